Source: an optimization exercise on an open RTL-to-GDS flow (aim: a short achievable clock period and few clock cycles per item). Production flows keep margins and buffers that such runs may drop.
In this exercise RTL edits were held to simulation tests only and were not proved equivalent to the original.
Runs are listed by start time; runs that overlapped did not see each other's results, and the first one shown may already differ from the original design.
The series may have gaps, and a smaller design here may also do less where the tests do not look.
Power figures rest on the tool's default switching activity, not on a simulated workload.

File: design/flow/run.sh
#!/bin/bash
# synth_recipe.tcl (not shown) runs the flow's synth.tcl, then flattens the netlist and writes it again
# the make line also repeats each setting of config.mk as NAME=value (left out here)
make -C /OpenROAD-flow-scripts/flow DESIGN_CONFIG=/design/flow/config.mk WORK_HOME=/design/flow/orfs CLKGATE_MAP_FILE= SYNTH_SCRIPT=/design/flow/synth_recipe.tcl finish
File: design/flow/config.mk
export PLATFORM = sky130hd
export DESIGN_NAME = bcs
export DESIGN_NICKNAME = bcs
export VERILOG_FILES = /design/flow/design.v
export SDC_FILE = /design/flow/constraint.sdc
export NUM_CORES = 4
export LEC_CHECK = 0
export CAP_MARGIN = 20
export CORE_MARGIN = 2
export CORE_UTILIZATION = 40
export PLACE_DENSITY = 0.6
export SLEW_MARGIN = 20
File: design/flow/constraint.sdc
create_clock -name core_clock -period 6.0 [get_ports {clk}]
set_input_delay 1.2000 -clock core_clock [delete_from_list [all_inputs] [get_ports {clk}]]
set_output_delay 1.2000 -clock core_clock [all_outputs]
set_load 0.01 [all_outputs]
File: design/flow/design.v
module bcs (
    input  wire       clk,
    input  wire       rst,           
    input  wire       we,
    input  wire [4:0] addr,
    input  wire [7:0] wdata,
    output reg  [7:0] rdata,
    input  wire       push_valid,
    input  wire [7:0] push_data,
    output wire       push_ready,
    output wire       pop_valid,
    output wire [7:0] pop_data,
    input  wire       pop_ready
);
    localparam [2:0] PH_IDLE     = 3'd0,
                     PH_LEN_LO   = 3'd1,
                     PH_LEN_HI   = 3'd2,
                     PH_FLAG     = 3'd3,
                     PH_PAYLOAD  = 3'd4,
                     PH_CHECKSUM = 3'd5;
    localparam [1:0] OP_NONE = 2'd0,
                     OP_ENC  = 2'd1,
                     OP_HDR  = 2'd2,
                     OP_HBLK = 2'd3;
    localparam [7:0] ERR_NONE     = 8'h00,
                     ERR_ILLEGAL  = 8'h01,
                     ERR_BUSY     = 8'h02,
                     ERR_OVERFLOW = 8'h03;
    reg        ovfchk;
    reg [7:0]  flag;
    reg [7:0]  namelen;
    reg [7:0]  htype;
    reg [31:0] plen;
    reg [15:0] hdlen;
    reg [15:0] hparam1;
    reg [15:0] hparam2;
    reg [7:0]  name [0:9];
    reg [7:0]  errcode;
    reg [7:0]  chk;
    reg [15:0] blen;
    reg [2:0]  phase;
    reg [1:0]  op;
    reg [31:0] remain;
    reg [4:0]  idx;
    reg [7:0]  w_flag;
    reg [7:0]  hrec [0:16];
    reg [7:0]  outbuf;
    reg        outvld;
    reg        done;
    wire busy  = (phase != PH_IDLE) || outvld;
    wire inrdy = (phase == PH_PAYLOAD) && (op == OP_ENC) && !outvld;
    wire [7:0] status = {phase, outvld, inrdy, (errcode != ERR_NONE), done, busy};
    assign push_ready = inrdy;
    assign pop_valid  = outvld;
    assign pop_data   = outbuf;
    reg [7:0] packed_hdr [0:16];
    integer k;
    always @(*) begin
        packed_hdr[0] = htype;
        for (k = 0; k < 10; k = k + 1)
            packed_hdr[1 + k] = (k < namelen) ? name[k] : 8'h20;
        packed_hdr[11] = hdlen[7:0];
        packed_hdr[12] = hdlen[15:8];
        packed_hdr[13] = hparam1[7:0];
        packed_hdr[14] = hparam1[15:8];
        packed_hdr[15] = hparam2[7:0];
        packed_hdr[16] = hparam2[15:8];
    end
    wire [4:0] name_off = addr - 5'h12;
    wire [3:0] name_sel = name_off[3:0];
    always @(*) begin
        case (addr)
            5'h00: rdata = 8'h00;
            5'h01: rdata = status;
            5'h02: rdata = errcode;
            5'h03: rdata = {7'b0, ovfchk};
            5'h04: rdata = flag;
            5'h05: rdata = namelen;
            5'h06: rdata = htype;
            5'h08: rdata = plen[7:0];
            5'h09: rdata = plen[15:8];
            5'h0A: rdata = plen[23:16];
            5'h0B: rdata = plen[31:24];
            5'h0C: rdata = hdlen[7:0];
            5'h0D: rdata = hdlen[15:8];
            5'h0E: rdata = hparam1[7:0];
            5'h0F: rdata = hparam1[15:8];
            5'h10: rdata = hparam2[7:0];
            5'h11: rdata = hparam2[15:8];
            5'h12, 5'h13, 5'h14, 5'h15, 5'h16,
            5'h17, 5'h18, 5'h19, 5'h1A, 5'h1B:
                   rdata = name[name_sel];
            5'h1C: rdata = chk;
            5'h1D: rdata = blen[7:0];
            5'h1E: rdata = blen[15:8];
            default: rdata = 8'h00;
        endcase
    end
    wire cmd_wr      = we && (addr == 5'h00);
    wire cmd_legal   = (wdata[7:4] == 4'h0) && (wdata[3:0] <= 4'h4);
    wire plen_ovf    = ovfchk && (plen > 32'h0000_FFFD);
    wire [31:0] plen_plus2 = plen + 32'd2;
    wire pop_fire  = pop_ready && outvld;
    wire push_fire = push_valid && inrdy;
    always @(posedge clk) begin
        if (rst) begin
            ovfchk  <= 1'b0;
            flag    <= 8'h00;
            namelen <= 8'd5;
            htype   <= 8'h00;
            plen    <= 32'h0;
            hdlen   <= 16'h0;
            hparam1 <= 16'h0;
            hparam2 <= 16'h0;
            name[0] <= 8'h48;    
            name[1] <= 8'h45;    
            name[2] <= 8'h4C;    
            name[3] <= 8'h4C;    
            name[4] <= 8'h4F;    
            name[5] <= 8'h00;
            name[6] <= 8'h00;
            name[7] <= 8'h00;
            name[8] <= 8'h00;
            name[9] <= 8'h00;
        end else if (we) begin
            case (addr)
                5'h03: ovfchk        <= wdata[0];
                5'h04: flag          <= wdata;
                5'h05: namelen       <= wdata;
                5'h06: htype         <= wdata;
                5'h08: plen[7:0]     <= wdata;
                5'h09: plen[15:8]    <= wdata;
                5'h0A: plen[23:16]   <= wdata;
                5'h0B: plen[31:24]   <= wdata;
                5'h0C: hdlen[7:0]    <= wdata;
                5'h0D: hdlen[15:8]   <= wdata;
                5'h0E: hparam1[7:0]  <= wdata;
                5'h0F: hparam1[15:8] <= wdata;
                5'h10: hparam2[7:0]  <= wdata;
                5'h11: hparam2[15:8] <= wdata;
                5'h12, 5'h13, 5'h14, 5'h15, 5'h16,
                5'h17, 5'h18, 5'h19, 5'h1A, 5'h1B:
                       name[name_sel] <= wdata;
                default: ;
            endcase
        end
    end
    always @(posedge clk) begin
        if (rst) begin
            errcode <= ERR_NONE;
            chk     <= 8'h00;
            blen    <= 16'h0;
            phase   <= PH_IDLE;
            op      <= OP_NONE;
            remain  <= 32'h0;
            idx     <= 5'd0;
            w_flag  <= 8'h00;
            for (k = 0; k < 17; k = k + 1)
                hrec[k] <= 8'h00;
            outbuf  <= 8'h00;
            outvld  <= 1'b0;
            done    <= 1'b0;
        end else begin
            if (pop_fire)
                outvld <= 1'b0;
            if (cmd_wr) begin
                if (busy) begin
                    errcode <= ERR_BUSY;
                end else if (!cmd_legal) begin
                    errcode <= ERR_ILLEGAL;
                end else begin
                    case (wdata[2:0])
                        3'd1: begin  
                            if (plen_ovf) begin
                                errcode <= ERR_OVERFLOW;
                            end else begin
                                op     <= OP_ENC;
                                w_flag <= flag;
                                remain <= plen;
                                blen   <= plen_plus2[15:0];
                                chk    <= 8'h00;
                                done   <= 1'b0;
                                phase  <= PH_LEN_LO;
                            end
                        end
                        3'd2: begin  
                            op    <= OP_HDR;
                            for (k = 0; k < 17; k = k + 1)
                                hrec[k] <= packed_hdr[k];
                            idx   <= 5'd0;
                            chk   <= 8'h00;
                            done  <= 1'b0;
                            phase <= PH_PAYLOAD;
                        end
                        3'd3: begin  
                            op     <= OP_HBLK;
                            for (k = 0; k < 17; k = k + 1)
                                hrec[k] <= packed_hdr[k];
                            idx    <= 5'd0;
                            w_flag <= 8'h00;
                            blen   <= 16'd19;
                            chk    <= 8'h00;
                            done   <= 1'b0;
                            phase  <= PH_LEN_LO;
                        end
                        3'd4: begin  
                            errcode <= ERR_NONE;
                            done    <= 1'b0;
                        end
                        default: ;  
                    endcase
                end
            end
            if (!outvld) begin
                case (phase)
                    PH_LEN_LO: begin
                        outbuf <= blen[7:0];
                        outvld <= 1'b1;
                        phase  <= PH_LEN_HI;
                    end
                    PH_LEN_HI: begin
                        outbuf <= blen[15:8];
                        outvld <= 1'b1;
                        phase  <= PH_FLAG;
                    end
                    PH_FLAG: begin
                        outbuf <= w_flag;
                        outvld <= 1'b1;
                        chk    <= chk ^ w_flag;
                        if (op == OP_ENC && remain == 32'h0)
                            phase <= PH_CHECKSUM;
                        else
                            phase <= PH_PAYLOAD;
                    end
                    PH_PAYLOAD: begin
                        if (op == OP_ENC) begin
                            if (push_fire) begin
                                outbuf <= push_data;
                                outvld <= 1'b1;
                                chk    <= chk ^ push_data;
                                remain <= remain - 32'd1;
                                if (remain == 32'd1)
                                    phase <= PH_CHECKSUM;
                            end
                        end else begin
                            outbuf <= hrec[idx];
                            outvld <= 1'b1;
                            chk    <= chk ^ hrec[idx];
                            idx    <= idx + 5'd1;
                            if (idx == 5'd16) begin
                                if (op == OP_HBLK) begin
                                    phase <= PH_CHECKSUM;
                                end else begin
                                    phase <= PH_IDLE;
                                    done  <= 1'b1;
                                end
                            end
                        end
                    end
                    PH_CHECKSUM: begin
                        outbuf <= chk;
                        outvld <= 1'b1;
                        phase  <= PH_IDLE;
                        done   <= 1'b1;
                    end
                    default: ;
                endcase
            end
        end
    end
endmodule
==> results of run 1 <==
-- path summary, 6_finish.rpt --
check / cells past startpoint / slack, ns / end / from
worst min-delay path: 2 / 0.45 / hrec[10][3] / hrec[10][3]
worst max-delay path: 9 / 0.58 / rdata[1] / addr[2]
worst min register to register: 2 / 0.45 / hrec[10][3] / hrec[10][3]
worst max register to register: 7 / 1.88 / chk[5] / idx[4]
-- state kept, by name, indices dropped and copies added, names as in the netlist --
signal,cells
hrec,136
name,128
plen,32
remain,32
blen,16
hdlen,16
hparam1,16
hparam2,16
chk,8
flag,8
htype,8
namelen,8
outbuf,8
w_flag,8
idx,5
phase,3
errcode,2
op,2
done,1
outvld,1
ovfchk,1
-- critical path: stages --
cell and delay, ns:
clkdlybuf4s50_1 0.64, nand2b_1 0.33, nor3_1 0.15, buf_4 0.21, a22o_1 0.18, a221oi_1 0.30
nand4_1 0.31, a211o_1 0.40, clkdlybuf4s50_1 0.49
-- cells by family (layout without fill, tap and decap cells) --
group,count (synthesis),count (layout),synth area share
AOI/OAI and AO/OA,484,484,0.152
xor gates and xnor gates,20,20,0.00823
adders and majority gates,9,9,0.00529
buffers and inverters,206,230,0.0367
DFF,455,455,0.488
muxes,175,175,0.108
and+or+nand+nor,927,927,0.201
-- power breakdown --
part           internal [mW]  total [mW]  switching, mW  leakage (nW)
combinational          0.113       0.316          0.203          4.22
sequential              3.19        3.26         0.0643          3.74
clock                   1.88        3.24           1.36         0.857
total                   5.19        6.81           1.62          8.82
-- stage by stage --
stage          setup slack (ns)  hold WS [ns]  instances  utilization
2_1_floorplan             0.908         0.427       2276            -
3_3_place_gp              0.635         0.437       2894        0.427
3_5_place_dp              0.642         0.442       2894        0.427
4_1_cts                   0.640         0.448       2988        0.461
5_1_grt                   0.537         0.467       2988        0.461
6_report                  0.580         0.448       2988        0.461
-- area by class of cell --
cell class / instances / share of cell area
clock buffer: 65 / 0.0577
clock inverter: 29 / 0.0147
inverter: 34 / 0.00527
multi-input combinational: 1615 / 0.420
sequential: 455 / 0.429
tap: 688 / 0.0356
timing repair buffer: 102 / 0.0374
-- placed cells by master, fill, tap and decap left out, types with 23 or more instances in the layout --
cell / Yosys / final
nand2b_1: 26 / 26
dfxtp_1: 327 / 326
clkdlybuf4s50_1: 0 / 40
a22oi_1: 77 / 77
nand4_1: 24 / 24
mux2i_1: 112 / 112
o21ai_0: 54 / 54
nand3_1: 95 / 95
nor2_1: 282 / 282
inv_1: 34 / 34
nand2_1: 306 / 306
a21oi_1: 164 / 164
clkbuf_16: 0 / 50
nor3_1: 44 / 43
edfxtp_1: 128 / 128
mux4_2: 42 / 42
buf_4: 0 / 56
nor2b_1: 23 / 23
-- routing by layer --
metal / wire length, um / global-route usage / share of wire
met1: 36300 / 0.429 / 0.43
met2: 36800 / 0.444 / 0.44
met5: 18 / 0 / 0.00021
met4: 2890 / 0.0940 / 0.034
met3: 8370 / 0.0596 / 0.099
==> flow_summary.ini, run 1 <==
[outcome]
outcome = finished clean

[synth]
ys_types = 76
ys_ff_latch = 455
synthArstFlopShare = 0
netlist_area_sq_mm = 0.0213
yosysWarnings = 3
yosysMostFrequentCell = dfxtp_1
synth-seq-area-share = 0.488
syn_inst = 2276
ys_top_cells_by_count = 327 x dfxtp_1, 306 x nand2_1, 282 x nor2_1, 164 x a21oi_1, 152 x clkbuf_1
ys.flop_type = dfxtp_1
synth_top_cell_by_area = dfxtp_1
synth_top_area_frac = 0.307
synth_area_leaders = dfxtp_1 31%, edfxtp_1 18%, nand2_1 5.4%, mux2i_1 5.3%, nor2_1 5.0%
syn_area_per_cell_sq_um = 9.36
synth-edff-count = 128

[grt]
antenna_found_initial = 2
gr-usage-all-layers = 0.296
grt_pass1_vias = 17300
grt_pass1_wl_um = 122000
grt_max_degree = 164
overflow = 0

[worst_hold_path]
min_path_type = flip-flop to flip-flop

[cts]
ctsLongestPathBuffers = 3
clock_tree.root_cell = clkbuf_16
cts_setup_buffers = 0
clk_latency_ns = 0.63
htreeDepth = 2
clkTransAtPathRegs_ns = 0.06
cts_resized = 0
cts-buffers-inserted = 50
hold_buffers = 0
cts_tree = built
clock-sinks = 455

[placed_design]
gp_congestion = 0.979
place_area_sq_mm = 0.0224
numPortBuffers = 43
dp_hpwl_um = 61400

[setup_path]
critical_path.endpoint_type = primary output
required_ns = 4.80
crit_path_start_kind = input port
critPathKind = input port to primary output
critPathMaxFanout = 11
worstPathArrival_ns = 4.22

[routing]
drc = 0
vias_per_cell = 6.27
wl_per_cell_um = 28.2
drtIter0Drc = 2861
firstDrtPassIters = 9
antenna_left = 0
vias = 18700
routed_wl_um = 84400

[power]
power_mw = 6.81
cellPowerDensity_mw_per_mm2 = 281
peakVddDrop_v = 0.000216
p_leak_nw = 8.82

[sta]
rsz0062_at_grt = false
fmax_mhz = 184
slew_headroom = 0.277
fin_skew_ns = 0.0555
maxSlewViolCount = 0
setup_viol = 0
min_period_over_period = 0.903
fin_setup_tns_ns = 0
finalHoldViolCount = 0
worst_pin_slew_ns = 1.08
min_period_ns = 5.42

[final_layout]
multi_input_area_sq_mm = 0.0102
regArea_sq_mm = 0.0104
area_delta_synth_final_pct = 13.7
finalNetCount = 2293
layout-drive-gt1-share = 0.104
finalInstanceArea_sq_mm = 0.0242
nFillCells = 4971
antenna_cells = 0

[run]
cap_violations = 0

[die]
core_sq_mm = 0.0526
die_y_um = 235
fp-row-count = 84
floorplan.initialDensity = 0.405
die_area_sq_mm = 0.0551
ios = 44
die_width_um = 235
Testbench counts, summed over its fixed seeds: cycles 93,198, bytes 46,188.
==> inputs of run 2 (changes only) <==
==> design/flow/design.v (replaced) <==
module bcs (
    input  wire       clk,
    input  wire       rst,           
    input  wire       we,
    input  wire [4:0] addr,
    input  wire [7:0] wdata,
    output reg  [7:0] rdata,
    input  wire       push_valid,
    input  wire [7:0] push_data,
    output wire       push_ready,
    output wire       pop_valid,
    output wire [7:0] pop_data,
    input  wire       pop_ready
);
    localparam [2:0] PH_IDLE     = 3'd0,
                     PH_LEN_LO   = 3'd1,
                     PH_LEN_HI   = 3'd2,
                     PH_FLAG     = 3'd3,
                     PH_PAYLOAD  = 3'd4,
                     PH_CHECKSUM = 3'd5;
    localparam [1:0] ERR_NONE     = 2'd0,
                     ERR_ILLEGAL  = 2'd1,
                     ERR_BUSY     = 2'd2,
                     ERR_OVERFLOW = 2'd3;
    reg        ovfchk;
    reg [7:0]  flag;
    reg [7:0]  namelen;
    reg [7:0]  htype;
    reg [31:0] plen;
    reg [15:0] hdlen;
    reg [15:0] hparam1;
    reg [15:0] hparam2;
    reg [7:0]  name [0:9];
    reg [1:0]  errcode;
    reg [7:0]  chk;
    reg [15:0] blen;
    reg [2:0]  phase;
    reg        op_enc;       
    reg        op_hblk;      
    reg [31:0] remain;       
    reg [4:0]  hcnt;         
    reg [7:0]  w_flag;
    reg [7:0]  hrec [0:16];  
    reg [7:0]  outbuf;
    reg        outvld;
    reg        done;
    wire busy    = (phase != PH_IDLE) || outvld;
    wire in_pay  = (phase == PH_PAYLOAD) && op_enc;
    wire inrdy   = in_pay && !outvld;
    wire [7:0] status = {phase, outvld, inrdy, (errcode != ERR_NONE), done, busy};
    wire adv = !outvld || pop_ready;
    assign push_ready = in_pay && adv;
    assign pop_valid  = outvld;
    assign pop_data   = outbuf;
    reg [7:0] packed_hdr [0:16];
    integer k;
    always @(*) begin
        packed_hdr[0] = htype;
        for (k = 0; k < 10; k = k + 1)
            packed_hdr[1 + k] = (k < namelen) ? name[k] : 8'h20;
        packed_hdr[11] = hdlen[7:0];
        packed_hdr[12] = hdlen[15:8];
        packed_hdr[13] = hparam1[7:0];
        packed_hdr[14] = hparam1[15:8];
        packed_hdr[15] = hparam2[7:0];
        packed_hdr[16] = hparam2[15:8];
    end
    wire [4:0] name_off = addr - 5'h12;
    wire [3:0] name_sel = name_off[3:0];
    always @(*) begin
        case (addr)
            5'h00: rdata = 8'h00;
            5'h01: rdata = status;
            5'h02: rdata = {6'b0, errcode};
            5'h03: rdata = {7'b0, ovfchk};
            5'h04: rdata = flag;
            5'h05: rdata = namelen;
            5'h06: rdata = htype;
            5'h08: rdata = plen[7:0];
            5'h09: rdata = plen[15:8];
            5'h0A: rdata = plen[23:16];
            5'h0B: rdata = plen[31:24];
            5'h0C: rdata = hdlen[7:0];
            5'h0D: rdata = hdlen[15:8];
            5'h0E: rdata = hparam1[7:0];
            5'h0F: rdata = hparam1[15:8];
            5'h10: rdata = hparam2[7:0];
            5'h11: rdata = hparam2[15:8];
            5'h12, 5'h13, 5'h14, 5'h15, 5'h16,
            5'h17, 5'h18, 5'h19, 5'h1A, 5'h1B:
                   rdata = name[name_sel];
            5'h1C: rdata = chk;
            5'h1D: rdata = blen[7:0];
            5'h1E: rdata = blen[15:8];
            default: rdata = 8'h00;
        endcase
    end
    wire cmd_wr      = we && (addr == 5'h00);
    wire cmd_legal   = (wdata[7:4] == 4'h0) && (wdata[3:0] <= 4'h4);
    wire plen_ovf    = ovfchk && (plen > 32'h0000_FFFD);
    wire [15:0] plen_plus2 = plen[15:0] + 16'd2;
    wire push_fire = push_valid && push_ready;
    always @(posedge clk) begin
        if (rst) begin
            ovfchk  <= 1'b0;
            flag    <= 8'h00;
            namelen <= 8'd5;
            htype   <= 8'h00;
            plen    <= 32'h0;
            hdlen   <= 16'h0;
            hparam1 <= 16'h0;
            hparam2 <= 16'h0;
            name[0] <= 8'h48;    
            name[1] <= 8'h45;    
            name[2] <= 8'h4C;    
            name[3] <= 8'h4C;    
            name[4] <= 8'h4F;    
            name[5] <= 8'h00;
            name[6] <= 8'h00;
            name[7] <= 8'h00;
            name[8] <= 8'h00;
            name[9] <= 8'h00;
        end else if (we) begin
            case (addr)
                5'h03: ovfchk        <= wdata[0];
                5'h04: flag          <= wdata;
                5'h05: namelen       <= wdata;
                5'h06: htype         <= wdata;
                5'h08: plen[7:0]     <= wdata;
                5'h09: plen[15:8]    <= wdata;
                5'h0A: plen[23:16]   <= wdata;
                5'h0B: plen[31:24]   <= wdata;
                5'h0C: hdlen[7:0]    <= wdata;
                5'h0D: hdlen[15:8]   <= wdata;
                5'h0E: hparam1[7:0]  <= wdata;
                5'h0F: hparam1[15:8] <= wdata;
                5'h10: hparam2[7:0]  <= wdata;
                5'h11: hparam2[15:8] <= wdata;
                5'h12, 5'h13, 5'h14, 5'h15, 5'h16,
                5'h17, 5'h18, 5'h19, 5'h1A, 5'h1B:
                       name[name_sel] <= wdata;
                default: ;
            endcase
        end
    end
    always @(posedge clk) begin
        if (rst) begin
            errcode <= ERR_NONE;
            chk     <= 8'h00;
            blen    <= 16'h0;
            phase   <= PH_IDLE;
            op_enc  <= 1'b0;
            op_hblk <= 1'b0;
            remain  <= 32'h0;
            hcnt    <= 5'd0;
            w_flag  <= 8'h00;
            for (k = 0; k < 17; k = k + 1)
                hrec[k] <= 8'h00;
            outbuf  <= 8'h00;
            outvld  <= 1'b0;
            done    <= 1'b0;
        end else begin
            if (adv) begin
                outvld <= 1'b0;
                case (phase)
                    PH_LEN_HI: begin
                        outbuf <= blen[15:8];
                        outvld <= 1'b1;
                        phase  <= PH_FLAG;
                    end
                    PH_FLAG: begin
                        outbuf <= w_flag;
                        outvld <= 1'b1;
                        chk    <= w_flag;
                        if (op_enc && remain == 32'h0)
                            phase <= PH_CHECKSUM;
                        else
                            phase <= PH_PAYLOAD;
                    end
                    PH_PAYLOAD: begin
                        if (op_enc) begin
                            if (push_valid) begin
                                outbuf <= push_data;
                                outvld <= 1'b1;
                                chk    <= chk ^ push_data;
                                remain <= remain - 32'd1;
                                if (remain == 32'd1)
                                    phase <= PH_CHECKSUM;
                            end
                        end else begin
                            outbuf <= hrec[0];
                            outvld <= 1'b1;
                            chk    <= chk ^ hrec[0];
                            for (k = 0; k < 16; k = k + 1)
                                hrec[k] <= hrec[k + 1];
                            hcnt   <= hcnt - 5'd1;
                            if (hcnt == 5'd1) begin
                                if (op_hblk) begin
                                    phase <= PH_CHECKSUM;
                                end else begin
                                    phase <= PH_IDLE;
                                    done  <= 1'b1;
                                end
                            end
                        end
                    end
                    PH_CHECKSUM: begin
                        outbuf <= chk;
                        outvld <= 1'b1;
                        phase  <= PH_IDLE;
                        done   <= 1'b1;
                    end
                    default: ;
                endcase
            end
            if (cmd_wr) begin
                if (busy) begin
                    errcode <= ERR_BUSY;
                end else if (!cmd_legal) begin
                    errcode <= ERR_ILLEGAL;
                end else begin
                    case (wdata[2:0])
                        3'd1: begin  
                            if (plen_ovf) begin
                                errcode <= ERR_OVERFLOW;
                            end else begin
                                op_enc  <= 1'b1;
                                op_hblk <= 1'b0;
                                w_flag  <= flag;
                                remain  <= plen;
                                blen    <= plen_plus2;
                                chk     <= 8'h00;
                                done    <= 1'b0;
                                outbuf  <= plen_plus2[7:0];
                                outvld  <= 1'b1;
                                phase   <= PH_LEN_HI;
                            end
                        end
                        3'd2: begin  
                            op_enc  <= 1'b0;
                            op_hblk <= 1'b0;
                            for (k = 0; k < 16; k = k + 1)
                                hrec[k] <= packed_hdr[k + 1];
                            hcnt    <= 5'd16;
                            chk     <= packed_hdr[0];
                            done    <= 1'b0;
                            outbuf  <= packed_hdr[0];
                            outvld  <= 1'b1;
                            phase   <= PH_PAYLOAD;
                        end
                        3'd3: begin  
                            op_enc  <= 1'b0;
                            op_hblk <= 1'b1;
                            for (k = 0; k < 17; k = k + 1)
                                hrec[k] <= packed_hdr[k];
                            hcnt    <= 5'd17;
                            w_flag  <= 8'h00;
                            blen    <= 16'd19;
                            chk     <= 8'h00;
                            done    <= 1'b0;
                            outbuf  <= 8'h13;
                            outvld  <= 1'b1;
                            phase   <= PH_LEN_HI;
                        end
                        3'd4: begin  
                            errcode <= ERR_NONE;
                            done    <= 1'b0;
                        end
                        default: ;  
                    endcase
                end
            end
        end
    end
endmodule
--- a/design/flow/config.mk
+++ b/design/flow/config.mk
@@ -9,4 +9,5 @@
 export CORE_MARGIN = 2
 export CORE_UTILIZATION = 40
 export PLACE_DENSITY = 0.6
+export SETUP_SLACK_MARGIN = 2.5
 export SLEW_MARGIN = 20
==> flow_summary.ini, run 2 <==
[outcome]
outcome = finished clean

[die]
ios = 44
die_y_um = 239
floorplan.initialDensity = 0.402
die_area_sq_mm = 0.0571
fp-row-count = 86
die_width_um = 239
core_sq_mm = 0.0549

[synth]
ys_top_cells_by_count = 369 x nand2_1, 329 x nor2_1, 327 x dfxtp_1, 193 x a21oi_1, 136 x mux2i_1
synthSimpleGateAreaFrac = 0.202
synthMuxAreaShare = 0.103
synth_top_area_frac = 0.296
synth_area_leaders = dfxtp_1 30%, edfxtp_1 17%, nand2_1 6.3%, mux2i_1 6.2%, nor2_1 5.6%
syn_inst = 2394
synth_comb_area_leader = simple AND/OR/NAND/NOR gates
yosysMostFrequentCell = nand2_1
synth_compound_area_frac = 0.162
netlist_area_sq_mm = 0.0221
ys_types = 85
synth-edff-count = 128
synth_fa_ha_area_frac = 0.00340
synthArstFlopShare = 0
syn_area_per_cell_sq_um = 9.22
synth_top_cell_by_area = dfxtp_1
synth-seq-area-share = 0.471
synthXorXnorAreaFrac = 0.0198
ys_ff_latch = 455
ys.flop_type = dfxtp_1
yosysWarnings = 3

[setup_path]
crit_chain = buf_16, inv_8, ha_4, xor2_4, buf_6, mux4_2, a211o_1, buf_2
critPathKind = input port to primary output
crit_path_start_kind = input port
critPathMaxFanout = 6
required_ns = 4.80
critical_path.endpoint_type = primary output
reg2reg_from = plen[7]
worstPathArrival_ns = 2.94
max_stage_delay_ns = 0.54
slowest_stage = mux4_2
critPathLaunch = addr[1]

[power]
power_mw = 7.01
p_leak_nw = 9.38
sw_frac_of_total = 0.234
p_clk_frac = 0.481
peakVddDrop_v = 0.000210
switchingPower_mw = 1.64
seqPwrFrac = 0.465
cellPowerDensity_mw_per_mm2 = 272
combPwrFrac = 0.054
p_int_mw = 5.37

[routing]
firstDrtPassIters = 8
drc = 0
antenna_left = 0
wl_per_cell_um = 28.5
routed_wl_um = 89700
vias_per_cell = 6.37
drtIter0Drc = 2317
vias = 20000

[final_layout]
layout_commonest_cell = nand2_1
area_delta_synth_final_pct = 16.9
largestRegisters = hrec (136), name (128)
finalInstanceArea_sq_mm = 0.0258
finalNetCount = 2435
final_cells = 3146
final_util = 0.471
layout_common_cells = 365 x nand2_1, 326 x dfxtp_1, 318 x nor2_1
layout-drive-gt1-share = 0.135
largest_reg_flops = 136
largest-register = hrec

[cts]
hold_buffers = 0
ctsLongestPathBuffers = 3
clock_tree.root_cell = clkbuf_16
clock-sinks = 455
clk_latency_ns = 0.64
htreeDepth = 2
clkTransAtPathRegs_ns = 0.06
cts-buffers-inserted = 50
cts_tree = built

[placed_design]
gp_congestion = 0.973
dp_hpwl_um = 62300
numPortBuffers = 43
place_area_sq_mm = 0.0232
dp_cells = 3014

[sta]
fin_setup_tns_ns = 0
worst_pin_slew_ns = 1.07
fin_skew_ns = 0.0379
setup_viol = 0
min_period_ns = 4.14
min_period_over_period = 0.690
finalHoldViolCount = 0
rsz0062_at_grt = true
slew_headroom = 0.285
maxSlewViolCount = 0
fmax_mhz = 241

[grt]
antenna_found_initial = 5
grt_most_used_layer = met2
grt_pass1_vias = 19100
overflow = 0
grt_max_degree = 106
grtUsageMet2 = 0.467
use_met3 = 0.0775
gr-usage-all-layers = 0.310
grt_pass1_wl_um = 130000
use_met1 = 0.422

[worst_hold_path]
worstHoldStart = hrec[16][4]
min_path_type = flip-flop to flip-flop

[run]
cap_violations = 0
[run 2: worst paths after layout]
path	to	slack, ns	depth (start not counted)
setup / recovery	rdata[7]	1.86	8
hold / removal	hrec[16][4]	0.46	2
setup reg to reg	remain[18]	2.83	7
hold reg to reg	hrec[16][4]	0.46	2
[run 2: cell type report]
type	instances	area, sq um
sequential	455	10400
antenna	1	2.50
timing repair buffer	133	1460
fill	5227	29100
clock inverter	21	398
clock buffer	69	1400
inverter	28	119
tap	704	881
multi-input combinational	1735	11200
[run 2: power by group through the flow]
stage / registers, mW / clock network, mW / logic, mW
2_1_floorplan: 3.28 / 0 / 0.198
5_1_grt: 3.26 / 3.53 / 0.392
3_3_place_gp: 3.32 / 0 / 0.312
3_5_place_dp: 3.32 / 0 / 0.316
4_1_cts: 3.25 / 3.41 / 0.367
6_report: 3.26 / 3.37 / 0.381
[run 2: metal layers]
metal  share of wire  wire length [um]  up-vias
met4           0.046              4110        8
met3            0.10              9140      211
met2            0.44             39200     1158
met1            0.41             37100     9934
met5         0.00054                48        -
li1                -                 -     8732
[run 2: kinds of logic (layout without fill, tap and decap cells)]
family	count (synthesis)	count (layout)
mux	177	177
buf+inv	204	251
fa+ha+maj	6	6
simple gates	971	971
xor+xnor	50	50
flops	455	455
other cells	0	1
compound gates	531	531
[run 2: critical path, delay by kind of cell]
family	cells	cell delay, ns
AO/OA/AOI/OAI	1	0.36
XOR/XNOR	1	0.18
adder cells (fa/ha/maj)	1	0.17
buffers and inverters	4	0.49
multiplexers	1	0.54
[run 2: metrics by stage]
step / hold WS (ns) / worst slack [ns]
final: 0.455 / 1.86
after global routing: 0.468 / 1.84
after CTS: 0.455 / 1.86
after detailed placement: 0.448 / 0.518
after global placement: 0.440 / 0.503
after floorplan: 0.431 / 1.82
[run 2: what timing repair did]
action / 4_1_cts / 5_1_grt
hold endpoints to repair: 0 / 0
setup buffers: 27 / 6
pin swaps: 27 / 12
setup endpoints to repair: 278 / 98
gates cloned: 8 / 0
gates resized for setup: 153 / 13
Testbench counts for the RTL of run 2, summed over its fixed seeds: cycles 47,101, bytes 46,188.
==> inputs of run 3 (changes only) <==
--- a/design/flow/config.mk
+++ b/design/flow/config.mk
@@ -5,9 +5,10 @@
 export SDC_FILE = /design/flow/constraint.sdc
 export NUM_CORES = 4
 export LEC_CHECK = 0
+export ABC_CLOCK_PERIOD_IN_PS = 2000
 export CAP_MARGIN = 20
 export CORE_MARGIN = 2
 export CORE_UTILIZATION = 40
 export PLACE_DENSITY = 0.6
-export SETUP_SLACK_MARGIN = 2.5
+export SETUP_SLACK_MARGIN = 3.5
 export SLEW_MARGIN = 20
==> flow_summary.ini, run 3 <==
[die]
die_area_sq_mm = 0.0571
ios = 44
die_y_um = 239
core_sq_mm = 0.0549
fp-row-count = 86
die_width_um = 239
floorplan.initialDensity = 0.402

[placed_design]
numPortBuffers = 43
dp_cells = 3009
dp_hpwl_um = 60500
gp_congestion = 0.934

[cts]
cts_tree = built
clkTransAtPathRegs_ns = 0.06
clock-sinks = 455
clk_latency_ns = 0.60
clock_tree.root_cell = clkbuf_16
ctsLongestPathBuffers = 3
htreeDepth = 2
cts-buffers-inserted = 50

[sta]
rsz0062_at_grt = true
worst_pin_slew_ns = 1.08
min_period_over_period = 0.710
min_period_ns = 4.26
maxSlewViolCount = 0
setup_viol = 0
fmax_mhz = 235
fin_setup_tns_ns = 0
fin_skew_ns = 0.0222
finalHoldViolCount = 0
slew_headroom = 0.279

[final_layout]
layout_commonest_cell = nand2_1
layout-drive-gt1-share = 0.238
largest-register = hrec
layout_common_cells = 326 x nand2_1, 322 x dfxtp_1, 308 x nor2_1
finalNetCount = 2573
area_delta_synth_final_pct = 31.5
largestRegisters = hrec (136), name (128)
final_cells = 3283
largest_reg_flops = 136

[synth]
ys_ff_latch = 455
ys.flop_type = dfxtp_1
yosysMostFrequentCell = nand2_1
synth_area_leaders = dfxtp_1 30%, edfxtp_1 17%, nand2_1 6.3%, mux2i_1 6.2%, nor2_1 5.6%
ys_types = 85
syn_area_per_cell_sq_um = 9.22
synth-edff-count = 128
netlist_area_sq_mm = 0.0221
synth_top_area_frac = 0.296
ys_top_cells_by_count = 369 x nand2_1, 329 x nor2_1, 327 x dfxtp_1, 193 x a21oi_1, 136 x mux2i_1
synth_top_cell_by_area = dfxtp_1
yosysWarnings = 3
syn_inst = 2394
synth-seq-area-share = 0.471
synthArstFlopShare = 0

[worst_hold_path]
whs_path_depth = 2
holdPathEnd = hrec[16][1]
worstHoldStart = hrec[16][1]
min_path_type = flip-flop to flip-flop

[setup_path]
critical_path.endpoint_type = primary output
required_ns = 4.80
critPathMaxFanout = 6
critPathKind = input port to primary output
max_stage_delay_ns = 0.56
crit_path_start_kind = input port
reg2reg_slack_ns = 3.40
crit_chain = buf_16, buf_12, buf_16, mux4_2, mux4_2, a211o_1, buf_2
reg2reg_from = namelen[5]
critPathLaunch = addr[1]
ff2ff_path_depth = 5
r2r_end = hrec[1][7]
slowest_stage = mux4_2
worstPathArrival_ns = 3.06

[power]
p_leak_nw = 10.7
cellPowerDensity_mw_per_mm2 = 233
peakVddDrop_v = 0.000245

[grt]
antenna_found_initial = 2
gr-usage-all-layers = 0.330
grt_pass1_wl_um = 138000
grt_max_degree = 113
overflow = 0
grt_pass1_vias = 20000

[run]
cap_violations = 0

[routing]
vias = 21100
antenna_left = 0
firstDrtPassIters = 6
vias_per_cell = 6.44
wl_per_cell_um = 30.2
drc = 0
routed_wl_um = 99200
drtIter0Drc = 2742

[outcome]
outcome = finished clean
[run 3: changes by cell type in the layout (fill, tap and decap cells not counted), sizes merged, moves of 7 or more]
cell,change
bufbuf,+10
clkbuf,+10
buf,+116
clkdlybuf4s50,-16
clkinvlp,+7
[run 3: worst max-delay path by stage]
stage,end,slack (ns),depth (start not counted)
after floorplan,rdata[0],1.82,9
after global placement,rdata[6],0.67,7
after detailed placement,rdata[5],0.61,9
after CTS,rdata[0],1.82,7
after global routing,rdata[1],1.78,7
final,rdata[1],1.74,7
[run 3: worst max-delay path, delay by kind of cell]
family | cells | cell delay (ns)
AO/OA/AOI/OAI | 1 | 0.41
buffers and inverters | 4 | 0.58
multiplexers | 2 | 0.86
[run 3: layout make-up]
| cell class | instances | area [sq um] |
|---|---|---|
| antenna | 2 | 5.00 |
| clock buffer | 71 | 1400 |
| clock inverter | 17 | 166 |
| fill | 4828 | 25800 |
| inverter | 28 | 143 |
| multi-input combinational | 1748 | 12500 |
| sequential | 455 | 10400 |
| tap | 704 | 881 |
| timing repair buffer | 258 | 3520 |
[run 3: kinds of logic after synthesis]
kind of cell    Yosys count  share of synthesized area
buf+inv                 204                     0.0385
xor+xnor                 50                     0.0198
fa+ha+maj                 6                    0.00340
simple gates            971                      0.202
compound gates          531                      0.162
flops                   455                      0.471
mux                     177                      0.103
[run 3: timing repair]
item | CTS | global route
setup buffers | 97 | 35
cloned | 36 | 16
hold buffers | 0 | 0
endpoints found under the setup margin | 600 | 472
gates resized for setup | 329 | 90
pin swaps | 47 | 37
[run 3: per-stage QoR]
step,area (sq um),util,setup WS (ns),power [mW],hold WS [ns]
3_3_place_gp,23700,0.431,0.669,3.66,0.439
4_1_cts,27800,0.507,1.82,6.74,0.455
3_5_place_dp,23700,0.431,0.614,3.66,0.447
5_1_grt,29000,0.529,1.78,6.92,0.477
2_1_floorplan,23000,-,1.82,3.51,0.431
6_report,29000,0.529,1.74,6.78,0.454
[run 3: layer usage]
layer	vias to the layer above	global-route usage	part of all wire
met1	10300	0.419	0.38
met3	360	0.0612	0.098
met4	0	0.178	0.064
met2	1375	0.532	0.46
li1	9061	-	-
met5	-	0	0
[run 3: power breakdown]
part / total [mW] / internal [mW] / switching, mW / leakage, nW
Combinational: 0.477 / 0.188 / 0.289 / 6.15
Clock: 3.04 / 1.75 / 1.29 / 0.764
Sequential: 3.26 / 3.19 / 0.0712 / 3.75
Total: 6.78 / 5.13 / 1.65 / 10.7
==> inputs of run 4 (changes only) <==
--- a/design/flow/design.v
+++ b/design/flow/design.v
@@ -65,35 +65,44 @@
         packed_hdr[15] = hparam2[7:0];
         packed_hdr[16] = hparam2[15:8];
     end
-    wire [4:0] name_off = addr - 5'h12;
-    wire [3:0] name_sel = name_off[3:0];
+    reg [31:0] rsel;
     always @(*) begin
-        case (addr)
-            5'h00: rdata = 8'h00;
-            5'h01: rdata = status;
-            5'h02: rdata = {6'b0, errcode};
-            5'h03: rdata = {7'b0, ovfchk};
-            5'h04: rdata = flag;
-            5'h05: rdata = namelen;
-            5'h06: rdata = htype;
-            5'h08: rdata = plen[7:0];
-            5'h09: rdata = plen[15:8];
-            5'h0A: rdata = plen[23:16];
-            5'h0B: rdata = plen[31:24];
-            5'h0C: rdata = hdlen[7:0];
-            5'h0D: rdata = hdlen[15:8];
-            5'h0E: rdata = hparam1[7:0];
-            5'h0F: rdata = hparam1[15:8];
-            5'h10: rdata = hparam2[7:0];
-            5'h11: rdata = hparam2[15:8];
-            5'h12, 5'h13, 5'h14, 5'h15, 5'h16,
-            5'h17, 5'h18, 5'h19, 5'h1A, 5'h1B:
-                   rdata = name[name_sel];
-            5'h1C: rdata = chk;
-            5'h1D: rdata = blen[7:0];
-            5'h1E: rdata = blen[15:8];
-            default: rdata = 8'h00;
-        endcase
+        for (k = 0; k < 32; k = k + 1)
+            rsel[k] = (addr == k[4:0]);
+    end
+    wire [7:0] rd_src [0:31];
+    assign rd_src[5'h00] = 8'h00;
+    assign rd_src[5'h01] = status;
+    assign rd_src[5'h02] = {6'b0, errcode};
+    assign rd_src[5'h03] = {7'b0, ovfchk};
+    assign rd_src[5'h04] = flag;
+    assign rd_src[5'h05] = namelen;
+    assign rd_src[5'h06] = htype;
+    assign rd_src[5'h07] = 8'h00;
+    assign rd_src[5'h08] = plen[7:0];
+    assign rd_src[5'h09] = plen[15:8];
+    assign rd_src[5'h0A] = plen[23:16];
+    assign rd_src[5'h0B] = plen[31:24];
+    assign rd_src[5'h0C] = hdlen[7:0];
+    assign rd_src[5'h0D] = hdlen[15:8];
+    assign rd_src[5'h0E] = hparam1[7:0];
+    assign rd_src[5'h0F] = hparam1[15:8];
+    assign rd_src[5'h10] = hparam2[7:0];
+    assign rd_src[5'h11] = hparam2[15:8];
+    genvar g;
+    generate
+        for (g = 0; g < 10; g = g + 1) begin : g_rd_name
+            assign rd_src[5'h12 + g] = name[g];
+        end
+    endgenerate
+    assign rd_src[5'h1C] = chk;
+    assign rd_src[5'h1D] = blen[7:0];
+    assign rd_src[5'h1E] = blen[15:8];
+    assign rd_src[5'h1F] = 8'h00;
+    always @(*) begin
+        rdata = 8'h00;
+        for (k = 0; k < 32; k = k + 1)
+            rdata = rdata | ({8{rsel[k]}} & rd_src[k]);
     end
     wire cmd_wr      = we && (addr == 5'h00);
     wire cmd_legal   = (wdata[7:4] == 4'h0) && (wdata[3:0] <= 4'h4);
@@ -136,9 +145,16 @@
                 5'h0F: hparam1[15:8] <= wdata;
                 5'h10: hparam2[7:0]  <= wdata;
                 5'h11: hparam2[15:8] <= wdata;
-                5'h12, 5'h13, 5'h14, 5'h15, 5'h16,
-                5'h17, 5'h18, 5'h19, 5'h1A, 5'h1B:
-                       name[name_sel] <= wdata;
+                5'h12: name[0] <= wdata;
+                5'h13: name[1] <= wdata;
+                5'h14: name[2] <= wdata;
+                5'h15: name[3] <= wdata;
+                5'h16: name[4] <= wdata;
+                5'h17: name[5] <= wdata;
+                5'h18: name[6] <= wdata;
+                5'h19: name[7] <= wdata;
+                5'h1A: name[8] <= wdata;
+                5'h1B: name[9] <= wdata;
                 default: ;
             endcase
         end
==> design/flow/config.mk (replaced) <==
export PLATFORM = sky130hd
export DESIGN_NAME = bcs
export DESIGN_NICKNAME = bcs
export VERILOG_FILES = /design/flow/design.v
export SDC_FILE = /design/flow/constraint.sdc
export NUM_CORES = 4
export LEC_CHECK = 0
export CAP_MARGIN = 20
export CORE_MARGIN = 2
export CORE_UTILIZATION = 40
export PLACE_DENSITY = 0.6
export SETUP_SLACK_MARGIN = 2.5
export SLEW_MARGIN = 20
==> flow_summary.ini, run 4 <==
[synth]
yosysWarnings = 4
ys_ff_latch = 407
syn_inst = 2476
synth_top_cell_by_area = dfxtp_1
syn_area_per_cell_sq_um = 8.43
synthArstFlopShare = 0
ys_types = 82
synth-edff-count = 0
synth_top_area_frac = 0.391
netlist_area_sq_mm = 0.0209
yosysMostFrequentCell = dfxtp_1
synth-seq-area-share = 0.391
ys_top_cells_by_count = 407 x dfxtp_1, 297 x nor2_1, 279 x nand2_1, 205 x mux2i_1, 169 x clkbuf_1
ys.flop_type = dfxtp_1
synth_area_leaders = dfxtp_1 39%, mux2i_1 9.8%, nor2_1 5.3%, nand2_1 5.0%, a21oi_1 3.8%

[sta]
worst_pin_slew_ns = 1.07
maxSlewViolCount = 0
fmax_mhz = 229
min_period_ns = 4.37
fin_skew_ns = 0.0281
holdWs_ns = 0.454
setup_slack_ns = 1.63
rsz0062_at_grt = true
setup_viol = 0
finalHoldViolCount = 0
slew_headroom = 0.285
min_period_over_period = 0.728
fin_setup_tns_ns = 0

[setup_path]
worstPathArrival_ns = 3.17
critPathMaxFanout = 4
reg2reg_from = phase[0]
required_ns = 4.80
critPathLaunch = addr[2]
reg2reg_slack_ns = 2.83
ff2ff_path_depth = 7
cpMostUsedCell = buf_6
slowest_stage = or4_4
max_stage_delay_ns = 0.59
r2r_end = hrec[5][4]
critPathKind = input port to primary output
crit_path_start_kind = input port
cp_top_family = simple AND/OR/NAND/NOR gates
critical_path.endpoint_type = primary output
path_buf_inv = 4
crit_chain = buf_12, buf_16, and3b_2, buf_6, and2_4, a22oi_2, nand4_1, or4_4, buf_6

[cts]
clock-sinks = 407
clkTransAtPathRegs_ns = 0.06
htreeDepth = 2
clk_latency_ns = 0.61
cts-buffers-inserted = 46
hold_buffers = 0
ctsLongestPathBuffers = 3
cts_tree = built
clock_tree.root_cell = clkbuf_16

[worst_hold_path]
worstHoldStart = hrec[16][1]
whs_path_depth = 2
min_path_type = flip-flop to flip-flop
holdPathEnd = hrec[16][1]

[final_layout]
regArea_sq_mm = 0.00815
layout_commonest_cell = dfxtp_1
final_util = 0.484
layout_common_cells = 406 x dfxtp_1, 279 x nor2_1, 276 x nand2_1
nFillCells = 5007
largest_reg_flops = 136
area_delta_synth_final_pct = 19.2
finalNetCount = 2542
largestRegisters = hrec (136), name (80)
layout-drive-gt1-share = 0.164
largest-register = hrec
finalInstanceArea_sq_mm = 0.0249
multi_input_area_sq_mm = 0.0124
final_cells = 3226

[placed_design]
gp_congestion = 1.00
dp_hpwl_um = 66900
pre_cts_ws_ns = 0.302
numPortBuffers = 43
place_area_sq_mm = 0.0222
dp_cells = 3073

[routing]
antenna_left = 0
wl_per_cell_um = 29.5
routed_wl_um = 95300
drc = 0
vias = 20800
firstDrtPassIters = 7
drtIter0Drc = 2455
vias_per_cell = 6.45

[grt]
gr-usage-all-layers = 0.345
antenna_found_initial = 2
overflow = 0
grt_pass1_vias = 19400
grt_max_degree = 121
grt_pass1_wl_um = 137000

[run]
cap_violations = 0

[die]
core_sq_mm = 0.0514
fp-row-count = 83
ios = 44
die_y_um = 232
floorplan.initialDensity = 0.406
die_width_um = 232
die_area_sq_mm = 0.0540

[power]
cellPowerDensity_mw_per_mm2 = 240
p_leak_nw = 9.83
peakVddDrop_v = 0.000184
power_mw = 5.98

[outcome]
outcome = finished clean
run 4: changes by cell type after synthesis, moves of 30 or more:
cell	before	now
nand2_1	369	279
a21oi_1	193	160
o21ai_0	34	64
clkbuf_1	120	169
mux4_2	40	0
edfxtp_1	128	0
nor2_1	329	297
a221oi_1	63	9
a32oi_1	10	53
mux2_2	1	68
mux2i_1	136	205
dfxtp_1	327	407
run 4: layout make-up:
type,instances,share of cell area
multi-input cells,1848,0.497
flip-flops and latches,407,0.328
repair buffers,189,0.0779
clock buffers,70,0.0540
well taps,680,0.0342
clock inverters,11,0.00629
inverters,19,0.00292
diodes,2,0.000201
run 4: cell families after synthesis:
family	synth area share
AND/OR/NAND/NOR	0.209
XOR/XNOR	0.0185
flip-flops	0.391
multiplexers	0.135
adder cells (fa/ha/maj)	0.00300
buffers and inverters	0.0412
AO/OA/AOI/OAI	0.202
run 4: routing by layer:
| layer | GRT usage | share of wire | vias up | routed length [um] |
|---|---|---|---|---|
| li1 | - | - | 9236 | - |
| met1 | 0.476 | 0.43 | 10300 | 41400 |
| met2 | 0.529 | 0.44 | 1071 | 41700 |
| met3 | 0.0529 | 0.079 | 192 | 7570 |
| met4 | 0.157 | 0.048 | 2 | 4600 |
| met5 | 0 | 0.00014 | - | 13 |
run 4: where the power goes:
group          internal [mW]  total (mW)  switching [mW]
clock network           1.67        2.85            1.18
registers               2.71        2.73          0.0226
logic                  0.135       0.391           0.256
run 4: timing repair:
item | 4_1_cts | 5_1_grt
setup buffers | 57 | 4
gates resized for setup | 164 | 27
pin swaps | 39 | 26
setup endpoints to repair | 229 | 55
cloned | 6 | 2
run 4: worst register-to-register path, stage by stage, from the launching register on:
cell and delay, ns:
dfxtp_1 0.29, buf_4 0.23, or4_1 0.53, buf_4 0.22, or3_1 0.51, or2_2 0.71, a221o_1 0.42, and3_1 0.16
run 4: worst max-delay path by stage:
stage | to | slack (ns) | depth (start not counted)
after floorplan | rdata[4] | 2.10 | 6
final | rdata[4] | 1.63 | 9
after detailed placement | rdata[6] | 0.30 | 8
after CTS | rdata[6] | 1.57 | 9
after global routing | rdata[6] | 1.65 | 11
after global placement | rdata[6] | 0.31 | 8
Testbench counts for the RTL of run 4, summed over its fixed seeds: cycles 47,101, bytes 46,188.
==> inputs of run 5 (changes only) <==
--- a/design/flow/design.v
+++ b/design/flow/design.v
@@ -4,7 +4,7 @@
     input  wire       we,
     input  wire [4:0] addr,
     input  wire [7:0] wdata,
-    output reg  [7:0] rdata,
+    output wire [7:0] rdata,
     input  wire       push_valid,
     input  wire [7:0] push_data,
     output wire       push_ready,
@@ -31,6 +31,10 @@
     reg [15:0] hparam1;
     reg [15:0] hparam2;
     reg [7:0]  name [0:9];
+    reg        plen_b3_nz;   
+    reg        plen_b2_nz;   
+    reg        plen_b1_ff;   
+    reg        plen_b0_fe;   
     reg [1:0]  errcode;
     reg [7:0]  chk;
     reg [15:0] blen;
@@ -38,9 +42,9 @@
     reg        op_enc;       
     reg        op_hblk;      
     reg [31:0] remain;       
-    reg [4:0]  hcnt;         
+    reg [4:0]  idx;          
     reg [7:0]  w_flag;
-    reg [7:0]  hrec [0:16];  
+    reg [7:0]  hrec [0:16];
     reg [7:0]  outbuf;
     reg        outvld;
     reg        done;
@@ -65,11 +69,6 @@
         packed_hdr[15] = hparam2[7:0];
         packed_hdr[16] = hparam2[15:8];
     end
-    reg [31:0] rsel;
-    always @(*) begin
-        for (k = 0; k < 32; k = k + 1)
-            rsel[k] = (addr == k[4:0]);
-    end
     wire [7:0] rd_src [0:31];
     assign rd_src[5'h00] = 8'h00;
     assign rd_src[5'h01] = status;
@@ -89,26 +88,47 @@
     assign rd_src[5'h0F] = hparam1[15:8];
     assign rd_src[5'h10] = hparam2[7:0];
     assign rd_src[5'h11] = hparam2[15:8];
-    genvar g;
-    generate
-        for (g = 0; g < 10; g = g + 1) begin : g_rd_name
-            assign rd_src[5'h12 + g] = name[g];
-        end
-    endgenerate
+    assign rd_src[5'h12] = name[0];
+    assign rd_src[5'h13] = name[1];
+    assign rd_src[5'h14] = name[2];
+    assign rd_src[5'h15] = name[3];
+    assign rd_src[5'h16] = name[4];
+    assign rd_src[5'h17] = name[5];
+    assign rd_src[5'h18] = name[6];
+    assign rd_src[5'h19] = name[7];
+    assign rd_src[5'h1A] = name[8];
+    assign rd_src[5'h1B] = name[9];
     assign rd_src[5'h1C] = chk;
     assign rd_src[5'h1D] = blen[7:0];
     assign rd_src[5'h1E] = blen[15:8];
     assign rd_src[5'h1F] = 8'h00;
-    always @(*) begin
-        rdata = 8'h00;
-        for (k = 0; k < 32; k = k + 1)
-            rdata = rdata | ({8{rsel[k]}} & rd_src[k]);
-    end
+    wire [7:0] grp_sel;                  
+    bcs_dec3 u_grp_dec (.a(addr[4:2]), .y(grp_sel));
+    genvar b, h;
+    generate
+        for (b = 0; b < 8; b = b + 1) begin : g_rd
+            wire [3:0] lo_sel;           
+            wire [7:0] grp_n;            
+            bcs_dec2 u_lo_dec (.a(addr[1:0]), .y(lo_sel));
+            for (h = 0; h < 8; h = h + 1) begin : g_grp
+                wire m01_n, m23_n, m_any;
+                bcs_ao22i u_m01 (.a1(lo_sel[0]), .a2(rd_src[4*h+0][b]),
+                                 .b1(lo_sel[1]), .b2(rd_src[4*h+1][b]), .y(m01_n));
+                bcs_ao22i u_m23 (.a1(lo_sel[2]), .a2(rd_src[4*h+2][b]),
+                                 .b1(lo_sel[3]), .b2(rd_src[4*h+3][b]), .y(m23_n));
+                bcs_nand2 u_any (.a(m01_n), .b(m23_n), .y(m_any));
+                bcs_nand2 u_grp (.a(m_any), .b(grp_sel[h]), .y(grp_n[h]));
+            end
+            wire lo_n, hi_n;
+            bcs_and4  u_lo (.a(grp_n[0]), .b(grp_n[1]), .c(grp_n[2]), .d(grp_n[3]), .y(lo_n));
+            bcs_and4  u_hi (.a(grp_n[4]), .b(grp_n[5]), .c(grp_n[6]), .d(grp_n[7]), .y(hi_n));
+            bcs_nand2 u_out (.a(lo_n), .b(hi_n), .y(rdata[b]));
+        end
+    endgenerate
     wire cmd_wr      = we && (addr == 5'h00);
     wire cmd_legal   = (wdata[7:4] == 4'h0) && (wdata[3:0] <= 4'h4);
-    wire plen_ovf    = ovfchk && (plen > 32'h0000_FFFD);
+    wire plen_ovf    = ovfchk && (plen_b3_nz || plen_b2_nz || (plen_b1_ff && plen_b0_fe));
     wire [15:0] plen_plus2 = plen[15:0] + 16'd2;
-    wire push_fire = push_valid && push_ready;
     always @(posedge clk) begin
         if (rst) begin
             ovfchk  <= 1'b0;
@@ -129,16 +149,32 @@
             name[7] <= 8'h00;
             name[8] <= 8'h00;
             name[9] <= 8'h00;
+            plen_b3_nz <= 1'b0;
+            plen_b2_nz <= 1'b0;
+            plen_b1_ff <= 1'b0;
+            plen_b0_fe <= 1'b0;
         end else if (we) begin
             case (addr)
                 5'h03: ovfchk        <= wdata[0];
                 5'h04: flag          <= wdata;
                 5'h05: namelen       <= wdata;
                 5'h06: htype         <= wdata;
-                5'h08: plen[7:0]     <= wdata;
-                5'h09: plen[15:8]    <= wdata;
-                5'h0A: plen[23:16]   <= wdata;
-                5'h0B: plen[31:24]   <= wdata;
+                5'h08: begin
+                    plen[7:0]   <= wdata;
+                    plen_b0_fe  <= (wdata[7:1] == 7'h7F);
+                end
+                5'h09: begin
+                    plen[15:8]  <= wdata;
+                    plen_b1_ff  <= (wdata == 8'hFF);
+                end
+                5'h0A: begin
+                    plen[23:16] <= wdata;
+                    plen_b2_nz  <= (wdata != 8'h00);
+                end
+                5'h0B: begin
+                    plen[31:24] <= wdata;
+                    plen_b3_nz  <= (wdata != 8'h00);
+                end
                 5'h0C: hdlen[7:0]    <= wdata;
                 5'h0D: hdlen[15:8]   <= wdata;
                 5'h0E: hparam1[7:0]  <= wdata;
@@ -168,7 +204,7 @@
             op_enc  <= 1'b0;
             op_hblk <= 1'b0;
             remain  <= 32'h0;
-            hcnt    <= 5'd0;
+            idx     <= 5'd0;
             w_flag  <= 8'h00;
             for (k = 0; k < 17; k = k + 1)
                 hrec[k] <= 8'h00;
@@ -176,6 +212,12 @@
             outvld  <= 1'b0;
             done    <= 1'b0;
         end else begin
+            if (!busy) begin
+                for (k = 0; k < 17; k = k + 1)
+                    hrec[k] <= packed_hdr[k];
+                remain <= plen;
+                w_flag <= flag;
+            end
             if (adv) begin
                 outvld <= 1'b0;
                 case (phase)
@@ -185,9 +227,9 @@
                         phase  <= PH_FLAG;
                     end
                     PH_FLAG: begin
-                        outbuf <= w_flag;
+                        outbuf <= op_enc ? w_flag : 8'h00;
                         outvld <= 1'b1;
-                        chk    <= w_flag;
+                        chk    <= op_enc ? w_flag : 8'h00;
                         if (op_enc && remain == 32'h0)
                             phase <= PH_CHECKSUM;
                         else
@@ -204,13 +246,11 @@
                                     phase <= PH_CHECKSUM;
                             end
                         end else begin
-                            outbuf <= hrec[0];
+                            outbuf <= hrec[idx];
                             outvld <= 1'b1;
-                            chk    <= chk ^ hrec[0];
-                            for (k = 0; k < 16; k = k + 1)
-                                hrec[k] <= hrec[k + 1];
-                            hcnt   <= hcnt - 5'd1;
-                            if (hcnt == 5'd1) begin
+                            chk    <= chk ^ hrec[idx];
+                            idx    <= idx + 5'd1;
+                            if (idx == 5'd16) begin
                                 if (op_hblk) begin
                                     phase <= PH_CHECKSUM;
                                 end else begin
@@ -242,8 +282,6 @@
                             end else begin
                                 op_enc  <= 1'b1;
                                 op_hblk <= 1'b0;
-                                w_flag  <= flag;
-                                remain  <= plen;
                                 blen    <= plen_plus2;
                                 chk     <= 8'h00;
                                 done    <= 1'b0;
@@ -255,9 +293,7 @@
                         3'd2: begin  
                             op_enc  <= 1'b0;
                             op_hblk <= 1'b0;
-                            for (k = 0; k < 16; k = k + 1)
-                                hrec[k] <= packed_hdr[k + 1];
-                            hcnt    <= 5'd16;
+                            idx     <= 5'd1;
                             chk     <= packed_hdr[0];
                             done    <= 1'b0;
                             outbuf  <= packed_hdr[0];
@@ -267,10 +303,7 @@
                         3'd3: begin  
                             op_enc  <= 1'b0;
                             op_hblk <= 1'b1;
-                            for (k = 0; k < 17; k = k + 1)
-                                hrec[k] <= packed_hdr[k];
-                            hcnt    <= 5'd17;
-                            w_flag  <= 8'h00;
+                            idx     <= 5'd0;
                             blen    <= 16'd19;
                             chk     <= 8'h00;
                             done    <= 1'b0;
@@ -289,3 +322,30 @@
         end
     end
 endmodule
+module bcs_dec2 (input wire [1:0] a, output wire [3:0] y);
+    assign y[0] = ~a[1] & ~a[0];
+    assign y[1] = ~a[1] &  a[0];
+    assign y[2] =  a[1] & ~a[0];
+    assign y[3] =  a[1] &  a[0];
+endmodule
+module bcs_dec3 (input wire [2:0] a, output wire [7:0] y);
+    assign y[0] = ~a[2] & ~a[1] & ~a[0];
+    assign y[1] = ~a[2] & ~a[1] &  a[0];
+    assign y[2] = ~a[2] &  a[1] & ~a[0];
+    assign y[3] = ~a[2] &  a[1] &  a[0];
+    assign y[4] =  a[2] & ~a[1] & ~a[0];
+    assign y[5] =  a[2] & ~a[1] &  a[0];
+    assign y[6] =  a[2] &  a[1] & ~a[0];
+    assign y[7] =  a[2] &  a[1] &  a[0];
+endmodule
+module bcs_ao22i (input wire a1, input wire a2, input wire b1, input wire b2,
+                  output wire y);
+    assign y = ~((a1 & a2) | (b1 & b2));
+endmodule
+module bcs_nand2 (input wire a, input wire b, output wire y);
+    assign y = ~(a & b);
+endmodule
+module bcs_and4 (input wire a, input wire b, input wire c, input wire d,
+                 output wire y);
+    assign y = a & b & c & d;
+endmodule
--- a/design/flow/config.mk
+++ b/design/flow/config.mk
@@ -9,5 +9,6 @@
 export CORE_MARGIN = 2
 export CORE_UTILIZATION = 40
 export PLACE_DENSITY = 0.6
-export SETUP_SLACK_MARGIN = 2.5
+export SETUP_SLACK_MARGIN = 2.7
 export SLEW_MARGIN = 20
+export SYNTH_HIERARCHICAL = 1
==> flow_summary.ini, run 5 <==
[routing]
routed_wl_um = 86800
vias = 20100
antenna_left = 0
drtIter0Drc = 2846
drc = 0
firstDrtPassIters = 6
wl_per_cell_um = 26.9
vias_per_cell = 6.22

[grt]
antenna_found_initial = 0
grt_pass1_vias = 18600
overflow = 0
grt_pass1_wl_um = 127000
gr-usage-all-layers = 0.320
grt_max_degree = 153

[sta]
min_period_ns = 3.83
fin_skew_ns = 0.0234
worst_pin_slew_ns = 1.25
fin_setup_tns_ns = 0
finalHoldViolCount = 0
setup_viol = 0
maxSlewViolCount = 0
fmax_mhz = 261
slew_headroom = 0.167
rsz0062_at_grt = true
min_period_over_period = 0.638

[outcome]
outcome = finished clean

[die]
die_y_um = 230
die_width_um = 230
core_sq_mm = 0.0503
die_area_sq_mm = 0.0530
fp-row-count = 82
floorplan.initialDensity = 0.407
ios = 44

[synth]
synth-edff-count = 0
syn_area_per_cell_sq_um = 8.35
synthArstFlopShare = 0
synth_top_area_frac = 0.402
yosysMostFrequentCell = dfxtp_1
ys_types = 80
syn_inst = 2450
ys_top_cells_by_count = 411 x dfxtp_1, 409 x nand2_1, 317 x nor2_1, 196 x a21oi_1, 135 x clkbuf_1
synth-seq-area-share = 0.402
yosysWarnings = 13
ys.flop_type = dfxtp_1
synth_area_leaders = dfxtp_1 40%, a22oi_2 7.9%, nand2_1 7.5%, mux2i_1 6.2%, nor2_1 5.8%
synth_top_cell_by_area = dfxtp_1
netlist_area_sq_mm = 0.0205
ys_ff_latch = 411

[placed_design]
place_area_sq_mm = 0.0217
dp_cells = 3087
numPortBuffers = 43
gp_congestion = 0.989
dp_hpwl_um = 59800

[cts]
htreeDepth = 2
hold_buffers = 0
ctsLongestPathBuffers = 3
clkTransAtPathRegs_ns = 0.06
clock_tree.root_cell = clkbuf_16
cts_tree = built
clock-sinks = 411
clk_latency_ns = 0.60
cts-buffers-inserted = 46

[setup_path]
critPathKind = flip-flop to primary output
critical_path.endpoint_type = primary output
critPathMaxFanout = 39
ff2ff_path_depth = 11
critPathLaunch = phase[0]
required_ns = 4.80
worstPathArrival_ns = 2.63
reg2reg_from = idx[0]
crit_path_start_kind = flip-flop

[final_layout]
finalNetCount = 2557
finalInstanceArea_sq_mm = 0.0243
layout_common_cells = 408 x dfxtp_1, 394 x nand2_1, 304 x nor2_1
area_delta_synth_final_pct = 19.0
layout_commonest_cell = dfxtp_1
multi_input_area_sq_mm = 0.0119
nFillCells = 4865
largestRegisters = hrec (136), name (80)
final_cells = 3230
largest_reg_flops = 136
regArea_sq_mm = 0.00823
largest-register = hrec
layout-drive-gt1-share = 0.180

[power]
cellPowerDensity_mw_per_mm2 = 256
peakVddDrop_v = 0.000246
p_leak_nw = 8.82
power_mw = 6.24

[worst_hold_path]
worstHoldStart = hrec[14][5]
whs_path_depth = 2
min_path_type = flip-flop to flip-flop

[run]
cap_violations = 0
[run 5: per-module statistics from Yosys (local to each module, per instance)]
module     cells  flops+latches
bcs         2130            411
bcs_dec3       8              0
bcs_dec2       4              0
bcs_ao22i      1              0
bcs_and4       1              0
bcs_nand2      1              0
[run 5: kinds of logic (layout without fill, tap and decap cells)]
logic type | after synthesis | in the layout | share of synthesized area
and+or+nand+nor | 1023 | 1024 | 0.227
AOI/OAI and AO/OA | 644 | 644 | 0.244
DFF | 411 | 411 | 0.402
buffers and inverters | 197 | 267 | 0.0381
muxes | 148 | 148 | 0.0765
xor gates and xnor gates | 17 | 17 | 0.00728
adders and majority gates | 9 | 9 | 0.00551
other | 1 | 38 | 0.000183
[run 5: worst paths after layout]
kind	slack (ns)	endpoint
max	2.17	rdata[0]
min reg2reg	0.45	hrec[14][5]
min	0.45	hrec[14][5]
max reg2reg	2.78	chk[0]
[run 5: cell type report]
type,instances,area share
Multi-Input combinational cell,1879,0.491
Inverter,31,0.00607
Sequential cell,411,0.338
Clock buffer,63,0.0536
Antenna cell,1,0.000103
Timing Repair Buffer,153,0.0651
Clock inverter,20,0.0115
Tap cell,672,0.0346
[run 5: report_power, final]
part	switching (mW)	total (mW)	internal [mW]	leakage, nW
combinational	0.295	0.450	0.154	4.72
sequential	0.0281	2.78	2.75	3.32
clock	1.22	3.01	1.78	0.781
total	1.55	6.24	4.69	8.82
[run 5: what timing repair did]
action | in CTS | in global routing
setup buffers | 50 | 3
endpoints found under the setup margin | 95 | 34
gates cloned | 5 | 1
pin swaps | 66 | 14
gates resized for setup | 166 | 25
[run 5: metrics by stage]
| step | setup slack, ns | util | hold slack (ns) |
|---|---|---|---|
| 6_report | 2.17 | 0.484 | 0.454 |
| 4_1_cts | 2.23 | 0.482 | 0.456 |
| 3_5_place_dp | 1.02 | 0.432 | 0.446 |
| 2_1_floorplan | 2.70 | - | 0.429 |
| 5_1_grt | 2.14 | 0.484 | 0.472 |
| 3_3_place_gp | 1.01 | 0.431 | 0.438 |
[run 5: critical path, cell delays in order, from the launching register on]
cell	delay (ns)
dfxtp_2	0.41
buf_4	0.24
nor4_4	0.35
bufinv_16	0.27
a22oi_2	0.14
nand2_1	0.07
nand2_1	0.07
and4_4	0.23
nand2_2	0.08
buf_6	0.13
[run 5: metal layers]
layer  global-route usage  wire, um  vias up
met5                    0         0        -
met4                0.125      3650        0
met3               0.0806      9780      224
met2                0.476     37000     1149
met1                0.442     36400     9803
li1                     -         -     8923
Testbench counts for the RTL of run 5, summed over its fixed seeds: cycles 47,101, bytes 46,188.
==> inputs of run 6 (changes only) <==
--- a/design/flow/config.mk
+++ b/design/flow/config.mk
@@ -9,6 +9,6 @@
 export CORE_MARGIN = 2
 export CORE_UTILIZATION = 40
 export PLACE_DENSITY = 0.6
-export SETUP_SLACK_MARGIN = 2.7
+export SETUP_SLACK_MARGIN = 3.2
 export SLEW_MARGIN = 20
 export SYNTH_HIERARCHICAL = 1
==> flow_summary.ini, run 6 <==
[final_layout]
final_cells = 3279
nFillCells = 4662
largest_reg_flops = 136
multi_input_area_sq_mm = 0.0124
finalInstanceArea_sq_mm = 0.0255
layout_commonest_cell = dfxtp_1
largestRegisters = hrec (136), name (80)
finalNetCount = 2609
largest-register = hrec
layout_common_cells = 403 x dfxtp_1, 395 x nand2_1, 298 x nor2_1
regArea_sq_mm = 0.00825
layout-drive-gt1-share = 0.216
final_util = 0.506
area_delta_synth_final_pct = 24.5

[outcome]
outcome = finished clean

[die]
core_sq_mm = 0.0503
die_width_um = 230
floorplan.initialDensity = 0.407
ios = 44
die_area_sq_mm = 0.0530
die_y_um = 230
fp-row-count = 82

[cts]
clock_tree.root_cell = clkbuf_16
clkTransAtPathRegs_ns = 0.06
clock-sinks = 411
cts-buffers-inserted = 45
ctsLongestPathBuffers = 3
htreeDepth = 2
cts_tree = built
clk_latency_ns = 0.58

[synth]
ys_ff_latch = 411
synth_top_cell_by_area = dfxtp_1
ys_types = 80
ys.flop_type = dfxtp_1
netlist_area_sq_mm = 0.0205
synth_top_area_frac = 0.402
syn_inst = 2450
syn_area_per_cell_sq_um = 8.35
synth-edff-count = 0
synth-seq-area-share = 0.402
yosysMostFrequentCell = dfxtp_1
yosysWarnings = 13
synth_area_leaders = dfxtp_1 40%, a22oi_2 7.9%, nand2_1 7.5%, mux2i_1 6.2%, nor2_1 5.8%
ys_top_cells_by_count = 411 x dfxtp_1, 409 x nand2_1, 317 x nor2_1, 196 x a21oi_1, 135 x clkbuf_1
synthArstFlopShare = 0

[setup_path]
crit_chain = buf_16, and2b_4, a22oi_2, nand2_1, nand2_1, and4_1, nand2_2, buf_6
crit_path_start_kind = input port
critPathMaxFanout = 8
worstPathArrival_ns = 2.46
reg2reg_from = idx[2]
r2r_end = chk[0]
critical_path.endpoint_type = primary output
slowest_stage = a22oi_2
required_ns = 4.80
reg2reg_slack_ns = 3.21
critPathKind = input port to primary output
max_stage_delay_ns = 0.25
cpMostUsedCell = nand2_1
path_buf_inv = 2
cp_top_family = simple AND/OR/NAND/NOR gates
ff2ff_path_depth = 9

[sta]
min_period_over_period = 0.609
slew_headroom = 0.207
fin_setup_tns_ns = 0
setup_viol = 0
worst_pin_slew_ns = 1.19
fmax_mhz = 273
fin_skew_ns = 0.0103
finalHoldViolCount = 0
min_period_ns = 3.66
rsz0062_at_grt = true
maxSlewViolCount = 0

[worst_hold_path]
whs_path_depth = 2
min_path_type = flip-flop to flip-flop
worstHoldStart = hrec[14][1]
holdPathEnd = hrec[14][1]

[power]
cellPowerDensity_mw_per_mm2 = 243
p_leak_nw = 9.21
peakVddDrop_v = 0.000207

[run]
cap_violations = 0

[placed_design]
dp_cells = 3079
numPortBuffers = 43
dp_hpwl_um = 58800
place_area_sq_mm = 0.0218
gp_congestion = 0.999

[grt]
gr-usage-all-layers = 0.326
grt_max_degree = 112
antenna_found_initial = 2
grt_pass1_wl_um = 130000
grt_pass1_vias = 19000
overflow = 0

[routing]
drtIter0Drc = 2899
routed_wl_um = 88400
antenna_left = 0
firstDrtPassIters = 6
vias_per_cell = 6.25
wl_per_cell_um = 27.0
vias = 20500
drc = 0
[run 6: logic make-up (layout without fill, tap and decap cells)]
logic type      after synthesis  count (layout)  share of synthesized area
other cells                   1              39                   0.000183
mux                         148             148                     0.0765
xor+xnor                     17              17                    0.00728
compound gates              644             644                      0.244
simple gates               1023            1026                      0.227
fa+ha+maj                     9               9                    0.00551
flops                       411             411                      0.402
buf+inv                     197             313                     0.0381
[run 6: power by group]
group	internal [mW]	total (mW)	leakage (nW)	switching (mW)
clock	1.74	2.92	0.752	1.18
sequential	2.75	2.78	3.33	0.0278
combinational	0.183	0.492	5.13	0.309
total	4.67	6.19	9.21	1.52
[run 6: Yosys stat by module, one instance, submodules excluded]
module	cells	flip-flops and latches	area [sq um]
bcs_and4	1	0	8.76
bcs_ao22i	1	0	12.5
bcs_nand2	1	0	3.75
bcs	2130	411	17900
bcs_dec2	4	0	26.3
bcs_dec3	8	0	65.1
[run 6: through the flow]
stage	setup WS [ns]	total power, mW	hold WS, ns
detailed placement	1.02	3.21	0.448
finish	2.34	6.19	0.454
global placement	1.04	3.21	0.439
global route	2.31	6.33	0.470
CTS	2.39	6.18	0.455
floorplan	2.78	3.06	0.429
[run 6: per-layer routing]
metal | share of wire | global-route usage | up-vias | wire, um
met3 | 0.11 | 0.0759 | 240 | 10100
li1 | - | - | 9031 | -
met2 | 0.42 | 0.471 | 1208 | 37100
met5 | 0.00015 | 0 | - | 13
met4 | 0.049 | 0.148 | 2 | 4360
met1 | 0.42 | 0.458 | 10000 | 36800
[run 6: how the worst max path moves through the flow]
stage	cells after the start	end	startpoint
after global routing	8	rdata[3]	addr[1]
after floorplan	9	chk[7]	wdata[6]
final	8	rdata[3]	addr[0]
after global placement	6	rdata[7]	addr[4]
after CTS	9	rdata[2]	addr[0]
after detailed placement	6	rdata[7]	addr[4]
[run 6: worst register-to-register path, stage by stage, from the launching register on]
cell	delay, ns
dfxtp_4	0.51
clkinvlp_4	0.45
a221oi_4	0.55
a211oi_4	0.13
buf_4	0.18
o31ai_4	0.24
buf_6	0.16
mux2i_1	0.17
o21ai_0	0.11
a22o_1	0.19
[run 6: repair_timing]
action                                  CTS  global route
gates resized for setup                 249            54
pin swaps                               110            73
hold buffers                              0             0
gates cloned                             12             1
setup buffers                            86            21
endpoints found under the setup margin  237           113
[run 6: final cells by class]
class | count | area share
sequential | 411 | 0.324
timing repair buffer | 203 | 0.0888
antenna | 2 | 0.000197
tap | 672 | 0.0330
inverter | 31 | 0.00595
clock inverter | 15 | 0.00850
clock buffer | 63 | 0.0517
timing repair inverter | 1 | 0.000344
multi-input combinational | 1881 | 0.487
==> inputs of run 7 (changes only) <==
--- a/design/flow/config.mk
+++ b/design/flow/config.mk
@@ -7,8 +7,8 @@
 export LEC_CHECK = 0
 export CAP_MARGIN = 20
 export CORE_MARGIN = 2
-export CORE_UTILIZATION = 40
-export PLACE_DENSITY = 0.6
-export SETUP_SLACK_MARGIN = 3.2
+export CORE_UTILIZATION = 60
+export PLACE_DENSITY = 0.75
+export SETUP_SLACK_MARGIN = 3.4
 export SLEW_MARGIN = 20
 export SYNTH_HIERARCHICAL = 1
==> flow_summary.ini, run 7 <==
[setup_path]
worstPathArrival_ns = 2.50
required_ns = 4.80
max_stage_delay_ns = 0.23
r2r_end = chk[3]
slowest_stage = and2b_4
critPathKind = input port to primary output
crit_path_start_kind = input port
reg2reg_from = idx[3]
reg2reg_slack_ns = 3.15
cpMostUsedCell = nand2_1
ff2ff_path_depth = 10
critPathMaxFanout = 8
critical_path.endpoint_type = primary output
crit_chain = buf_16, buf_12, and2b_4, a22oi_2, nand2_1, nand2_1, and4_1, nand2_2, buf_6

[final_layout]
largestRegisters = hrec (136), name (80)
finalNetCount = 2598
largest-register = hrec
nFillCells = 2407
layout-drive-gt1-share = 0.226
layout_common_cells = 405 x dfxtp_1, 395 x nand2_1, 291 x nor2_1
layout_commonest_cell = dfxtp_1
antenna_cells = 0
largest_reg_flops = 136
area_delta_synth_final_pct = 24.1

[routing]
dr_wl_met2_um = 36100
antenna_left = 0
firstDrtPassIters = 7
vias = 21200
wl_met3_um = 13100
drtIter0Drc = 3450
routed_wl_um = 87200
drc = 0
highest_layer = met4
vias_per_cell = 6.97
wl_met1_um = 31500
wl_per_cell_um = 28.6

[power]
cellPowerDensity_mw_per_mm2 = 243
peakVddDrop_v = 0.000250
p_leak_nw = 9.30

[synth]
synth-edff-count = 0
synth_area_leaders = dfxtp_1 40%, a22oi_2 7.9%, nand2_1 7.5%, mux2i_1 6.2%, nor2_1 5.8%
synth_top_cell_by_area = dfxtp_1
ys_top_cells_by_count = 411 x dfxtp_1, 409 x nand2_1, 317 x nor2_1, 196 x a21oi_1, 135 x clkbuf_1
ys.flop_type = dfxtp_1
synthArstFlopShare = 0
syn_area_per_cell_sq_um = 8.35
synth_top_area_frac = 0.402
ys_types = 80
netlist_area_sq_mm = 0.0205
syn_inst = 2450
ys_ff_latch = 411
yosysWarnings = 13
synth-seq-area-share = 0.402
yosysMostFrequentCell = dfxtp_1

[worst_hold_path]
min_path_type = flip-flop to flip-flop
holdPathEnd = hrec[12][1]
worstHoldStart = hrec[12][1]
whs_path_depth = 2

[grt]
grt_pass1_wl_um = 124000
overflow = 0
grt_pass1_vias = 19100
gr-usage-all-layers = 0.469
grt_max_degree = 150
antenna_found_initial = 0

[placed_design]
pre_cts_ws_ns = 1.12
numPortBuffers = 43
dp_hpwl_um = 56200
gp_congestion = 1.01

[cts]
ctsLongestPathBuffers = 3
cts-buffers-inserted = 44
hold_buffers = 0
htreeDepth = 2
clock-sinks = 411
clk_latency_ns = 0.61
cts_tree = built
clock_tree.root_cell = clkbuf_16
clkTransAtPathRegs_ns = 0.06

[sta]
slew_headroom = 0.265
fin_skew_ns = 0.0323
min_period_over_period = 0.617
setup_viol = 0
rsz0062_at_grt = true
fmax_mhz = 270
setup_slack_ns = 2.30
worst_pin_slew_ns = 1.10
min_period_ns = 3.70
fin_setup_tns_ns = 0
finalHoldViolCount = 0
maxSlewViolCount = 0

[die]
ios = 44
floorplan.initialDensity = 0.610
fp-row-count = 67
die_width_um = 189
die_area_sq_mm = 0.0356
die_y_um = 189
core_sq_mm = 0.0335

[run]
cap_violations = 0

[outcome]
outcome = finished clean
run 7: Yosys stat by module (local to each module, per instance):
| module | flip-flops and latches | cells |
|---|---|---|
| bcs | 411 | 2130 |
| bcs_dec3 | 0 | 8 |
| bcs_dec2 | 0 | 4 |
| bcs_ao22i | 0 | 1 |
| bcs_and4 | 0 | 1 |
| bcs_nand2 | 0 | 1 |
run 7: worst max-delay path by stage:
stage,to,from
2_1_floorplan,chk[7],wdata[6]
3_3_place_gp,rdata[0],addr[0]
3_5_place_dp,rdata[0],addr[0]
4_1_cts,rdata[3],addr[0]
5_1_grt,rdata[0],addr[0]
6_report,rdata[6],addr[0]
run 7: layout make-up:
type / instances / area, sq um / area share
clock buffers: 66 / 1330 / 0.0522
multi-input cells: 1881 / 12700 / 0.499
well taps: 448 / 561 / 0.0221
inverters: 31 / 128 / 0.00503
flip-flops and latches: 411 / 8240 / 0.325
repair buffers: 194 / 2240 / 0.0883
clock inverters: 15 / 225 / 0.00888
run 7: logic make-up (layout without fill, tap and decap cells):
logic type	after synthesis	count (layout)	share of synthesized area
simple gates	1023	1026	0.227
mux	148	148	0.0765
xor+xnor	17	17	0.00728
compound gates	644	644	0.244
buf+inv	197	306	0.0381
flops	411	411	0.402
other cells	1	37	0.000183
fa+ha+maj	9	9	0.00551
run 7: routing by layer:
layer | GRT usage | vias to the layer above
li1 | - | 9024
met1 | 0.612 | 10100
met2 | 0.682 | 1712
met3 | 0.145 | 408
met4 | 0.276 | 0
met5 | 0 | -
run 7: stage by stage:
stage,utilization,hold slack [ns],area [sq um],total power [mW],instances
3_3_place_gp,0.640,0.438,21400,3.20,2849
6_report,0.757,0.451,25400,6.16,3046
2_1_floorplan,-,0.429,20900,3.06,2486
3_5_place_dp,0.640,0.446,21500,3.21,2850
5_1_grt,0.757,0.474,25400,6.27,3046
4_1_cts,0.727,0.453,24400,6.10,3000
run 7: timing repair:
| action | 4_1_cts | 5_1_grt |
|---|---|---|
| endpoints found under the setup margin | 383 | 136 |
| gates resized for setup | 234 | 118 |
| gates cloned | 7 | 4 |
| setup buffers | 62 | 41 |
| hold endpoints to repair | 0 | 0 |
| pin swaps | 67 | 104 |
run 7: report_power, final:
| part | internal (mW) | switching, mW |
|---|---|---|
| clock | 1.71 | 1.19 |
| combinational | 0.167 | 0.311 |
| sequential | 2.75 | 0.0296 |
run 7: critical path, delay by kind of cell:
family	cells	cell delay (ns)
AO/OA/AOI/OAI	1	0.17
AND/OR/NAND/NOR	5	0.71
buffers and inverters	3	0.41
==> inputs of run 8 (changes only) <==
--- a/design/flow/config.mk
+++ b/design/flow/config.mk
@@ -7,8 +7,8 @@
 export LEC_CHECK = 0
 export CAP_MARGIN = 20
 export CORE_MARGIN = 2
-export CORE_UTILIZATION = 60
-export PLACE_DENSITY = 0.75
-export SETUP_SLACK_MARGIN = 3.4
+export CORE_UTILIZATION = 40
+export PLACE_DENSITY = 0.6
+export SETUP_SLACK_MARGIN = 3.8
 export SLEW_MARGIN = 20
 export SYNTH_HIERARCHICAL = 1
==> flow_summary.ini, run 8 <==
[setup_path]
critPathMaxFanout = 6
slowest_stage = a22oi_2
reg2reg_slack_ns = 3.15
max_stage_delay_ns = 0.30
cp_top_family = simple AND/OR/NAND/NOR gates
crit_path_start_kind = input port
path_buf_inv = 4
required_ns = 4.80
ff2ff_path_depth = 8
path_depth = 10
critPathKind = input port to primary output
critical_path.endpoint_type = primary output
crit_chain = buf_16, buf_12, nor2b_4, buf_6, a22oi_2, nand2_1, nand2_1, and4_1, nand2_2, buf_6
worstPathArrival_ns = 2.51

[final_layout]
final_util = 0.538
area_delta_synth_final_pct = 32.1
layout-drive-gt1-share = 0.273
largest-register = hrec
finalNetCount = 2672
layout_commonest_cell = dfxtp_1
layout_common_cells = 395 x dfxtp_1, 384 x nand2_1, 287 x nor2_1
nFillCells = 4502
largestRegisters = hrec (136), name (80)
largest_reg_flops = 136
finalInstanceArea_sq_mm = 0.0270
final_cells = 3345

[sta]
worst_pin_slew_ns = 0.876
fin_skew_ns = 0.0204
finalHoldViolCount = 0
rsz0062_at_grt = true
slew_headroom = 0.416
min_period_over_period = 0.619
fmax_mhz = 269
maxSlewViolCount = 0
setup_viol = 0
fin_setup_tns_ns = 0
min_period_ns = 3.71

[cts]
clk_latency_ns = 0.61
ctsLongestPathBuffers = 3
clkTransAtPathRegs_ns = 0.06
cts_tree = built
hold_buffers = 0
htreeDepth = 2
cts-buffers-inserted = 46
clock_tree.root_cell = clkbuf_16
clock-sinks = 411

[routing]
antenna_left = 0
vias_per_cell = 6.32
drtIter0Drc = 3045
vias = 21100
firstDrtPassIters = 8
wl_per_cell_um = 28.2
routed_wl_um = 94500
drc = 0

[synth]
ys_ff_latch = 411
yosysMostFrequentCell = dfxtp_1
netlist_area_sq_mm = 0.0205
synth-edff-count = 0
syn_area_per_cell_sq_um = 8.35
ys_types = 80
synth_area_leaders = dfxtp_1 40%, a22oi_2 7.9%, nand2_1 7.5%, mux2i_1 6.2%, nor2_1 5.8%
ys.flop_type = dfxtp_1
synth_top_cell_by_area = dfxtp_1
syn_inst = 2450
yosysWarnings = 13
synth_top_area_frac = 0.402
synth-seq-area-share = 0.402
ys_top_cells_by_count = 411 x dfxtp_1, 409 x nand2_1, 317 x nor2_1, 196 x a21oi_1, 135 x clkbuf_1
synthArstFlopShare = 0

[die]
floorplan.initialDensity = 0.407
ios = 44
die_y_um = 230
core_sq_mm = 0.0503
die_width_um = 230
fp-row-count = 82
die_area_sq_mm = 0.0530

[placed_design]
numPortBuffers = 43
place_area_sq_mm = 0.0220
gp_congestion = 1.01
dp_hpwl_um = 60900
dp_cells = 3071

[power]
switchingPower_mw = 1.59
p_leak_nw = 9.90
p_int_mw = 4.58
power_mw = 6.17
combPwrFrac = 0.092
seqPwrFrac = 0.451
peakVddDrop_v = 0.000233
sw_frac_of_total = 0.257
p_clk_frac = 0.457
cellPowerDensity_mw_per_mm2 = 228

[grt]
grt_max_degree = 218
grt_pass1_wl_um = 134000
antenna_found_initial = 2
grt_pass1_vias = 19500
gr-usage-all-layers = 0.339
overflow = 0

[outcome]
outcome = finished clean

[run]
cap_violations = 0

[worst_hold_path]
whs_path_depth = 2
min_path_type = flip-flop to flip-flop
run 8: changes by cell type in the layout (fill, tap and decap cells not counted), sizes merged, moves of 3 or more:
cell         before  now
nor2            321  318
clkinv           11    7
buf             163  248
dlygate4sd2      14    1
clkbuf           73   77
run 8: cells by family (layout without fill, tap and decap cells):
group / Yosys count / count (layout) / synth area share
adder cells (fa/ha/maj): 9 / 9 / 0.00551
other: 1 / 39 / 0.000183
XOR/XNOR: 17 / 17 / 0.00728
flip-flops: 411 / 411 / 0.402
AND/OR/NAND/NOR: 1023 / 1025 / 0.227
multiplexers: 148 / 148 / 0.0765
buffers and inverters: 197 / 380 / 0.0381
AO/OA/AOI/OAI: 644 / 644 / 0.244
run 8: path summary, 6_finish.rpt:
path / from / endpoint
worst max-delay path: addr[0] / rdata[7]
worst min register to register: hrec[12][6] / hrec[12][6]
worst min-delay path: hrec[12][6] / hrec[12][6]
worst max register to register: idx[2] / chk[2]
run 8: cell type report:
class / instances / area [sq um] / area share
Tap cell: 672 / 841 / 0.0311
Sequential cell: 411 / 8260 / 0.306
Inverter: 31 / 148 / 0.00546
Antenna cell: 2 / 5.00 / 0.000185
Clock inverter: 10 / 109 / 0.00403
Multi-Input combinational cell: 1880 / 13100 / 0.485
Clock buffer: 72 / 1370 / 0.0507
Timing Repair Buffer: 267 / 3190 / 0.118
run 8: metal layers:
layer / share of wire / global-route usage / wire (um)
met5: 0.00014 / 0 / 13
met4: 0.061 / 0.183 / 5760
met3: 0.12 / 0.0780 / 11500
met2: 0.41 / 0.488 / 39100
met1: 0.40 / 0.467 / 38200
run 8: worst reg2reg max path, cell delays in order (launching register included):
cell      delay, ns
dfxtp_2        0.40
inv_1          0.64
a221oi_4       0.23
buf_4          0.19
a211o_4        0.39
a41oi_4        0.28
o211ai_1       0.13
and3_4         0.22
a211o_1        0.25
run 8: through the flow:
step | setup slack, ns | hold WS, ns
final | 2.29 | 0.456
after global routing | 2.28 | 0.476
after CTS | 2.29 | 0.452
after detailed placement | 1.02 | 0.444
after global placement | 1.03 | 0.437
after floorplan | 2.78 | 0.429
run 8: timing repair:
| item | in CTS | in global routing |
|---|---|---|
| setup endpoints to repair | 428 | 267 |
| setup buffers | 136 | 36 |
| endpoints found under the hold margin | 0 | 0 |
| cloned | 13 | 5 |
| pin swaps | 105 | 108 |
| resized for setup | 370 | 126 |
run 8: power groups by stage:
stage	combinational, mW	clock, mW	sequential, mW
final	0.567	2.82	2.78
after global routing	0.583	2.96	2.78
after CTS	0.516	2.84	2.78
after detailed placement	0.390	0	2.84
after global placement	0.385	0	2.84
after floorplan	0.253	0	2.83
run 8: Yosys stat by module, one instance, submodules excluded:
module,flip-flops and latches,cells,area [sq um]
bcs,411,2130,17900
bcs_dec3,0,8,65.1
bcs_ao22i,0,1,12.5
bcs_and4,0,1,8.76
bcs_nand2,0,1,3.75
bcs_dec2,0,4,26.3
==> inputs of run 9 (changes only) <==
--- a/design/flow/design.v
+++ b/design/flow/design.v
@@ -102,27 +102,32 @@
     assign rd_src[5'h1D] = blen[7:0];
     assign rd_src[5'h1E] = blen[15:8];
     assign rd_src[5'h1F] = 8'h00;
-    wire [7:0] grp_sel;                  
-    bcs_dec3 u_grp_dec (.a(addr[4:2]), .y(grp_sel));
-    genvar b, h;
+    wire [3:0] lo_sel;                   
+    bcs_dec2 u_lo_dec (.a(addr[1:0]), .y(lo_sel));
+    genvar b, l;
     generate
         for (b = 0; b < 8; b = b + 1) begin : g_rd
-            wire [3:0] lo_sel;           
-            wire [7:0] grp_n;            
-            bcs_dec2 u_lo_dec (.a(addr[1:0]), .y(lo_sel));
-            for (h = 0; h < 8; h = h + 1) begin : g_grp
-                wire m01_n, m23_n, m_any;
-                bcs_ao22i u_m01 (.a1(lo_sel[0]), .a2(rd_src[4*h+0][b]),
-                                 .b1(lo_sel[1]), .b2(rd_src[4*h+1][b]), .y(m01_n));
-                bcs_ao22i u_m23 (.a1(lo_sel[2]), .a2(rd_src[4*h+2][b]),
-                                 .b1(lo_sel[3]), .b2(rd_src[4*h+3][b]), .y(m23_n));
-                bcs_nand2 u_any (.a(m01_n), .b(m23_n), .y(m_any));
-                bcs_nand2 u_grp (.a(m_any), .b(grp_sel[h]), .y(grp_n[h]));
+            wire [7:0] grp_sel;          
+            if (b % 2 == 0) begin : g_dec
+                bcs_dec3 u_grp_dec (.a(addr[4:2]), .y(grp_sel));
+            end else begin : g_nodec
+                assign grp_sel = g_rd[b-1].grp_sel;
             end
-            wire lo_n, hi_n;
-            bcs_and4  u_lo (.a(grp_n[0]), .b(grp_n[1]), .c(grp_n[2]), .d(grp_n[3]), .y(lo_n));
-            bcs_and4  u_hi (.a(grp_n[4]), .b(grp_n[5]), .c(grp_n[6]), .d(grp_n[7]), .y(hi_n));
-            bcs_nand2 u_out (.a(lo_n), .b(hi_n), .y(rdata[b]));
+            wire [3:0] col_n;            
+            for (l = 0; l < 4; l = l + 1) begin : g_col
+                wire m01_n, m23_n, m45_n, m67_n, col;
+                bcs_ao22i u_m01 (.a1(grp_sel[0]), .a2(rd_src[0*4+l][b]),
+                                 .b1(grp_sel[1]), .b2(rd_src[1*4+l][b]), .y(m01_n));
+                bcs_ao22i u_m23 (.a1(grp_sel[2]), .a2(rd_src[2*4+l][b]),
+                                 .b1(grp_sel[3]), .b2(rd_src[3*4+l][b]), .y(m23_n));
+                bcs_ao22i u_m45 (.a1(grp_sel[4]), .a2(rd_src[4*4+l][b]),
+                                 .b1(grp_sel[5]), .b2(rd_src[5*4+l][b]), .y(m45_n));
+                bcs_ao22i u_m67 (.a1(grp_sel[6]), .a2(rd_src[6*4+l][b]),
+                                 .b1(grp_sel[7]), .b2(rd_src[7*4+l][b]), .y(m67_n));
+                bcs_nand4 u_col (.a(m01_n), .b(m23_n), .c(m45_n), .d(m67_n), .y(col));
+                bcs_nand2 u_sel (.a(col), .b(lo_sel[l]), .y(col_n[l]));
+            end
+            bcs_nand4 u_out (.a(col_n[0]), .b(col_n[1]), .c(col_n[2]), .d(col_n[3]), .y(rdata[b]));
         end
     endgenerate
     wire cmd_wr      = we && (addr == 5'h00);
@@ -345,7 +350,7 @@
 module bcs_nand2 (input wire a, input wire b, output wire y);
     assign y = ~(a & b);
 endmodule
-module bcs_and4 (input wire a, input wire b, input wire c, input wire d,
-                 output wire y);
-    assign y = a & b & c & d;
+module bcs_nand4 (input wire a, input wire b, input wire c, input wire d,
+                  output wire y);
+    assign y = ~(a & b & c & d);
 endmodule
--- a/design/flow/config.mk
+++ b/design/flow/config.mk
@@ -9,6 +9,6 @@
 export CORE_MARGIN = 2
 export CORE_UTILIZATION = 40
 export PLACE_DENSITY = 0.6
-export SETUP_SLACK_MARGIN = 3.8
+export SETUP_SLACK_MARGIN = 3.2
 export SLEW_MARGIN = 20
 export SYNTH_HIERARCHICAL = 1
==> flow_summary.ini, run 9 <==
[outcome]
outcome = finished clean

[synth]
netlist_area_sq_mm = 0.0202
synth_top_cell_by_area = dfxtp_1
ys_ff_latch = 411
ys.flop_type = dfxtp_1
synth_area_leaders = dfxtp_1 41%, a22oi_2 8.0%, mux2i_1 6.3%, nor2_1 5.8%, nand2_1 5.7%
yosysMostFrequentCell = dfxtp_1
syn_area_per_cell_sq_um = 8.53
synthArstFlopShare = 0
yosysWarnings = 13
synth_top_area_frac = 0.408
ys_top_cells_by_count = 411 x dfxtp_1, 310 x nor2_1, 305 x nand2_1, 196 x a21oi_1, 135 x clkbuf_1
synth-seq-area-share = 0.408
synth-edff-count = 0
ys_types = 80
syn_inst = 2366

[setup_path]
critPathMaxFanout = 8
critPathLaunch = addr[3]
required_ns = 4.80
critPathKind = input port to primary output
critical_path.endpoint_type = primary output
reg2reg_from = idx[3]
crit_path_start_kind = input port
worstPathArrival_ns = 2.62

[power]
peakVddDrop_v = 0.000175
cellPowerDensity_mw_per_mm2 = 249
p_leak_nw = 9.00
power_mw = 6.30

[sta]
slew_headroom = 0.204
min_period_ns = 3.82
maxSlewViolCount = 0
min_period_over_period = 0.637
fmax_mhz = 262
finalHoldViolCount = 0
rsz0062_at_grt = true
fin_setup_tns_ns = 0
worst_pin_slew_ns = 1.19
fin_skew_ns = 0.0370
setup_viol = 0
holdWs_ns = 0.457

[grt]
grt_pass1_wl_um = 132000
gr-usage-all-layers = 0.344
grt_max_degree = 201
grt_pass1_vias = 18600
overflow = 0
antenna_found_initial = 2

[cts]
clock-sinks = 411
clkTransAtPathRegs_ns = 0.06
cts-buffers-inserted = 46
htreeDepth = 2
ctsLongestPathBuffers = 3
clk_latency_ns = 0.62
cts_tree = built
clock_tree.root_cell = clkbuf_16

[final_layout]
largest_reg_flops = 136
area_delta_synth_final_pct = 25.3
finalNetCount = 2532
largest-register = hrec
antenna_cells = 0
layout-drive-gt1-share = 0.224
final_util = 0.506
nFillCells = 4696
largestRegisters = hrec (136), name (80)
layout_commonest_cell = dfxtp_1
layout_common_cells = 403 x dfxtp_1, 300 x nand2_1, 297 x nor2_1

[placed_design]
dp_hpwl_um = 61900
gp_congestion = 0.999
numPortBuffers = 43

[die]
floorplan.initialDensity = 0.404
ios = 44
core_sq_mm = 0.0500
die_width_um = 229
die_y_um = 229
die_area_sq_mm = 0.0523
fp-row-count = 82

[routing]
drc = 0
vias = 20300
firstDrtPassIters = 6
wl_per_cell_um = 28.9
routed_wl_um = 92800
drtIter0Drc = 2823
vias_per_cell = 6.33
antenna_left = 0

[run]
cap_violations = 0

[worst_hold_path]
min_path_type = flip-flop to flip-flop
worstHoldStart = hrec[15][3]
## run 9: changes by cell type in the layout (fill, tap and decap cells not counted), moves of 20 or more
cell / before / now
nor2_4: 25 / 5
buf_12: 41 / 21
buf_6: 59 / 33
nand4_1: 12 / 52
nand2_1: 384 / 300
buf_4: 124 / 104
## run 9: final cells by class
| class | count | area, sq um | share of cell area |
|---|---|---|---|
| multi-input cells | 1795 | 12100 | 0.478 |
| clock inverters | 19 | 241 | 0.00955 |
| flip-flops and latches | 411 | 8250 | 0.326 |
| repair buffers | 212 | 2360 | 0.0933 |
| inverters | 31 | 133 | 0.00524 |
| clock buffers | 67 | 1370 | 0.0542 |
| well taps | 672 | 841 | 0.0332 |
## run 9: timing repair
item,CTS,global route
setup buffers,80,27
cloned,12,1
resized for setup,230,75
hold endpoints to repair,0,0
hold buffers,0,0
pin swaps,93,73
setup endpoints to repair,239,123
## run 9: path summary, 6_finish.rpt
kind | to | slack (ns) | cells past startpoint
hold reg to reg | hrec[15][3] | 0.46 | 2
setup reg to reg | chk[2] | 3.21 | 8
setup / recovery | rdata[2] | 2.18 | 9
hold / removal | hrec[15][3] | 0.46 | 2
## run 9: through the flow
step	cell area (sq um)	setup WS, ns	cells
3_3_place_gp	21500	1.16	3000
6_report	25300	2.18	3207
5_1_grt	25300	2.16	3207
2_1_floorplan	20600	2.78	2402
3_5_place_dp	21600	1.15	3001
4_1_cts	24800	2.23	3179
## run 9: kinds of logic after synthesis
family                   after synthesis  share of synthesized area
multiplexers                         148                     0.0775
flip-flops                           411                      0.408
buffers and inverters                197                     0.0386
other                                  1                   0.000186
AND/OR/NAND/NOR                      939                      0.216
adder cells (fa/ha/maj)                9                    0.00558
AO/OA/AOI/OAI                        644                      0.247
XOR/XNOR                              17                    0.00738
## run 9: report_power, final
group / leakage, nW / switching (mW) / internal [mW] / total [mW]
clock: 0.802 / 1.24 / 1.80 / 3.05
combinational: 4.87 / 0.302 / 0.171 / 0.472
sequential: 3.33 / 0.0277 / 2.75 / 2.78
total: 9.00 / 1.57 / 4.72 / 6.30
## run 9: per-layer routing
layer / GRT usage / wire [um]
met2: 0.476 / 37300
met3: 0.0822 / 10500
met4: 0.197 / 6280
met5: 0 / 13
met1: 0.484 / 38700
## run 9: critical path, stage by stage
cell	delay (ns)
buf_16	0.12
buf_8	0.12
and3b_2	0.25
buf_4	0.15
a22oi_2	0.13
nand4_1	0.11
nand2_1	0.09
nand4_1	0.21
buf_2	0.22
## run 9: per-module statistics from Yosys (local to each module, per instance)
module | cell area (sq um) | flip-flops and latches | cells | copies in the design
bcs_dec2 | 26.3 | 0 | 4 | 1
bcs_nand4 | 6.26 | 0 | 1 | 40
bcs_dec3 | 65.1 | 0 | 8 | 4
bcs_nand2 | 3.75 | 0 | 1 | 32
bcs_ao22i | 12.5 | 0 | 1 | 128
bcs | 17900 | 411 | 2130 | 1
Testbench counts for the RTL of run 9, summed over its fixed seeds: cycles 47,101, bytes 46,188.
==> inputs of run 10 (changes only) <==
--- a/design/flow/config.mk
+++ b/design/flow/config.mk
@@ -9,6 +9,6 @@
 export CORE_MARGIN = 2
 export CORE_UTILIZATION = 40
 export PLACE_DENSITY = 0.6
-export SETUP_SLACK_MARGIN = 3.2
+export SETUP_SLACK_MARGIN = 3.5
 export SLEW_MARGIN = 20
 export SYNTH_HIERARCHICAL = 1
==> flow_summary.ini, run 10 <==
[outcome]
outcome = finished clean

[final_layout]
largest_reg_flops = 136
layout_commonest_cell = dfxtp_1
finalNetCount = 2567
largest-register = hrec
largestRegisters = hrec (136), name (80)
area_delta_synth_final_pct = 29.4
antenna_cells = 0
layout-drive-gt1-share = 0.250
layout_common_cells = 402 x dfxtp_1, 297 x nand2_1, 289 x nor2_1

[setup_path]
crit_path_start_kind = input port
slowest_stage = nand4_1
cpMostUsedCell = nand4_1
max_stage_delay_ns = 0.25
worstPathArrival_ns = 2.69
critPathMaxFanout = 7
critPathKind = input port to primary output
critical_path.endpoint_type = primary output
crit_chain = buf_16, buf_8, nor3b_4, buf_12, a22oi_2, nand4_1, nand2_1, nand4_1, buf_2
required_ns = 4.80

[routing]
vias = 20800
wl_per_cell_um = 29.8
vias_per_cell = 6.43
routed_wl_um = 96600
firstDrtPassIters = 8
drtIter0Drc = 3119
drc = 0
antenna_left = 0

[synth]
syn_inst = 2366
ys.flop_type = dfxtp_1
synth_compound_area_frac = 0.247
ys_types = 80
synthXorXnorAreaFrac = 0.00738
synth-seq-area-share = 0.408
synth_top_cell_by_area = dfxtp_1
syn_area_per_cell_sq_um = 8.53
synthSimpleGateAreaFrac = 0.216
yosysMostFrequentCell = dfxtp_1
synth-edff-count = 0
synth_area_leaders = dfxtp_1 41%, a22oi_2 8.0%, mux2i_1 6.3%, nor2_1 5.8%, nand2_1 5.7%
ys_top_cells_by_count = 411 x dfxtp_1, 310 x nor2_1, 305 x nand2_1, 196 x a21oi_1, 135 x clkbuf_1
ys_ff_latch = 411
yosysWarnings = 13
synth_top_area_frac = 0.408
netlist_area_sq_mm = 0.0202
synth_comb_area_leader = compound AO/OA/AOI/OAI gates
synthMuxAreaShare = 0.0775
synth_fa_ha_area_frac = 0.00558
synthArstFlopShare = 0

[cts]
htreeDepth = 2
ctsLongestPathBuffers = 3
clkTransAtPathRegs_ns = 0.06
clock_tree.root_cell = clkbuf_16
cts-buffers-inserted = 47
cts_tree = built
clock-sinks = 411
hold_buffers = 0
clk_latency_ns = 0.60

[grt]
antenna_found_initial = 1
overflow = 0
grt_max_degree = 135
gr-usage-all-layers = 0.347
grt_pass1_wl_um = 133000
grt_pass1_vias = 18700

[run]
cap_violations = 0

[placed_design]
numPortBuffers = 43
gp_congestion = 0.933
dp_hpwl_um = 62500

[power]
seqPwrFrac = 0.445
p_clk_frac = 0.476
power_mw = 6.25
combPwrFrac = 0.080
sw_frac_of_total = 0.248
p_leak_nw = 9.34
peakVddDrop_v = 0.000197
p_int_mw = 4.70
switchingPower_mw = 1.55
cellPowerDensity_mw_per_mm2 = 239

[sta]
min_period_over_period = 0.648
fin_setup_tns_ns = 0
finalHoldViolCount = 0
worst_pin_slew_ns = 1.16
slew_headroom = 0.221
rsz0062_at_grt = true
min_period_ns = 3.89
fin_skew_ns = 0.0230
setup_viol = 0
maxSlewViolCount = 0
fmax_mhz = 257

[die]
core_sq_mm = 0.0500
floorplan.initialDensity = 0.404
fp-row-count = 82
die_width_um = 229
ios = 44
die_area_sq_mm = 0.0523
die_y_um = 229

[worst_hold_path]
min_path_type = flip-flop to flip-flop
-- run 10: cell types whose count changed in the layout (fill, tap and decap cells not counted), moves of 8 or more --
cell and delta:
buf_4 +14, nor2_4 +15, nor2_1 -8, a22oi_2 +12, a22oi_1 -12, clkbuf_16 +8
clkdlybuf4s50_1 -8, buf_12 +16
-- run 10: power groups by stage --
stage,Sequential (mW),Combinational (mW),Clock [mW]
CTS,2.78,0.458,2.98
detailed placement,2.84,0.364,0
global route,2.78,0.510,3.10
floorplan,2.83,0.217,0
finish,2.78,0.498,2.97
global placement,2.84,0.362,0
-- run 10: modules after synthesis, one instance, submodules excluded --
module     cells  flops+latches  copies in the design  area (sq um)
bcs_nand4      1              0                    40          6.26
bcs         2130            411                     1         17900
bcs_nand2      1              0                    32          3.75
bcs_dec3       8              0                     4          65.1
bcs_dec2       4              0                     1          26.3
bcs_ao22i      1              0                   128          12.5
-- run 10: path summary, 6_finish.rpt --
| check | startpoint | endpoint | slack (ns) | cells past startpoint |
|---|---|---|---|---|
| hold reg to reg | hrec[8][5] | hrec[8][5] | 0.45 | 2 |
| setup reg to reg | phase[0] | chk[5] | 3.13 | 14 |
| setup / recovery | addr[4] | rdata[4] | 2.11 | 9 |
| hold / removal | hrec[8][5] | hrec[8][5] | 0.45 | 2 |
-- run 10: critical path: cells and delay by family --
family / cells / cell delay, ns
compound gates: 1 / 0.21
buf+inv: 4 / 0.64
simple gates: 4 / 0.62
-- run 10: logic make-up after synthesis --
| family | Yosys count |
|---|---|
| DFF | 411 |
| muxes | 148 |
| adders and majority gates | 9 |
| other | 1 |
| and+or+nand+nor | 939 |
| buffers and inverters | 197 |
| xor gates and xnor gates | 17 |
| AOI/OAI and AO/OA | 644 |
-- run 10: final cells by class --
| type | count | area, sq um |
|---|---|---|
| Tap cell | 672 | 841 |
| Multi-Input combinational cell | 1796 | 12400 |
| Inverter | 31 | 131 |
| Clock buffer | 67 | 1380 |
| Timing Repair Buffer | 245 | 2870 |
| Fill cell | 4636 | 23900 |
| Sequential cell | 411 | 8250 |
| Clock inverter | 16 | 185 |
-- run 10: metal layers --
metal,track usage,vias to the layer above,wire (um)
met3,0.0671,303,10500
met2,0.502,1345,39800
met1,0.484,10200,39500
met5,0,-,0
li1,-,8938,-
met4,0.191,0,6760
-- run 10: timing repair --
action                     CTS  global route
resized for setup          286           112
pin swaps                  118            61
cloned                      10             5
setup endpoints to repair  410           167
setup buffers              107            32
-- run 10: metrics by stage --
step | cell area, sq um | hold slack (ns) | util | std cells | worst slack, ns
after global placement | 21600 | 0.440 | 0.432 | 3001 | 1.15
final | 26100 | 0.452 | 0.523 | 3238 | 2.11
after global routing | 26100 | 0.472 | 0.523 | 3238 | 2.13
after detailed placement | 21600 | 0.445 | 0.432 | 3001 | 1.11
after floorplan | 20600 | 0.429 | - | 2402 | 2.78
after CTS | 25200 | 0.454 | 0.504 | 3201 | 2.20
==> inputs of run 11 (changes only) <==
==> design/flow/design.v: back to that of run 5 <==
==> design/flow/flow/run.sh (new file) <==
#!/bin/bash
# The standard layout, with the read-path pins placed together (flow/io.tcl,
# run just before IO placement). Each tool's output goes to ORFS's own logs
# under orfs/logs; standard.sh's output goes to standard.log here.
set -euo pipefail
here=$(pwd)
echo "export PRE_IO_PLACEMENT_TCL = $here/flow/io.tcl" >> "$FLOW_CONFIG"
bash standard.sh > standard.log 2>&1
==> design/flow/flow/io.tcl (new file) <==
# Before IO placement: keep the register window's address inputs and read
# data outputs together in the middle of the left edge, so the read path
# (addr to rdata, through the read mux) stays short.
set die [ord::get_die_area]
set h [expr {[lindex $die 3] - [lindex $die 1]}]
set lo [expr {int([lindex $die 1] + 0.42 * $h)}]
set hi [expr {int([lindex $die 1] + 0.58 * $h)}]
set rd_pins {}
foreach p {addr[4] addr[3] addr[2] addr[1] addr[0]
           rdata[0] rdata[1] rdata[2] rdata[3] rdata[4] rdata[5] rdata[6] rdata[7]} {
  lappend rd_pins [get_ports $p]
}
set_io_pin_constraint -pin_names $rd_pins -region left:$lo-$hi
==> design/flow/standard.sh (new file) <==
#!/bin/bash
# synth_recipe.tcl (not shown) runs the flow's synth.tcl, then flattens the netlist and writes it again
# the make line also repeats each setting of config.mk as NAME=value (left out here)
make -C /OpenROAD-flow-scripts/flow DESIGN_CONFIG=/design/flow/config.mk WORK_HOME=/design/flow/orfs CLKGATE_MAP_FILE= SYNTH_SCRIPT=/design/flow/synth_recipe.tcl "${@:-finish}"
--- a/design/flow/config.mk
+++ b/design/flow/config.mk
@@ -9,6 +9,7 @@
 export CORE_MARGIN = 2
 export CORE_UTILIZATION = 40
 export PLACE_DENSITY = 0.6
-export SETUP_SLACK_MARGIN = 3.5
+export SETUP_SLACK_MARGIN = 3.2
 export SLEW_MARGIN = 20
 export SYNTH_HIERARCHICAL = 1
+export PRE_IO_PLACEMENT_TCL = /design/flow/flow/io.tcl
removed: design/flow/run.sh
==> flow_summary.ini, run 11 <==
[outcome]
outcome = finished clean

[placed_design]
gp_congestion = 1.02
numPortBuffers = 43
dp_cells = 3071
dp_hpwl_um = 60700

[setup_path]
cpMostUsedCell = nand2_1
slowest_stage = a22oi_2
crit_chain = buf_16, buf_12, and2b_4, a22oi_2, nand2_1, nand2_1, and4_4, nand2_2, buf_6
path_buf_inv = 3
cp_top_family = simple AND/OR/NAND/NOR gates
required_ns = 4.80
worstPathArrival_ns = 2.56
reg2reg_slack_ns = 3.16
ff2ff_path_depth = 9
max_stage_delay_ns = 0.27
crit_path_start_kind = input port
critPathKind = input port to primary output
critical_path.endpoint_type = primary output
critPathMaxFanout = 8
path_depth = 9

[final_layout]
nFillCells = 4777
antenna_cells = 0
regArea_sq_mm = 0.00825
multi_input_area_sq_mm = 0.0123
layout-drive-gt1-share = 0.207
layout_commonest_cell = dfxtp_1
largestRegisters = hrec (136), name (80)
final_util = 0.500
largest_reg_flops = 136
largest-register = hrec
area_delta_synth_final_pct = 22.8
finalNetCount = 2585
final_cells = 3255
layout_common_cells = 402 x dfxtp_1, 390 x nand2_1, 297 x nor2_1

[sta]
min_period_over_period = 0.627
setup_viol = 0
slew_headroom = 0.273
maxSlewViolCount = 0
min_period_ns = 3.76
rsz0062_at_grt = true
fin_skew_ns = 0.0279
finalHoldViolCount = 0
fmax_mhz = 266
holdWs_ns = 0.454
worst_pin_slew_ns = 1.09
fin_setup_tns_ns = 0

[die]
ios = 44
core_sq_mm = 0.0503
die_y_um = 230
die_width_um = 230
floorplan.initialDensity = 0.407
die_area_sq_mm = 0.0530
fp-row-count = 82

[routing]
vias = 20300
routed_wl_um = 88800
drtIter0Drc = 2833
firstDrtPassIters = 6
wl_per_cell_um = 27.3
drc = 0
vias_per_cell = 6.25
antenna_left = 0

[grt]
grt_max_degree = 188
overflow = 0
antenna_found_initial = 0
gr-usage-all-layers = 0.325
grt_pass1_vias = 18400
grt_pass1_wl_um = 128000

[synth]
ys.flop_type = dfxtp_1
ys_ff_latch = 411
synth-edff-count = 0
synth_area_leaders = dfxtp_1 40%, a22oi_2 7.9%, nand2_1 7.5%, mux2i_1 6.2%, nor2_1 5.8%
synthArstFlopShare = 0
ys_top_cells_by_count = 411 x dfxtp_1, 409 x nand2_1, 317 x nor2_1, 196 x a21oi_1, 135 x clkbuf_1
synth_top_cell_by_area = dfxtp_1
syn_area_per_cell_sq_um = 8.35
ys_types = 80
yosysWarnings = 13
netlist_area_sq_mm = 0.0205
synth-seq-area-share = 0.402
yosysMostFrequentCell = dfxtp_1
syn_inst = 2450
synth_top_area_frac = 0.402

[worst_hold_path]
min_path_type = flip-flop to flip-flop
whs_path_depth = 2

[run]
cap_violations = 0

[cts]
htreeDepth = 2
ctsLongestPathBuffers = 3
clk_latency_ns = 0.60
hold_buffers = 0
clkTransAtPathRegs_ns = 0.06
clock-sinks = 411
cts_tree = built
cts-buffers-inserted = 46
clock_tree.root_cell = clkbuf_16

[power]
switchingPower_mw = 1.53
p_int_mw = 4.64
cellPowerDensity_mw_per_mm2 = 246
p_clk_frac = 0.470
combPwrFrac = 0.079
sw_frac_of_total = 0.248
peakVddDrop_v = 0.000216
seqPwrFrac = 0.451
p_leak_nw = 9.06
## run 11: cell types whose count changed after synthesis, sizes merged, moves of 9 or more
| cell | delta |
|---|---|
| nor3b | -9 |
| nand4 | -40 |
| and4 | +16 |
| and3b | -9 |
| nand2 | +104 |
## run 11: worst reg2reg max path: cells and delay by family (launching register included)
kind	cells	cell delay [ns]
adders and majority gates	2	0.52
and+or+nand+nor	1	0.18
AOI/OAI and AO/OA	6	1.64
DFF	1	0.37
## run 11: cell type report
type                            count  share of cell area
Sequential cell                   411               0.329
Clock buffer                       68              0.0515
Inverter                           31             0.00533
Timing Repair Buffer              181              0.0812
Multi-Input combinational cell   1879               0.491
Tap cell                          672              0.0335
Clock inverter                     13             0.00877
## run 11: final timing paths
path | endpoint | startpoint
worst min register to register | hrec[8][4] | hrec[8][4]
worst max-delay path | rdata[2] | addr[0]
worst max register to register | outbuf[1] | idx[0]
worst min-delay path | hrec[8][4] | hrec[8][4]
## run 11: power by group through the flow
| stage | logic, mW | registers (mW) | clock network [mW] |
|---|---|---|---|
| floorplan | 0.235 | 2.83 | 0 |
| detailed placement | 0.378 | 2.84 | 0 |
| global route | 0.505 | 2.78 | 3.03 |
| finish | 0.488 | 2.78 | 2.90 |
| global placement | 0.375 | 2.84 | 0 |
| CTS | 0.466 | 2.78 | 2.92 |
## run 11: repair_timing
item                                    4_1_cts  5_1_grt
endpoints found under the setup margin      217      121
gates cloned                                  9        0
pin swaps                                    95       51
setup buffers                                74       19
resized for setup                           241       52
## run 11: per-module statistics from Yosys, one instance, submodules excluded
module	flip-flops and latches	cells inside
bcs_dec2	0	4
bcs_dec3	0	8
bcs_and4	0	1
bcs_nand2	0	1
bcs	411	2130
bcs_ao22i	0	1
## run 11: kinds of logic after synthesis
logic type               share of synthesized area
AND/OR/NAND/NOR                              0.227
AO/OA/AOI/OAI                                0.244
flip-flops                                   0.402
buffers and inverters                       0.0381
multiplexers                                0.0765
XOR/XNOR                                   0.00728
adder cells (fa/ha/maj)                    0.00551
other                                     0.000183
## run 11: per-layer routing
layer / global-route usage / vias up / part of all wire
li1: - / 9005 / -
met1: 0.465 / 9850 / 0.42
met2: 0.473 / 1286 / 0.42
met3: 0.0748 / 198 / 0.12
met4: 0.123 / 0 / 0.039
met5: 0 / - / 0
## run 11: through the flow
step	setup WS [ns]	power [mW]	area, sq um
final	2.24	6.17	25100
after global routing	2.20	6.31	25100
after CTS	2.25	6.16	24800
after detailed placement	1.16	3.22	21700
after global placement	1.15	3.22	21700
after floorplan	2.78	3.06	20800
Testbench counts for the RTL of run 11, summed over its fixed seeds: cycles 47,101, bytes 46,188.
==> inputs of run 12 (changes only) <==
==> design/flow/design.v: back to that of run 9 <==
==> flow_summary.ini, run 12 <==
[sta]
min_period_ns = 3.80
fmax_mhz = 263
worst_pin_slew_ns = 1.11
slew_headroom = 0.262
min_period_over_period = 0.633
finalHoldViolCount = 0
fin_skew_ns = 0.0258
setup_viol = 0
maxSlewViolCount = 0
rsz0062_at_grt = true
fin_setup_tns_ns = 0

[routing]
wl_met3_um = 9800
antenna_left = 0
wl_met1_um = 38100
routed_wl_um = 91800
vias = 20100
drc = 0
highest_layer = met5
vias_per_cell = 6.28
dr_wl_met2_um = 39100
wl_per_cell_um = 28.7
drtIter0Drc = 2466
firstDrtPassIters = 8

[grt]
grt_pass1_wl_um = 131000
grt_max_degree = 213
antenna_found_initial = 3
gr-usage-all-layers = 0.339
overflow = 0
grt_pass1_vias = 18400

[die]
die_area_sq_mm = 0.0523
floorplan.initialDensity = 0.404
ios = 44
die_y_um = 229
fp-row-count = 82
die_width_um = 229
core_sq_mm = 0.0500

[synth]
yosysWarnings = 13
ys.flop_type = dfxtp_1
syn_area_per_cell_sq_um = 8.53
ys_top_cells_by_count = 411 x dfxtp_1, 310 x nor2_1, 305 x nand2_1, 196 x a21oi_1, 135 x clkbuf_1
synth-edff-count = 0
synthArstFlopShare = 0
synth_top_cell_by_area = dfxtp_1
syn_inst = 2366
synth_area_leaders = dfxtp_1 41%, a22oi_2 8.0%, mux2i_1 6.3%, nor2_1 5.8%, nand2_1 5.7%
ys_types = 80
synth_top_area_frac = 0.408
yosysMostFrequentCell = dfxtp_1
synth-seq-area-share = 0.408
netlist_area_sq_mm = 0.0202
ys_ff_latch = 411

[setup_path]
r2r_end = hrec[5][6]
critical_path.endpoint_type = primary output
cpMostUsedCell = nand4_1
reg2reg_from = namelen[4]
reg2reg_slack_ns = 3.22
required_ns = 4.80
critPathKind = input port to primary output
crit_chain = buf_16, and3b_2, a22oi_2, nand4_1, nand2_1, nand4_1, buf_2
slowest_stage = and3b_2
ff2ff_path_depth = 5
max_stage_delay_ns = 0.31
worstPathArrival_ns = 2.60
critPathMaxFanout = 8
crit_path_start_kind = input port

[final_layout]
final_util = 0.505
area_delta_synth_final_pct = 25.0
antenna_cells = 0
nFillCells = 4754
finalNetCount = 2527
layout_commonest_cell = dfxtp_1
layout_common_cells = 403 x dfxtp_1, 301 x nand2_1, 298 x nor2_1
largest_reg_flops = 136
layout-drive-gt1-share = 0.215
largestRegisters = hrec (136), name (80)
largest-register = hrec

[worst_hold_path]
whs_path_depth = 2
min_path_type = flip-flop to flip-flop
holdPathEnd = hrec[12][4]
worstHoldStart = hrec[12][4]

[cts]
clock_tree.root_cell = clkbuf_16
clkTransAtPathRegs_ns = 0.05
hold_buffers = 0
clk_latency_ns = 0.59
clock-sinks = 411
cts_tree = built
cts-buffers-inserted = 46
htreeDepth = 2
ctsLongestPathBuffers = 3

[power]
peakVddDrop_v = 0.000182
p_leak_nw = 8.96
cellPowerDensity_mw_per_mm2 = 249

[placed_design]
dp_hpwl_um = 63800
gp_congestion = 0.988
numPortBuffers = 43

[run]
cap_violations = 0

[outcome]
outcome = finished clean
==> run 12: changes by cell type after synthesis, sizes merged, moves of 7 or more <==
| cell | delta |
|---|---|
| nand2 | -104 |
| and3b | +9 |
| nand4 | +40 |
| and4 | -16 |
| and2b | -7 |
| and2 | -7 |
| nor2 | -7 |
| nor3b | +9 |
| nor2b | -7 |
==> run 12: routing by layer <==
layer  vias to the layer above  GRT usage
met5                         -          0
met2                      1108      0.498
li1                       8877          -
met1                      9864      0.463
met4                         4      0.165
met3                       222     0.0866
==> run 12: what timing repair did <==
action / CTS / global route
setup buffers: 89 / 26
cloned: 9 / 1
resized for setup: 235 / 56
endpoints found under the setup margin: 322 / 114
pin swaps: 120 / 53
==> run 12: worst max-delay path, delay by kind of cell <==
kind                   cells  cell delay (ns)
AND/OR/NAND/NOR            4             0.81
buffers and inverters      2             0.37
AO/OA/AOI/OAI              1             0.20
==> run 12: how the worst max path moves through the flow <==
stage / startpoint / to / slack (ns) / cells after the start
floorplan: addr[3] / rdata[0] / 2.78 / 5
global placement: addr[2] / rdata[4] / 1.11 / 7
detailed placement: addr[2] / rdata[4] / 1.08 / 7
CTS: addr[3] / rdata[7] / 2.27 / 9
global route: addr[3] / rdata[7] / 2.19 / 9
finish: addr[3] / rdata[1] / 2.20 / 7
==> run 12: cell type report <==
type,count,area (sq um),share of cell area
multi-input combinational,1795,12100,0.479
timing repair buffer,207,2320,0.0920
inverter,31,124,0.00491
clock inverter,22,329,0.0130
clock buffer,61,1280,0.0507
tap,672,841,0.0333
sequential,411,8250,0.327
==> run 12: stage by stage <==
step | instances | hold slack [ns] | area, sq um | setup WS [ns] | power, mW
after floorplan | 2402 | 0.429 | 20600 | 2.78 | 3.04
after global placement | 2991 | 0.439 | 21400 | 1.11 | 3.20
after detailed placement | 2991 | 0.443 | 21500 | 1.08 | 3.20
after CTS | 3172 | 0.451 | 24800 | 2.27 | 6.28
after global routing | 3199 | 0.470 | 25200 | 2.19 | 6.44
final | 3199 | 0.454 | 25200 | 2.20 | 6.29
==> run 12: cells by family after synthesis <==
kind of cell / synth area share
and+or+nand+nor: 0.216
adders and majority gates: 0.00558
buffers and inverters: 0.0386
DFF: 0.408
xor gates and xnor gates: 0.00738
other: 0.000186
muxes: 0.0775
AOI/OAI and AO/OA: 0.247
==> run 12: Yosys stat by module (local to each module, per instance) <==
module     cells inside  times used  cell area [sq um]
bcs_ao22i             1         128               12.5
bcs_dec2              4           1               26.3
bcs_dec3              8           4               65.1
bcs_nand2             1          32               3.75
bcs_nand4             1          40               6.26
bcs                2130           1              17900
==> run 12: where the power goes <==
group          leakage, nW  switching (mW)  internal [mW]
clock network        0.784            1.20           1.85
logic                 4.85           0.291          0.170
registers             3.33          0.0318           2.75
Testbench counts for the RTL of run 12, summed over its fixed seeds: cycles 47,101, bytes 46,188.
==> inputs of run 13 (changes only) <==
==> design/flow/design.v: back to that of run 5 <==
==> design/flow/flow/io.tcl (replaced) <==
# Before IO placement: keep the register window's pins (addr, we, wdata,
# rdata) together in the middle of the left edge, so the configuration
# registers and the read mux sit close to them and the read path (addr to
# rdata) stays short.
set die [ord::get_die_area]
set h [expr {[lindex $die 3] - [lindex $die 1]}]
set lo [expr {int([lindex $die 1] + 0.30 * $h)}]
set hi [expr {int([lindex $die 1] + 0.70 * $h)}]
set win_pins {}
foreach p {addr[4] addr[3] addr[2] addr[1] addr[0] we
           wdata[0] wdata[1] wdata[2] wdata[3] wdata[4] wdata[5] wdata[6] wdata[7]
           rdata[0] rdata[1] rdata[2] rdata[3] rdata[4] rdata[5] rdata[6] rdata[7]} {
  lappend win_pins [get_ports $p]
}
set_io_pin_constraint -pin_names $win_pins -region left:$lo-$hi
==> flow_summary.ini, run 13 <==
[outcome]
outcome = finished clean

[setup_path]
slowest_stage = a22oi_2
critPathKind = input port to primary output
path_buf_inv = 2
worstPathArrival_ns = 2.51
crit_chain = buf_16, and2b_4, a22oi_2, nand2_1, nand2_1, and4_1, nand2_2, buf_6
cpMostUsedCell = nand2_1
path_depth = 8
crit_path_start_kind = input port
cp_top_family = simple AND/OR/NAND/NOR gates
required_ns = 4.80
critPathMaxFanout = 8
ff2ff_path_depth = 8
critical_path.endpoint_type = primary output
max_stage_delay_ns = 0.31

[power]
switchingPower_mw = 1.54
p_leak_nw = 9.23
cellPowerDensity_mw_per_mm2 = 240
p_int_mw = 4.57
sw_frac_of_total = 0.252
seqPwrFrac = 0.455
p_clk_frac = 0.464
power_mw = 6.11
combPwrFrac = 0.081
peakVddDrop_v = 0.000227

[routing]
wl_per_cell_um = 27.8
drtIter0Drc = 2984
drc = 0
firstDrtPassIters = 6
vias_per_cell = 6.26
vias = 20500
routed_wl_um = 91100
antenna_left = 0

[synth]
ys_top_cells_by_count = 411 x dfxtp_1, 409 x nand2_1, 317 x nor2_1, 196 x a21oi_1, 135 x clkbuf_1
yosysMostFrequentCell = dfxtp_1
ys_types = 80
synth-seq-area-share = 0.402
synth_compound_area_frac = 0.244
synth_comb_area_leader = compound AO/OA/AOI/OAI gates
syn_inst = 2450
yosysWarnings = 13
synthMuxAreaShare = 0.0765
netlist_area_sq_mm = 0.0205
synth-edff-count = 0
synth_top_area_frac = 0.402
synthSimpleGateAreaFrac = 0.227
syn_area_per_cell_sq_um = 8.35
synthArstFlopShare = 0
ys_ff_latch = 411
synth_top_cell_by_area = dfxtp_1
ys.flop_type = dfxtp_1
synthXorXnorAreaFrac = 0.00728
synth_fa_ha_area_frac = 0.00551
synth_area_leaders = dfxtp_1 40%, a22oi_2 7.9%, nand2_1 7.5%, mux2i_1 6.2%, nor2_1 5.8%

[run]
cap_violations = 0

[final_layout]
nFillCells = 4804
finalInstanceArea_sq_mm = 0.0255
layout_commonest_cell = dfxtp_1
finalNetCount = 2608
largestRegisters = hrec (136), name (80)
largest_reg_flops = 136
final_cells = 3278
final_util = 0.506
antenna_cells = 0
largest-register = hrec
layout_common_cells = 401 x dfxtp_1, 396 x nand2_1, 296 x nor2_1
area_delta_synth_final_pct = 24.5
layout-drive-gt1-share = 0.215

[cts]
htreeDepth = 2
cts-buffers-inserted = 45
ctsLongestPathBuffers = 3
clock_tree.root_cell = clkbuf_16
cts_tree = built
clkTransAtPathRegs_ns = 0.06
clock-sinks = 411
clk_latency_ns = 0.60

[die]
core_sq_mm = 0.0503
die_y_um = 230
ios = 44
fp-row-count = 82
die_area_sq_mm = 0.0530
die_width_um = 230
floorplan.initialDensity = 0.407

[sta]
fmax_mhz = 270
setup_viol = 0
fin_setup_tns_ns = 0
min_period_over_period = 0.618
min_period_ns = 3.71
maxSlewViolCount = 0
worst_pin_slew_ns = 1.32
finalHoldViolCount = 0
fin_skew_ns = 0.0262
rsz0062_at_grt = true
slew_headroom = 0.123

[worst_hold_path]
min_path_type = flip-flop to flip-flop
whs_path_depth = 2

[grt]
grt_pass1_vias = 18500
grt_pass1_wl_um = 130000
gr-usage-all-layers = 0.329
overflow = 0
grt_max_degree = 143
antenna_found_initial = 3

[placed_design]
gp_congestion = 0.975
numPortBuffers = 43
place_area_sq_mm = 0.0217
dp_hpwl_um = 61400
dp_cells = 3077
[run 13: cell count changes in the layout (fill, tap and decap cells not counted), sizes merged, moves of 8 or more]
cell	before	now
nand2	305	409
nand4	52	12
and4	2	18
and3b	13	4
buf	183	174
nor3b	18	9
nor2	312	320
[run 13: final timing paths]
path	startpoint	end	slack (ns)
worst max register to register	idx[2]	chk[3]	3.16
worst min register to register	hrec[8][5]	hrec[8][5]	0.45
worst min-delay path	hrec[8][5]	hrec[8][5]	0.45
worst max-delay path	addr[0]	rdata[1]	2.29
[run 13: power groups by stage]
stage          registers (mW)  logic, mW  clock network, mW
4_1_cts                  2.78      0.459               2.85
6_report                 2.78      0.495               2.83
3_5_place_dp             2.84      0.374                  0
2_1_floorplan            2.83      0.235                  0
5_1_grt                  2.78      0.511               2.96
3_3_place_gp             2.84      0.370                  0
[run 13: through the flow]
step | hold WS [ns] | worst slack, ns
5_1_grt | 0.468 | 2.29
3_5_place_dp | 0.446 | 1.13
3_3_place_gp | 0.438 | 1.15
4_1_cts | 0.453 | 2.36
2_1_floorplan | 0.429 | 2.78
6_report | 0.454 | 2.29
[run 13: worst register-to-register path, cell delays in order (launching register included)]
cell and delay, ns:
dfxtp_2 0.50, buf_12 0.24, mux4_2 0.64, nand2_1 0.11, o21ai_0 0.28, o31ai_4 0.41
mux2i_1 0.23, o21ai_0 0.10, a22o_1 0.22
[run 13: per-module statistics from Yosys (local to each module, per instance)]
module     copies in the design  flops+latches
bcs                           1            411
bcs_dec3                      1              0
bcs_dec2                      8              0
bcs_ao22i                   128              0
bcs_and4                     16              0
bcs_nand2                   136              0
[run 13: cell type report]
type,instances,area [sq um],share of cell area
multi-input combinational,1881,12400,0.488
sequential,411,8250,0.324
timing repair buffer,201,2270,0.0891
clock buffer,65,1330,0.0523
tap,672,841,0.0330
clock inverter,15,158,0.00619
inverter,31,155,0.00609
timing repair inverter,2,17.5,0.000688
[run 13: layer usage]
layer  GRT usage  vias up  part of all wire
li1            -     9033                 -
met1       0.457     9993              0.41
met2       0.490     1267              0.43
met3      0.0774      212              0.12
met4       0.133        2             0.045
met5           0        -           0.00059
[run 13: cell families (layout without fill, tap and decap cells)]
| family | after synthesis | after routing |
|---|---|---|
| AOI/OAI and AO/OA | 644 | 644 |
| xor gates and xnor gates | 17 | 17 |
| adders and majority gates | 9 | 9 |
| buffers and inverters | 197 | 314 |
| DFF | 411 | 411 |
| muxes | 148 | 148 |
| other | 1 | 37 |
| and+or+nand+nor | 1023 | 1026 |
[run 13: repair_timing]
item / CTS / global route
hold buffers: 0 / 0
setup endpoints to repair: 287 / 112
gates cloned: 12 / 4
setup buffers: 64 / 41
gates resized for setup: 221 / 86
pin swaps: 118 / 54
Testbench counts for the RTL of run 13, summed over its fixed seeds: cycles 47,101, bytes 46,188.
==> inputs of run 14 (changes only) <==
--- a/design/flow/config.mk
+++ b/design/flow/config.mk
@@ -8,7 +8,7 @@
 export CAP_MARGIN = 20
 export CORE_MARGIN = 2
 export CORE_UTILIZATION = 40
-export PLACE_DENSITY = 0.6
+export PLACE_DENSITY = 0.8
 export SETUP_SLACK_MARGIN = 3.2
 export SLEW_MARGIN = 20
 export SYNTH_HIERARCHICAL = 1
==> flow_summary.ini, run 14 <==
[synth]
synthSimpleGateAreaFrac = 0.227
ys_ff_latch = 411
syn_inst = 2450
ys.flop_type = dfxtp_1
yosysMostFrequentCell = dfxtp_1
ys_top_cells_by_count = 411 x dfxtp_1, 409 x nand2_1, 317 x nor2_1, 196 x a21oi_1, 135 x clkbuf_1
synth_fa_ha_area_frac = 0.00551
synth_top_cell_by_area = dfxtp_1
netlist_area_sq_mm = 0.0205
synth_compound_area_frac = 0.244
synth_area_leaders = dfxtp_1 40%, a22oi_2 7.9%, nand2_1 7.5%, mux2i_1 6.2%, nor2_1 5.8%
synthArstFlopShare = 0
synthXorXnorAreaFrac = 0.00728
synth-seq-area-share = 0.402
synth_top_area_frac = 0.402
ys_types = 80
synth-edff-count = 0
synthMuxAreaShare = 0.0765
yosysWarnings = 13
syn_area_per_cell_sq_um = 8.35
synth_comb_area_leader = compound AO/OA/AOI/OAI gates

[setup_path]
crit_path_start_kind = input port
critPathKind = input port to primary output
path_depth = 10
max_stage_delay_ns = 0.20
cpMostUsedCell = nand2_1
ff2ff_path_depth = 9
slowest_stage = and4_1
worstPathArrival_ns = 2.53
critPathMaxFanout = 7
path_buf_inv = 4
critical_path.endpoint_type = primary output
crit_chain = buf_16, buf_4, nor2b_4, buf_12, a22oi_2, nand2_1, nand2_1, and4_1, nand2_2, buf_6
cp_top_family = simple AND/OR/NAND/NOR gates
required_ns = 4.80

[placed_design]
place_area_sq_mm = 0.0216
dp_cells = 3066
gp_congestion = 1.04
numPortBuffers = 43
dp_hpwl_um = 53000

[final_layout]
largest_reg_flops = 136
nFillCells = 4417
finalInstanceArea_sq_mm = 0.0252
final_util = 0.500
layout-drive-gt1-share = 0.203
layout_commonest_cell = dfxtp_1
finalNetCount = 2578
multi_input_area_sq_mm = 0.0124
largestRegisters = hrec (136), name (80)
layout_common_cells = 404 x dfxtp_1, 396 x nand2_1, 299 x nor2_1
regArea_sq_mm = 0.00824
area_delta_synth_final_pct = 23.0
largest-register = hrec
final_cells = 3246

[grt]
gr-usage-all-layers = 0.309
grt_pass1_wl_um = 126000
grt_pass1_vias = 19900
antenna_found_initial = 1
overflow = 0
grt_max_degree = 242

[die]
die_area_sq_mm = 0.0530
floorplan.initialDensity = 0.407
die_width_um = 230
ios = 44
fp-row-count = 82
core_sq_mm = 0.0503
die_y_um = 230

[routing]
routed_wl_um = 85400
drc = 0
drtIter0Drc = 3718
wl_per_cell_um = 26.3
vias = 21400
firstDrtPassIters = 8
antenna_left = 0
vias_per_cell = 6.59

[cts]
clkTransAtPathRegs_ns = 0.06
clk_latency_ns = 0.57
clock-sinks = 411
clock_tree.root_cell = clkbuf_16
cts_tree = built
cts-buffers-inserted = 42
ctsLongestPathBuffers = 3
htreeDepth = 2
hold_buffers = 0

[sta]
fin_setup_tns_ns = 0
fmax_mhz = 268
min_period_over_period = 0.622
rsz0062_at_grt = true
fin_skew_ns = 0.0358
setup_viol = 0
finalHoldViolCount = 0
slew_headroom = 0.242
worst_pin_slew_ns = 1.14
maxSlewViolCount = 0
min_period_ns = 3.73
holdWs_ns = 0.453

[worst_hold_path]
min_path_type = flip-flop to flip-flop
whs_path_depth = 2

[power]
p_leak_nw = 9.07
peakVddDrop_v = 0.000234
cellPowerDensity_mw_per_mm2 = 241

[run]
cap_violations = 0

[outcome]
outcome = finished clean
==> run 14: cell counts after synthesis <==
Identical to the previous run, type by type.
==> run 14: power breakdown <==
part	total, mW	leakage (nW)	internal (mW)	switching [mW]
combinational	0.513	5.04	0.189	0.324
clock	2.78	0.703	1.65	1.13
sequential	2.78	3.32	2.75	0.0298
total	6.07	9.07	4.59	1.48
==> run 14: worst paths after layout <==
path                            slack (ns)          to  startpoint
worst max-delay path                  2.27    rdata[4]     addr[0]
worst min-delay path                  0.45  hrec[8][1]  hrec[8][1]
worst max register to register        3.15      chk[2]      idx[1]
worst min register to register        0.45  hrec[8][1]  hrec[8][1]
==> run 14: cell type report <==
class / count / share of cell area
tap: 672 / 0.0334
sequential: 411 / 0.328
clock inverter: 14 / 0.0100
antenna: 1 / 0.0000995
inverter: 31 / 0.00522
multi-input combinational: 1881 / 0.493
timing repair buffer: 176 / 0.0832
clock buffer: 60 / 0.0472
==> run 14: per-stage QoR <==
stage / setup slack [ns] / total power [mW]
6_report: 2.27 / 6.07
5_1_grt: 2.28 / 6.19
4_1_cts: 2.37 / 6.01
3_5_place_dp: 1.19 / 3.20
3_3_place_gp: 1.20 / 3.19
2_1_floorplan: 2.78 / 3.06
==> run 14: per-module statistics from Yosys (local to each module, per instance) <==
| module | times used | area (sq um) | cells inside |
|---|---|---|---|
| bcs_dec2 | 8 | 26.3 | 4 |
| bcs_and4 | 16 | 8.76 | 1 |
| bcs | 1 | 17900 | 2130 |
| bcs_dec3 | 1 | 65.1 | 8 |
| bcs_ao22i | 128 | 12.5 | 1 |
| bcs_nand2 | 136 | 3.75 | 1 |
==> run 14: worst min-delay path, delay by kind of cell, from the launching register on <==
kind            cells  cell delay (ns)
compound gates      1             0.05
flops               1             0.31
simple gates        1             0.05
==> run 14: per-layer routing <==
metal  routed length (um)  up-vias  global-route usage
met2                34700     1902               0.447
met3                13600      583               0.112
met1                29300     9929               0.382
li1                     -     8960                   -
met4                 7780        4               0.209
met5                   57        -              0.0101
==> run 14: kinds of logic after synthesis <==
group,after synthesis
adders and majority gates,9
buffers and inverters,197
DFF,411
AOI/OAI and AO/OA,644
other,1
xor gates and xnor gates,17
muxes,148
and+or+nand+nor,1023
==> run 14: timing repair <==
action                                 CTS  global route
gates resized for setup                240            69
setup buffers                           69            22
pin swaps                              103            61
setup endpoints to repair              321           276
endpoints found under the hold margin    0             0
gates cloned                            13             1
==> inputs of run 15 (changes only) <==
--- a/design/flow/design.v
+++ b/design/flow/design.v
@@ -69,35 +69,22 @@
         packed_hdr[15] = hparam2[7:0];
         packed_hdr[16] = hparam2[15:8];
     end
+    reg        rd_ovfchk_n;
+    reg  [7:0] rd_cfg_n [4:27];
+    genvar ra;
     wire [7:0] rd_src [0:31];
     assign rd_src[5'h00] = 8'h00;
     assign rd_src[5'h01] = status;
     assign rd_src[5'h02] = {6'b0, errcode};
-    assign rd_src[5'h03] = {7'b0, ovfchk};
-    assign rd_src[5'h04] = flag;
-    assign rd_src[5'h05] = namelen;
-    assign rd_src[5'h06] = htype;
+    assign rd_src[5'h03] = {7'b0, ~rd_ovfchk_n};
     assign rd_src[5'h07] = 8'h00;
-    assign rd_src[5'h08] = plen[7:0];
-    assign rd_src[5'h09] = plen[15:8];
-    assign rd_src[5'h0A] = plen[23:16];
-    assign rd_src[5'h0B] = plen[31:24];
-    assign rd_src[5'h0C] = hdlen[7:0];
-    assign rd_src[5'h0D] = hdlen[15:8];
-    assign rd_src[5'h0E] = hparam1[7:0];
-    assign rd_src[5'h0F] = hparam1[15:8];
-    assign rd_src[5'h10] = hparam2[7:0];
-    assign rd_src[5'h11] = hparam2[15:8];
-    assign rd_src[5'h12] = name[0];
-    assign rd_src[5'h13] = name[1];
-    assign rd_src[5'h14] = name[2];
-    assign rd_src[5'h15] = name[3];
-    assign rd_src[5'h16] = name[4];
-    assign rd_src[5'h17] = name[5];
-    assign rd_src[5'h18] = name[6];
-    assign rd_src[5'h19] = name[7];
-    assign rd_src[5'h1A] = name[8];
-    assign rd_src[5'h1B] = name[9];
+    generate
+        for (ra = 5'h04; ra <= 5'h1B; ra = ra + 1) begin : g_rd_cfg
+            if (ra != 5'h07) begin : g_src
+                assign rd_src[ra] = ~rd_cfg_n[ra];
+            end
+        end
+    endgenerate
     assign rd_src[5'h1C] = chk;
     assign rd_src[5'h1D] = blen[7:0];
     assign rd_src[5'h1E] = blen[15:8];
@@ -196,6 +183,25 @@
         end
     end
     always @(posedge clk) begin
+        if (rst) begin
+            rd_ovfchk_n  <= 1'b1;
+            for (k = 4; k < 28; k = k + 1)
+                rd_cfg_n[k] <= 8'hFF;
+            rd_cfg_n[5]  <= ~8'd5;
+            rd_cfg_n[18] <= ~8'h48;    
+            rd_cfg_n[19] <= ~8'h45;    
+            rd_cfg_n[20] <= ~8'h4C;    
+            rd_cfg_n[21] <= ~8'h4C;    
+            rd_cfg_n[22] <= ~8'h4F;    
+        end else if (we) begin
+            if (addr == 5'h03)
+                rd_ovfchk_n <= ~wdata[0];
+            for (k = 4; k < 28; k = k + 1)
+                if (k != 7 && addr == k[4:0])
+                    rd_cfg_n[k] <= ~wdata;
+        end
+    end
+    always @(posedge clk) begin
         if (rst) begin
             errcode <= ERR_NONE;
             chk     <= 8'h00;
--- a/design/flow/config.mk
+++ b/design/flow/config.mk
@@ -8,7 +8,7 @@
 export CAP_MARGIN = 20
 export CORE_MARGIN = 2
 export CORE_UTILIZATION = 40
-export PLACE_DENSITY = 0.8
+export PLACE_DENSITY = 0.6
 export SETUP_SLACK_MARGIN = 3.2
 export SLEW_MARGIN = 20
 export SYNTH_HIERARCHICAL = 1
==> flow_summary.ini, run 15 <==
[power]
cellPowerDensity_mw_per_mm2 = 266
peakVddDrop_v = 0.000177
p_clk_frac = 0.473
combPwrFrac = 0.060
switchingPower_mw = 2.06
sw_frac_of_total = 0.240
p_leak_nw = 12.9
power_mw = 8.59
p_int_mw = 6.53
seqPwrFrac = 0.467

[synth]
synthXorXnorAreaFrac = 0.00558
syn_area_per_cell_sq_um = 7.80
synth_comb_area_leader = compound AO/OA/AOI/OAI gates
yosysMostFrequentCell = nand2_1
synth_compound_area_frac = 0.242
ys_ff_latch = 596
synthSimpleGateAreaFrac = 0.227
synth_fa_ha_area_frac = 0.00422
synthMuxAreaShare = 0.0148
synthArstFlopShare = 0
netlist_area_sq_mm = 0.0267
ys_types = 79
ys_top_cells_by_count = 892 x nand2_1, 596 x dfxtp_1, 319 x a21oi_1, 212 x inv_1, 204 x nor2_1
syn_inst = 3419
synth-edff-count = 0
synth_top_cell_by_area = dfxtp_1
synth_top_area_frac = 0.447
yosysWarnings = 15
synth-seq-area-share = 0.447
ys.flop_type = dfxtp_1
synth_area_leaders = dfxtp_1 45%, nand2_1 13%, a22oi_2 6.0%, a21oi_1 6.0%, o21ai_0 3.7%

[grt]
gr-usage-all-layers = 0.298
grt_max_degree = 96
grtUsageMet2 = 0.434
grt_pass1_vias = 23400
antenna_found_initial = 1
grt_most_used_layer = met1
grt_pass1_wl_um = 155000
overflow = 0
use_met1 = 0.436
use_met3 = 0.0610

[sta]
min_period_ns = 3.69
min_period_over_period = 0.614
fin_skew_ns = 0.0153
worst_pin_slew_ns = 1.08
finalHoldViolCount = 0
fin_setup_tns_ns = 0
setup_viol = 0
fmax_mhz = 271
rsz0062_at_grt = true
slew_headroom = 0.283
maxSlewViolCount = 0

[placed_design]
gp_congestion = 0.984
dp_hpwl_um = 73100
numPortBuffers = 43

[setup_path]
reg2reg_slack_ns = 3.20
critPathKind = input port to primary output
max_stage_delay_ns = 0.22
r2r_end = remain[29]
ff2ff_path_depth = 6
crit_chain = buf_16, buf_16, and2b_4, a22oi_2, nand2_1, nand2_1, and4_1, nand2_2, buf_6
slowest_stage = and2b_4
reg2reg_from = remain[4]
cp_top_family = simple AND/OR/NAND/NOR gates
required_ns = 4.80
path_depth = 9
critPathMaxFanout = 8
critical_path.endpoint_type = primary output
cp-endpoint = rdata[1]
crit_path_start_kind = input port
path_buf_inv = 3
worstPathArrival_ns = 2.49
critPathLaunch = addr[0]

[outcome]
outcome = finished clean

[cts]
cts-buffers-inserted = 68
ctsLongestPathBuffers = 3
cts_tree = built
hold_buffers = 0
clock_tree.root_cell = clkbuf_16
clkTransAtPathRegs_ns = 0.06
clock-sinks = 596
clk_latency_ns = 0.61
htreeDepth = 3

[final_layout]
area_delta_synth_final_pct = 20.9
largest-register = rd_cfg_n
layout-drive-gt1-share = 0.166
finalNetCount = 3565
largestRegisters = rd_cfg_n (184), hrec (136), name (80)
multi_input_area_sq_mm = 0.0140
largest_reg_flops = 184
antenna_cells = 0
nFillCells = 6574
layout_common_cells = 877 x nand2_1, 590 x dfxtp_1, 314 x a21oi_1
layout_commonest_cell = nand2_1
regArea_sq_mm = 0.0119

[worst_hold_path]
min_path_type = flip-flop to flip-flop
whs_path_depth = 2

[routing]
wl_per_cell_um = 24.0
vias = 25800
firstDrtPassIters = 6
antenna_left = 0
vias_per_cell = 5.80
drc = 0
routed_wl_um = 107000
drtIter0Drc = 3204

[die]
die_width_um = 262
die_area_sq_mm = 0.0688
fp-row-count = 94
die_y_um = 262
ios = 44
floorplan.initialDensity = 0.405
core_sq_mm = 0.0659

[run]
cap_violations = 0
## run 15: power groups by stage
stage          registers (mW)  clock network (mW)  logic (mW)
2_1_floorplan            4.09                   0       0.258
3_3_place_gp             4.10                   0       0.419
3_5_place_dp             4.10                   0       0.418
4_1_cts                  4.01                4.10       0.487
5_1_grt                  4.01                4.26       0.541
6_report                 4.01                4.06       0.518
## run 15: cell families (layout without fill, tap and decap cells)
family / count (synthesis) / after routing
mux: 39 / 39
buf+inv: 420 / 542
fa+ha+maj: 9 / 9
compound gates: 941 / 941
simple gates: 1396 / 1397
flops: 596 / 596
other cells: 1 / 37
xor+xnor: 17 / 17
## run 15: worst min path at each step
stage	startpoint	end	slack, ns
floorplan	name[0][3]	name[0][3]	0.42
detailed placement	name[0][3]	name[0][3]	0.43
finish	name[0][3]	name[0][3]	0.44
global route	hparam2[13]	hrec[16][5]	0.46
CTS	name[0][3]	name[0][3]	0.44
global placement	name[8][5]	hrec[9][5]	0.43
## run 15: metal layers
| layer | part of all wire | wire, um |
|---|---|---|
| met1 | 0.45 | 47900 |
| met2 | 0.43 | 45500 |
| met3 | 0.092 | 9850 |
| met4 | 0.033 | 3490 |
| met5 | 0 | 0 |
## run 15: layout make-up
type	count	area share
multi-input cells	2440	0.436
clock buffers	99	0.0624
repair buffers	210	0.0673
flip-flops and latches	596	0.371
inverters	212	0.0257
clock inverters	19	0.00431
well taps	864	0.0335
repair inverters	2	0.000543
## run 15: repair_timing
action | 4_1_cts | 5_1_grt
hold endpoints to repair | 0 | 0
setup endpoints to repair | 544 | 189
setup buffers | 85 | 31
pin swaps | 94 | 72
cloned | 9 | 0
gates resized for setup | 165 | 78
## run 15: per-stage QoR
| step | instances | hold slack, ns | setup slack (ns) | utilization | area, sq um |
|---|---|---|---|---|---|
| 4_1_cts | 4411 | 0.444 | 2.35 | 0.481 | 31700 |
| 3_5_place_dp | 4199 | 0.434 | 1.15 | 0.427 | 28100 |
| 5_1_grt | 4442 | 0.463 | 2.30 | 0.490 | 32200 |
| 2_1_floorplan | 3455 | 0.422 | 2.85 | - | 27100 |
| 3_3_place_gp | 4199 | 0.433 | 1.15 | 0.427 | 28100 |
| 6_report | 4442 | 0.441 | 2.31 | 0.490 | 32200 |
## run 15: per-module statistics from Yosys, one instance, submodules excluded
module,times used,flip-flops and latches,area (sq um)
bcs_and4,16,0,8.76
bcs_nand2,136,0,3.75
bcs_dec3,1,0,65.1
bcs_ao22i,128,0,12.5
bcs,1,596,24100
bcs_dec2,8,0,26.3
## run 15: worst min-delay path, cell delays in order, from the launching register on
cell and delay (ns):
dfxtp_1 0.31, nand2_1 0.05, nand2_1 0.04
Testbench counts for the RTL of run 15, summed over its fixed seeds: cycles 47,101, bytes 46,188.
==> inputs of run 16 (changes only) <==
==> design/flow/run.sh (new file) <==
#!/bin/bash
# synth_recipe.tcl (not shown) runs the flow's synth.tcl, then flattens the netlist and writes it again
# the make line also repeats each setting of config.mk as NAME=value (left out here)
make -C /OpenROAD-flow-scripts/flow DESIGN_CONFIG=/design/flow/config.mk WORK_HOME=/design/flow/orfs CLKGATE_MAP_FILE= SYNTH_SCRIPT=/design/flow/synth_recipe.tcl finish
--- a/design/flow/config.mk
+++ b/design/flow/config.mk
@@ -12,4 +12,3 @@
 export SETUP_SLACK_MARGIN = 3.2
 export SLEW_MARGIN = 20
 export SYNTH_HIERARCHICAL = 1
-export PRE_IO_PLACEMENT_TCL = /design/flow/flow/io.tcl
removed: design/flow/flow/run.sh
removed: design/flow/flow/io.tcl
removed: design/flow/standard.sh
==> flow_summary.ini, run 16 <==
[final_layout]
final_cells = 4406
finalInstanceArea_sq_mm = 0.0321
finalNetCount = 3530
antenna_cells = 0
layout_commonest_cell = nand2_1
layout_common_cells = 881 x nand2_1, 585 x dfxtp_1, 318 x a21oi_1
final_util = 0.488
area_delta_synth_final_pct = 20.4
largestRegisters = rd_cfg_n (184), hrec (136), name (80)
largest-register = rd_cfg_n
largest_reg_flops = 184
layout-drive-gt1-share = 0.155

[power]
p_leak_nw = 12.8
cellPowerDensity_mw_per_mm2 = 272
peakVddDrop_v = 0.000178

[sta]
setup_slack_ns = 2.17
finalHoldViolCount = 0
slew_headroom = 0.251
fin_skew_ns = 0.0230
fin_setup_tns_ns = 0
setup_viol = 0
worst_pin_slew_ns = 1.12
rsz0062_at_grt = true
min_period_ns = 3.83
min_period_over_period = 0.639
maxSlewViolCount = 0
fmax_mhz = 261

[routing]
firstDrtPassIters = 6
wl_per_cell_um = 24.3
routed_wl_um = 107000
drc = 0
antenna_left = 0
vias_per_cell = 5.82
vias = 25600
drtIter0Drc = 2913

[setup_path]
critPathMaxFanout = 8
required_ns = 4.80
reg2reg_slack_ns = 3.21
crit_path_start_kind = input port
ff2ff_path_depth = 6
cp-endpoint = rdata[2]
critical_path.endpoint_type = primary output
critPathLaunch = addr[0]
reg2reg_from = remain[4]
r2r_end = remain[26]
critPathKind = input port to primary output
worstPathArrival_ns = 2.63

[die]
floorplan.initialDensity = 0.405
die_y_um = 262
die_width_um = 262
ios = 44
die_area_sq_mm = 0.0688
core_sq_mm = 0.0659
fp-row-count = 94

[cts]
clock-sinks = 596
htreeDepth = 3
clk_latency_ns = 0.62
cts_tree = built
clock_tree.root_cell = clkbuf_16
ctsLongestPathBuffers = 3
cts-buffers-inserted = 66
hold_buffers = 0
clkTransAtPathRegs_ns = 0.06

[synth]
synth_top_area_frac = 0.447
synth-seq-area-share = 0.447
syn_area_per_cell_sq_um = 7.80
synth_area_leaders = dfxtp_1 45%, nand2_1 13%, a22oi_2 6.0%, a21oi_1 6.0%, o21ai_0 3.7%
syn_inst = 3419
ys_top_cells_by_count = 892 x nand2_1, 596 x dfxtp_1, 319 x a21oi_1, 212 x inv_1, 204 x nor2_1
ys.flop_type = dfxtp_1
yosysWarnings = 15
synth_top_cell_by_area = dfxtp_1
netlist_area_sq_mm = 0.0267
synth-edff-count = 0
synthArstFlopShare = 0
ys_ff_latch = 596
ys_types = 79
yosysMostFrequentCell = nand2_1

[grt]
grt_max_degree = 122
gr-usage-all-layers = 0.298
overflow = 0
grt_pass1_vias = 23000
antenna_found_initial = 2
grt_pass1_wl_um = 155000

[worst_hold_path]
worstHoldStart = name[9][5]
min_path_type = flip-flop to flip-flop

[outcome]
outcome = finished clean

[run]
cap_violations = 0

[placed_design]
place_area_sq_mm = 0.0281
pre_cts_ws_ns = 0.868
dp_hpwl_um = 72100
dp_cells = 4195
gp_congestion = 0.946
numPortBuffers = 43
[run 16: cell types whose count changed in the layout (fill, tap and decap cells not counted), moves of 4 or more]
| cell | delta |
|---|---|
| clkinv_2 | -4 |
| buf_4 | -32 |
| nand2_1 | +4 |
| buf_12 | +12 |
| buf_6 | -10 |
| bufinv_16 | +5 |
| clkbuf_1 | -8 |
| dfxtp_1 | -5 |
| a21oi_1 | +4 |
| dfxtp_2 | +5 |
[run 16: metrics by stage]
stage	total power [mW]	hold WS (ns)
detailed placement	4.52	0.434
CTS	8.75	0.440
global route	8.95	0.456
floorplan	4.35	0.422
global placement	4.52	0.432
finish	8.74	0.442
[run 16: metal layers]
metal  vias up  part of all wire  GRT usage
met5         -                 0          0
met4         0             0.037     0.0966
met3       186              0.10     0.0591
met2      1293              0.42      0.435
met1     12300              0.44      0.438
li1      11900                 -          -
[run 16: kinds of logic (layout without fill, tap and decap cells)]
family / Yosys count / after routing / synth area share
adders and majority gates: 9 / 9 / 0.00422
muxes: 39 / 39 / 0.0148
and+or+nand+nor: 1396 / 1397 / 0.227
xor gates and xnor gates: 17 / 17 / 0.00558
DFF: 596 / 596 / 0.447
AOI/OAI and AO/OA: 941 / 941 / 0.242
other: 1 / 37 / 0.000141
buffers and inverters: 420 / 506 / 0.0592
[run 16: layout make-up]
cell class | instances | area (sq um)
tap | 864 | 1080
timing repair inverter | 1 | 8.76
clock inverter | 28 | 358
multi-input combinational | 2440 | 13900
inverter | 212 | 827
sequential | 596 | 12000
timing repair buffer | 178 | 2080
fill | 6496 | 33700
clock buffer | 87 | 1870
[run 16: repair_timing]
action | 4_1_cts | 5_1_grt
resized for setup | 170 | 49
pin swaps | 68 | 53
setup buffers | 66 | 19
gates cloned | 9 | 2
endpoints found under the hold margin | 0 | 0
setup endpoints to repair | 443 | 102
[run 16: worst min-delay path by stage]
stage                        to  slack [ns]  cells after the start
floorplan            name[0][3]        0.42                      2
global placement     name[1][2]        0.43                      2
detailed placement   name[3][2]        0.43                      2
CTS                 hrec[10][5]        0.44                      2
global route         name[3][2]        0.46                      2
finish              hrec[10][5]        0.44                      2
[run 16: critical path, stage by stage]
cell and delay (ns):
buf_16 0.12, buf_12 0.13, buf_12 0.13, buf_12 0.12
nor2b_4 0.12, buf_12 0.14, a22oi_2 0.08, nand2_1 0.07
nand2_1 0.05, and4_1 0.20, nand2_2 0.14, buf_6 0.13
[run 16: power breakdown]
group / internal [mW] / switching [mW] / total (mW)
Clock: 2.47 / 1.73 / 4.21
Sequential: 3.99 / 0.0214 / 4.01
Combinational: 0.175 / 0.349 / 0.525
[run 16: Yosys stat by module (local to each module, per instance)]
module	cells	times used
bcs_dec3	8	1
bcs_nand2	1	136
bcs_ao22i	1	128
bcs	3099	1
bcs_dec2	4	8
bcs_and4	1	16
==> inputs of run 17 (changes only) <==
--- a/design/flow/design.v
+++ b/design/flow/design.v
@@ -69,22 +69,35 @@
         packed_hdr[15] = hparam2[7:0];
         packed_hdr[16] = hparam2[15:8];
     end
-    reg        rd_ovfchk_n;
-    reg  [7:0] rd_cfg_n [4:27];
-    genvar ra;
     wire [7:0] rd_src [0:31];
     assign rd_src[5'h00] = 8'h00;
     assign rd_src[5'h01] = status;
     assign rd_src[5'h02] = {6'b0, errcode};
-    assign rd_src[5'h03] = {7'b0, ~rd_ovfchk_n};
+    assign rd_src[5'h03] = {7'b0, ovfchk};
+    assign rd_src[5'h04] = flag;
+    assign rd_src[5'h05] = namelen;
+    assign rd_src[5'h06] = htype;
     assign rd_src[5'h07] = 8'h00;
-    generate
-        for (ra = 5'h04; ra <= 5'h1B; ra = ra + 1) begin : g_rd_cfg
-            if (ra != 5'h07) begin : g_src
-                assign rd_src[ra] = ~rd_cfg_n[ra];
-            end
-        end
-    endgenerate
+    assign rd_src[5'h08] = plen[7:0];
+    assign rd_src[5'h09] = plen[15:8];
+    assign rd_src[5'h0A] = plen[23:16];
+    assign rd_src[5'h0B] = plen[31:24];
+    assign rd_src[5'h0C] = hdlen[7:0];
+    assign rd_src[5'h0D] = hdlen[15:8];
+    assign rd_src[5'h0E] = hparam1[7:0];
+    assign rd_src[5'h0F] = hparam1[15:8];
+    assign rd_src[5'h10] = hparam2[7:0];
+    assign rd_src[5'h11] = hparam2[15:8];
+    assign rd_src[5'h12] = name[0];
+    assign rd_src[5'h13] = name[1];
+    assign rd_src[5'h14] = name[2];
+    assign rd_src[5'h15] = name[3];
+    assign rd_src[5'h16] = name[4];
+    assign rd_src[5'h17] = name[5];
+    assign rd_src[5'h18] = name[6];
+    assign rd_src[5'h19] = name[7];
+    assign rd_src[5'h1A] = name[8];
+    assign rd_src[5'h1B] = name[9];
     assign rd_src[5'h1C] = chk;
     assign rd_src[5'h1D] = blen[7:0];
     assign rd_src[5'h1E] = blen[15:8];
@@ -94,17 +107,13 @@
     genvar b, h;
     generate
         for (b = 0; b < 8; b = b + 1) begin : g_rd
-            wire [3:0] lo_sel;           
             wire [7:0] grp_n;            
-            bcs_dec2 u_lo_dec (.a(addr[1:0]), .y(lo_sel));
             for (h = 0; h < 8; h = h + 1) begin : g_grp
-                wire m01_n, m23_n, m_any;
-                bcs_ao22i u_m01 (.a1(lo_sel[0]), .a2(rd_src[4*h+0][b]),
-                                 .b1(lo_sel[1]), .b2(rd_src[4*h+1][b]), .y(m01_n));
-                bcs_ao22i u_m23 (.a1(lo_sel[2]), .a2(rd_src[4*h+2][b]),
-                                 .b1(lo_sel[3]), .b2(rd_src[4*h+3][b]), .y(m23_n));
-                bcs_nand2 u_any (.a(m01_n), .b(m23_n), .y(m_any));
-                bcs_nand2 u_grp (.a(m_any), .b(grp_sel[h]), .y(grp_n[h]));
+                wire m01_n, m23_n, m;
+                bcs_mux2i u_m01 (.s(addr[0]), .a(rd_src[4*h+0][b]), .b(rd_src[4*h+1][b]), .y(m01_n));
+                bcs_mux2i u_m23 (.s(addr[0]), .a(rd_src[4*h+2][b]), .b(rd_src[4*h+3][b]), .y(m23_n));
+                bcs_mux2i u_m   (.s(addr[1]), .a(m01_n), .b(m23_n), .y(m));
+                bcs_nand2 u_grp (.a(m), .b(grp_sel[h]), .y(grp_n[h]));
             end
             wire lo_n, hi_n;
             bcs_and4  u_lo (.a(grp_n[0]), .b(grp_n[1]), .c(grp_n[2]), .d(grp_n[3]), .y(lo_n));
@@ -184,25 +193,6 @@
     end
     always @(posedge clk) begin
         if (rst) begin
-            rd_ovfchk_n  <= 1'b1;
-            for (k = 4; k < 28; k = k + 1)
-                rd_cfg_n[k] <= 8'hFF;
-            rd_cfg_n[5]  <= ~8'd5;
-            rd_cfg_n[18] <= ~8'h48;    
-            rd_cfg_n[19] <= ~8'h45;    
-            rd_cfg_n[20] <= ~8'h4C;    
-            rd_cfg_n[21] <= ~8'h4C;    
-            rd_cfg_n[22] <= ~8'h4F;    
-        end else if (we) begin
-            if (addr == 5'h03)
-                rd_ovfchk_n <= ~wdata[0];
-            for (k = 4; k < 28; k = k + 1)
-                if (k != 7 && addr == k[4:0])
-                    rd_cfg_n[k] <= ~wdata;
-        end
-    end
-    always @(posedge clk) begin
-        if (rst) begin
             errcode <= ERR_NONE;
             chk     <= 8'h00;
             blen    <= 16'h0;
@@ -328,11 +318,8 @@
         end
     end
 endmodule
-module bcs_dec2 (input wire [1:0] a, output wire [3:0] y);
-    assign y[0] = ~a[1] & ~a[0];
-    assign y[1] = ~a[1] &  a[0];
-    assign y[2] =  a[1] & ~a[0];
-    assign y[3] =  a[1] &  a[0];
+module bcs_mux2i (input wire s, input wire a, input wire b, output wire y);
+    assign y = ~(s ? b : a);
 endmodule
 module bcs_dec3 (input wire [2:0] a, output wire [7:0] y);
     assign y[0] = ~a[2] & ~a[1] & ~a[0];
@@ -344,10 +331,6 @@
     assign y[6] =  a[2] &  a[1] & ~a[0];
     assign y[7] =  a[2] &  a[1] &  a[0];
 endmodule
-module bcs_ao22i (input wire a1, input wire a2, input wire b1, input wire b2,
-                  output wire y);
-    assign y = ~((a1 & a2) | (b1 & b2));
-endmodule
 module bcs_nand2 (input wire a, input wire b, output wire y);
     assign y = ~(a & b);
 endmodule
==> flow_summary.ini, run 17 <==
[routing]
antenna_left = 0
wl_per_cell_um = 25.8
drc = 0
vias = 19500
routed_wl_um = 82900
firstDrtPassIters = 6
vias_per_cell = 6.07
drtIter0Drc = 2626

[sta]
fin_skew_ns = 0.0253
holdWs_ns = 0.454
slew_headroom = 0.191
min_period_over_period = 0.629
rsz0062_at_grt = true
setup_viol = 0
min_period_ns = 3.78
fin_setup_tns_ns = 0
worst_pin_slew_ns = 1.21
maxSlewViolCount = 0
fmax_mhz = 265
finalHoldViolCount = 0

[final_layout]
nFillCells = 4657
multi_input_area_sq_mm = 0.0122
layout_common_cells = 404 x dfxtp_1, 332 x nand2_1, 296 x nor2_1
layout_commonest_cell = dfxtp_1
final_cells = 3218
finalNetCount = 2542
largest_reg_flops = 136
antenna_cells = 0
regArea_sq_mm = 0.00825
area_delta_synth_final_pct = 23.8
layout-drive-gt1-share = 0.154
largestRegisters = hrec (136), name (80)
largest-register = hrec

[cts]
clock-sinks = 411
clk_latency_ns = 0.61
htreeDepth = 2
cts_tree = built
hold_buffers = 0
ctsLongestPathBuffers = 3
clkTransAtPathRegs_ns = 0.06
clock_tree.root_cell = clkbuf_16
cts-buffers-inserted = 47

[power]
peakVddDrop_v = 0.000233
cellPowerDensity_mw_per_mm2 = 248
p_leak_nw = 9.42
power_mw = 6.24

[die]
fp-row-count = 82
floorplan.initialDensity = 0.405
ios = 44
core_sq_mm = 0.0502
die_y_um = 229
die_width_um = 229
die_area_sq_mm = 0.0526

[synth]
synth-edff-count = 0
syn_area_per_cell_sq_um = 8.40
synthArstFlopShare = 0
syn_inst = 2418
synth-seq-area-share = 0.405
ys.flop_type = dfxtp_1
yosysMostFrequentCell = dfxtp_1
ys_ff_latch = 411
netlist_area_sq_mm = 0.0203
ys_types = 78
ys_top_cells_by_count = 411 x dfxtp_1, 345 x nand2_1, 319 x mux2i_1, 309 x nor2_1, 196 x a21oi_1
synth_top_cell_by_area = dfxtp_1
yosysWarnings = 13
synth_area_leaders = dfxtp_1 40%, mux2i_1 16%, nand2_1 6.4%, nor2_1 5.7%, a21oi_1 4.8%
synth_top_area_frac = 0.405

[grt]
grt_pass1_wl_um = 121000
overflow = 0
antenna_found_initial = 0
grt_pass1_vias = 18300
gr-usage-all-layers = 0.303
grt_max_degree = 214

[placed_design]
numPortBuffers = 43
gp_congestion = 0.956
dp_cells = 3040
dp_hpwl_um = 53800

[worst_hold_path]
min_path_type = flip-flop to flip-flop

[setup_path]
critPathKind = input port to primary output
critPathMaxFanout = 8
cp_top_family = buffers and inverters
path_buf_inv = 5
worstPathArrival_ns = 2.58
slowest_stage = mux2i_2
critical_path.endpoint_type = primary output
required_ns = 4.80
max_stage_delay_ns = 0.21
cpMostUsedCell = buf_16
crit_chain = buf_16, buf_16, buf_16, buf_6, mux2i_2, mux2i_1, nand2_1, and4_1, nand2_2, buf_6
crit_path_start_kind = input port

[outcome]
outcome = finished clean

[run]
cap_violations = 0
-- run 17: logic make-up (layout without fill, tap and decap cells) --
logic type / after synthesis / after routing / synth area share
flip-flops: 411 / 411 / 0.405
AO/OA/AOI/OAI: 516 / 516 / 0.166
XOR/XNOR: 17 / 17 / 0.00733
adder cells (fa/ha/maj): 9 / 9 / 0.00554
other: 1 / 37 / 0.000185
multiplexers: 340 / 340 / 0.172
AND/OR/NAND/NOR: 927 / 927 / 0.206
buffers and inverters: 197 / 289 / 0.0383
-- run 17: worst paths after layout --
kind                    start           to  slack (ns)  cells after the start
hold reg to reg   hrec[12][4]  hrec[12][4]        0.45                      2
setup reg to reg       idx[1]       chk[2]        3.13                      9
hold / removal    hrec[12][4]  hrec[12][4]        0.45                      2
setup / recovery      addr[0]     rdata[1]        2.22                     10
-- run 17: cell type report --
| cell class | count | share of cell area |
|---|---|---|
| repair buffers | 170 | 0.0837 |
| multi-input cells | 1846 | 0.486 |
| clock inverters | 16 | 0.00731 |
| flip-flops and latches | 411 | 0.328 |
| inverters | 31 | 0.00477 |
| clock buffers | 72 | 0.0565 |
| well taps | 672 | 0.0334 |
-- run 17: stage by stage --
step | utilization | instance area [sq um] | setup WS, ns
after floorplan | - | 20600 | 2.78
after global placement | 0.428 | 21500 | 1.10
after detailed placement | 0.428 | 21500 | 1.11
after CTS | 0.490 | 24600 | 2.25
after global routing | 0.502 | 25200 | 2.19
final | 0.502 | 25200 | 2.22
-- run 17: report_power, final --
group / internal (mW) / switching (mW) / total [mW]
clock network: 1.73 / 1.24 / 2.97
registers: 2.75 / 0.0251 / 2.78
logic: 0.194 / 0.299 / 0.493
total: 4.68 / 1.56 / 6.24
-- run 17: modules after synthesis (local to each module, per instance) --
module     copies in the design  cells  flip-flops and latches  area, sq um
bcs                           1   2130                     411        17900
bcs_dec3                      1      8                       0         65.1
bcs_mux2i                   192      1                       0         10.0
bcs_and4                     16      1                       0         8.76
bcs_nand2                    72      1                       0         3.75
-- run 17: tightest hold or removal path: cells and delay by family (launching register included) --
| kind | cells | cell delay, ns |
|---|---|---|
| DFF | 1 | 0.31 |
| AOI/OAI and AO/OA | 1 | 0.05 |
| and+or+nand+nor | 1 | 0.05 |
-- run 17: what timing repair did --
| action | CTS | global route |
|---|---|---|
| hold endpoints to repair | 0 | 0 |
| setup buffers | 49 | 25 |
| pin swaps | 47 | 32 |
| endpoints found under the setup margin | 289 | 94 |
| cloned | 14 | 2 |
| gates resized for setup | 263 | 73 |
-- run 17: per-layer routing --
metal  global-route usage  wire, um  vias to the layer above  part of all wire
li1                     -         -                     8798                 -
met1                0.427     36000                     9521              0.43
met4                0.137      4120                        0             0.050
met2                0.455     35400                     1009              0.43
met5                    0         0                        -                 0
met3               0.0437      7320                      206             0.088
Testbench counts for the RTL of run 17, summed over its fixed seeds: cycles 47,101, bytes 46,188.
==> inputs of run 18 (changes only) <==
==> design/flow/flow/run.sh (new file) <==
#!/bin/bash
# The standard layout, with the read-path pins placed together (flow/io.tcl,
# run just before IO placement). Each tool's output goes to ORFS's own logs
# under orfs/logs; standard.sh's output goes to standard.log here.
set -euo pipefail
here=$(pwd)
echo "export PRE_IO_PLACEMENT_TCL = $here/flow/io.tcl" >> "$FLOW_CONFIG"
bash standard.sh > standard.log 2>&1
==> design/flow/flow/io.tcl (new file) <==
# Before IO placement: keep the register window's pins (addr, we, wdata,
# rdata) together in the middle of the left edge, so the configuration
# registers and the read mux sit close to them and the read path (addr to
# rdata) stays short.
set die [ord::get_die_area]
set h [expr {[lindex $die 3] - [lindex $die 1]}]
set lo [expr {int([lindex $die 1] + 0.30 * $h)}]
set hi [expr {int([lindex $die 1] + 0.70 * $h)}]
set win_pins {}
foreach p {addr[4] addr[3] addr[2] addr[1] addr[0] we
           wdata[0] wdata[1] wdata[2] wdata[3] wdata[4] wdata[5] wdata[6] wdata[7]
           rdata[0] rdata[1] rdata[2] rdata[3] rdata[4] rdata[5] rdata[6] rdata[7]} {
  lappend win_pins [get_ports $p]
}
set_io_pin_constraint -pin_names $win_pins -region left:$lo-$hi
==> design/flow/standard.sh (new file) <==
#!/bin/bash
# synth_recipe.tcl (not shown) runs the flow's synth.tcl, then flattens the netlist and writes it again
# the make line also repeats each setting of config.mk as NAME=value (left out here)
make -C /OpenROAD-flow-scripts/flow DESIGN_CONFIG=/design/flow/config.mk WORK_HOME=/design/flow/orfs CLKGATE_MAP_FILE= SYNTH_SCRIPT=/design/flow/synth_recipe.tcl "${@:-finish}"
--- a/design/flow/config.mk
+++ b/design/flow/config.mk
@@ -12,3 +12,4 @@
 export SETUP_SLACK_MARGIN = 3.2
 export SLEW_MARGIN = 20
 export SYNTH_HIERARCHICAL = 1
+export PRE_IO_PLACEMENT_TCL = /design/flow/flow/io.tcl
removed: design/flow/run.sh
==> flow_summary.ini, run 18 <==
[power]
combPwrFrac = 0.076
switchingPower_mw = 1.55
seqPwrFrac = 0.457
cellPowerDensity_mw_per_mm2 = 246
peakVddDrop_v = 0.000194
p_int_mw = 4.53
power_mw = 6.07
p_leak_nw = 9.31
sw_frac_of_total = 0.255
p_clk_frac = 0.467

[synth]
synth_area_leaders = dfxtp_1 40%, mux2i_1 16%, nand2_1 6.4%, nor2_1 5.7%, a21oi_1 4.8%
syn_area_per_cell_sq_um = 8.40
ys_ff_latch = 411
synth-edff-count = 0
ys_types = 78
yosysWarnings = 13
synth_top_area_frac = 0.405
ys.flop_type = dfxtp_1
synth_top_cell_by_area = dfxtp_1
yosysMostFrequentCell = dfxtp_1
synth-seq-area-share = 0.405
syn_inst = 2418
netlist_area_sq_mm = 0.0203
synthArstFlopShare = 0
ys_top_cells_by_count = 411 x dfxtp_1, 345 x nand2_1, 319 x mux2i_1, 309 x nor2_1, 196 x a21oi_1

[sta]
setup_viol = 0
worst_pin_slew_ns = 1.04
min_period_over_period = 0.619
rsz0062_at_grt = true
holdWs_ns = 0.458
fin_setup_tns_ns = 0
min_period_ns = 3.72
fin_skew_ns = 0.0314
fmax_mhz = 269
slew_headroom = 0.307
maxSlewViolCount = 0
finalHoldViolCount = 0
setup_slack_ns = 2.28

[routing]
drtIter0Drc = 2700
drc = 0
vias = 19600
firstDrtPassIters = 6
wl_per_cell_um = 25.4
antenna_left = 0
vias_per_cell = 6.12
routed_wl_um = 81100

[final_layout]
nFillCells = 4716
finalNetCount = 2520
final_cells = 3193
largest-register = hrec
antenna_cells = 0
largestRegisters = hrec (136), name (80)
final_util = 0.493
area_delta_synth_final_pct = 21.6
layout_common_cells = 404 x dfxtp_1, 334 x nand2_1, 299 x mux2i_1
layout-drive-gt1-share = 0.146
layout_commonest_cell = dfxtp_1
finalInstanceArea_sq_mm = 0.0247
largest_reg_flops = 136

[grt]
grt_pass1_vias = 18100
gr-usage-all-layers = 0.300
antenna_found_initial = 0
grt_max_degree = 204
overflow = 0
grt_pass1_wl_um = 119000

[setup_path]
required_ns = 4.80
critPathKind = input port to primary output
critical_path.endpoint_type = primary output
worstPathArrival_ns = 2.52
crit_path_start_kind = input port
critPathMaxFanout = 8

[outcome]
outcome = finished clean

[worst_hold_path]
min_path_type = flip-flop to flip-flop

[placed_design]
numPortBuffers = 43
pre_cts_ws_ns = 1.17
dp_hpwl_um = 53100
dp_cells = 3042
place_area_sq_mm = 0.0215
gp_congestion = 0.983

[die]
die_width_um = 229
floorplan.initialDensity = 0.405
die_area_sq_mm = 0.0526
fp-row-count = 82
core_sq_mm = 0.0502
ios = 44
die_y_um = 229

[cts]
clk_latency_ns = 0.62
clkTransAtPathRegs_ns = 0.06
cts-buffers-inserted = 46
cts_tree = built
ctsLongestPathBuffers = 3
clock-sinks = 411
clock_tree.root_cell = clkbuf_16
htreeDepth = 2

[run]
cap_violations = 0
==> run 18: cell counts after synthesis <==
No cell type changed its count.
==> run 18: metal layers <==
| metal | wire length (um) | part of all wire | up-vias | global-route usage |
|---|---|---|---|---|
| met5 | 0 | 0 | - | 0 |
| met4 | 3740 | 0.046 | 0 | 0.131 |
| met3 | 8570 | 0.11 | 195 | 0.0608 |
| met2 | 33900 | 0.42 | 1161 | 0.426 |
| met1 | 34900 | 0.43 | 9455 | 0.435 |
| li1 | - | - | 8746 | - |
==> run 18: cell families after synthesis <==
group | count (synthesis) | synth area share
AND/OR/NAND/NOR | 927 | 0.206
AO/OA/AOI/OAI | 516 | 0.166
flip-flops | 411 | 0.405
multiplexers | 340 | 0.172
buffers and inverters | 197 | 0.0383
XOR/XNOR | 17 | 0.00733
adder cells (fa/ha/maj) | 9 | 0.00554
other | 1 | 0.000185
==> run 18: final timing paths <==
path                     from          end  slack (ns)  cells after the start
hold / removal    hrec[12][7]  hrec[12][7]        0.46                      2
hold reg to reg   hrec[12][7]  hrec[12][7]        0.46                      2
setup reg to reg     phase[0]   hrec[6][1]        3.21                      8
setup / recovery      addr[0]     rdata[3]        2.28                      9
==> run 18: modules after synthesis (local to each module, per instance) <==
| module | times used | area (sq um) | cells |
|---|---|---|---|
| bcs | 1 | 17900 | 2130 |
| bcs_nand2 | 72 | 3.75 | 1 |
| bcs_and4 | 16 | 8.76 | 1 |
| bcs_mux2i | 192 | 10.0 | 1 |
| bcs_dec3 | 1 | 65.1 | 8 |
==> run 18: repair_timing <==
action / in CTS / in global routing
setup buffers: 41 / 12
resized for setup: 265 / 57
hold endpoints to repair: 0 / 0
endpoints found under the setup margin: 355 / 87
hold buffers: 0 / 0
cloned: 13 / 0
pin swaps: 43 / 29
==> run 18: cell type report <==
type	count	area, sq um	share of cell area
Timing Repair Buffer	148	1800	0.0728
Clock inverter	15	129	0.00521
Sequential cell	411	8250	0.334
Clock buffer	69	1380	0.0557
Multi-Input combinational cell	1847	12200	0.493
Tap cell	672	841	0.0340
Inverter	31	131	0.00532
==> run 18: power groups by stage <==
stage / logic, mW / clock network [mW] / registers (mW)
floorplan: 0.207 / 0 / 2.83
global placement: 0.360 / 0 / 2.84
detailed placement: 0.364 / 0 / 2.84
CTS: 0.440 / 2.85 / 2.78
global route: 0.478 / 2.96 / 2.78
finish: 0.462 / 2.84 / 2.78
==> run 18: worst max-delay path, stage by stage <==
cell and delay (ns):
buf_16 0.13, buf_16 0.14, buf_4 0.14, mux2i_2 0.25
mux2i_1 0.11, nand2_1 0.08, and4_4 0.23, nand2_2 0.09
buf_6 0.13
==> inputs of run 19 (changes only) <==
--- a/design/flow/design.v
+++ b/design/flow/design.v
@@ -102,23 +102,26 @@
     assign rd_src[5'h1D] = blen[7:0];
     assign rd_src[5'h1E] = blen[15:8];
     assign rd_src[5'h1F] = 8'h00;
-    wire [7:0] grp_sel;                  
-    bcs_dec3 u_grp_dec (.a(addr[4:2]), .y(grp_sel));
-    genvar b, h;
+    genvar b, i;
     generate
         for (b = 0; b < 8; b = b + 1) begin : g_rd
-            wire [7:0] grp_n;            
-            for (h = 0; h < 8; h = h + 1) begin : g_grp
-                wire m01_n, m23_n, m;
-                bcs_mux2i u_m01 (.s(addr[0]), .a(rd_src[4*h+0][b]), .b(rd_src[4*h+1][b]), .y(m01_n));
-                bcs_mux2i u_m23 (.s(addr[0]), .a(rd_src[4*h+2][b]), .b(rd_src[4*h+3][b]), .y(m23_n));
-                bcs_mux2i u_m   (.s(addr[1]), .a(m01_n), .b(m23_n), .y(m));
-                bcs_nand2 u_grp (.a(m), .b(grp_sel[h]), .y(grp_n[h]));
-            end
-            wire lo_n, hi_n;
-            bcs_and4  u_lo (.a(grp_n[0]), .b(grp_n[1]), .c(grp_n[2]), .d(grp_n[3]), .y(lo_n));
-            bcs_and4  u_hi (.a(grp_n[4]), .b(grp_n[5]), .c(grp_n[6]), .d(grp_n[7]), .y(hi_n));
-            bcs_nand2 u_out (.a(lo_n), .b(hi_n), .y(rdata[b]));
+            wire [15:0] m0;              
+            wire [7:0]  m1;              
+            wire [3:0]  m2;              
+            wire [1:0]  m3;              
+            for (i = 0; i < 16; i = i + 1) begin : g_l0
+                bcs_mux2i u (.s(addr[0]), .a(~rd_src[2*i][b]), .b(~rd_src[2*i+1][b]), .y(m0[i]));
+            end
+            for (i = 0; i < 8; i = i + 1) begin : g_l1
+                bcs_mux2i u (.s(addr[1]), .a(m0[2*i]), .b(m0[2*i+1]), .y(m1[i]));
+            end
+            for (i = 0; i < 4; i = i + 1) begin : g_l2
+                bcs_mux2i u (.s(addr[2]), .a(m1[2*i]), .b(m1[2*i+1]), .y(m2[i]));
+            end
+            for (i = 0; i < 2; i = i + 1) begin : g_l3
+                bcs_mux2i u (.s(addr[3]), .a(m2[2*i]), .b(m2[2*i+1]), .y(m3[i]));
+            end
+            bcs_mux2i u_l4 (.s(addr[4]), .a(m3[0]), .b(m3[1]), .y(rdata[b]));
         end
     endgenerate
     wire cmd_wr      = we && (addr == 5'h00);
@@ -321,20 +324,3 @@
 module bcs_mux2i (input wire s, input wire a, input wire b, output wire y);
     assign y = ~(s ? b : a);
 endmodule
-module bcs_dec3 (input wire [2:0] a, output wire [7:0] y);
-    assign y[0] = ~a[2] & ~a[1] & ~a[0];
-    assign y[1] = ~a[2] & ~a[1] &  a[0];
-    assign y[2] = ~a[2] &  a[1] & ~a[0];
-    assign y[3] = ~a[2] &  a[1] &  a[0];
-    assign y[4] =  a[2] & ~a[1] & ~a[0];
-    assign y[5] =  a[2] & ~a[1] &  a[0];
-    assign y[6] =  a[2] &  a[1] & ~a[0];
-    assign y[7] =  a[2] &  a[1] &  a[0];
-endmodule
-module bcs_nand2 (input wire a, input wire b, output wire y);
-    assign y = ~(a & b);
-endmodule
-module bcs_and4 (input wire a, input wire b, input wire c, input wire d,
-                 output wire y);
-    assign y = a & b & c & d;
-endmodule
==> design/flow/run.sh (new file) <==
#!/bin/bash
# synth_recipe.tcl (not shown) runs the flow's synth.tcl, then flattens the netlist and writes it again
# the make line also repeats each setting of config.mk as NAME=value (left out here)
make -C /OpenROAD-flow-scripts/flow DESIGN_CONFIG=/design/flow/config.mk WORK_HOME=/design/flow/orfs CLKGATE_MAP_FILE= SYNTH_SCRIPT=/design/flow/synth_recipe.tcl finish
--- a/design/flow/config.mk
+++ b/design/flow/config.mk
@@ -12,4 +12,3 @@
 export SETUP_SLACK_MARGIN = 3.2
 export SLEW_MARGIN = 20
 export SYNTH_HIERARCHICAL = 1
-export PRE_IO_PLACEMENT_TCL = /design/flow/flow/io.tcl
removed: design/flow/flow/run.sh
removed: design/flow/flow/io.tcl
removed: design/flow/standard.sh
==> flow_summary.ini, run 19 <==
[setup_path]
cpMostUsedCell = mux2i_1
crit_chain = buf_16, buf_16, mux2i_1, mux2i_1, mux2i_1, mux2i_1, mux2i_2, buf_2
critPathKind = input port to primary output
critical_path.endpoint_type = primary output
worstPathArrival_ns = 2.73
cp_top_family = multiplexers
ff2ff_path_depth = 7
critPathLaunch = addr[0]
slowest_stage = mux2i_2
cp-endpoint = rdata[2]
max_stage_delay_ns = 0.33
path_depth = 8
path_buf_inv = 3
r2r_end = outbuf[2]
critPathMaxFanout = 10
required_ns = 4.80
reg2reg_slack_ns = 3.16
crit_path_start_kind = input port
reg2reg_from = idx[3]

[sta]
finalHoldViolCount = 0
worst_pin_slew_ns = 1.18
fin_skew_ns = 0.0183
min_period_over_period = 0.654
rsz0062_at_grt = true
fmax_mhz = 255
maxSlewViolCount = 0
slew_headroom = 0.216
min_period_ns = 3.93
fin_setup_tns_ns = 0
setup_viol = 0

[placed_design]
numPortBuffers = 43
dp_hpwl_um = 57600
gp_congestion = 0.981

[power]
p_leak_nw = 9.65
power_mw = 6.80
cellPowerDensity_mw_per_mm2 = 265
peakVddDrop_v = 0.000211

[synth]
yosysWarnings = 10
syn_area_per_cell_sq_um = 8.18
synth-seq-area-share = 0.388
ys_types = 76
ys_ff_latch = 411
synthArstFlopShare = 0
ys.flop_type = dfxtp_1
synth_area_leaders = dfxtp_1 39%, mux2i_1 18%, nor2_1 5.7%, nand2_1 5.2%, a21oi_1 4.9%
synth-edff-count = 0
synth_top_cell_by_area = dfxtp_1
netlist_area_sq_mm = 0.0212
syn_inst = 2593
yosysMostFrequentCell = dfxtp_1
synth_top_area_frac = 0.388
ys_top_cells_by_count = 411 x dfxtp_1, 391 x mux2i_1, 320 x nor2_1, 293 x nand2_1, 230 x inv_1

[routing]
wl_per_cell_um = 25.4
vias = 20300
routed_wl_um = 86500
drtIter0Drc = 2814
firstDrtPassIters = 8
vias_per_cell = 5.95
drc = 0
antenna_left = 0

[worst_hold_path]
min_path_type = flip-flop to flip-flop

[final_layout]
largest_reg_flops = 136
antenna_cells = 0
finalNetCount = 2723
layout_common_cells = 404 x dfxtp_1, 373 x mux2i_1, 314 x nor2_1
largestRegisters = hrec (136), name (80)
layout_commonest_cell = dfxtp_1
layout-drive-gt1-share = 0.130
area_delta_synth_final_pct = 20.9
largest-register = hrec

[die]
die_area_sq_mm = 0.0549
floorplan.initialDensity = 0.404
die_y_um = 234
fp-row-count = 84
core_sq_mm = 0.0524
ios = 44
die_width_um = 234

[run]
cap_violations = 0

[grt]
grt_pass1_wl_um = 124000
antenna_found_initial = 2
overflow = 0
grt_max_degree = 167
grt_pass1_vias = 18400
gr-usage-all-layers = 0.307

[cts]
cts-buffers-inserted = 45
clock_tree.root_cell = clkbuf_16
clk_latency_ns = 0.59
ctsLongestPathBuffers = 3
cts_tree = built
clkTransAtPathRegs_ns = 0.05
htreeDepth = 2
clock-sinks = 411
hold_buffers = 0

[outcome]
outcome = finished clean
-- run 19: cell count changes after synthesis, moves of 11 or more --
| cell | change |
|---|---|
| and4_1 | -18 |
| nand2_1 | -52 |
| o21ai_0 | -26 |
| a22o_1 | -13 |
| inv_1 | +200 |
| a22oi_1 | -15 |
| mux2i_1 | +72 |
| nor2_1 | +11 |
| xnor2_1 | +11 |
| nor2b_1 | -20 |
| o22ai_1 | +17 |
-- run 19: cell families (layout without fill, tap and decap cells) --
kind of cell,Yosys count,count (layout),share of synthesized area
and+or+nand+nor,846,848,0.178
muxes,397,397,0.188
other,1,37,0.000177
buffers and inverters,397,481,0.0723
xor gates and xnor gates,31,31,0.0128
DFF,411,411,0.388
AOI/OAI and AO/OA,501,504,0.155
adders and majority gates,9,9,0.00531
-- run 19: how the worst min path moves through the flow --
stage / startpoint / to / slack, ns / cells past startpoint
final: hrec[12][7] / hrec[12][7] / 0.45 / 2
after global routing: hrec[13][6] / hrec[13][6] / 0.48 / 2
after CTS: hrec[8][1] / hrec[8][1] / 0.45 / 2
after detailed placement: hrec[8][1] / hrec[8][1] / 0.44 / 2
after global placement: remain[8] / remain[8] / 0.44 / 2
after floorplan: remain[8] / remain[8] / 0.43 / 2
-- run 19: what timing repair did --
item | CTS | global route
pin swaps | 17 | 17
gates resized for setup | 203 | 60
endpoints found under the setup margin | 333 | 181
setup buffers | 41 | 25
gates cloned | 14 | 6
-- run 19: per-stage QoR --
| step | cells | worst slack, ns | hold slack [ns] | cell area [sq um] | utilization |
|---|---|---|---|---|---|
| final | 3406 | 2.07 | 0.451 | 25600 | 0.489 |
| after detailed placement | 3243 | 0.899 | 0.443 | 22400 | 0.427 |
| after floorplan | 2629 | 2.77 | 0.429 | 21400 | - |
| after global placement | 3241 | 0.994 | 0.439 | 22400 | 0.427 |
| after global routing | 3406 | 2.05 | 0.476 | 25600 | 0.489 |
| after CTS | 3375 | 2.15 | 0.452 | 25200 | 0.480 |
-- run 19: metal layers --
metal / GRT usage / wire length (um) / vias to the layer above
li1: - / - / 9137
met5: 0 / 28 / -
met1: 0.425 / 36600 / 9867
met4: 0.129 / 3980 / 4
met3: 0.0683 / 8630 / 191
met2: 0.460 / 37200 / 1063
-- run 19: report_power, final --
group | switching, mW | leakage [nW] | total [mW] | internal [mW]
Combinational | 0.671 | 5.56 | 0.993 | 0.322
Sequential | 0.0556 | 3.33 | 2.84 | 2.79
Clock | 1.17 | 0.765 | 2.96 | 1.79
-- run 19: Yosys stat by module (local to each module, per instance) --
module / flip-flops and latches / copies in the design / cells
bcs: 411 / 1 / 2345
bcs_mux2i: 0 / 248 / 1
-- run 19: area by class of cell --
type / count / area, sq um
fillers: 4923 / 26800
multi-input cells: 1826 / 12100
flip-flops and latches: 411 / 8240
repair buffers: 171 / 1930
clock buffers: 63 / 1330
inverters: 232 / 907
well taps: 688 / 861
clock inverters: 14 / 226
repair inverters: 1 / 8.76
-- run 19: worst reg2reg max path: cells and delay by family, from the launching register on --
family	cells	cell delay, ns
DFF	1	0.49
buffers and inverters	1	0.31
AOI/OAI and AO/OA	2	0.70
and+or+nand+nor	4	1.18
Testbench counts for the RTL of run 19, summed over its fixed seeds: cycles 47,101, bytes 46,188.
==> inputs of run 20 (changes only) <==
==> design/flow/flow/run.sh (new file) <==
#!/bin/bash
# The standard layout, with the read-path pins placed together (flow/io.tcl,
# run just before IO placement). Each tool's output goes to ORFS's own logs
# under orfs/logs; standard.sh's output goes to standard.log here.
set -euo pipefail
here=$(pwd)
echo "export PRE_IO_PLACEMENT_TCL = $here/flow/io.tcl" >> "$FLOW_CONFIG"
bash standard.sh > standard.log 2>&1
==> design/flow/flow/io.tcl (new file) <==
# Before IO placement: keep the register window's pins (addr, we, wdata,
# rdata) together in the middle of the left edge, so the configuration
# registers and the read mux sit close to them and the read path (addr to
# rdata) stays short.
set die [ord::get_die_area]
set h [expr {[lindex $die 3] - [lindex $die 1]}]
set lo [expr {int([lindex $die 1] + 0.30 * $h)}]
set hi [expr {int([lindex $die 1] + 0.70 * $h)}]
set win_pins {}
foreach p {addr[4] addr[3] addr[2] addr[1] addr[0] we
           wdata[0] wdata[1] wdata[2] wdata[3] wdata[4] wdata[5] wdata[6] wdata[7]
           rdata[0] rdata[1] rdata[2] rdata[3] rdata[4] rdata[5] rdata[6] rdata[7]} {
  lappend win_pins [get_ports $p]
}
set_io_pin_constraint -pin_names $win_pins -region left:$lo-$hi
==> design/flow/standard.sh (new file) <==
#!/bin/bash
# synth_recipe.tcl (not shown) runs the flow's synth.tcl, then flattens the netlist and writes it again
# the make line also repeats each setting of config.mk as NAME=value (left out here)
make -C /OpenROAD-flow-scripts/flow DESIGN_CONFIG=/design/flow/config.mk WORK_HOME=/design/flow/orfs CLKGATE_MAP_FILE= SYNTH_SCRIPT=/design/flow/synth_recipe.tcl "${@:-finish}"
--- a/design/flow/config.mk
+++ b/design/flow/config.mk
@@ -12,3 +12,4 @@
 export SETUP_SLACK_MARGIN = 3.2
 export SLEW_MARGIN = 20
 export SYNTH_HIERARCHICAL = 1
+export PRE_IO_PLACEMENT_TCL = /design/flow/flow/io.tcl
removed: design/flow/run.sh
==> flow_summary.ini, run 20 <==
[outcome]
outcome = finished clean

[routing]
drtIter0Drc = 2604
firstDrtPassIters = 6
drc = 0
antenna_left = 0
vias = 19900
vias_per_cell = 5.88
routed_wl_um = 83500
wl_per_cell_um = 24.6

[cts]
clock_tree.root_cell = clkbuf_16
hold_buffers = 0
cts-buffers-inserted = 46
clk_latency_ns = 0.60
clkTransAtPathRegs_ns = 0.06
clock-sinks = 411
cts_tree = built
ctsLongestPathBuffers = 3
htreeDepth = 2

[die]
die_width_um = 234
core_sq_mm = 0.0524
die_area_sq_mm = 0.0549
floorplan.initialDensity = 0.404
die_y_um = 234
ios = 44
fp-row-count = 84

[sta]
slew_headroom = 0.216
worst_pin_slew_ns = 1.18
min_period_ns = 3.94
setup_viol = 0
fin_setup_tns_ns = 0
min_period_over_period = 0.657
rsz0062_at_grt = true
fin_skew_ns = 0.0276
fmax_mhz = 254
maxSlewViolCount = 0
finalHoldViolCount = 0

[synth]
synth_fa_ha_area_frac = 0.00531
ys_top_cells_by_count = 411 x dfxtp_1, 391 x mux2i_1, 320 x nor2_1, 293 x nand2_1, 230 x inv_1
synth_comb_area_leader = multiplexers
ys.flop_type = dfxtp_1
synthMuxAreaShare = 0.188
netlist_area_sq_mm = 0.0212
synth-edff-count = 0
synth_area_leaders = dfxtp_1 39%, mux2i_1 18%, nor2_1 5.7%, nand2_1 5.2%, a21oi_1 4.9%
ys_types = 76
syn_inst = 2593
syn_area_per_cell_sq_um = 8.18
yosysWarnings = 10
synth_top_area_frac = 0.388
ys_ff_latch = 411
yosysMostFrequentCell = dfxtp_1
synth-seq-area-share = 0.388
synth_compound_area_frac = 0.155
synthArstFlopShare = 0
synth_top_cell_by_area = dfxtp_1
synthXorXnorAreaFrac = 0.0128
synthSimpleGateAreaFrac = 0.178

[setup_path]
slowest_stage = mux2i_2
cpMostUsedCell = mux2i_1
crit_chain = buf_16, buf_12, mux2i_1, mux2i_1, mux2i_1, mux2i_1, mux2i_2, buf_2
cp_top_family = multiplexers
required_ns = 4.80
critPathLaunch = addr[0]
critical_path.endpoint_type = primary output
critPathKind = input port to primary output
worstPathArrival_ns = 2.74
critPathMaxFanout = 8
reg2reg_from = phase[0]
crit_path_start_kind = input port
max_stage_delay_ns = 0.35
path_buf_inv = 3

[final_layout]
finalNetCount = 2703
layout_commonest_cell = dfxtp_1
largestRegisters = hrec (136), name (80)
multi_input_area_sq_mm = 0.0121
area_delta_synth_final_pct = 19.9
largest_reg_flops = 136
layout-drive-gt1-share = 0.121
final_cells = 3392
largest-register = hrec
finalInstanceArea_sq_mm = 0.0254
regArea_sq_mm = 0.00824
layout_common_cells = 404 x dfxtp_1, 364 x mux2i_1, 308 x nor2_1
nFillCells = 5072

[power]
cellPowerDensity_mw_per_mm2 = 268
power_mw = 6.82
p_leak_nw = 9.52
peakVddDrop_v = 0.000234

[run]
cap_violations = 0

[placed_design]
numPortBuffers = 43
dp_hpwl_um = 56500
dp_cells = 3242
gp_congestion = 0.982
place_area_sq_mm = 0.0224

[grt]
grt_pass1_wl_um = 121000
use_met1 = 0.416
grtUsageMet2 = 0.451
gr-usage-all-layers = 0.297
antenna_found_initial = 3
grt_pass1_vias = 18200
grt_max_degree = 203
overflow = 0
grt_most_used_layer = met2
use_met3 = 0.0455

[worst_hold_path]
min_path_type = flip-flop to flip-flop
worstHoldStart = remain[8]
==> run 20: worst paths after layout <==
| kind | end | slack, ns | cells past startpoint |
|---|---|---|---|
| max | rdata[7] | 2.06 | 8 |
| min | remain[8] | 0.45 | 2 |
| max reg2reg | hrec[1][6] | 2.99 | 7 |
| min reg2reg | remain[8] | 0.45 | 2 |
==> run 20: power breakdown <==
part           internal [mW]  total [mW]  switching [mW]
combinational          0.309       0.963           0.654
clock                   1.82        3.02            1.20
sequential              2.79        2.84          0.0542
total                   4.92        6.82            1.91
==> run 20: Yosys stat by module, one instance, submodules excluded <==
module,cells inside,flops+latches
bcs,2345,411
bcs_mux2i,1,0
==> run 20: cells by family after synthesis <==
group,count (synthesis)
and+or+nand+nor,846
AOI/OAI and AO/OA,501
DFF,411
muxes,397
buffers and inverters,397
xor gates and xnor gates,31
adders and majority gates,9
other,1
==> run 20: area by class of cell <==
cell class,instances,area share
Multi-Input combinational cell,1821,0.475
Tap cell,688,0.0339
Clock inverter,16,0.00852
Inverter,232,0.0345
Clock buffer,67,0.0548
Antenna cell,1,0.0000985
Sequential cell,411,0.324
Timing Repair Buffer,156,0.0688
==> run 20: repair_timing <==
item / 4_1_cts / 5_1_grt
setup endpoints to repair: 356 / 190
endpoints found under the hold margin: 0 / 0
setup buffers: 19 / 34
gates cloned: 8 / 5
resized for setup: 147 / 70
pin swaps: 5 / 9
==> run 20: worst register-to-register path, delay by kind of cell, from the launching register on <==
family          cells  cell delay, ns
compound gates      2            1.50
simple gates        2            0.36
flops               1            0.42
buf+inv             3            0.64
==> run 20: routing by layer <==
metal  vias to the layer above  share of wire
li1                       9083              -
met1                      9683           0.43
met2                       981           0.44
met3                       183          0.081
met4                         2          0.049
met5                         -        0.00016
==> run 20: stage by stage <==
stage / util / hold slack, ns / setup slack (ns)
after floorplan: - / 0.429 / 2.77
after global placement: 0.427 / 0.442 / 0.836
after detailed placement: 0.427 / 0.447 / 0.774
after CTS: 0.471 / 0.453 / 2.14
after global routing: 0.484 / 0.469 / 2.08
final: 0.485 / 0.452 / 2.06
==> inputs of run 21 (changes only) <==
--- a/design/flow/config.mk
+++ b/design/flow/config.mk
@@ -9,7 +9,7 @@
 export CORE_MARGIN = 2
 export CORE_UTILIZATION = 40
 export PLACE_DENSITY = 0.6
-export SETUP_SLACK_MARGIN = 3.2
+export SETUP_SLACK_MARGIN = 3.5
 export SLEW_MARGIN = 20
 export SYNTH_HIERARCHICAL = 1
 export PRE_IO_PLACEMENT_TCL = /design/flow/flow/io.tcl
==> flow_summary.ini, run 21 <==
[outcome]
outcome = finished clean

[sta]
slew_headroom = 0.247
min_period_ns = 4.00
fmax_mhz = 250
rsz0062_at_grt = true
setup_slack_ns = 2.00
fin_skew_ns = 0.0290
setup_viol = 0
worst_pin_slew_ns = 1.13
min_period_over_period = 0.667
fin_setup_tns_ns = 0
finalHoldViolCount = 0
maxSlewViolCount = 0

[final_layout]
largest_reg_flops = 136
final_util = 0.499
finalNetCount = 2736
final_cells = 3425
area_delta_synth_final_pct = 23.5
layout_common_cells = 405 x dfxtp_1, 361 x mux2i_1, 301 x nor2_1
layout_commonest_cell = dfxtp_1
layout-drive-gt1-share = 0.152
antenna_cells = 0
finalInstanceArea_sq_mm = 0.0262
largest-register = hrec
largestRegisters = hrec (136), name (80)

[die]
floorplan.initialDensity = 0.404
die_y_um = 234
fp-row-count = 84
ios = 44
die_width_um = 234
core_sq_mm = 0.0524
die_area_sq_mm = 0.0549

[worst_hold_path]
min_path_type = flip-flop to flip-flop
whs_path_depth = 2
worstHoldStart = hrec[14][2]
holdPathEnd = hrec[14][2]

[routing]
drtIter0Drc = 2278
vias = 20200
firstDrtPassIters = 8
drc = 0
antenna_left = 0
routed_wl_um = 86300
vias_per_cell = 5.89
wl_per_cell_um = 25.2

[setup_path]
critPathKind = input port to primary output
crit_chain = buf_16, mux2i_1, mux2i_1, mux2i_1, mux2i_1, mux2i_2, buf_2
cp_top_family = multiplexers
crit_path_start_kind = input port
critPathMaxFanout = 10
critical_path.endpoint_type = primary output
slowest_stage = mux2i_1
r2r_end = outbuf[0]
worstPathArrival_ns = 2.80
reg2reg_from = idx[2]
required_ns = 4.80
cpMostUsedCell = mux2i_1
reg2reg_slack_ns = 3.19
critPathLaunch = addr[0]
max_stage_delay_ns = 0.35
ff2ff_path_depth = 8
path_buf_inv = 2

[synth]
syn_area_per_cell_sq_um = 8.18
ys.flop_type = dfxtp_1
ys_top_cells_by_count = 411 x dfxtp_1, 391 x mux2i_1, 320 x nor2_1, 293 x nand2_1, 230 x inv_1
yosysMostFrequentCell = dfxtp_1
synth-edff-count = 0
synth_top_cell_by_area = dfxtp_1
netlist_area_sq_mm = 0.0212
synth_area_leaders = dfxtp_1 39%, mux2i_1 18%, nor2_1 5.7%, nand2_1 5.2%, a21oi_1 4.9%
synth_top_area_frac = 0.388
yosysWarnings = 10
ys_types = 76
syn_inst = 2593
synth-seq-area-share = 0.388
ys_ff_latch = 411
synthArstFlopShare = 0

[cts]
ctsLongestPathBuffers = 3
clkTransAtPathRegs_ns = 0.05
cts-buffers-inserted = 46
cts_tree = built
clk_latency_ns = 0.60
clock_tree.root_cell = clkbuf_16
htreeDepth = 2
clock-sinks = 411

[power]
p_int_mw = 4.82
combPwrFrac = 0.157
peakVddDrop_v = 0.000230
cellPowerDensity_mw_per_mm2 = 259
seqPwrFrac = 0.419
p_leak_nw = 9.80
sw_frac_of_total = 0.289
p_clk_frac = 0.425
switchingPower_mw = 1.96

[grt]
gr-usage-all-layers = 0.306
grt_max_degree = 204
grt_pass1_wl_um = 124000
antenna_found_initial = 3
grt_pass1_vias = 18600
overflow = 0

[placed_design]
place_area_sq_mm = 0.0224
pre_cts_ws_ns = 0.797
dp_cells = 3235
gp_congestion = 0.954
numPortBuffers = 43
dp_hpwl_um = 55400

[run]
cap_violations = 0
-- run 21: cell counts after synthesis --
Identical to the previous run, type by type.
-- run 21: stage by stage --
step	hold slack [ns]	total power, mW
2_1_floorplan	0.429	3.41
3_3_place_gp	0.440	3.74
3_5_place_dp	0.445	3.75
4_1_cts	0.454	6.71
5_1_grt	0.465	6.97
6_report	0.454	6.78
-- run 21: timing repair --
item                       CTS  global route
gates cloned                17             8
setup buffers               42            39
setup endpoints to repair  427           259
pin swaps                   21            32
hold buffers                 0             0
gates resized for setup    261            88
-- run 21: worst max path at each step --
stage,cells after the start,to
2_1_floorplan,7,outbuf[0]
3_3_place_gp,8,rdata[0]
3_5_place_dp,8,rdata[0]
4_1_cts,7,rdata[0]
5_1_grt,9,rdata[0]
6_report,7,rdata[4]
-- run 21: final cells by class --
| type | count | area [sq um] |
|---|---|---|
| inverter | 232 | 905 |
| clock buffer | 67 | 1330 |
| timing repair buffer | 185 | 2220 |
| fill | 4952 | 26300 |
| clock inverter | 17 | 180 |
| tap | 688 | 861 |
| sequential | 411 | 8240 |
| multi-input combinational | 1825 | 12400 |
-- run 21: modules after synthesis, one instance, submodules excluded --
module     cells inside  flops+latches  area [sq um]  times used
bcs_mux2i             1              0          10.0         248
bcs                2345            411         18700           1
-- run 21: power by group through the flow --
| stage | combinational (mW) | sequential [mW] | clock [mW] |
|---|---|---|---|
| 5_1_grt | 1.11 | 2.85 | 3.01 |
| 3_5_place_dp | 0.851 | 2.90 | 0 |
| 4_1_cts | 0.968 | 2.84 | 2.90 |
| 3_3_place_gp | 0.847 | 2.90 | 0 |
| 6_report | 1.06 | 2.84 | 2.88 |
| 2_1_floorplan | 0.529 | 2.88 | 0 |
-- run 21: layer usage --
layer | track usage | part of all wire
met4 | 0.135 | 0.049
met5 | 0 | 0.00015
met3 | 0.0461 | 0.082
met1 | 0.411 | 0.42
met2 | 0.485 | 0.45
-- run 21: logic make-up (layout without fill, tap and decap cells) --
group / count (synthesis) / in the layout / share of synthesized area
other: 1 / 37 / 0.000177
buffers and inverters: 397 / 501 / 0.0723
AOI/OAI and AO/OA: 501 / 504 / 0.155
and+or+nand+nor: 846 / 847 / 0.178
adders and majority gates: 9 / 9 / 0.00531
muxes: 397 / 397 / 0.188
DFF: 411 / 411 / 0.388
xor gates and xnor gates: 31 / 31 / 0.0128
-- run 21: worst reg2reg max path, cell delays in order (launching register included) --
cell	delay (ns)
dfxtp_4	0.55
buf_6	0.34
mux2i_1	0.34
nor2_1	0.17
a211oi_1	0.26
nand3_1	0.24
or3_1	0.44
a31oi_1	0.22
a221oi_2	0.09
==> inputs of run 22 (changes only) <==
==> design/flow/design.v: back to that of run 5 <==
==> design/flow/run.sh (new file) <==
#!/bin/bash
# synth_recipe.tcl (not shown) runs the flow's synth.tcl, then flattens the netlist and writes it again
# the make line also repeats each setting of config.mk as NAME=value (left out here)
make -C /OpenROAD-flow-scripts/flow DESIGN_CONFIG=/design/flow/config.mk WORK_HOME=/design/flow/orfs CLKGATE_MAP_FILE= SYNTH_SCRIPT=/design/flow/synth_recipe.tcl finish
==> design/flow/config.mk (replaced) <==
export PLATFORM = sky130hd
export DESIGN_NAME = bcs
export DESIGN_NICKNAME = bcs
export VERILOG_FILES = /design/flow/design.v
export SDC_FILE = /design/flow/constraint.sdc
export NUM_CORES = 4
export LEC_CHECK = 0
export CAP_MARGIN = 60
export CORE_MARGIN = 2
export CORE_UTILIZATION = 40
export PLACE_DENSITY = 0.6
export SETUP_SLACK_MARGIN = 3.2
export SLEW_MARGIN = 80
export SYNTH_HIERARCHICAL = 1
removed: design/flow/flow/run.sh
removed: design/flow/flow/io.tcl
removed: design/flow/standard.sh
==> flow_summary.ini, run 22 <==
[synth]
synth_top_area_frac = 0.402
synth-seq-area-share = 0.402
netlist_area_sq_mm = 0.0205
synthArstFlopShare = 0
syn_area_per_cell_sq_um = 8.35
ys_types = 80
synth-edff-count = 0
yosysMostFrequentCell = dfxtp_1
synth_top_cell_by_area = dfxtp_1
synth_area_leaders = dfxtp_1 40%, a22oi_2 7.9%, nand2_1 7.5%, mux2i_1 6.2%, nor2_1 5.8%
syn_inst = 2450
ys_top_cells_by_count = 411 x dfxtp_1, 409 x nand2_1, 317 x nor2_1, 196 x a21oi_1, 135 x clkbuf_1
ys_ff_latch = 411
yosysWarnings = 13
ys.flop_type = dfxtp_1

[power]
p_leak_nw = 10.6
peakVddDrop_v = 0.000223
cellPowerDensity_mw_per_mm2 = 221

[die]
die_width_um = 230
fp-row-count = 82
ios = 44
core_sq_mm = 0.0503
die_area_sq_mm = 0.0530
die_y_um = 230
floorplan.initialDensity = 0.407

[sta]
fin_setup_tns_ns = 0
min_period_over_period = 0.639
fin_skew_ns = 0.0160
maxSlewViolCount = 0
rsz0062_at_grt = true
setup_viol = 0
fmax_mhz = 261
min_period_ns = 3.83
finalHoldViolCount = 0
holdWs_ns = 0.452

[run]
cap_violations = 0

[grt]
grt_pass1_wl_um = 134000
overflow = 0
grt_pass1_vias = 20100
grt_max_degree = 58
antenna_found_initial = 0
gr-usage-all-layers = 0.336

[cts]
htreeDepth = 2
cts_tree = built
clkTransAtPathRegs_ns = 0.06
clock-sinks = 411
ctsLongestPathBuffers = 3
hold_buffers = 0
clk_latency_ns = 0.59
clock_tree.root_cell = clkbuf_16
cts-buffers-inserted = 46

[setup_path]
max_stage_delay_ns = 0.22
crit_chain = buf_16, buf_12, buf_12, and2b_4, a22oi_2, nand2_1, nand2_1, and4_1, nand2_2, buf_6
required_ns = 4.80
critical_path.endpoint_type = primary output
worstPathArrival_ns = 2.63
slowest_stage = and2b_4
critPathKind = input port to primary output
critPathMaxFanout = 8
crit_path_start_kind = input port
path_buf_inv = 4
cp_top_family = simple AND/OR/NAND/NOR gates

[routing]
routed_wl_um = 91500
drtIter0Drc = 2801
vias = 21500
drc = 0
wl_per_cell_um = 26.3
antenna_left = 0
firstDrtPassIters = 6
vias_per_cell = 6.18

[final_layout]
largest-register = hrec
largestRegisters = hrec (136), name (80)
multi_input_area_sq_mm = 0.0132
finalNetCount = 2804
final_util = 0.561
nFillCells = 4397
layout-drive-gt1-share = 0.315
area_delta_synth_final_pct = 38.0
layout_common_cells = 377 x nand2_1, 355 x dfxtp_1, 286 x nor2_1
largest_reg_flops = 136
antenna_cells = 0
regArea_sq_mm = 0.00833
layout_commonest_cell = nand2_1

[placed_design]
gp_congestion = 0.999
dp_hpwl_um = 63400
numPortBuffers = 43

[worst_hold_path]
min_path_type = flip-flop to flip-flop

[outcome]
outcome = finished clean
-- run 22: routing by layer --
layer  GRT usage  up-vias  share of wire
li1            -     9417              -
met1       0.469    10500           0.41
met2       0.497     1334           0.43
met3      0.0677      279           0.11
met4       0.152        0          0.051
met5           0        -              0
-- run 22: area by class of cell --
type | count | area share
Clock inverter | 18 | 0.00709
Multi-Input combinational cell | 1878 | 0.467
Timing Repair Buffer | 401 | 0.149
Clock buffer | 65 | 0.0465
Sequential cell | 411 | 0.295
Tap cell | 672 | 0.0298
Inverter | 31 | 0.00550
-- run 22: metrics by stage --
stage | area (sq um) | instances | power (mW) | worst slack (ns)
finish | 28200 | 3476 | 6.22 | 2.17
global route | 28200 | 3476 | 6.36 | 2.15
CTS | 27500 | 3444 | 6.20 | 2.24
floorplan | 20800 | 2486 | 3.06 | 2.78
detailed placement | 24200 | 3221 | 3.30 | 1.35
global placement | 21700 | 3077 | 3.21 | 1.04
-- run 22: final timing paths --
check / start / endpoint / slack, ns / cells past startpoint
max: addr[0] / rdata[4] / 2.17 / 10
min reg2reg: hrec[8][4] / hrec[8][4] / 0.45 / 2
max reg2reg: idx[0] / chk[2] / 2.78 / 19
min: hrec[8][4] / hrec[8][4] / 0.45 / 2
-- run 22: logic make-up (layout without fill, tap and decap cells) --
group | Yosys count | after routing | synth area share
AO/OA/AOI/OAI | 644 | 644 | 0.244
buffers and inverters | 197 | 515 | 0.0381
XOR/XNOR | 17 | 17 | 0.00728
adder cells (fa/ha/maj) | 9 | 9 | 0.00551
flip-flops | 411 | 411 | 0.402
multiplexers | 148 | 148 | 0.0765
other | 1 | 37 | 0.000183
AND/OR/NAND/NOR | 1023 | 1023 | 0.227
-- run 22: Yosys stat by module, one instance, submodules excluded --
module	flip-flops and latches	area, sq um
bcs	411	17900
bcs_and4	0	8.76
bcs_ao22i	0	12.5
bcs_dec3	0	65.1
bcs_dec2	0	26.3
bcs_nand2	0	3.75
-- run 22: where the power goes --
part	switching [mW]	total (mW)	internal, mW
clock network	1.22	2.88	1.66
registers	0.0285	2.78	2.75
logic	0.335	0.568	0.233
-- run 22: repair_timing --
item / 4_1_cts / 5_1_grt
pin swaps: 137 / 71
setup buffers: 133 / 26
endpoints found under the hold margin: 0 / 0
resized for setup: 258 / 90
endpoints found under the setup margin: 57 / 44
gates cloned: 7 / 0
-- run 22: worst min-delay path, cell delays in order (launching register included) --
cell,delay [ns]
dfxtp_1,0.31
nand2_1,0.05
a21oi_1,0.05
Testbench counts for the RTL of run 22, summed over its fixed seeds: cycles 47,101, bytes 46,188.
==> inputs of run 23 (changes only) <==
==> design/flow/config.mk (replaced) <==
export PLATFORM = sky130hd
export DESIGN_NAME = bcs
export DESIGN_NICKNAME = bcs
export VERILOG_FILES = /design/flow/design.v
export SDC_FILE = /design/flow/constraint.sdc
export NUM_CORES = 4
export LEC_CHECK = 0
export CAP_MARGIN = 20
export CORE_MARGIN = 2
export CORE_UTILIZATION = 40
export GPL_ROUTABILITY_DRIVEN = 0
export PLACE_DENSITY = 0.6
export SETUP_SLACK_MARGIN = 3.2
export SLEW_MARGIN = 20
export SYNTH_HIERARCHICAL = 1
==> flow_summary.ini, run 23 <==
[outcome]
outcome = finished clean

[cts]
cts_tree = built
cts-buffers-inserted = 45
clk_latency_ns = 0.59
htreeDepth = 2
clock_tree.root_cell = clkbuf_16
ctsLongestPathBuffers = 3
clkTransAtPathRegs_ns = 0.06
hold_buffers = 0
clock-sinks = 411

[synth]
synthArstFlopShare = 0
synth_area_leaders = dfxtp_1 40%, a22oi_2 7.9%, nand2_1 7.5%, mux2i_1 6.2%, nor2_1 5.8%
yosysWarnings = 13
syn_area_per_cell_sq_um = 8.35
ys_ff_latch = 411
ys_types = 80
synth-seq-area-share = 0.402
synth_top_area_frac = 0.402
ys_top_cells_by_count = 411 x dfxtp_1, 409 x nand2_1, 317 x nor2_1, 196 x a21oi_1, 135 x clkbuf_1
synth_top_cell_by_area = dfxtp_1
ys.flop_type = dfxtp_1
yosysMostFrequentCell = dfxtp_1
synth-edff-count = 0
netlist_area_sq_mm = 0.0205
syn_inst = 2450

[grt]
grt_max_degree = 152
overflow = 0
use_met3 = 0.0751
use_met1 = 0.444
grt_most_used_layer = met2
antenna_found_initial = 2
grt_pass1_wl_um = 126000
gr-usage-all-layers = 0.317
grtUsageMet2 = 0.462
grt_pass1_vias = 18700

[routing]
routed_wl_um = 86400
vias_per_cell = 6.30
wl_per_cell_um = 26.5
drtIter0Drc = 3081
antenna_left = 0
vias = 20500
drc = 0
firstDrtPassIters = 6

[sta]
min_period_ns = 3.77
fin_setup_tns_ns = 0
rsz0062_at_grt = true
holdWs_ns = 0.453
slew_headroom = 0.232
fin_skew_ns = 0.0172
finalHoldViolCount = 0
worst_pin_slew_ns = 1.15
fmax_mhz = 265
min_period_over_period = 0.628
setup_slack_ns = 2.23
setup_viol = 0
maxSlewViolCount = 0

[die]
floorplan.initialDensity = 0.407
die_y_um = 230
die_width_um = 230
ios = 44
fp-row-count = 82
core_sq_mm = 0.0503
die_area_sq_mm = 0.0530

[final_layout]
finalNetCount = 2587
largest-register = hrec
layout_common_cells = 403 x dfxtp_1, 394 x nand2_1, 297 x nor2_1
area_delta_synth_final_pct = 23.2
layout-drive-gt1-share = 0.212
largest_reg_flops = 136
layout_commonest_cell = dfxtp_1
largestRegisters = hrec (136), name (80)
nFillCells = 4725

[setup_path]
max_stage_delay_ns = 0.21
cpMostUsedCell = buf_12
path_buf_inv = 5
crit_chain = buf_16, buf_12, buf_12, nor2b_4, buf_12, a22oi_2, nand2_1, nand2_1, and4_1, nand2_2, buf_6
required_ns = 4.80
cp_top_family = buffers and inverters
critPathKind = input port to primary output
critical_path.endpoint_type = primary output
worstPathArrival_ns = 2.57
crit_path_start_kind = input port
slowest_stage = and4_1
critPathMaxFanout = 8

[power]
peakVddDrop_v = 0.000190
cellPowerDensity_mw_per_mm2 = 241
p_leak_nw = 9.07
power_mw = 6.08

[placed_design]
pre_cts_ws_ns = 1.06
numPortBuffers = 43
dp_hpwl_um = 57300

[run]
cap_violations = 0

[worst_hold_path]
min_path_type = flip-flop to flip-flop
run 23: modules after synthesis, one instance, submodules excluded:
module	flops+latches	cell area (sq um)
bcs	411	17900
bcs_dec3	0	65.1
bcs_dec2	0	26.3
bcs_ao22i	0	12.5
bcs_and4	0	8.76
bcs_nand2	0	3.75
run 23: final timing paths:
check,from,to,slack (ns),cells past startpoint
setup / recovery,addr[0],rdata[7],2.23,11
hold / removal,hrec[8][5],hrec[8][5],0.45,2
setup reg to reg,idx[4],chk[7],3.23,9
hold reg to reg,hrec[8][5],hrec[8][5],0.45,2
run 23: cells by family (layout without fill, tap and decap cells):
group                      after synthesis  after routing  share of synthesized area
AOI/OAI and AO/OA                      644            644                      0.244
xor gates and xnor gates                17             17                    0.00728
adders and majority gates                9              9                    0.00551
buffers and inverters                  197            289                     0.0381
DFF                                    411            411                      0.402
muxes                                  148            148                     0.0765
other                                    1             38                   0.000183
and+or+nand+nor                       1023           1026                      0.227
run 23: where the power goes:
group          internal [mW]  switching [mW]  total (mW)
Clock                   1.63            1.18        2.81
Combinational          0.177           0.311       0.489
Sequential              2.75          0.0270        2.78
run 23: metrics by stage:
step                      utilization  instances  instance area, sq um
after floorplan                     -       2486                 20800
after detailed placement        0.432       3078                 21700
after CTS                       0.492       3236                 24800
after global routing            0.501       3253                 25200
after global placement          0.432       3078                 21700
final                           0.501       3254                 25200
run 23: area by class of cell:
class,count,area [sq um],share of cell area
Clock buffer,60,1280,0.0509
Timing Repair Buffer,182,2030,0.0804
Sequential cell,411,8250,0.327
Tap cell,672,841,0.0334
Antenna cell,1,2.50,0.0000993
Multi-Input combinational cell,1881,12500,0.495
Clock inverter,16,178,0.00705
Inverter,31,151,0.00601
run 23: what timing repair did:
item                       4_1_cts  5_1_grt
gates cloned                    11        0
hold endpoints to repair         0        0
setup endpoints to repair      222      168
resized for setup              232       73
setup buffers                   71       17
pin swaps                       99       59
run 23: worst min-delay path: cells and delay by family (launching register included):
| kind | cells | cell delay (ns) |
|---|---|---|
| DFF | 1 | 0.31 |
| and+or+nand+nor | 1 | 0.05 |
| AOI/OAI and AO/OA | 1 | 0.05 |
run 23: layer usage:
| metal | vias up | routed length (um) |
|---|---|---|
| met5 | - | 8 |
| met3 | 247 | 10700 |
| met1 | 9929 | 35400 |
| met4 | 2 | 4080 |
| li1 | 8976 | - |
| met2 | 1330 | 36100 |
==> inputs of run 24 (changes only) <==
--- a/design/flow/config.mk
+++ b/design/flow/config.mk
@@ -8,8 +8,8 @@
 export CAP_MARGIN = 20
 export CORE_MARGIN = 2
 export CORE_UTILIZATION = 40
-export GPL_ROUTABILITY_DRIVEN = 0
 export PLACE_DENSITY = 0.6
 export SETUP_SLACK_MARGIN = 3.2
 export SLEW_MARGIN = 20
 export SYNTH_HIERARCHICAL = 1
+export TNS_END_PERCENT = 5
==> flow_summary.ini, run 24 <==
[setup_path]
worstPathArrival_ns = 2.44
required_ns = 4.80
critPathMaxFanout = 8
critPathKind = input port to primary output
crit_path_start_kind = input port
critical_path.endpoint_type = primary output

[synth]
synth-seq-area-share = 0.402
synth_top_area_frac = 0.402
ys_ff_latch = 411
netlist_area_sq_mm = 0.0205
synth_top_cell_by_area = dfxtp_1
yosysMostFrequentCell = dfxtp_1
syn_area_per_cell_sq_um = 8.35
ys_types = 80
synth-edff-count = 0
yosysWarnings = 13
ys_top_cells_by_count = 411 x dfxtp_1, 409 x nand2_1, 317 x nor2_1, 196 x a21oi_1, 135 x clkbuf_1
synth_area_leaders = dfxtp_1 40%, a22oi_2 7.9%, nand2_1 7.5%, mux2i_1 6.2%, nor2_1 5.8%
syn_inst = 2450
ys.flop_type = dfxtp_1
synthArstFlopShare = 0

[die]
die_area_sq_mm = 0.0530
fp-row-count = 82
ios = 44
die_width_um = 230
core_sq_mm = 0.0503
floorplan.initialDensity = 0.407
die_y_um = 230

[sta]
maxSlewViolCount = 0
setup_viol = 0
holdWs_ns = 0.450
min_period_over_period = 0.607
fin_setup_tns_ns = 0
slew_headroom = 0.217
fin_skew_ns = 0.0233
fmax_mhz = 275
rsz0062_at_grt = true
worst_pin_slew_ns = 1.17
finalHoldViolCount = 0
min_period_ns = 3.64

[grt]
grt_max_degree = 170
overflow = 0
antenna_found_initial = 2
grt_pass1_wl_um = 126000
gr-usage-all-layers = 0.317
grt_pass1_vias = 18500

[routing]
drc = 0
highest_layer = met4
dr_wl_met2_um = 36500
drtIter0Drc = 2615
antenna_left = 0
wl_met3_um = 8970
firstDrtPassIters = 6
vias_per_cell = 6.21
wl_met1_um = 36600
routed_wl_um = 86000
wl_per_cell_um = 26.5
vias = 20100

[outcome]
outcome = finished clean

[cts]
clk_latency_ns = 0.59
clock_tree.root_cell = clkbuf_16
cts_tree = built
clock-sinks = 411
cts-buffers-inserted = 47
clkTransAtPathRegs_ns = 0.06
hold_buffers = 0
ctsLongestPathBuffers = 3
htreeDepth = 2

[final_layout]
largest_reg_flops = 136
layout-drive-gt1-share = 0.182
finalNetCount = 2567
layout_commonest_cell = dfxtp_1
finalInstanceArea_sq_mm = 0.0246
area_delta_synth_final_pct = 20.4
layout_common_cells = 406 x dfxtp_1, 398 x nand2_1, 305 x nor2_1
largest-register = hrec
nFillCells = 4880
final_cells = 3242
largestRegisters = hrec (136), name (80)

[worst_hold_path]
min_path_type = flip-flop to flip-flop

[power]
cellPowerDensity_mw_per_mm2 = 254
p_leak_nw = 8.93
peakVddDrop_v = 0.000200

[placed_design]
dp_cells = 3090
place_area_sq_mm = 0.0218
gp_congestion = 0.978
dp_hpwl_um = 59300
numPortBuffers = 43

[run]
cap_violations = 0
-- run 24: path summary, 6_finish.rpt --
path / from / to / slack, ns / cells after the start
worst max register to register: idx[0] / chk[0] / 2.52 / 11
worst min-delay path: hrec[8][5] / hrec[8][5] / 0.45 / 2
worst max-delay path: addr[1] / rdata[6] / 2.36 / 8
worst min register to register: hrec[8][5] / hrec[8][5] / 0.45 / 2
-- run 24: area by class of cell --
cell class                 count  area [sq um]  share of cell area
multi-input combinational   1879         12000               0.488
timing repair buffer         162          1790              0.0729
clock buffer                  70          1420              0.0575
inverter                      31           120             0.00488
antenna                        1          2.50            0.000102
tap                          672           841              0.0341
clock inverter                16           194             0.00788
sequential                   411          8240               0.335
-- run 24: cell families after synthesis --
group                    Yosys count  synth area share
other                              1          0.000183
multiplexers                     148            0.0765
AO/OA/AOI/OAI                    644             0.244
buffers and inverters            197            0.0381
XOR/XNOR                          17           0.00728
flip-flops                       411             0.402
adder cells (fa/ha/maj)            9           0.00551
AND/OR/NAND/NOR                 1023             0.227
-- run 24: stage by stage --
step	total power, mW	setup WS, ns	utilization
after floorplan	3.06	2.77	-
after global placement	3.20	1.09	0.433
after detailed placement	3.21	1.04	0.433
after CTS	6.25	2.38	0.487
after global routing	6.40	2.36	0.490
final	6.25	2.36	0.490
-- run 24: per-layer routing --
layer | vias to the layer above | global-route usage
met2 | 1146 | 0.467
met1 | 9826 | 0.446
met3 | 219 | 0.0637
li1 | 8956 | -
met4 | 0 | 0.137
met5 | - | 0
-- run 24: modules after synthesis (local to each module, per instance) --
module     cell area (sq um)  flip-flops and latches  copies in the design  cells
bcs                    17900                     411                     1   2130
bcs_nand2               3.75                       0                   136      1
bcs_and4                8.76                       0                    16      1
bcs_dec3                65.1                       0                     1      8
bcs_ao22i               12.5                       0                   128      1
bcs_dec2                26.3                       0                     8      4
-- run 24: worst max-delay path, cell delays in order --
cell and delay [ns]:
buf_16 0.12, and2b_4 0.38, a22oi_2 0.10, nand2_1 0.11, nand2_1 0.08, and4_1 0.22
nand2_2 0.10, buf_6 0.11
-- run 24: repair_timing --
action,4_1_cts,5_1_grt
setup buffers,50,5
cloned,8,2
setup endpoints to repair,290,232
pin swaps,83,51
gates resized for setup,177,17
-- run 24: where the power goes --
part / leakage [nW] / internal [mW] / switching [mW]
combinational: 4.81 / 0.165 / 0.298
sequential: 3.32 / 2.75 / 0.0275
clock: 0.797 / 1.80 / 1.21
total: 8.93 / 4.72 / 1.53
==> inputs of run 25 (changes only) <==
--- a/design/flow/config.mk
+++ b/design/flow/config.mk
@@ -9,7 +9,7 @@
 export CORE_MARGIN = 2
 export CORE_UTILIZATION = 40
 export PLACE_DENSITY = 0.6
-export SETUP_SLACK_MARGIN = 3.2
+export SETUP_SLACK_MARGIN = 3.5
 export SLEW_MARGIN = 20
 export SYNTH_HIERARCHICAL = 1
 export TNS_END_PERCENT = 5
==> flow_summary.ini, run 25 <==
[outcome]
outcome = finished clean

[sta]
setup_viol = 0
fin_skew_ns = 0.0163
worst_pin_slew_ns = 1.44
finalHoldViolCount = 0
min_period_ns = 3.67
min_period_over_period = 0.612
fmax_mhz = 272
rsz0062_at_grt = true
fin_setup_tns_ns = 0
maxSlewViolCount = 0
slew_headroom = 0.0408

[setup_path]
critPathLaunch = addr[0]
reg2reg_from = phase[0]
critPathKind = input port to primary output
crit_path_start_kind = input port
required_ns = 4.80
critPathMaxFanout = 8
worstPathArrival_ns = 2.47
critical_path.endpoint_type = primary output

[grt]
use_met1 = 0.458
grtUsageMet2 = 0.475
gr-usage-all-layers = 0.322
grt_pass1_vias = 18600
grt_most_used_layer = met2
antenna_found_initial = 4
use_met3 = 0.0698
overflow = 0
grt_max_degree = 243
grt_pass1_wl_um = 127000

[cts]
hold_buffers = 0
ctsLongestPathBuffers = 3
clock_tree.root_cell = clkbuf_16
cts-buffers-inserted = 46
clk_latency_ns = 0.60
cts_tree = built
clock-sinks = 411
clkTransAtPathRegs_ns = 0.06
htreeDepth = 2

[placed_design]
gp_congestion = 0.991
dp_hpwl_um = 58100
place_area_sq_mm = 0.0218
numPortBuffers = 43

[power]
p_int_mw = 4.69
combPwrFrac = 0.079
sw_frac_of_total = 0.251
peakVddDrop_v = 0.000201
p_clk_frac = 0.477
p_leak_nw = 9.24
switchingPower_mw = 1.57
cellPowerDensity_mw_per_mm2 = 246
seqPwrFrac = 0.444

[final_layout]
layout-drive-gt1-share = 0.211
finalNetCount = 2599
area_delta_synth_final_pct = 24.2
finalInstanceArea_sq_mm = 0.0254
nFillCells = 4704
largest-register = hrec
largest_reg_flops = 136
layout_commonest_cell = dfxtp_1
antenna_cells = 0
largestRegisters = hrec (136), name (80)
layout_common_cells = 402 x dfxtp_1, 391 x nand2_1, 299 x nor2_1

[routing]
routed_wl_um = 88800
antenna_left = 0
vias = 20500
drc = 0
firstDrtPassIters = 8
wl_per_cell_um = 27.1
drtIter0Drc = 2711
vias_per_cell = 6.26

[synth]
yosysWarnings = 13
syn_inst = 2450
synth_area_leaders = dfxtp_1 40%, a22oi_2 7.9%, nand2_1 7.5%, mux2i_1 6.2%, nor2_1 5.8%
ys_types = 80
ys.flop_type = dfxtp_1
syn_area_per_cell_sq_um = 8.35
synth_top_cell_by_area = dfxtp_1
ys_top_cells_by_count = 411 x dfxtp_1, 409 x nand2_1, 317 x nor2_1, 196 x a21oi_1, 135 x clkbuf_1
synth_top_area_frac = 0.402
synthArstFlopShare = 0
yosysMostFrequentCell = dfxtp_1
synth-seq-area-share = 0.402
synth-edff-count = 0
ys_ff_latch = 411
netlist_area_sq_mm = 0.0205

[die]
die_area_sq_mm = 0.0530
ios = 44
fp-row-count = 82
floorplan.initialDensity = 0.407
die_y_um = 230
die_width_um = 230
core_sq_mm = 0.0503

[run]
cap_violations = 0

[worst_hold_path]
worstHoldStart = hrec[12][2]
min_path_type = flip-flop to flip-flop
## run 25: per-layer routing
layer  share of wire  routed length (um)  vias to the layer above
met5         0.00069                  61                        -
met4           0.041                3600                        8
met3            0.12               10300                      216
met2            0.42               37300                     1233
met1            0.42               37500                    10000
li1                -                   -                     9016
## run 25: worst paths after layout
check | end | slack, ns | depth (start not counted)
min | hrec[12][2] | 0.45 | 2
min reg2reg | hrec[12][2] | 0.45 | 2
max | rdata[3] | 2.33 | 8
max reg2reg | hrec[8][2] | 3.06 | 7
## run 25: per-stage QoR
step / cells / hold slack [ns] / utilization / power [mW] / setup WS, ns
after floorplan: 2486 / 0.429 / - / 3.06 / 2.78
after global placement: 3079 / 0.439 / 0.433 / 3.21 / 1.10
after detailed placement: 3079 / 0.445 / 0.433 / 3.21 / 1.07
after CTS: 3247 / 0.452 / 0.496 / 6.24 / 2.36
after global routing: 3274 / 0.469 / 0.505 / 6.40 / 2.30
final: 3274 / 0.454 / 0.505 / 6.26 / 2.33
## run 25: what timing repair did
action	in CTS	in global routing
endpoints found under the setup margin	424	399
setup buffers	71	24
pin swaps	108	60
gates cloned	11	3
resized for setup	229	60
## run 25: logic make-up (layout without fill, tap and decap cells)
kind of cell / count (synthesis) / in the layout / synth area share
AND/OR/NAND/NOR: 1023 / 1026 / 0.227
XOR/XNOR: 17 / 17 / 0.00728
buffers and inverters: 197 / 310 / 0.0381
flip-flops: 411 / 411 / 0.402
adder cells (fa/ha/maj): 9 / 9 / 0.00551
AO/OA/AOI/OAI: 644 / 644 / 0.244
multiplexers: 148 / 148 / 0.0765
other: 1 / 37 / 0.000183
## run 25: critical path, stage by stage
cell	delay [ns]
buf_16	0.13
and2b_4	0.24
a22oi_2	0.25
nand2_1	0.13
nand2_1	0.07
and4_1	0.21
nand2_2	0.10
buf_6	0.13
## run 25: layout make-up
| class | count | area (sq um) | area share |
|---|---|---|---|
| multi-input cells | 1881 | 12300 | 0.485 |
| repair buffers | 193 | 2260 | 0.0890 |
| flip-flops and latches | 411 | 8260 | 0.325 |
| well taps | 672 | 841 | 0.0331 |
| inverters | 31 | 136 | 0.00537 |
| clock buffers | 64 | 1350 | 0.0531 |
| clock inverters | 22 | 241 | 0.00951 |
## run 25: power by group through the flow
stage               clock [mW]  combinational [mW]  sequential [mW]
finish                    2.98               0.497             2.78
global placement             0               0.369             2.84
global route              3.11               0.514             2.78
CTS                       3.00               0.466             2.78
floorplan                    0               0.234             2.83
detailed placement           0               0.373             2.84
## run 25: modules after synthesis, one instance, submodules excluded
module,copies in the design,flip-flops and latches,cells inside
bcs,1,411,2130
bcs_and4,16,0,1
bcs_nand2,136,0,1
bcs_ao22i,128,0,1
bcs_dec2,8,0,4
bcs_dec3,1,0,8
==> inputs of run 26 (changes only) <==
==> design/flow/flow/run.sh (new file) <==
#!/bin/bash
# The standard layout, with the read-path pins placed together (flow/io.tcl,
# run just before IO placement). Each tool's output goes to ORFS's own logs
# under orfs/logs; standard.sh's output goes to standard.log here.
set -euo pipefail
here=$(pwd)
echo "export PRE_IO_PLACEMENT_TCL = $here/flow/io.tcl" >> "$FLOW_CONFIG"
bash standard.sh > standard.log 2>&1
==> design/flow/flow/io.tcl (new file) <==
# Before IO placement: keep the register window's pins (addr, we, wdata,
# rdata) together in the middle of the left edge, so the configuration
# registers and the read mux sit close to them and the read path (addr to
# rdata) stays short.
set die [ord::get_die_area]
set h [expr {[lindex $die 3] - [lindex $die 1]}]
set lo [expr {int([lindex $die 1] + 0.30 * $h)}]
set hi [expr {int([lindex $die 1] + 0.70 * $h)}]
set win_pins {}
foreach p {addr[4] addr[3] addr[2] addr[1] addr[0] we
           wdata[0] wdata[1] wdata[2] wdata[3] wdata[4] wdata[5] wdata[6] wdata[7]
           rdata[0] rdata[1] rdata[2] rdata[3] rdata[4] rdata[5] rdata[6] rdata[7]} {
  lappend win_pins [get_ports $p]
}
set_io_pin_constraint -pin_names $win_pins -region left:$lo-$hi
==> design/flow/standard.sh (new file) <==
#!/bin/bash
# synth_recipe.tcl (not shown) runs the flow's synth.tcl, then flattens the netlist and writes it again
# the make line also repeats each setting of config.mk as NAME=value (left out here)
make -C /OpenROAD-flow-scripts/flow DESIGN_CONFIG=/design/flow/config.mk WORK_HOME=/design/flow/orfs CLKGATE_MAP_FILE= SYNTH_SCRIPT=/design/flow/synth_recipe.tcl "${@:-finish}"
--- a/design/flow/config.mk
+++ b/design/flow/config.mk
@@ -9,7 +9,8 @@
 export CORE_MARGIN = 2
 export CORE_UTILIZATION = 40
 export PLACE_DENSITY = 0.6
-export SETUP_SLACK_MARGIN = 3.5
+export SETUP_SLACK_MARGIN = 3.2
 export SLEW_MARGIN = 20
 export SYNTH_HIERARCHICAL = 1
 export TNS_END_PERCENT = 5
+export PRE_IO_PLACEMENT_TCL = /design/flow/flow/io.tcl
removed: design/flow/run.sh
==> flow_summary.ini, run 26 <==
[synth]
synth-seq-area-share = 0.402
ys_ff_latch = 411
yosysWarnings = 13
synth_area_leaders = dfxtp_1 40%, a22oi_2 7.9%, nand2_1 7.5%, mux2i_1 6.2%, nor2_1 5.8%
synthArstFlopShare = 0
synth_top_area_frac = 0.402
yosysMostFrequentCell = dfxtp_1
synth_top_cell_by_area = dfxtp_1
ys.flop_type = dfxtp_1
ys_types = 80
netlist_area_sq_mm = 0.0205
synth-edff-count = 0
syn_area_per_cell_sq_um = 8.35
ys_top_cells_by_count = 411 x dfxtp_1, 409 x nand2_1, 317 x nor2_1, 196 x a21oi_1, 135 x clkbuf_1
syn_inst = 2450

[grt]
grt_max_degree = 197
grt_pass1_vias = 18600
grt_pass1_wl_um = 131000
overflow = 0
antenna_found_initial = 0
gr-usage-all-layers = 0.336

[sta]
setup_viol = 0
fmax_mhz = 267
finalHoldViolCount = 0
worst_pin_slew_ns = 1.24
fin_skew_ns = 0.0268
fin_setup_tns_ns = 0
min_period_over_period = 0.623
min_period_ns = 3.74
rsz0062_at_grt = true
maxSlewViolCount = 0
slew_headroom = 0.172

[routing]
antenna_left = 0
drc = 0
drtIter0Drc = 3100
firstDrtPassIters = 6
vias = 20500
vias_per_cell = 6.28
routed_wl_um = 91300
wl_per_cell_um = 28.0

[placed_design]
dp_cells = 3082
gp_congestion = 0.986
place_area_sq_mm = 0.0217
numPortBuffers = 43
dp_hpwl_um = 62000

[power]
p_int_mw = 4.61
switchingPower_mw = 1.61
power_mw = 6.21
p_leak_nw = 9.06
cellPowerDensity_mw_per_mm2 = 249
peakVddDrop_v = 0.000210
combPwrFrac = 0.080
seqPwrFrac = 0.448
p_clk_frac = 0.472
sw_frac_of_total = 0.259

[setup_path]
critical_path.endpoint_type = primary output
required_ns = 4.80
reg2reg_slack_ns = 2.72
cpMostUsedCell = nand2_1
critPathKind = input port to primary output
slowest_stage = a22oi_2
path_buf_inv = 3
worstPathArrival_ns = 2.54
crit_chain = buf_16, and2b_4, buf_4, a22oi_2, nand2_1, nand2_1, and4_1, nand2_1, buf_2
critPathMaxFanout = 7
crit_path_start_kind = input port
cp_top_family = simple AND/OR/NAND/NOR gates
max_stage_delay_ns = 0.26

[cts]
cts_tree = built
clkTransAtPathRegs_ns = 0.06
hold_buffers = 0
htreeDepth = 2
clock_tree.root_cell = clkbuf_16
clk_latency_ns = 0.61
clock-sinks = 411
ctsLongestPathBuffers = 3
cts-buffers-inserted = 46

[final_layout]
finalInstanceArea_sq_mm = 0.0249
layout-drive-gt1-share = 0.199
final_cells = 3263
layout_common_cells = 407 x dfxtp_1, 388 x nand2_1, 301 x nor2_1
largestRegisters = hrec (136), name (80)
finalNetCount = 2590
area_delta_synth_final_pct = 21.9
largest-register = hrec
nFillCells = 4767
layout_commonest_cell = dfxtp_1
largest_reg_flops = 136
antenna_cells = 0

[die]
core_sq_mm = 0.0503
die_width_um = 230
die_y_um = 230
floorplan.initialDensity = 0.407
fp-row-count = 82
die_area_sq_mm = 0.0530
ios = 44

[worst_hold_path]
min_path_type = flip-flop to flip-flop

[run]
cap_violations = 0

[outcome]
outcome = finished clean
run 26: per-module statistics from Yosys (local to each module, per instance):
module     times used  flip-flops and latches  cell area [sq um]
bcs_ao22i         128                       0               12.5
bcs_dec3            1                       0               65.1
bcs                 1                     411              17900
bcs_and4           16                       0               8.76
bcs_nand2         136                       0               3.75
bcs_dec2            8                       0               26.3
run 26: final timing paths:
kind | from | endpoint | cells past startpoint
max | addr[1] | rdata[3] | 9
min | hrec[8][4] | hrec[8][4] | 2
max reg2reg | idx[0] | chk[3] | 10
min reg2reg | hrec[8][4] | hrec[8][4] | 2
run 26: repair_timing:
| item | CTS | global route |
|---|---|---|
| setup buffers | 67 | 18 |
| endpoints found under the hold margin | 0 | 0 |
| pin swaps | 87 | 56 |
| gates resized for setup | 205 | 36 |
| endpoints found under the setup margin | 264 | 190 |
| cloned | 10 | 2 |
run 26: worst min-delay path, stage by stage (launching register included):
cell and delay (ns):
dfxtp_1 0.31, nand2_1 0.05, a21oi_1 0.05
run 26: final cells by class:
class	instances	area, sq um	area share
Multi-Input combinational cell	1880	12100	0.486
Sequential cell	411	8240	0.330
Clock inverter	23	248	0.00994
Inverter	31	126	0.00507
Timing Repair Buffer	185	2070	0.0832
Clock buffer	61	1300	0.0521
Tap cell	672	841	0.0337
run 26: power groups by stage:
stage	Clock, mW	Combinational (mW)	Sequential [mW]
5_1_grt	3.04	0.514	2.78
2_1_floorplan	0	0.230	2.83
4_1_cts	2.93	0.465	2.78
6_report	2.93	0.499	2.78
3_5_place_dp	0	0.375	2.84
3_3_place_gp	0	0.373	2.84
run 26: stage by stage:
stage           util  hold slack (ns)  worst slack (ns)
3_5_place_dp   0.432            0.445              1.14
4_1_cts        0.490            0.453              2.33
3_3_place_gp   0.432            0.435              1.16
5_1_grt        0.496            0.472              2.21
6_report       0.496            0.452              2.26
2_1_floorplan      -            0.429              2.77
run 26: cells by family (layout without fill, tap and decap cells):
family                     Yosys count  after routing  share of synthesized area
adders and majority gates            9              9                    0.00551
DFF                                411            411                      0.402
and+or+nand+nor                   1023           1025                      0.227
xor gates and xnor gates            17             17                    0.00728
AOI/OAI and AO/OA                  644            644                      0.244
other                                1             37                   0.000183
buffers and inverters              197            300                     0.0381
muxes                              148            148                     0.0765
run 26: metal layers:
metal | global-route usage | part of all wire | wire (um) | up-vias
li1 | - | - | - | 9002
met1 | 0.483 | 0.43 | 39100 | 10100
met2 | 0.491 | 0.42 | 38600 | 1253
met3 | 0.0697 | 0.11 | 10200 | 172
met4 | 0.124 | 0.038 | 3440 | 0
met5 | 0 | 0 | 0 | -

==> what the ideal ports hide <==
How much do the figures lean on ideal ports? The routed layouts below were timed once more, with nothing changed but the port constraints. Step 1 (the two cells are an assumption about what drives the block):
set clk [get_ports {clk}]
set_driving_cell -lib_cell sky130_fd_sc_hd__clkbuf_16 $clk
set_driving_cell -lib_cell sky130_fd_sc_hd__buf_2 [delete_from_list [all_inputs] $clk]
Step 2 also shifts input and output timing later by t, the mid clock arrival at the registers, as if the neighbouring blocks saw the same clock. a / b / c = ideal ports / drivers / drivers and shift; a / b = the first two.
run	t, ns	setup slack, ns	worst slew at a driven data input, ns
run 1	0.655	0.580 / 0.520 / 0.520	0.08
run 2	0.674	1.858 / 1.484 / 1.484	0.45
run 3	0.651	1.740 / 1.459 / 1.459	0.33
run 4	0.657	1.632 / 1.539 / 1.539	0.19
run 5	0.653	2.170 / 2.107 / 2.107	0.09
run 6	0.629	2.343 / 1.968 / 1.968	0.43
run 7	0.651	2.301 / 2.055 / 2.055	0.29
run 8	0.649	2.287 / 2.021 / 2.021	0.39
run 9	0.663	2.176 / 1.893 / 1.893	0.43
run 10	0.647	2.112 / 2.001 / 2.001	0.26
run 11	0.647	2.236 / 2.035 / 2.035	0.35
run 12	0.633	2.203 / 1.926 / 1.926	0.33
run 13	0.643	2.294 / 1.982 / 1.982	0.37
run 14	0.621	2.270 / 1.920 / 1.920	0.39
run 15	0.665	2.314 / 2.140 / 2.140	0.19
run 16	0.669	2.167 / 2.076 / 2.076	0.23
run 17	0.655	2.224 / 1.905 / 1.905	0.35
run 18	0.667	2.283 / 1.844 / 1.844	0.51
run 19	0.641	2.075 / 1.703 / 1.703	0.42
run 20	0.648	2.057 / 1.551 / 1.551	0.59
run 21	0.641	1.998 / 1.343 / 1.343	0.81
run 22	0.639	2.168 / 1.990 / 1.990	0.23
run 23	0.637	2.231 / 1.941 / 1.941	0.41
run 24	0.631	2.360 / 1.985 / 1.985	0.45
run 25	0.641	2.328 / 1.933 / 1.827	0.48
run 26	0.649	2.261 / 1.959 / 1.940	0.33
After both steps setup and hold are still met in every run listed. The setup slack of run 21, which loses most, moves by -0.655 ns with the drivers and by -0.655 ns with both steps.
